From an optimization exercise on the open Yosys and OpenROAD flow, aimed at small area; shortcuts taken in it are not production practice.
Where RTL was checked, it was by simulation tests only, not by an equivalence proof against the original.
Runs are listed by start time; runs that overlapped did not see each other's results, and the first one shown may already differ from the original design.
Not every run is shown, and edits may drop behaviour that the tests do not exercise.
Function not checked in run 3: the RTL went through the layout flow alone.
Power and IR drop assume default switching activity.

`flow/constraint.sdc`:
```
create_clock -name core_clock -period 24.0 [get_ports {clk}]
set_input_delay 4.8000 -clock core_clock [delete_from_list [all_inputs] [get_ports {clk}]]
set_output_delay 4.8000 -clock core_clock [all_outputs]
set_load 0.01 [all_outputs]
```
`flow/config.mk`:
```
export PLATFORM = sky130hd
export DESIGN_NAME = pfse_frdec4
export DESIGN_NICKNAME = pfse_frdec4
export VERILOG_FILES = /design/flow/design.v
export SDC_FILE = /design/flow/constraint.sdc
export NUM_CORES = 4
export LEC_CHECK = 0
export CAP_MARGIN = 20
export CORE_MARGIN = 2
export CORE_UTILIZATION = 40
export SLEW_MARGIN = 20
```
`flow/design.v`:
```
module pfse_frdec4 (
    input  wire        clk,
    input  wire        rst,
    input  wire        in_valid,
    input  wire [31:0] in_data,
    input  wire        in_last,
    input  wire [1:0]  in_nbytes,
    output wire        out_valid,
    output wire [1:0]  out_demux,       
    output wire [11:0] out_status,      
    output wire [6:0]  out_rel_id,
    output wire        out_agg,
    output wire [31:0] out_entry_id,
    output wire [31:0] out_attr2,
    output wire [31:0] out_attr3,
    output wire [31:0] out_udp_ports,   
    output wire [31:0] out_udp_lencs,   
    output wire [15:0] out_pay_off,
    output wire [15:0] out_pay_len,
    output wire [47:0] out_dmac,
    output wire [47:0] out_smac,
    output wire [31:0] out_src_ip,
    output wire [31:0] out_dst_ip,
    output wire [3:0]  out_ihl,
    output wire [7:0]  out_proto,
    output wire [15:0] out_totlen
);
    localparam [7:0] PROTO_REL = 8'd250;
    localparam [7:0] PROTO_UDP = 8'd17;
    reg        fresh;      
    reg        fin;        
    reg [16:0] pos;        
    wire [16:0] p = fresh ? 17'd0 : pos;    
    wire [2:0] nb = !in_last ? 3'd4 : (in_nbytes == 2'd0) ? 3'd4 : {1'b0, in_nbytes};
    reg [47:0] dmac, smac;
    reg [15:0] ethtype;
    reg [7:0]  verihl;
    reg [15:0] tot;
    reg [15:0] frag;
    reg [7:0]  proto;
    reg [31:0] src_ip, dst_ip;
    reg [7:0]  rh;
    reg [95:0] er;         
    reg [63:0] hdr1;       
    reg [63:0] hdr2;       
    reg [31:0] ip_acc;     
    reg [31:0] sum1;       
    reg [31:0] sum2;       
    wire [3:0]  ihl  = verihl[3:0];
    wire [16:0] hl   = {11'd0, ihl, 2'b00};
    wire [16:0] off  = 17'd14 + hl;
    wire [16:0] endp = 17'd14 + {1'b0, tot};
    wire [16:0] s1   = (proto == PROTO_REL) ? off + 17'd1 : off;
    wire [16:0] s2   = off + 17'd13;
    wire [3:0]  ihl_now = (p == 17'd12) ? in_data[11:8] : ihl;
    wire [16:0] iph_end = 17'd14 + {11'd0, ihl_now, 2'b00};
    reg  [7:0]  lb   [0:3];
    reg  [16:0] lp   [0:3];
    reg  [3:0]  lv;
    reg  [17:0] c_ip, c_s1, c_s2;
    reg  [16:0] dd1, dd2;
    integer j;
    always @(*) begin
        c_ip = 18'd0;
        c_s1 = 18'd0;
        c_s2 = 18'd0;
        for (j = 0; j < 4; j = j + 1) begin
            lb[j] = in_data[31 - 8*j -: 8];
            lp[j] = p + j[16:0];
            lv[j] = (j < nb);
            dd1 = lp[j] - s1;
            dd2 = lp[j] - s2;
            if (lv[j] && lp[j] >= 17'd14 && lp[j] < iph_end)
                c_ip = c_ip + (lp[j][0] ? {10'd0, lb[j]} : {2'd0, lb[j], 8'd0});
            if (lv[j] && lp[j] >= 17'd34 && lp[j] >= s1 && lp[j] < endp)
                c_s1 = c_s1 + (dd1[0] ? {10'd0, lb[j]} : {2'd0, lb[j], 8'd0});
            if (lv[j] && lp[j] >= 17'd34 && lp[j] >= s2 && lp[j] < endp)
                c_s2 = c_s2 + (dd2[0] ? {10'd0, lb[j]} : {2'd0, lb[j], 8'd0});
        end
    end
    always @(posedge clk) begin
        if (rst) begin
            fresh <= 1'b1;
            fin   <= 1'b0;
            pos   <= 17'd0;
        end else begin
            fin <= in_valid & in_last;
            if (in_valid) begin
                pos   <= p + {14'd0, nb};
                fresh <= in_last;
            end
        end
    end
    integer i;
    always @(posedge clk) begin
        if (in_valid) begin
            for (i = 0; i < 4; i = i + 1) begin
                if (lv[i]) begin
                    if (lp[i] < 17'd6)
                        dmac[47 - 8*lp[i] -: 8] <= lb[i];
                    if (lp[i] >= 17'd6 && lp[i] < 17'd12)
                        smac[47 - 8*(lp[i] - 17'd6) -: 8] <= lb[i];
                    if (lp[i] == 17'd12) ethtype[15:8] <= lb[i];
                    if (lp[i] == 17'd13) ethtype[7:0]  <= lb[i];
                    if (lp[i] == 17'd14) verihl     <= lb[i];
                    if (lp[i] == 17'd16) tot[15:8]  <= lb[i];
                    if (lp[i] == 17'd17) tot[7:0]   <= lb[i];
                    if (lp[i] == 17'd20) frag[15:8] <= lb[i];
                    if (lp[i] == 17'd21) frag[7:0]  <= lb[i];
                    if (lp[i] == 17'd23) proto      <= lb[i];
                    if (lp[i] >= 17'd26 && lp[i] < 17'd30)
                        src_ip[31 - 8*(lp[i] - 17'd26) -: 8] <= lb[i];
                    if (lp[i] >= 17'd30 && lp[i] < 17'd34)
                        dst_ip[31 - 8*(lp[i] - 17'd30) -: 8] <= lb[i];
                    if (lp[i] >= 17'd34) begin
                        if (lp[i] == off)
                            rh <= lb[i];
                        if (lp[i] > off && lp[i] < off + 17'd13)
                            er[95 - 8*(lp[i] - off - 17'd1) -: 8] <= lb[i];
                        if (lp[i] >= s1 && lp[i] < s1 + 17'd8)
                            hdr1[63 - 8*(lp[i] - s1) -: 8] <= lb[i];
                        if (lp[i] >= s2 && lp[i] < s2 + 17'd8)
                            hdr2[63 - 8*(lp[i] - s2) -: 8] <= lb[i];
                    end
                end
            end
            if (fresh)
                ip_acc <= {14'd0, c_ip};
            else
                ip_acc <= ip_acc + {14'd0, c_ip};
            if (fresh) begin
                sum1 <= 32'd0;
                sum2 <= 32'd0;
            end else begin
                sum1 <= sum1 + {14'd0, c_s1};
                sum2 <= sum2 + {14'd0, c_s2};
            end
        end
    end
    function [15:0] fold;
        input [31:0] t;
        reg   [16:0] a;
        reg   [16:0] b;
        begin
            a    = {1'b0, t[15:0]} + {1'b0, t[31:16]};
            b    = {1'b0, a[15:0]} + {16'd0, a[16]};
            fold = b[15:0];
        end
    endfunction
    wire [16:0] n = pos;
    wire is_ipv4  = (n >= 17'd24) && (ethtype == 16'h0800);
    wire cls_rel  = is_ipv4 && (proto == PROTO_REL);
    wire cls_udp  = is_ipv4 && (proto == PROTO_UDP);
    wire [1:0] demux = cls_rel ? 2'd1 : cls_udp ? 2'd2 : 2'd3;
    wire [16:0] L      = {1'b0, tot} - hl;           
    wire ip_bad = (verihl[7:4] != 4'd4) || (ihl < 4'd5) ||
                  ({1'b0, tot} < hl) || (n < endp) ||
                  frag[13] || (frag[12:0] != 13'd0);
    wire [16:0] rem    = L - 17'd1;
    wire [15:0] lenA   = hdr1[31:16];
    wire [15:0] lenB   = hdr2[31:16];
    wire valid_a = (L >= 17'd1) && (rem >= 17'd8)  && ({1'b0, lenA} == rem);
    wire valid_b = (L >= 17'd1) && (rem >= 17'd20) && ({1'b0, lenB} == rem - 17'd12);
    wire rel_bad = (L < 17'd1) || (!valid_a && !valid_b);
    wire udp_bad = (L < 17'd8);
    wire malformed = ip_bad || (cls_rel && rel_bad) || (cls_udp && udp_bad);
    wire good      = (cls_rel || cls_udp) && !malformed;
    wire entry = cls_rel && valid_b;
    wire ambig = cls_rel && valid_b && valid_a;
    wire [63:0] uh    = entry ? hdr2 : hdr1;
    wire [16:0] u     = entry ? s2 : s1;
    wire [16:0] ulen  = endp - u;
    wire [31:0] usum  = entry ? sum2 : sum1;
    wire        lenok = ({1'b0, uh[31:16]} == ulen);
    wire        ipok  = (fold(ip_acc) == 16'hFFFF);
    wire [31:0] ph    = {16'd0, src_ip[31:16]} + {16'd0, src_ip[15:0]} +
                        {16'd0, dst_ip[31:16]} + {16'd0, dst_ip[15:0]} +
                        32'd17 + {15'd0, ulen};
    wire        udpok = !lenok ? 1'b0 :
                        (uh[15:0] == 16'd0) ? 1'b1 :
                        (fold(ph + usum) == 16'hFFFF);
    wire [11:0] status = !good ? (cls_rel || cls_udp ? 12'h083 : 12'h0B0) :
                         {lenok, udpok, ipok, ambig, 1'b1, entry,
                          (cls_rel ? 2'd1 : 2'd2), 4'd0};
    reg        r_valid;
    reg [1:0]  r_demux;
    reg [11:0] r_status;
    reg [6:0]  r_rel_id;
    reg        r_agg;
    reg [31:0] r_entry_id, r_attr2, r_attr3;
    reg [31:0] r_udp_ports, r_udp_lencs;
    reg [15:0] r_pay_off, r_pay_len;
    reg [47:0] r_dmac, r_smac;
    reg [31:0] r_src_ip, r_dst_ip;
    reg [3:0]  r_ihl;
    reg [7:0]  r_proto;
    reg [15:0] r_totlen;
    always @(posedge clk) begin
        if (rst)
            r_valid <= 1'b0;
        else
            r_valid <= fin;
        if (fin) begin
            r_demux     <= demux;
            r_status    <= status;
            r_rel_id    <= (good && cls_rel) ? rh[7:1] : 7'd0;
            r_agg       <= (good && cls_rel) ? rh[0]   : 1'b0;
            r_entry_id  <= (good && entry) ? er[95:64] : 32'd0;
            r_attr2     <= (good && entry) ? er[63:32] : 32'd0;
            r_attr3     <= (good && entry) ? er[31:0]  : 32'd0;
            r_udp_ports <= good ? uh[63:32] : 32'd0;
            r_udp_lencs <= good ? uh[31:0]  : 32'd0;
            r_pay_off   <= good ? u[15:0] + 16'd8 : 16'd0;
            r_pay_len   <= good ? ulen[15:0] - 16'd8 : 16'd0;
            r_dmac      <= good ? dmac   : 48'd0;
            r_smac      <= good ? smac   : 48'd0;
            r_src_ip    <= good ? src_ip : 32'd0;
            r_dst_ip    <= good ? dst_ip : 32'd0;
            r_ihl       <= good ? ihl    : 4'd0;
            r_proto     <= good ? proto  : 8'd0;
            r_totlen    <= good ? tot    : 16'd0;
        end
    end
    assign out_valid     = r_valid;
    assign out_demux     = r_demux;
    assign out_status    = r_status;
    assign out_rel_id    = r_rel_id;
    assign out_agg       = r_agg;
    assign out_entry_id  = r_entry_id;
    assign out_attr2     = r_attr2;
    assign out_attr3     = r_attr3;
    assign out_udp_ports = r_udp_ports;
    assign out_udp_lencs = r_udp_lencs;
    assign out_pay_off   = r_pay_off;
    assign out_pay_len   = r_pay_len;
    assign out_dmac      = r_dmac;
    assign out_smac      = r_smac;
    assign out_src_ip    = r_src_ip;
    assign out_dst_ip    = r_dst_ip;
    assign out_ihl       = r_ihl;
    assign out_proto     = r_proto;
    assign out_totlen    = r_totlen;
endmodule
```
`flow/run.sh`:
```
#!/bin/bash
# synth_recipe.tcl (not shown) runs the flow's synth.tcl, then flattens the netlist and writes it again
# the make line also repeats each setting of config.mk as NAME=value (left out here)
make -C /OpenROAD-flow-scripts/flow DESIGN_CONFIG=/design/flow/config.mk WORK_HOME=/design/flow/orfs CLKGATE_MAP_FILE= SYNTH_SCRIPT=/design/flow/synth_recipe.tcl finish
```
==> impl_metrics.py, run 1 <==
metrics = {
    "status": {
        "run_status": "complete, no violations",
    },
    "run": {
        "maxCapViolations": 0,
    },
    "synthesis": {
        "synth_ff_type": "edfxtp_1",
        "synthTopCellsByArea": "edfxtp_1, ha_1, mux2i_1",
        "yosysTopAreaCell": "edfxtp_1",
        "synthArstFlopShare_pct": 0,
        "synth.avg_cell_area_sq_um": 8.48,
        "yosysSeqAreaShare_pct": 31.1,
        "ys_ff_latch": 961,
        "netlist.area_leader.share_pct": 30.6,
        "synth.distinct_cells": 110,
        "synth.cell_area_sq_um": 92200,
        "yosysWarnings": 3,
        "synth-edff-count": 941,
        "synthCells": 10900,
    },
    "placed_design": {
        "pre_cts_ws_ns": 7.16,
        "dp_hpwl_um": 334000,
        "post_dp_cell_area_sq_um": 100000,
        "io_buffers": 430,
        "placed_cells": 14000,
        "gp_congestion": 1.04,
    },
    "worst_setup_path": {
        "cp-end-kind": "flip-flop",
        "regToRegStartpoint": "verihl[0]",
        "cpMostUsedCell": "a21oi_1",
        "worstSetupStartpoint": "verihl[0]",
        "worstPathMaxFanout": 35,
        "worstPathRequired_ns": 24.58,
        "crit_type": "reg2reg",
        "cp_slowest_cell": "xor2_1",
        "critical_path.max_stage_delay_ns": 0.87,
        "start_kind": "flip-flop",
        "cp.arrival_ns": 17.76,
    },
    "grt": {
        "grt_pass1_wl_um": 639000,
        "grt_util_all_layers_pct": 37.6,
        "overflow": 0,
        "grt_max_degree": 160,
        "use_met2_pct": 53.8,
        "grt_util_met3_pct": 9.59,
        "grt_pass1_vias": 84100,
        "grt_use_met1_pct": 50.6,
        "top_usage_layer": "met2",
        "antenna_found_initial": 49,
    },
    "floorplanning": {
        "io_pins": 441,
        "rows": 176,
        "initial_utilization_pct": 40.2,
        "core_area_sq_um": 230000,
        "die_w_um": 484,
        "die_y_um": 484,
        "die-area_sq_um": 234000,
    },
    "clocking": {
        "clock_sinks": 961,
        "cts_buffers": 111,
        "path_clk_slew_ns": 0.06,
        "htreeDepth": 3,
        "hold_buffers": 0,
        "cts_root_buffer": "clkbuf_16",
        "cts_buffer_depth": 3,
        "cts_tree": "done",
        "cts_resized": 0,
        "clock_latency_ns": 0.85,
        "cts_setup_buffers": 0,
    },
    "timing": {
        "whs_ns": 0.550,
        "finalCriticalPeriod_ns": 17.17,
        "worst_pin_slew_ns": 1.37,
        "period_share_pct": 71.6,
        "setup_violations": 0,
        "layout_setup_ws_ns": 6.83,
        "clock_skew_ns": 0.0674,
        "drv_slew": 0,
        "slew_headroom_pct": 8.22,
        "hold_violations": 0,
        "tns_ns": 0,
        "grt_setup_unrepaired": "false",
        "fmax_mhz": 58.2,
    },
    "power": {
        "powerDensity_nw_per_um2": 57.7,
        "cellLeakagePower_nw": 41.1,
        "max-vdd-ir-drop_v": 0.0000888,
        "power_mw": 6.03,
    },
    "finish": {
        "final_nets": 11700,
        "largest_reg_flops": 96,
        "design_area_sq_um": 105000,
        "multi_input_area_sq_um": 60000,
        "layout.area.seq_sq_um": 28700,
        "most-common-layout-cells": "nor2_1, nand2_1, a21oi_1",
        "utilization_pct": 45.5,
        "fin_cells": 14200,
        "layout-drive-gt1-share_pct": 8.29,
        "final_common_cell": "nor2_1",
        "fillers": 22100,
        "area_delta_synth_final_pct": 13.4,
    },
    "detailed_routing": {
        "vias": 91300,
        "wl_per_cell_um": 32.4,
        "dr.pass1.iters": 7,
        "drcViolationCount": 0,
        "final_antenna_net_count": 0,
        "routed_wl_um": 460000,
        "drtIter0Drc": 14300,
        "post_drt_via_cell_ratio": 6.43,
    },
    "min_path": {
        "hold_class": "reg2reg",
        "holdCritStartpoint": "smac[4]",
    },
}
[path summary, 6_finish.rpt]
| kind | slack, ns | depth (start not counted) | end |
|---|---|---|---|
| setup / recovery | 6.83 | 70 | r_status[10] |
| hold / removal | 0.55 | 1 | r_smac[4] |
| setup reg to reg | 6.83 | 70 | r_status[10] |
| hold reg to reg | 0.55 | 1 | r_smac[4] |
[report_power, final]
part,internal (mW),switching (mW),total (mW)
Clock,1.08,0.802,1.88
Combinational,0.815,1.33,2.15
Sequential,1.94,0.0718,2.01
Total,3.83,2.20,6.03
[worst max-delay path, delay by kind of cell (launching register included)]
| family | cells | cell delay [ns] |
|---|---|---|
| DFF | 1 | 0.32 |
| and+or+nand+nor | 20 | 3.46 |
| buffers and inverters | 6 | 1.10 |
| xor gates and xnor gates | 5 | 1.71 |
| AOI/OAI and AO/OA | 28 | 5.85 |
| adders and majority gates | 11 | 4.44 |
[area by class of cell]
class                           instances  share of cell area, %
Sequential cell                       961                   27.4
Tap cell                             3026                   3.62
Timing Repair Buffer                  737                   6.26
Multi-Input combinational cell       8821                   57.4
Clock inverter                         84                  0.966
Clock buffer                          123                   2.78
Antenna cell                           27                 0.0646
Inverter                              423                   1.52
[logic make-up (layout without fill, tap and decap cells)]
family	after synthesis	after routing	synth area share [%]
compound gates	2477	2477	16.5
xor+xnor	898	898	8.62
fa+ha+maj	633	633	9.25
buf+inv	1103	1367	4.54
flops	961	961	31.1
mux	850	850	9.49
other cells	2	43	0.00814
simple gates	3947	3947	20.6
[synth_stat cells (all sizes together), types with 194 or more instances]
cell / count
xor2: 249
clkbuf: 598
a21oi: 972
nand3: 194
edfxtp: 941
o21ai: 522
and2: 290
nor3: 251
inv: 407
nand2: 1022
ha: 551
xnor2: 644
nor2: 1204
mux2i: 659
[layer usage]
layer	vias up	wire (um)
li1	39500	-
met1	43900	184000
met2	6448	185000
met3	1443	56600
met4	12	34100
met5	-	78
==> run 2, diff against run 1 <==
==> flow/design.v (replaced) <==
module pfse_frdec4 (
    input  wire        clk,
    input  wire        rst,
    input  wire        in_valid,
    input  wire [31:0] in_data,
    input  wire        in_last,
    input  wire [1:0]  in_nbytes,
    output wire        out_valid,
    output wire [1:0]  out_demux,       
    output wire [11:0] out_status,      
    output wire [6:0]  out_rel_id,
    output wire        out_agg,
    output wire [31:0] out_entry_id,
    output wire [31:0] out_attr2,
    output wire [31:0] out_attr3,
    output wire [31:0] out_udp_ports,   
    output wire [31:0] out_udp_lencs,   
    output wire [15:0] out_pay_off,
    output wire [15:0] out_pay_len,
    output wire [47:0] out_dmac,
    output wire [47:0] out_smac,
    output wire [31:0] out_src_ip,
    output wire [31:0] out_dst_ip,
    output wire [3:0]  out_ihl,
    output wire [7:0]  out_proto,
    output wire [15:0] out_totlen
);
    reg        fresh;      
    reg        fin;        
    reg [4:0]  bc;         
    wire [4:0] kb = fresh ? 5'd0 : bc;     
    wire [2:0] nb = (in_last && in_nbytes != 2'd0) ? {1'b0, in_nbytes} : 3'd4;
    wire       lastb = in_valid & in_last;
    reg [47:0]  dmac, smac;
    reg [31:0]  sip, dip;
    reg [3:0]   ihl;
    reg [15:0]  tot;
    reg         eth_ok, ver_ok, frag_bad, p_rel, p_udp;
    reg [103:0] R;         
    reg [31:0]  bp;        
    reg [15:0]  bck;       
    reg         bh_ok, bl_ok;    
    reg         ipok;
    reg         n24, trunc;
    reg [14:0]  D;         
    reg [17:0]  A1, A2;
    wire [7:0] l0 = in_data[31:24];
    wire [7:0] l1 = in_data[23:16];
    wire [7:0] l2 = in_data[15:8];
    wire [7:0] l3 = in_data[7:0];
    wire [5:0] rk   = {1'b0, kb} - {2'b00, ihl} - 6'd3;
    wire       ph   = kb[4] | kb[3] | kb[2];           
    wire       rneg = rk[5];
    wire       rk0  = ph & (rk == 6'd0);
    wire       rk1  = ph & (rk == 6'd1);
    wire       rk2  = ph & (rk == 6'd2);
    wire       rk3  = ph & (rk == 6'd3);
    wire       rk4  = ph & (rk == 6'd4);
    wire       rk5  = ph & (rk == 6'd5);
    wire       rgt0 = ph & !rneg & (rk != 6'd0);
    wire       rgt3 = ph & !rneg & (rk > 6'd3);
    wire       ipph = ph & rneg;                       
    wire [16:0] T   = {1'b0, tot} - {11'd0, ihl, 2'b00};
    wire [15:0] T1  = T[15:0] - 16'd1;
    wire [15:0] T13 = T[15:0] - 16'd13;
    wire       dpos = !D[14] & (D != 15'd0);
    wire       dz   = (D == 15'd0);
    wire [1:0] el   = tot[1:0] + 2'd1;                 
    wire [3:0] dg;
    assign dg[0] = dpos | dz;
    assign dg[1] = dpos | (dz & (el >= 2'd1));
    assign dg[2] = dpos | (dz & (el >= 2'd2));
    assign dg[3] = dpos | (dz & (el == 2'd3));
    wire       hd  = rk1 | rk2 | rk3;                  
    wire [3:0] m1;
    assign m1[0] = in_valid & (ipph | rk0 | (hd & dg[0]));
    assign m1[1] = in_valid & (ipph | rk0 | (hd & dg[1]));
    assign m1[2] = in_valid & ((kb == 5'd3) | ipph | (hd & dg[2]));
    assign m1[3] = in_valid & ((kb == 5'd3) | ipph | ((rk1 | rk2) & dg[3]));
    wire       hs  = in_valid & rk1;                   
    wire [3:0] ps;
    assign ps[0] = (kb == 5'd7) | (kb == 5'd8);
    assign ps[1] = (kb == 5'd7) | (kb == 5'd8);
    assign ps[2] = (kb == 5'd6) | (kb == 5'd7);
    assign ps[3] = (kb == 5'd6) | (kb == 5'd7);
    wire       ud  = p_udp & rgt0;
    wire       rd  = p_rel & rgt3;
    wire [3:0] m2;
    assign m2[0] = in_valid & (ps[0] | ((ud | rd) & dg[0]));
    assign m2[1] = in_valid & (ps[1] | ((ud | rd) & dg[1]));
    assign m2[2] = in_valid & (ps[2] | ((ud | (p_udp & rk0) | rd) & dg[2]));
    assign m2[3] = in_valid & (ps[3] | ((ud | (p_udp & rk0) | rd | (p_rel & rk3)) & dg[3]));
    wire       odd2 = p_rel & (rk3 | rgt3);
    wire [7:0] a0 = m1[0] ? l0 : 8'd0;
    wire [7:0] a1 = m1[1] ? l1 : 8'd0;
    wire [7:0] a2 = m1[2] ? l2 : 8'd0;
    wire [7:0] a3 = m1[3] ? l3 : 8'd0;
    wire [15:0] w1a = hd ? {a1, a2} : {a0, a1};
    wire [15:0] w1b = hd ? {a3, a0} : {a2, a3};
    wire [7:0] b0 = m2[0] ? l0 : 8'd0;
    wire [7:0] b1 = m2[1] ? l1 : 8'd0;
    wire [7:0] b2 = m2[2] ? l2 : 8'd0;
    wire [7:0] b3 = m2[3] ? l3 : 8'd0;
    wire [15:0] w2a = odd2 ? {b1, b2} : {b0, b1};
    wire [15:0] w2b = odd2 ? {b3, b0} : {b2, b3};
    wire [15:0] a1lo = hs ? {R[95:88], 8'd0} : A1[15:0];
    wire [1:0]  a1hi = hs ? 2'd0 : A1[17:16];
    function [15:0] fold18;
        input [17:0] t;
        reg   [16:0] a;
        begin
            a      = {1'b0, t[15:0]} + {15'd0, t[17:16]};
            fold18 = a[15:0] + {15'd0, a[16]};
        end
    endfunction
    wire [16:0] dl = {1'b0, in_data[31:16]} - 17'd7;
    always @(posedge clk) begin
        if (rst) begin
            fresh <= 1'b1;
            fin   <= 1'b0;
        end else begin
            fin <= lastb;
            if (in_valid) begin
                fresh <= in_last;
                bc    <= (kb == 5'd31) ? 5'd31 : kb + 5'd1;
            end
        end
    end
    always @(posedge clk) begin
        A1 <= fresh ? 18'd0  : {2'd0, a1lo} + {16'd0, a1hi} + {2'd0, w1a} + {2'd0, w1b};
        A2 <= fresh ? 18'd17 : {2'd0, A2[15:0]} + {16'd0, A2[17:16]} + {2'd0, w2a} + {2'd0, w2b};
        if (hs)
            ipok <= (fold18(A1) == 16'hFFFF);
        if (in_valid) begin
            if (kb == 5'd0) dmac[47:16] <= in_data;
            if (kb == 5'd1) begin
                dmac[15:0]  <= in_data[31:16];
                smac[47:32] <= in_data[15:0];
            end
            if (kb == 5'd2) smac[31:0] <= in_data;
            if (kb == 5'd3) begin
                eth_ok <= (in_data[31:16] == 16'h0800);
                ver_ok <= (in_data[15:12] == 4'd4);
                ihl    <= in_data[11:8];
            end
            if (kb == 5'd4) begin
                tot <= in_data[31:16];
                D   <= dl[16:2];
            end else if (!D[14]) begin
                D   <= D - 15'd1;
            end
            if (kb == 5'd5) begin
                frag_bad <= in_data[29] | (in_data[28:16] != 13'd0);
                p_rel    <= (l3 == 8'd250);
                p_udp    <= (l3 == 8'd17);
            end
            if (kb == 5'd6) sip[31:16] <= in_data[15:0];
            if (kb == 5'd7) begin
                sip[15:0]  <= in_data[31:16];
                dip[31:16] <= in_data[15:0];
            end
            if (kb == 5'd8) dip[15:0] <= in_data[31:16];
            if (rk0) R[103:88] <= in_data[15:0];
            if (rk1) R[87:56]  <= in_data;
            if (rk2) R[55:24]  <= in_data;
            if (rk3) begin
                R[23:0]   <= in_data[31:8];
                bp[31:24] <= l3;
            end
            if (rk4) begin
                bp[23:0] <= in_data[31:8];
                bh_ok    <= (l3 == T13[15:8]);
            end
            if (rk5) begin
                bl_ok <= (l0 == T13[7:0]);
                bck   <= in_data[23:8];
            end
            if (in_last) begin
                n24   <= (kb > 5'd5) | ((kb == 5'd5) & (nb == 3'd4));
                trunc <= (!D[14] & (D != 15'd0)) | ((D == 15'd0) & (nb <= {1'b0, el}));
            end
        end
    end
    wire is_ipv4 = n24 & eth_ok;
    wire c_rel   = is_ipv4 & p_rel;
    wire c_udp   = is_ipv4 & p_udp;
    wire ip_bad  = !ver_ok | (ihl < 4'd5) | T[16] | trunc | frag_bad;
    wire valid_a = (T[15:0] >= 16'd9)  & (R[63:48] == T1);
    wire valid_b = (T[15:0] >= 16'd21) & bh_ok & bl_ok;
    wire rel_ok  = valid_a | valid_b;
    wire udp_ok  = (T[15:0] >= 16'd8);
    wire g_rel = c_rel & !ip_bad & rel_ok;
    wire g_udp = c_udp & !ip_bad & udp_ok;
    wire good  = g_rel | g_udp;
    wire g_b   = g_rel & valid_b;
    wire g_a   = g_rel & !valid_b;
    wire lenok = p_rel | (R[71:56] == T[15:0]);
    wire [15:0] ulen = p_udp ? T[15:0] : valid_b ? T13 : T1;
    wire [15:0] ck   = valid_b ? bck : p_rel ? R[47:32] : R[55:40];
    wire [18:0] us   = {1'b0, A2} + {3'd0, ulen} + ((p_rel & !valid_b) ? {1'b0, A1} : 19'd0);
    wire [16:0] uf1  = {1'b0, us[15:0]} + {14'd0, us[18:16]};
    wire [15:0] uf   = uf1[15:0] + {15'd0, uf1[16]};
    wire udpok = lenok & ((ck == 16'd0) | (uf == 16'hFFFF));
    wire [11:0] status = good ? {lenok, udpok, ipok, g_b & valid_a, 1'b1, g_b,
                                 (p_rel ? 2'd1 : 2'd2), 4'd0} :
                         (c_rel | c_udp) ? 12'h083 : 12'h0B0;
    assign out_valid     = fin & ~rst;
    assign out_demux     = c_rel ? 2'd1 : c_udp ? 2'd2 : 2'd3;
    assign out_status    = status;
    assign out_rel_id    = g_rel ? R[103:97] : 7'd0;
    assign out_agg       = g_rel & R[96];
    assign out_entry_id  = g_b ? R[95:64] : 32'd0;
    assign out_attr2     = g_b ? R[63:32] : 32'd0;
    assign out_attr3     = g_b ? R[31:0]  : 32'd0;
    assign out_udp_ports = g_b ? bp : g_a ? R[95:64] : g_udp ? R[103:72] : 32'd0;
    assign out_udp_lencs = g_b ? {T13, bck} : g_a ? R[63:32] : g_udp ? R[71:40] : 32'd0;
    assign out_pay_off   = good ? {10'd0, ihl, 2'b00} + 16'd22 + (g_b ? 16'd13 : g_a ? 16'd1 : 16'd0) : 16'd0;
    assign out_pay_len   = good ? ulen - 16'd8 : 16'd0;
    assign out_dmac      = good ? dmac : 48'd0;
    assign out_smac      = good ? smac : 48'd0;
    assign out_src_ip    = good ? sip  : 32'd0;
    assign out_dst_ip    = good ? dip  : 32'd0;
    assign out_ihl       = good ? ihl  : 4'd0;
    assign out_proto     = g_rel ? 8'd250 : g_udp ? 8'd17 : 8'd0;
    assign out_totlen    = good ? tot  : 16'd0;
endmodule
--- a/flow/config.mk
+++ b/flow/config.mk
@@ -5,6 +5,7 @@
 export SDC_FILE = /design/flow/constraint.sdc
 export NUM_CORES = 4
 export LEC_CHECK = 0
+export ABC_AREA = 1
 export CAP_MARGIN = 20
 export CORE_MARGIN = 2
 export CORE_UTILIZATION = 40
==> run 2 against run 1 <==
Synthesized cell count decreased by 70%. Clock skew decreased by 0.046 ns. Via count decreased by 74%. Design area decreased by 68%. Total power decreased by 74%. Clock-buffer cell count decreased by 76. Fmax increased by 4.2%. Area after synthesis decreased by 71%. First-iteration DRC count decreased by 81%. Non-clock buffer count decreased by 255. Critical endpoint is now out_status[10]. Largest cell class unchanged. Highest routed layer is now met4.
==> impl_metrics.py, run 2 <==
metrics = {
    "status": {
        "run_status": "complete, no violations",
    },
    "timing": {
        "whs_ns": 0.654,
        "period_share_pct": 68.7,
        "drv_slew": 0,
        "finalCriticalPeriod_ns": 16.48,
        "worst_pin_slew_ns": 1.08,
        "setup_violations": 0,
        "fmax_mhz": 60.7,
        "clock_skew_ns": 0.0216,
        "hold_violations": 0,
        "slew_headroom_pct": 27.6,
        "tns_ns": 0,
        "grt_setup_unrepaired": "false",
    },
    "synthesis": {
        "synth_common_cells": "nand2_1, inv_1, nor2_1",
        "synth.cell_area_sq_um": 26500,
        "synth.distinct_cells": 57,
        "netlist.area_leader.share_pct": 41.0,
        "synth_ff_type": "edfxtp_1",
        "synthArstFlopShare_pct": 0,
        "synthTopCellsByArea": "edfxtp_1, nand2_1, inv_1",
        "yosysSeqAreaShare_pct": 43.9,
        "ys_ff_latch": 400,
        "synth.avg_cell_area_sq_um": 8.12,
        "yosysMostFrequentCell": "nand2_1",
        "synthCells": 3263,
        "synth-edff-count": 362,
        "yosysTopAreaCell": "edfxtp_1",
        "yosysWarnings": 1,
    },
    "detailed_routing": {
        "dr.pass1.iters": 5,
        "routed_wl_um": 105000,
        "vias": 23800,
        "post_drt_via_cell_ratio": 5.17,
        "final_antenna_net_count": 0,
        "drcViolationCount": 0,
        "wl_per_cell_um": 22.8,
        "drtIter0Drc": 2671,
    },
    "floorplanning": {
        "core_area_sq_um": 65600,
        "die_y_um": 261,
        "io_pins": 441,
        "rows": 94,
        "initial_utilization_pct": 40.4,
        "die_w_um": 261,
        "die-area_sq_um": 68300,
    },
    "power": {
        "max-vdd-ir-drop_v": 0.0000439,
        "power_mw": 1.57,
        "powerDensity_nw_per_um2": 47.6,
        "cellLeakagePower_nw": 14.6,
    },
    "min_path": {
        "hold_class": "reg2reg",
    },
    "finish": {
        "final_common_cell": "nand2_1",
        "fin_cells": 4593,
        "layout-drive-gt1-share_pct": 8.21,
        "most-common-layout-cells": "nand2_1, inv_1, nor2_1",
        "area_delta_synth_final_pct": 24.9,
        "largest_reg_flops": 104,
        "final_nets": 3907,
    },
    "grt": {
        "grt_max_degree": 133,
        "overflow": 0,
        "grt_pass1_wl_um": 149000,
        "grt_util_all_layers_pct": 30.0,
        "grt_pass1_vias": 21700,
        "antenna_found_initial": 3,
    },
    "clocking": {
        "cts_root_buffer": "clkbuf_16",
        "cts_buffers": 45,
        "clock_latency_ns": 0.60,
        "htreeDepth": 2,
        "hold_buffers": 0,
        "cts_resized": 0,
        "cts_tree": "done",
        "clock_sinks": 400,
        "cts_buffer_depth": 3,
        "path_clk_slew_ns": 0.06,
        "cts_setup_buffers": 0,
    },
    "placed_design": {
        "placed_cells": 4506,
        "dp_hpwl_um": 78900,
        "gp_congestion": 1.01,
        "io_buffers": 427,
    },
    "worst_setup_path": {
        "crit_type": "reg2out",
        "cpMostUsedCell": "nand2_1",
        "start_kind": "flip-flop",
        "cp_slowest_cell": "nand2_2",
        "cp-end-kind": "output pin",
        "cp.arrival_ns": 11.68,
        "critical_path.max_stage_delay_ns": 0.58,
        "worstPathMaxFanout": 31,
        "worstPathRequired_ns": 19.20,
    },
    "run": {
        "maxCapViolations": 0,
    },
}
## run 2: cell types whose count changed after synthesis, sizes merged, moves of 364 or more
cell,change
a21oi,-889
mux2i,-659
xnor2,-628
nor2,-625
edfxtp,-579
clkbuf,-552
ha,-430
o21ai,-364
## run 2: cell type report
class,count,area [sq um]
well taps,864,1080
inverters,571,2160
diodes,2,5.00
clock inverters,37,268
repair buffers,482,4700
fillers,6394,32500
multi-input cells,2190,12100
clock buffers,47,1130
flip-flops and latches,400,11600
## run 2: worst max-delay path, delay by kind of cell, from the launching register on
family / cells / cell delay (ns)
AO/OA/AOI/OAI: 4 / 0.52
XOR/XNOR: 1 / 0.17
adder cells (fa/ha/maj): 8 / 2.55
buffers and inverters: 6 / 1.54
flip-flops: 1 / 0.37
AND/OR/NAND/NOR: 37 / 5.91
## run 2: report_power, final
part	switching (mW)	total (mW)	internal [mW]
Combinational	0.0951	0.133	0.0383
Sequential	0.00521	0.777	0.771
Clock	0.297	0.664	0.367
## run 2: kinds of logic (layout without fill, tap and decap cells)
group | Yosys count | in the layout | share of synthesized area (%)
and+or+nand+nor | 1650 | 1650 | 27.2
buffers and inverters | 684 | 1137 | 10.8
adders and majority gates | 179 | 179 | 10.1
other | 2 | 15 | 0.0283
AOI/OAI and AO/OA | 278 | 278 | 5.68
DFF | 400 | 400 | 43.9
xor gates and xnor gates | 70 | 70 | 2.31
## run 2: per-layer routing
metal	share of wire [%]	track usage (%)	wire length (um)
met1	41	39.4	43000
met2	47	50.6	49700
met3	7.6	4.54	8010
met4	3.8	10.2	3980
met5	0	0	0
## run 2: worst paths after layout
kind                                       end  cells past startpoint  startpoint  slack (ns)
worst max register to register          A1[17]                     38       fresh       16.15
worst max-delay path            out_status[10]                     56      tot[2]        7.52
worst min register to register            D[0]                      1        D[0]        0.65
worst min-delay path                      D[0]                      1        D[0]        0.65
## run 2: per-stage QoR
stage	setup slack (ns)	cell area (sq um)	utilization [%]
final	7.52	33100	50.4
after global routing	6.36	33100	50.4
after CTS	7.53	33100	50.4
after detailed placement	8.16	31700	48.2
after global placement	8.52	31700	48.2
after floorplan	11.16	26500	-
==> run 3, diff against run 2 <==
==> flow/design.v (replaced) <==
module pfse_frdec4 (
    input  wire        clk,
    input  wire        rst,
    input  wire        in_valid,
    input  wire [31:0] in_data,
    input  wire        in_last,
    input  wire [1:0]  in_nbytes,
    output wire        out_valid,
    output wire [1:0]  out_demux,       
    output wire [11:0] out_status,      
    output wire [6:0]  out_rel_id,
    output wire        out_agg,
    output wire [31:0] out_entry_id,
    output wire [31:0] out_attr2,
    output wire [31:0] out_attr3,
    output wire [31:0] out_udp_ports,   
    output wire [31:0] out_udp_lencs,   
    output wire [15:0] out_pay_off,
    output wire [15:0] out_pay_len,
    output wire [47:0] out_dmac,
    output wire [47:0] out_smac,
    output wire [31:0] out_src_ip,
    output wire [31:0] out_dst_ip,
    output wire [3:0]  out_ihl,
    output wire [7:0]  out_proto,
    output wire [15:0] out_totlen
);
    function [19:0] rca;
        input [19:0] a;
        input [19:0] b;
        input        ci;
        integer      i;
        reg          c;
        begin
            c = ci;
            for (i = 0; i < 20; i = i + 1) begin
                rca[i] = a[i] ^ b[i] ^ c;
                c      = (a[i] & b[i]) | (a[i] & c) | (b[i] & c);
            end
        end
    endfunction
    function [39:0] csa;      
        input [19:0] a;
        input [19:0] b;
        input [19:0] c;
        begin
            csa = {(a & b) | (a & c) | (b & c), a ^ b ^ c};
        end
    endfunction
    function [17:0] acc;
        input [15:0] lo;
        input        u0;
        input        u1;
        input [15:0] wa;
        input [15:0] wb;
        reg   [39:0] cs;
        reg   [19:0] r;
        begin
            cs  = csa({4'd0, lo}, {4'd0, wa}, {4'd0, wb});
            r   = rca({4'd0, cs[15:0]}, {3'd0, cs[35:20], u0}, u1);
            acc = {r[17], r[16] | r[17], r[15:0]};
        end
    endfunction
    reg        fresh;      
    reg        fin;        
    reg [4:0]  bc;         
    wire [4:0] kb = fresh ? 5'd0 : bc;     
    wire       lastb = in_valid & in_last;
    wire       nb4 = (in_nbytes == 2'd0);   
    reg [47:0]  dmac_n, smac_n;
    reg [31:0]  sip_n, dip_n;
    reg [3:0]   ihl;
    reg [15:0]  tot;
    reg         eth_ok, ver_ok, frag_bad, p_rel, p_udp;
    reg [103:0] R_n;       
    reg [31:0]  bp_n;      
    reg [15:0]  bck_n;     
    reg         ah_ok, al_ok, bh_ok, bl_ok;    
    reg         ipok;
    reg         n24, trunc;
    reg [13:0]  C;         
    reg [15:0]  A1;        
    reg         A1u0, A1u1;
    reg [15:0]  A2;
    reg         A2u0, A2u1;
    wire [7:0] l0 = in_data[31:24];
    wire [7:0] l1 = in_data[23:16];
    wire [7:0] l2 = in_data[15:8];
    wire [7:0] l3 = in_data[7:0];
    wire [19:0] kb3 = rca({15'd0, kb}, 20'hFFFFD, 1'b0);              
    wire [19:0] rkw = rca({15'd0, kb3[4:0]}, {16'hFFFF, ~ihl}, 1'b1);  
    wire [5:0]  rk  = rkw[5:0];
    wire       ph   = kb[4] | kb[3] | kb[2];           
    wire       rneg = rk[5];
    wire       rk0  = ph & (rk == 6'd0);
    wire       rk1  = ph & (rk == 6'd1);
    wire       rk2  = ph & (rk == 6'd2);
    wire       rk3  = ph & (rk == 6'd3);
    wire       rk4  = ph & (rk == 6'd4);
    wire       rk5  = ph & (rk == 6'd5);
    wire       rgt0 = ph & !rneg & (rk[4:0] != 5'd0);
    wire       rgt3 = ph & !rneg & (rk[4:2] != 3'd0);
    wire       ipph = ph & rneg;                       
    wire [19:0] Tw = rca({4'd0, tot}, {14'h3FFF, ~ihl, 2'b11}, 1'b1);
    wire [15:0] T  = Tw[15:0];
    wire        tneg = Tw[16];                         
    wire t_ge8  = |T[15:3];
    wire t_ge9  = |T[15:4] | (T[3] & |T[2:0]);
    wire t_ge21 = |T[15:5] | (T[4] & (T[3] | (T[2] & (T[1] | T[0]))));
    wire valid_b = t_ge21 & bh_ok & bl_ok;
    wire valid_a = t_ge9 & ah_ok & al_ok;
    wire m_a  = rk1 | rk2;                             
    wire m_b  = rk4 | rk5;                             
    wire x_nz = m_a | m_b | !p_udp;                    
    wire x_13 = m_b | (!m_a & valid_b);                
    wire [19:0] Xw = rca({4'd0, T}, {4'd0, {12{x_nz}}, x_nz & !x_13, x_nz & !x_13, x_nz, x_nz}, 1'b0);
    wire [15:0] X  = Xw[15:0];
    wire cmp_h = (l3 == X[15:8]);
    wire cmp_l = (l0 == X[7:0]);
    wire x3   = (tot[1:0] == 2'd3);
    wire c_ge3 = |C[13:2] | (C[1] & C[0]);
    wire c_ge2 = |C[13:1];
    wire dpos = x3 ? c_ge2 : c_ge3;
    wire dz   = x3 ? (C == 14'd1) : (C == 14'd2);
    wire [1:0] el = tot[1:0] + 2'd1;                   
    wire [3:0] dg;
    assign dg[0] = dpos | dz;
    assign dg[1] = dpos | (dz & (el != 2'd0));
    assign dg[2] = dpos | (dz & el[1]);
    assign dg[3] = dpos | (dz & (el == 2'd3));
    wire       hd  = rk1 | rk2 | rk3;                  
    wire [3:0] m1;
    assign m1[0] = in_valid & (ipph | rk0 | (hd & dg[0]));
    assign m1[1] = in_valid & (ipph | rk0 | (hd & dg[1]));
    assign m1[2] = in_valid & ((kb == 5'd3) | ipph | (hd & dg[2]));
    assign m1[3] = in_valid & ((kb == 5'd3) | ipph | ((rk1 | rk2) & dg[3]));
    wire       hs  = in_valid & rk1;                   
    wire [3:0] ps;
    assign ps[0] = (kb == 5'd7) | (kb == 5'd8);
    assign ps[1] = (kb == 5'd7) | (kb == 5'd8);
    assign ps[2] = (kb == 5'd6) | (kb == 5'd7);
    assign ps[3] = (kb == 5'd6) | (kb == 5'd7);
    wire       ud  = p_udp & rgt0;
    wire       rd  = p_rel & rgt3;
    wire [3:0] m2;
    assign m2[0] = in_valid & (ps[0] | ((ud | rd) & dg[0]));
    assign m2[1] = in_valid & (ps[1] | ((ud | rd) & dg[1]));
    assign m2[2] = in_valid & (ps[2] | ((ud | (p_udp & rk0) | rd) & dg[2]));
    assign m2[3] = in_valid & (ps[3] | ((ud | (p_udp & rk0) | rd | (p_rel & rk3)) & dg[3]));
    wire       odd2 = p_rel & (rk3 | rgt3);
    wire [7:0] a0 = m1[0] ? l0 : 8'd0;
    wire [7:0] a1 = m1[1] ? l1 : 8'd0;
    wire [7:0] a2 = m1[2] ? l2 : 8'd0;
    wire [7:0] a3 = m1[3] ? l3 : 8'd0;
    wire [15:0] w1a = hd ? {a1, a2} : {a0, a1};
    wire [15:0] w1b = hd ? {a3, a0} : {a2, a3};
    wire [7:0] b0 = m2[0] ? l0 : 8'd0;
    wire [7:0] b1 = m2[1] ? l1 : 8'd0;
    wire [7:0] b2 = m2[2] ? l2 : 8'd0;
    wire [7:0] b3 = m2[3] ? l3 : 8'd0;
    wire [15:0] w2a = odd2 ? {b1, b2} : {b0, b1};
    wire [15:0] w2b = odd2 ? {b3, b0} : {b2, b3};
    wire [15:0] a1lo = hs ? {R_n[95:88], 8'd0} : A1;
    wire [17:0] A1nx = acc(a1lo, A1u0 & !hs, A1u1 & !hs, w1a, w1b);
    wire [17:0] A2nx = acc(A2, A2u0, A2u1, w2a, w2b);
    wire a1_ok = (&A1[15:2]) & (A1[1] == !A1u1) & (A1[0] == !(A1u0 ^ A1u1));
    wire [4:0]  bc1 = (kb == 5'd31) ? 5'd31 : kb + 5'd1;
    wire [13:0] Cm1 = C - 14'd1;
    always @(posedge clk) begin
        if (rst) begin
            fresh <= 1'b1;
            fin   <= 1'b0;
        end else begin
            fin <= lastb;
            if (in_valid) begin
                fresh <= in_last;
                bc    <= bc1;
            end
        end
    end
    always @(posedge clk) begin
        {A1u1, A1u0, A1} <= fresh ? 18'd0  : A1nx;
        {A2u1, A2u0, A2} <= fresh ? 18'd17 : A2nx;
        if (hs)
            ipok <= a1_ok;
        if (in_valid) begin
            if (kb == 5'd0) dmac_n[47:16] <= in_data;
            if (kb == 5'd1) begin
                dmac_n[15:0]  <= in_data[31:16];
                smac_n[47:32] <= in_data[15:0];
            end
            if (kb == 5'd2) smac_n[31:0] <= in_data;
            if (kb == 5'd3) begin
                eth_ok <= (in_data[31:16] == 16'h0800);
                ver_ok <= (in_data[15:12] == 4'd4);
                ihl    <= in_data[11:8];
            end
            if (kb == 5'd4) begin
                tot <= in_data[31:16];
                C   <= in_data[31:18];
            end else if (C != 14'd0) begin
                C   <= Cm1;
            end
            if (kb == 5'd5) begin
                frag_bad <= in_data[29] | (in_data[28:16] != 13'd0);
                p_rel    <= (l3 == 8'd250);
                p_udp    <= (l3 == 8'd17);
            end
            if (kb == 5'd6) sip_n[31:16] <= in_data[15:0];
            if (kb == 5'd7) begin
                sip_n[15:0]  <= in_data[31:16];
                dip_n[31:16] <= in_data[15:0];
            end
            if (kb == 5'd8) dip_n[15:0] <= in_data[31:16];
            if (rk0) R_n[103:88] <= in_data[15:0];
            if (rk1) begin
                R_n[87:56] <= in_data;
                ah_ok      <= cmp_h;
            end
            if (rk2) begin
                R_n[55:24] <= in_data;
                al_ok      <= cmp_l;
            end
            if (rk3) begin
                R_n[23:0]   <= in_data[31:8];
                bp_n[31:24] <= l3;
            end
            if (rk4) begin
                bp_n[23:0] <= in_data[31:8];
                bh_ok      <= cmp_h;
            end
            if (rk5) begin
                bl_ok <= cmp_l;
                bck_n <= in_data[23:8];
            end
            if (in_last) begin
                n24   <= (kb[4:3] != 2'd0) | (kb[2:0] == 3'd7) | (kb[2:0] == 3'd6) |
                         ((kb == 5'd5) & nb4);
                trunc <= dpos | (dz & !nb4 & (in_nbytes <= el));
            end
        end
    end
    wire is_ipv4 = n24 & eth_ok;
    wire c_rel   = is_ipv4 & p_rel;
    wire c_udp   = is_ipv4 & p_udp;
    wire ihl_lt5 = !(ihl[3] | (ihl[2] & (ihl[1] | ihl[0])));
    wire ip_bad  = !ver_ok | ihl_lt5 | tneg | trunc | frag_bad;
    wire g_rel = c_rel & !ip_bad & (valid_a | valid_b);
    wire g_udp = c_udp & !ip_bad & t_ge8;
    wire good  = g_rel | g_udp;
    wire bad   = !good;
    wire g_b   = g_rel & valid_b;
    wire g_a   = g_rel & !valid_b;
    wire [15:0] R45 = R_n[71:56];
    wire lenok = p_rel | (R45 == X);
    wire [15:0] ck  = (p_rel & valid_b) ? bck_n : p_rel ? R_n[47:32] : R_n[55:40];
    wire        use1 = p_rel & !valid_b;
    wire [15:0] a1m  = use1 ? A1 : 16'd0;
    wire [39:0] us_cs = csa({4'd0, A2}, {4'd0, X}, {4'd0, a1m});
    wire [19:0] us    = rca({4'd0, us_cs[15:0]}, {3'd0, us_cs[35:20], A2u0}, A2u1);
    wire [2:0]  uz    = {1'b0, us[17:16]} + {2'd0, use1 & A1u0} + {2'd0, use1 & A1u1};
    wire        us_ok = (&us[15:3]) & (us[2:0] == ~uz);
    wire udpok = lenok & ((ck == 16'd0) | us_ok);
    wire [11:0] status = good ? {lenok, udpok, ipok, g_b & valid_a, 1'b1, g_b,
                                 !p_rel, p_rel, 4'd0} :
                         (c_rel | c_udp) ? 12'h083 : 12'h0B0;
    wire [19:0] plw = rca({4'd0, X}, 20'hFFFF8, 1'b0);    
    wire [4:0]  po  = {1'b0, ihl} + (g_b ? 5'd8 : 5'd5);
    assign out_valid     = fin & ~rst;
    assign out_demux     = {!c_rel, !c_udp};
    assign out_status    = status;
    assign out_rel_id    = (R_n[103:97] & {7{g_rel}});
    assign out_agg       = (R_n[96] & g_rel);
    assign out_entry_id  = (R_n[95:64] & {32{g_b}});
    assign out_attr2     = (R_n[63:32] & {32{g_b}});
    assign out_attr3     = (R_n[31:0] & {32{g_b}});
    assign out_udp_ports = g_b ? bp_n : g_a ? R_n[95:64] : g_udp ? R_n[103:72] : 32'd0;
    assign out_udp_lencs = {g_rel ? X : g_udp ? R45 : 16'd0,
                            g_b ? bck_n : g_a ? R_n[47:32] : g_udp ? R_n[55:40] : 16'd0};
    assign out_pay_off   = good ? {9'd0, po, 1'b1, g_rel} : 16'd0;
    assign out_pay_len   = good ? plw[15:0] : 16'd0;
    assign out_dmac      = (dmac_n & {48{good}});
    assign out_smac      = (smac_n & {48{good}});
    assign out_src_ip    = (sip_n & {32{good}});
    assign out_dst_ip    = (dip_n & {32{good}});
    assign out_ihl       = good ? ihl : 4'd0;
    assign out_proto     = {g_rel, g_rel, g_rel, g_rel | g_udp, g_rel, 1'b0, g_rel, g_udp};
    assign out_totlen    = good ? tot : 16'd0;
endmodule
==> flow/flow/run.sh (new file) <==
#!/bin/bash
# Standard ORFS layout; only the port buffers (smallest buffer cell) and the
# clock tree (no dummy loads) differ from the standard flow's own flow.
set -euo pipefail
bash standard.sh \
  "BUFFER_PORTS_ARGS=-buffer_cell sky130_fd_sc_hd__buf_1" \
  "CTS_ARGS=-sink_clustering_enable -repair_clock_nets -dont_use_dummy_load" \
  finish > standard_flow.log 2>&1
==> flow/standard.sh (new file) <==
#!/bin/bash
# synth_recipe.tcl (not shown) runs the flow's synth.tcl, then flattens the netlist and writes it again
# the make line also repeats each setting of config.mk as NAME=value (left out here)
make -C /OpenROAD-flow-scripts/flow DESIGN_CONFIG=/design/flow/config.mk WORK_HOME=/design/flow/orfs CLKGATE_MAP_FILE= SYNTH_SCRIPT=/design/flow/synth_recipe.tcl "${@:-finish}"
--- a/flow/config.mk
+++ b/flow/config.mk
@@ -8,5 +8,5 @@
 export ABC_AREA = 1
 export CAP_MARGIN = 20
 export CORE_MARGIN = 2
-export CORE_UTILIZATION = 40
+export CORE_UTILIZATION = 65
 export SLEW_MARGIN = 20
removed: flow/run.sh
==> run 3 against run 2 <==
Still clean on timing, DRC and antenna. Clock skew grew 0.030 ns. Fmax fell by 17%. Die area down 47%. Critical path depth down 8. Via count down 20%. Final cell count shrank 31%. Sequential power grew 0.9%.
==> impl_metrics.py, run 3 <==
metrics = {
    "finish": {
        "design_area_sq_um": 25500,
        "fillers": 2353,
        "final_nets": 2901,
        "area_delta_synth_final_pct": 12.9,
        "layout-drive-gt1-share_pct": 7.38,
        "final_common_cell": "inv_1",
        "utilization_pct": 74.3,
        "most-common-layout-cells": "inv_1, buf_1, nand2_1",
        "fin_cells": 3153,
        "largest_reg_flops": 104,
    },
    "power": {
        "power_mw": 1.47,
        "max-vdd-ir-drop_v": 0.0000584,
        "cellLeakagePower_nw": 11.6,
        "powerDensity_nw_per_um2": 57.6,
    },
    "worst_setup_path": {
        "critical_path.max_stage_delay_ns": 0.77,
        "worstPathRequired_ns": 19.20,
        "cpMostUsedCell": "fa_1",
        "cp-end-kind": "output pin",
        "worstPathMaxFanout": 20,
        "regToRegStartpoint": "fresh",
        "cp_slowest_cell": "dfxtp_1",
        "cp.arrival_ns": 14.97,
        "worstSetupStartpoint": "fresh",
        "crit_type": "reg2out",
        "start_kind": "flip-flop",
        "reg2regPathDepth": 40,
        "ff2ff_setup_slack_ns": 10.86,
    },
    "grt": {
        "grt_pass1_vias": 18100,
        "grt_pass1_wl_um": 112000,
        "grt_max_degree": 116,
        "overflow": 0,
        "grt_util_all_layers_pct": 42.8,
        "antenna_found_initial": 1,
    },
    "clocking": {
        "cts_buffer_depth": 3,
        "cts_buffers": 41,
        "clock_sinks": 401,
        "cts_setup_buffers": 0,
        "cts_resized": 0,
        "htreeDepth": 2,
        "path_clk_slew_ns": 0.07,
        "hold_buffers": 0,
        "clock_latency_ns": 0.55,
        "cts_tree": "done",
        "cts_root_buffer": "clkbuf_16",
    },
    "synthesis": {
        "synth.distinct_cells": 49,
        "synth_ff_type": "edfxtp_1",
        "yosysMostFrequentCell": "inv_1",
        "synth_common_cells": "inv_1, nand2_1, edfxtp_1",
        "synth.avg_cell_area_sq_um": 9.84,
        "yosysSeqAreaShare_pct": 51.5,
        "yosysTopAreaCell": "edfxtp_1",
        "yosysWarnings": 1,
        "synthTopCellsByArea": "edfxtp_1, fa_1, inv_1",
        "synth-edff-count": 363,
        "synthCells": 2300,
        "ys_ff_latch": 401,
        "synth.cell_area_sq_um": 22600,
        "synthArstFlopShare_pct": 0,
        "netlist.area_leader.share_pct": 48.2,
    },
    "timing": {
        "finalCriticalPeriod_ns": 19.77,
        "clock_skew_ns": 0.0513,
        "fmax_mhz": 50.6,
        "period_share_pct": 82.4,
        "drv_slew": 0,
        "setup_violations": 0,
        "whs_ns": 0.608,
        "worst_pin_slew_ns": 1.18,
        "grt_setup_unrepaired": "false",
        "hold_violations": 0,
        "layout_setup_ws_ns": 4.23,
        "slew_headroom_pct": 21.1,
        "tns_ns": 0,
    },
    "min_path": {
        "hold_class": "reg2reg",
        "holdPathStages": 2,
        "holdCritStartpoint": "A1[15]",
    },
    "detailed_routing": {
        "post_drt_via_cell_ratio": 6.06,
        "drtIter0Drc": 2831,
        "wl_per_cell_um": 24.9,
        "routed_wl_um": 78400,
        "vias": 19100,
        "drcViolationCount": 0,
        "dr.pass1.iters": 7,
        "final_antenna_net_count": 0,
    },
    "run": {
        "maxCapViolations": 0,
    },
    "floorplanning": {
        "initial_utilization_pct": 65.8,
        "die-area_sq_um": 36300,
        "io_pins": 441,
        "die_y_um": 191,
        "rows": 68,
        "die_w_um": 191,
        "core_area_sq_um": 34400,
    },
    "status": {
        "run_status": "complete, no violations",
    },
    "placed_design": {
        "post_dp_cell_area_sq_um": 24500,
        "pre_cts_ws_ns": 4.83,
        "placed_cells": 3108,
        "dp_hpwl_um": 53000,
        "io_buffers": 427,
        "gp_congestion": 0.986,
    },
}
-- run 3: cell count changes after synthesis, sizes merged, moves of 37 or more --
| cell | delta |
|---|---|
| nand4 | +99 |
| fa | +58 |
| a22oi | +37 |
| a21oi | -61 |
| ha | -71 |
| nor2 | -359 |
| inv | -57 |
| nand3 | -216 |
| o21ai | -84 |
| nand2 | -279 |
-- run 3: area by class of cell --
cell class	instances	area, sq um	area share, %
Tap cell	455	569	2.23
Multi-Input combinational cell	1267	8370	32.8
Inverter	511	1920	7.52
Antenna cell	3	7.51	0.0294
Clock buffer	41	1030	4.02
Timing Repair Buffer	475	1980	7.75
Sequential cell	401	11700	45.7
-- run 3: kinds of logic (layout without fill, tap and decap cells) --
group | count (synthesis) | after routing | synth area share (%)
buffers and inverters | 643 | 1027 | 11.9
DFF | 401 | 401 | 51.5
adders and majority gates | 166 | 166 | 13.0
AOI/OAI and AO/OA | 161 | 161 | 4.44
other | 2 | 16 | 0.0332
xor gates and xnor gates | 36 | 36 | 1.39
and+or+nand+nor | 891 | 891 | 17.6
-- run 3: final timing paths --
check	endpoint
setup reg to reg	A1[15]
hold / removal	ipok
hold reg to reg	ipok
setup / recovery	out_status[10]
-- run 3: critical path: cells and delay by family, from the launching register on --
family,cells,cell delay (ns)
flops,1,0.77
fa+ha+maj,25,10.05
compound gates,3,0.41
simple gates,9,1.72
buf+inv,11,1.46
-- run 3: power by group --
part | switching (mW) | total, mW | internal [mW] | leakage, nW
clock network | 0.251 | 0.551 | 0.300 | 0.505
registers | 0.00828 | 0.784 | 0.775 | 3.61
logic | 0.100 | 0.137 | 0.0366 | 7.45
total | 0.360 | 1.47 | 1.11 | 11.6
-- run 3: metal layers --
layer	wire length (um)	share of wire, %	up-vias	global-route usage, %
met5	0	0	-	0
met4	5320	6.8	0	24.1
met3	9850	13	355	9.46
met2	36700	47	1571	68.2
met1	26600	34	9065	54.8
li1	-	-	8108	-
==> run 4, diff against run 3 <==
--- a/flow/design.v
+++ b/flow/design.v
@@ -71,13 +71,13 @@
     reg [31:0]  sip_n, dip_n;
     reg [3:0]   ihl;
     reg [15:0]  tot;
-    reg         eth_ok, ver_ok, frag_bad, p_rel, p_udp;
+    reg         p_rel, p_udp;
     reg [103:0] R_n;       
     reg [31:0]  bp_n;      
     reg [15:0]  bck_n;     
-    reg         ah_ok, al_ok, bh_ok, bl_ok;    
+    reg         a_ok, b_ok;    
     reg         ipok;
-    reg         n24, trunc;
+    reg         g_reg;
     reg [13:0]  C;         
     reg [15:0]  A1;        
     reg         A1u0, A1u1;
@@ -107,12 +107,13 @@
     wire t_ge8  = |T[15:3];
     wire t_ge9  = |T[15:4] | (T[3] & |T[2:0]);
     wire t_ge21 = |T[15:5] | (T[4] & (T[3] | (T[2] & (T[1] | T[0]))));
-    wire valid_b = t_ge21 & bh_ok & bl_ok;
-    wire valid_a = t_ge9 & ah_ok & al_ok;
+    wire valid_b = t_ge21 & b_ok;
+    wire valid_a = t_ge9 & a_ok;
     wire m_a  = rk1 | rk2;                             
     wire m_b  = rk4 | rk5;                             
     wire x_nz = m_a | m_b | !p_udp;                    
-    wire x_13 = m_b | (!m_a & valid_b);                
+    wire kb6  = (kb == 5'd6);
+    wire x_13 = m_b | (!m_a & !kb6 & valid_b);         
     wire [19:0] Xw = rca({4'd0, T}, {4'd0, {12{x_nz}}, x_nz & !x_13, x_nz & !x_13, x_nz, x_nz}, 1'b0);
     wire [15:0] X  = Xw[15:0];
     wire cmp_h = (l3 == X[15:8]);
@@ -152,15 +153,15 @@
     wire [7:0] a1 = m1[1] ? l1 : 8'd0;
     wire [7:0] a2 = m1[2] ? l2 : 8'd0;
     wire [7:0] a3 = m1[3] ? l3 : 8'd0;
-    wire [15:0] w1a = hd ? {a1, a2} : {a0, a1};
-    wire [15:0] w1b = hd ? {a3, a0} : {a2, a3};
+    wire [15:0] w1a = {a0, a1};
+    wire [15:0] w1b = {a2, a3};
     wire [7:0] b0 = m2[0] ? l0 : 8'd0;
     wire [7:0] b1 = m2[1] ? l1 : 8'd0;
     wire [7:0] b2 = m2[2] ? l2 : 8'd0;
     wire [7:0] b3 = m2[3] ? l3 : 8'd0;
-    wire [15:0] w2a = odd2 ? {b1, b2} : {b0, b1};
+    wire [15:0] w2a = odd2 ? {b1, b2} : (in_valid & kb6) ? X : {b0, b1};
     wire [15:0] w2b = odd2 ? {b3, b0} : {b2, b3};
-    wire [15:0] a1lo = hs ? {R_n[95:88], 8'd0} : A1;
+    wire [15:0] a1lo = hs ? {8'd0, ~R_n[95:88]} : A1;
     wire [17:0] A1nx = acc(a1lo, A1u0 & !hs, A1u1 & !hs, w1a, w1b);
     wire [17:0] A2nx = acc(A2, A2u0, A2u1, w2a, w2b);
     wire a1_ok = (&A1[15:2]) & (A1[1] == !A1u1) & (A1[0] == !(A1u0 ^ A1u1));
@@ -184,82 +185,88 @@
         if (hs)
             ipok <= a1_ok;
         if (in_valid) begin
-            if (kb == 5'd0) dmac_n[47:16] <= in_data;
-            if (kb == 5'd1) begin
-                dmac_n[15:0]  <= in_data[31:16];
-                smac_n[47:32] <= in_data[15:0];
-            end
-            if (kb == 5'd2) smac_n[31:0] <= in_data;
             if (kb == 5'd3) begin
-                eth_ok <= (in_data[31:16] == 16'h0800);
-                ver_ok <= (in_data[15:12] == 4'd4);
-                ihl    <= in_data[11:8];
+                p_rel <= (in_data[31:16] == 16'h0800);
+                p_udp <= (in_data[31:16] == 16'h0800);
+                g_reg <= (in_data[15:12] == 4'd4) &
+                         (in_data[11] | (in_data[10] & (in_data[9] | in_data[8])));
             end
             if (kb == 5'd4) begin
-                tot <= in_data[31:16];
                 C   <= in_data[31:18];
             end else if (C != 14'd0) begin
                 C   <= Cm1;
             end
             if (kb == 5'd5) begin
-                frag_bad <= in_data[29] | (in_data[28:16] != 13'd0);
-                p_rel    <= (l3 == 8'd250);
-                p_udp    <= (l3 == 8'd17);
-            end
-            if (kb == 5'd6) sip_n[31:16] <= in_data[15:0];
-            if (kb == 5'd7) begin
-                sip_n[15:0]  <= in_data[31:16];
-                dip_n[31:16] <= in_data[15:0];
-            end
-            if (kb == 5'd8) dip_n[15:0] <= in_data[31:16];
-            if (rk0) R_n[103:88] <= in_data[15:0];
-            if (rk1) begin
-                R_n[87:56] <= in_data;
-                ah_ok      <= cmp_h;
-            end
-            if (rk2) begin
-                R_n[55:24] <= in_data;
-                al_ok      <= cmp_l;
-            end
-            if (rk3) begin
-                R_n[23:0]   <= in_data[31:8];
-                bp_n[31:24] <= l3;
-            end
-            if (rk4) begin
-                bp_n[23:0] <= in_data[31:8];
-                bh_ok      <= cmp_h;
-            end
-            if (rk5) begin
-                bl_ok <= cmp_l;
-                bck_n <= in_data[23:8];
-            end
+                g_reg <= g_reg & !in_data[29] & (in_data[28:16] == 13'd0);
+                p_rel <= p_rel & (l3 == 8'd250);
+                p_udp <= p_udp & (l3 == 8'd17);
+            end
+            if (rk1) a_ok <= cmp_h;
+            if (rk2) a_ok <= a_ok & cmp_l;
+            if (rk4) b_ok <= cmp_h;
+            if (rk5) b_ok <= b_ok & cmp_l;
             if (in_last) begin
-                n24   <= (kb[4:3] != 2'd0) | (kb[2:0] == 3'd7) | (kb[2:0] == 3'd6) |
-                         ((kb == 5'd5) & nb4);
-                trunc <= dpos | (dz & !nb4 & (in_nbytes <= el));
-            end
-        end
+                g_reg <= good_now;
+                if (!n24_now) begin
+                    p_rel <= 1'b0;
+                    p_udp <= 1'b0;
+                end
+            end
+        end
+        if (clr | (in_valid & (kb == 5'd0))) dmac_n[47:16] <= gd;
+        if (clr | (in_valid & (kb == 5'd1))) begin
+            dmac_n[15:0]  <= gd[31:16];
+            smac_n[47:32] <= gd[15:0];
+        end
+        if (clr | (in_valid & (kb == 5'd2))) smac_n[31:0] <= gd;
+        if (clr | (in_valid & (kb == 5'd3))) ihl <= gd[11:8];
+        if (clr | (in_valid & (kb == 5'd4))) tot <= gd[31:16];
+        if (clr | (in_valid & (kb == 5'd6))) sip_n[31:16] <= gd[15:0];
+        if (clr | (in_valid & (kb == 5'd7))) begin
+            sip_n[15:0]  <= gd[31:16];
+            dip_n[31:16] <= gd[15:0];
+        end
+        if (clr | (in_valid & (kb == 5'd8))) dip_n[15:0] <= gd[31:16];
+        if (clr | (in_valid & rk0)) R_n[103:88] <= gn[15:0];
+        if (clr | (in_valid & rk1)) R_n[87:56]  <= gn;
+        if (clr | (in_valid & rk2)) R_n[55:24]  <= gn;
+        if (clr | (in_valid & rk3)) begin
+            R_n[23:0]   <= gn[31:8];
+            bp_n[31:24] <= gn[7:0];
+        end
+        if (clr | (in_valid & rk4)) bp_n[23:0] <= gn[31:8];
+        if (clr | (in_valid & rk5)) bck_n <= gn[23:8];
     end
-    wire is_ipv4 = n24 & eth_ok;
-    wire c_rel   = is_ipv4 & p_rel;
-    wire c_udp   = is_ipv4 & p_udp;
-    wire ihl_lt5 = !(ihl[3] | (ihl[2] & (ihl[1] | ihl[0])));
-    wire ip_bad  = !ver_ok | ihl_lt5 | tneg | trunc | frag_bad;
-    wire g_rel = c_rel & !ip_bad & (valid_a | valid_b);
-    wire g_udp = c_udp & !ip_bad & t_ge8;
-    wire good  = g_rel | g_udp;
-    wire bad   = !good;
+    wire trunc_now = dpos | (dz & !nb4 & (in_nbytes <= el));
+    wire n24_now   = (kb[4:3] != 2'd0) | (kb[2:0] == 3'd7) | (kb[2:0] == 3'd6) |
+                     ((kb == 5'd5) & nb4);
+    wire va_now    = t_ge9  & a_ok & (!rk2 | cmp_l);
+    wire vb_now    = t_ge21 & b_ok & (!rk5 | cmp_l);
+    wire good_now  = (kb[4] | kb[3]) & g_reg & !tneg & !trunc_now &
+                     ((p_rel & (va_now | vb_now)) | (p_udp & t_ge8));
+    wire clr = lastb & !good_now;
+    wire [31:0] gd = in_data & {32{!clr}};
+    wire [31:0] gn = ~gd;                               
+    wire c_rel   = p_rel;
+    wire c_udp   = p_udp;
+    wire good  = g_reg;
+    wire g_rel = good & p_rel;
+    wire g_udp = good & p_udp;
     wire g_b   = g_rel & valid_b;
     wire g_a   = g_rel & !valid_b;
-    wire [15:0] R45 = R_n[71:56];
+    wire sel_b = p_rel & valid_b;
+    wire [15:0] R45 = ~R_n[71:56];
     wire lenok = p_rel | (R45 == X);
-    wire [15:0] ck  = (p_rel & valid_b) ? bck_n : p_rel ? R_n[47:32] : R_n[55:40];
+    wire [15:0] ck  = ~(sel_b ? bck_n : p_rel ? R_n[47:32] : R_n[55:40]);
     wire        use1 = p_rel & !valid_b;
-    wire [15:0] a1m  = use1 ? A1 : 16'd0;
-    wire [39:0] us_cs = csa({4'd0, A2}, {4'd0, X}, {4'd0, a1m});
-    wire [19:0] us    = rca({4'd0, us_cs[15:0]}, {3'd0, us_cs[35:20], A2u0}, A2u1);
-    wire [2:0]  uz    = {1'b0, us[17:16]} + {2'd0, use1 & A1u0} + {2'd0, use1 & A1u1};
-    wire        us_ok = (&us[15:3]) & (us[2:0] == ~uz);
+    wire [15:0] a1m  = use1 ? {A1[7:0], A1[15:8]} : 16'd0;
+    wire [19:0] us   = rca({4'd0, A2}, {4'd0, a1m}, A2u0);
+    wire [1:0]  hs2  = {us[16] & A2u1, us[16] ^ A2u1};        
+    wire [1:0]  h1   = {use1 & A1u1, use1 & (A1u0 ^ A1u1)};    
+    wire        z0   = (&us[15:10]) & (us[9:8] == ~h1) & (&us[7:2]) & (us[1:0] == ~hs2);
+    wire        z12  = (us[15:4] == 12'd0) &
+                       (us[3:0] == ((hs2 == 2'd0) ? 4'd12 : (hs2 == 2'd1) ? 4'd11 : 4'd10));
+    wire        us_ok = (p_rel & valid_b) ? z12 : z0;
     wire udpok = lenok & ((ck == 16'd0) | us_ok);
     wire [11:0] status = good ? {lenok, udpok, ipok, g_b & valid_a, 1'b1, g_b,
                                  !p_rel, p_rel, 4'd0} :
@@ -269,21 +276,20 @@
     assign out_valid     = fin & ~rst;
     assign out_demux     = {!c_rel, !c_udp};
     assign out_status    = status;
-    assign out_rel_id    = (R_n[103:97] & {7{g_rel}});
-    assign out_agg       = (R_n[96] & g_rel);
-    assign out_entry_id  = (R_n[95:64] & {32{g_b}});
-    assign out_attr2     = (R_n[63:32] & {32{g_b}});
-    assign out_attr3     = (R_n[31:0] & {32{g_b}});
-    assign out_udp_ports = g_b ? bp_n : g_a ? R_n[95:64] : g_udp ? R_n[103:72] : 32'd0;
-    assign out_udp_lencs = {g_rel ? X : g_udp ? R45 : 16'd0,
-                            g_b ? bck_n : g_a ? R_n[47:32] : g_udp ? R_n[55:40] : 16'd0};
+    assign out_rel_id    = ~(R_n[103:97] | {7{!p_rel}});
+    assign out_agg       = ~(R_n[96] | !p_rel);
+    assign out_entry_id  = ~(R_n[95:64] | {32{!sel_b}});
+    assign out_attr2     = ~(R_n[63:32] | {32{!sel_b}});
+    assign out_attr3     = ~(R_n[31:0]  | {32{!sel_b}});
+    assign out_udp_ports = ~(sel_b ? bp_n : p_rel ? R_n[95:64] : R_n[103:72]);
+    assign out_udp_lencs = {g_rel ? X : p_rel ? 16'd0 : R45, ck};
     assign out_pay_off   = good ? {9'd0, po, 1'b1, g_rel} : 16'd0;
     assign out_pay_len   = good ? plw[15:0] : 16'd0;
-    assign out_dmac      = (dmac_n & {48{good}});
-    assign out_smac      = (smac_n & {48{good}});
-    assign out_src_ip    = (sip_n & {32{good}});
-    assign out_dst_ip    = (dip_n & {32{good}});
-    assign out_ihl       = good ? ihl : 4'd0;
-    assign out_proto     = {g_rel, g_rel, g_rel, g_rel | g_udp, g_rel, 1'b0, g_rel, g_udp};
-    assign out_totlen    = good ? tot : 16'd0;
+    assign out_dmac      = dmac_n;
+    assign out_smac      = smac_n;
+    assign out_src_ip    = sip_n;
+    assign out_dst_ip    = dip_n;
+    assign out_ihl       = ihl;
+    assign out_proto     = {g_rel, g_rel, g_rel, good, g_rel, 1'b0, g_rel, g_udp};
+    assign out_totlen    = tot;
 endmodule
==> flow/flow/run.sh (replaced) <==
#!/bin/bash
# The standard ORFS layout (standard.sh, unchanged synthesis), with two
# layout choices of its own:
#  - the port buffers use the smallest buffer cell (buf_1);
#  - the clock tree inserts no dummy loads.
set -euo pipefail
bash standard.sh \
  "BUFFER_PORTS_ARGS=-buffer_cell sky130_fd_sc_hd__buf_1" \
  "CTS_ARGS=-sink_clustering_enable -repair_clock_nets -dont_use_dummy_load" \
  finish > standard_flow.log 2>&1
--- a/flow/config.mk
+++ b/flow/config.mk
@@ -5,8 +5,7 @@
 export SDC_FILE = /design/flow/constraint.sdc
 export NUM_CORES = 4
 export LEC_CHECK = 0
-export ABC_AREA = 1
 export CAP_MARGIN = 20
 export CORE_MARGIN = 2
-export CORE_UTILIZATION = 65
+export CORE_UTILIZATION = 45
 export SLEW_MARGIN = 20
==> run 4 against run 3 <==
Still clean. Utilization fell by 22 points. Design area decreased by 9.1%. Clock skew decreased by 0.0045 ns. Via count is 20% lower. Worst setup slack gained 0.88 ns.
==> impl_metrics.py, run 4 <==
metrics = {
    "clocking": {
        "htreeDepth": 2,
        "cts_root_buffer": "clkbuf_16",
        "clock_latency_ns": 0.57,
        "cts_buffer_depth": 3,
        "cts_buffers": 43,
        "clock_sinks": 395,
        "path_clk_slew_ns": 0.06,
        "cts_setup_buffers": 0,
        "cts_tree": "done",
        "hold_buffers": 0,
        "cts_resized": 0,
    },
    "power": {
        "powerDensity_nw_per_um2": 71.0,
        "cellLeakagePower_nw": 8.46,
        "max-vdd-ir-drop_v": 0.0000436,
    },
    "finish": {
        "final_nets": 2287,
        "most-common-layout-cells": "buf_1, edfxtp_1, nand2_1",
        "area_delta_synth_final_pct": 16.1,
        "design_area_sq_um": 23200,
        "layout-drive-gt1-share_pct": 5.05,
        "final_common_cell": "buf_1",
        "largest_reg_flops": 104,
    },
    "synthesis": {
        "synth.avg_cell_area_sq_um": 11.8,
        "yosysSeqAreaShare_pct": 57.4,
        "synth.cell_area_sq_um": 20000,
        "synthTopCellsByArea": "edfxtp_1, fa_1, nand2_1",
        "yosysWarnings": 1,
        "ys_ff_latch": 395,
        "synthArstFlopShare_pct": 0,
        "synth_ff_type": "edfxtp_1",
        "yosysTopAreaCell": "edfxtp_1",
        "synth.distinct_cells": 68,
        "synthCells": 1690,
        "synth_common_cells": "edfxtp_1, nand2_1, nor2_1",
        "netlist.area_leader.share_pct": 53.6,
        "synth-edff-count": 357,
        "yosysMostFrequentCell": "edfxtp_1",
    },
    "worst_setup_path": {
        "critical_path.max_stage_delay_ns": 0.63,
        "worstPathRequired_ns": 19.20,
        "cp-end-kind": "output pin",
        "worstPathMaxFanout": 18,
        "cpMostUsedCell": "fa_1",
        "crit_type": "reg2out",
        "reg2regPathDepth": 34,
        "cp.arrival_ns": 14.09,
        "cp_slowest_cell": "or4b_2",
        "start_kind": "flip-flop",
    },
    "timing": {
        "hold_violations": 0,
        "finalCriticalPeriod_ns": 18.89,
        "fmax_mhz": 52.9,
        "setup_violations": 0,
        "drv_slew": 0,
        "slew_headroom_pct": 28.3,
        "tns_ns": 0,
        "clock_skew_ns": 0.0469,
        "worst_pin_slew_ns": 1.08,
        "period_share_pct": 78.7,
        "grt_setup_unrepaired": "false",
    },
    "floorplanning": {
        "die-area_sq_um": 46100,
        "initial_utilization_pct": 45.4,
        "die_y_um": 215,
        "io_pins": 441,
        "core_area_sq_um": 44000,
        "rows": 77,
        "die_w_um": 215,
    },
    "detailed_routing": {
        "vias": 15300,
        "drcViolationCount": 0,
        "final_antenna_net_count": 0,
        "drtIter0Drc": 1926,
        "routed_wl_um": 69500,
        "wl_per_cell_um": 25.8,
        "dr.pass1.iters": 6,
        "post_drt_via_cell_ratio": 5.70,
    },
    "placed_design": {
        "post_dp_cell_area_sq_um": 22100,
        "io_buffers": 427,
        "gp_congestion": 0.980,
        "dp_hpwl_um": 51200,
    },
    "min_path": {
        "hold_class": "reg2reg",
        "holdPathStages": 2,
    },
    "grt": {
        "grt_util_all_layers_pct": 29.7,
        "grt_pass1_wl_um": 101000,
        "antenna_found_initial": 3,
        "grt_max_degree": 103,
        "overflow": 0,
        "grt_pass1_vias": 14900,
    },
    "status": {
        "run_status": "complete, no violations",
    },
    "run": {
        "maxCapViolations": 0,
    },
}
run 4: worst paths after layout:
check	to	from	slack, ns
worst max-delay path	out_status[10]	ihl[0]	5.11
worst min-delay path	ipok	A1[15]	0.62
worst max register to register	A2[15]	fresh	11.15
worst min register to register	ipok	A1[15]	0.62
run 4: final cells by class:
type / count / area [sq um]
fill: 3880 / 20800
sequential: 395 / 11500
multi-input combinational: 1085 / 7640
timing repair buffer: 458 / 1840
clock buffer: 43 / 1080
tap: 592 / 741
inverter: 117 / 439
antenna: 1 / 2.50
run 4: critical path, delay by kind of cell (launching register included):
family / cells / cell delay, ns
compound gates: 5 / 1.65
simple gates: 5 / 1.39
fa+ha+maj: 31 / 9.16
flops: 1 / 0.44
buf+inv: 9 / 0.89
run 4: metrics by stage:
step	cells	hold slack [ns]	power [mW]	utilization [%]	setup slack [ns]
finish	2691	0.620	1.65	52.7	5.11
global route	2691	0.652	1.70	52.7	4.52
CTS	2690	0.620	1.65	52.7	5.20
detailed placement	2647	0.612	1.10	50.3	5.83
global placement	2647	0.610	1.09	50.3	6.11
floorplan	1701	0.565	0.975	-	7.09
run 4: routing by layer:
layer,GRT usage (%),share of wire [%],vias to the layer above
li1,-,-,6605
met1,40.7,40,7655
met2,47.1,47,925
met3,6.57,10,149
met4,10.4,3.2,2
met5,0,0.016,-
run 4: logic make-up (layout without fill, tap and decap cells):
group	Yosys count	after routing	share of synthesized area, %
AO/OA/AOI/OAI	254	254	7.68
XOR/XNOR	57	57	2.53
adder cells (fa/ha/maj)	149	149	13.0
buffers and inverters	221	618	4.84
flip-flops	395	395	57.4
multiplexers	5	5	0.257
other	2	14	0.0376
AND/OR/NAND/NOR	607	607	14.2
run 4: report_power, final:
group | internal (mW) | total (mW) | switching (mW)
Clock | 0.314 | 0.558 | 0.245
Combinational | 0.0787 | 0.273 | 0.195
Sequential | 0.795 | 0.815 | 0.0201
Total | 1.19 | 1.65 | 0.460
==> run 5, diff against run 4 <==
==> flow/flow/run.sh (replaced) <==
#!/bin/bash
# The standard ORFS layout (standard.sh, unchanged synthesis), with two
# layout choices of its own:
#  - the port buffers use the smallest buffer cell (buf_1);
#  - the clock tree uses clkbuf_8 in small sink clusters and inserts no dummy loads.
set -euo pipefail
bash standard.sh \
  "BUFFER_PORTS_ARGS=-buffer_cell sky130_fd_sc_hd__buf_1" \
  "CTS_ARGS=-sink_clustering_enable -repair_clock_nets -dont_use_dummy_load -buf_list sky130_fd_sc_hd__clkbuf_8 -sink_clustering_size 12 -sink_clustering_max_diameter 40" \
  finish > standard_flow.log 2>&1
==> run 5 against run 4 <==
Final cell count is 0.56% higher. Area after synthesis unchanged. Global-route usage hardly changed. Wire length is 0.25% higher. Sequential share of layout area is 0.65 points higher. Synthesized cell count unchanged. Clock skew grew 0.067 ns. Register-to-register slack about the same.
==> impl_metrics.py, run 5 <==
metrics = {
    "timing": {
        "clock_skew_ns": 0.114,
        "drv_slew": 0,
        "finalCriticalPeriod_ns": 18.95,
        "grt_setup_unrepaired": "false",
        "period_share_pct": 79.0,
        "hold_violations": 0,
        "whs_ns": 0.618,
        "tns_ns": 0,
        "worst_pin_slew_ns": 1.08,
        "slew_headroom_pct": 27.7,
        "fmax_mhz": 52.8,
        "setup_violations": 0,
    },
    "detailed_routing": {
        "wl_per_cell_um": 25.7,
        "drcViolationCount": 0,
        "vias": 15400,
        "dr.pass1.iters": 5,
        "met1Wirelength_um": 28200,
        "post_drt_via_cell_ratio": 5.68,
        "routed_wl_um": 69600,
        "met2_wirelength_um": 32400,
        "drtIter0Drc": 1981,
        "final_antenna_net_count": 0,
        "dr_wl_met3_um": 6760,
        "routed.top_layer": "met5",
    },
    "synthesis": {
        "synth_common_cells": "edfxtp_1, nand2_1, nor2_1",
        "ys_ff_latch": 395,
        "yosysSeqAreaShare_pct": 57.4,
        "yosysTopAreaCell": "edfxtp_1",
        "synth.avg_cell_area_sq_um": 11.8,
        "synthTopCellsByArea": "edfxtp_1, fa_1, nand2_1",
        "yosysMostFrequentCell": "edfxtp_1",
        "yosysWarnings": 1,
        "synth.distinct_cells": 68,
        "synthCells": 1690,
        "synth_ff_type": "edfxtp_1",
        "netlist.area_leader.share_pct": 53.6,
        "synthArstFlopShare_pct": 0,
        "synth-edff-count": 357,
        "synth.cell_area_sq_um": 20000,
    },
    "clocking": {
        "clock_sinks": 395,
        "clock_latency_ns": 0.69,
        "hold_buffers": 0,
        "path_clk_slew_ns": 0.07,
        "cts_tree": "done",
        "cts_resized": 0,
        "htreeDepth": 2,
        "cts_root_buffer": "clkbuf_8",
        "cts_buffers": 56,
        "cts_setup_buffers": 0,
        "cts_buffer_depth": 3,
    },
    "worst_setup_path": {
        "start_kind": "flip-flop",
        "cp_slowest_cell": "or4b_2",
        "cp.arrival_ns": 14.15,
        "worstReg2RegEnd": "A2[15]",
        "regToRegStartpoint": "ihl[0]",
        "cpMostUsedCell": "fa_1",
        "worstPathRequired_ns": 19.20,
        "crit_type": "reg2out",
        "reg2regPathDepth": 43,
        "critical_path.max_stage_delay_ns": 0.63,
        "cp-end-kind": "output pin",
        "ff2ff_setup_slack_ns": 11.14,
        "worstPathMaxFanout": 18,
    },
    "power": {
        "cellLeakagePower_nw": 8.33,
        "max-vdd-ir-drop_v": 0.0000343,
        "powerDensity_nw_per_um2": 66.5,
    },
    "floorplanning": {
        "die-area_sq_um": 46100,
        "die_w_um": 215,
        "die_y_um": 215,
        "rows": 77,
        "core_area_sq_um": 44000,
        "io_pins": 441,
        "initial_utilization_pct": 45.4,
    },
    "placed_design": {
        "gp_congestion": 0.980,
        "dp_hpwl_um": 51200,
        "io_buffers": 427,
        "post_dp_cell_area_sq_um": 22100,
    },
    "grt": {
        "grt_util_all_layers_pct": 29.7,
        "antenna_found_initial": 4,
        "grt_pass1_vias": 15000,
        "grt_max_degree": 103,
        "grt_pass1_wl_um": 101000,
        "overflow": 0,
    },
    "finish": {
        "final_common_cell": "buf_1",
        "largest_reg_flops": 104,
        "most-common-layout-cells": "buf_1, edfxtp_1, nand2_1",
        "final_nets": 2300,
        "design_area_sq_um": 22900,
        "area_delta_synth_final_pct": 14.6,
        "layout-drive-gt1-share_pct": 5.64,
    },
    "min_path": {
        "hold_class": "reg2reg",
        "hold_path_end": "ipok",
        "holdPathStages": 2,
        "holdCritStartpoint": "A1[15]",
    },
    "status": {
        "run_status": "complete, no violations",
    },
    "run": {
        "maxCapViolations": 0,
    },
}
run 5: worst max-delay path: cells and delay by family, from the launching register on:
kind                       cells  cell delay (ns)
adders and majority gates     31             9.14
AOI/OAI and AO/OA              5             1.63
and+or+nand+nor                5             1.38
buffers and inverters          9             0.88
DFF                            1             0.45
run 5: power by group:
part	internal (mW)	total, mW	switching (mW)
Clock	0.204	0.436	0.232
Combinational	0.0788	0.274	0.195
Sequential	0.795	0.815	0.0200
run 5: layer usage:
| layer | track usage, % | vias up |
|---|---|---|
| li1 | - | 6632 |
| met1 | 40.5 | 7689 |
| met2 | 47.1 | 873 |
| met3 | 7.33 | 161 |
| met4 | 9.10 | 4 |
| met5 | 0 | - |
run 5: area by class of cell:
| class | count | area, sq um |
|---|---|---|
| tap | 592 | 741 |
| antenna | 3 | 7.51 |
| clock buffer | 56 | 771 |
| multi-input combinational | 1085 | 7640 |
| sequential | 395 | 11500 |
| timing repair buffer | 458 | 1840 |
| fill | 3920 | 21100 |
| inverter | 117 | 439 |
run 5: worst max path at each step:
stage / cells past startpoint / endpoint / slack (ns) / startpoint
after floorplan: 49 / out_status[10] / 7.09 / ihl[0]
after global routing: 50 / out_status[10] / 4.39 / ihl[0]
after detailed placement: 50 / out_status[10] / 5.83 / ihl[0]
after CTS: 50 / out_status[10] / 5.06 / ihl[0]
final: 50 / out_status[10] / 5.05 / ihl[0]
after global placement: 50 / out_status[10] / 6.11 / ihl[0]
run 5: stage by stage:
step                cells  total power, mW  utilization (%)  setup WS [ns]
finish               2706             1.52             52.0           5.05
global route         2704             1.57             52.0           4.39
CTS                  2703             1.53             52.0           5.06
detailed placement   2647             1.10             50.3           5.83
global placement     2647             1.09             50.3           6.11
floorplan            1701            0.975                -           7.09
run 5: kinds of logic (layout without fill, tap and decap cells):
family	Yosys count	count (layout)	synth area share, %
buffers and inverters	221	631	4.84
other	2	16	0.0376
AOI/OAI and AO/OA	254	254	7.68
muxes	5	5	0.257
adders and majority gates	149	149	13.0
xor gates and xnor gates	57	57	2.53
DFF	395	395	57.4
and+or+nand+nor	607	607	14.2
==> run 6, diff against run 5 <==
--- a/flow/design.v
+++ b/flow/design.v
@@ -159,7 +159,9 @@
     wire [7:0] b1 = m2[1] ? l1 : 8'd0;
     wire [7:0] b2 = m2[2] ? l2 : 8'd0;
     wire [7:0] b3 = m2[3] ? l3 : 8'd0;
-    wire [15:0] w2a = odd2 ? {b1, b2} : (in_valid & kb6) ? X : {b0, b1};
+    wire        use1 = p_rel & !valid_b;
+    wire [15:0] a1m  = use1 ? {A1[7:0], A1[15:8]} : 16'd0;
+    wire [15:0] w2a = fin ? a1m : odd2 ? {b1, b2} : (in_valid & kb6) ? X : {b0, b1};
     wire [15:0] w2b = odd2 ? {b3, b0} : {b2, b3};
     wire [15:0] a1lo = hs ? {8'd0, ~R_n[95:88]} : A1;
     wire [17:0] A1nx = acc(a1lo, A1u0 & !hs, A1u1 & !hs, w1a, w1b);
@@ -258,10 +260,8 @@
     wire [15:0] R45 = ~R_n[71:56];
     wire lenok = p_rel | (R45 == X);
     wire [15:0] ck  = ~(sel_b ? bck_n : p_rel ? R_n[47:32] : R_n[55:40]);
-    wire        use1 = p_rel & !valid_b;
-    wire [15:0] a1m  = use1 ? {A1[7:0], A1[15:8]} : 16'd0;
-    wire [19:0] us   = rca({4'd0, A2}, {4'd0, a1m}, A2u0);
-    wire [1:0]  hs2  = {us[16] & A2u1, us[16] ^ A2u1};        
+    wire [17:0] us   = A2nx;                                   
+    wire [1:0]  hs2  = {us[17], us[16] ^ us[17]};             
     wire [1:0]  h1   = {use1 & A1u1, use1 & (A1u0 ^ A1u1)};    
     wire        z0   = (&us[15:10]) & (us[9:8] == ~h1) & (&us[7:2]) & (us[1:0] == ~hs2);
     wire        z12  = (us[15:4] == 12'd0) &
==> run 6 against run 5 <==
Still clean on timing, DRC and antenna. Design area stayed put. Worst setup slack worse by 0.36 ns. Combinational power hardly changed. Critical path type unchanged. Critical endpoint unchanged. Largest cell class unchanged. Largest power group unchanged. Highest routed layer is now met4.
==> impl_metrics.py, run 6 <==
metrics = {
    "status": {
        "run_status": "complete, no violations",
    },
    "worst_setup_path": {
        "cpLargestDelayFamily": "adder cells",
        "crit_buf_inv": 12,
        "crit_type": "reg2out",
        "cp-end-kind": "output pin",
        "cp.arrival_ns": 14.51,
        "cpMostUsedCell": "fa_1",
        "start_kind": "flip-flop",
        "worstSetupStartpoint": "ihl[0]",
        "cp_slowest_cell": "buf_4",
        "worstPathMaxFanout": 48,
        "critical_path.max_stage_delay_ns": 0.64,
        "worstPathRequired_ns": 19.20,
        "regToRegStartpoint": "fresh",
    },
    "synthesis": {
        "synth.distinct_cells": 77,
        "synthCells": 1642,
        "yosysWarnings": 1,
        "synth_common_cells": "edfxtp_1, nor2_1, nand2_1",
        "synth-edff-count": 357,
        "synthArstFlopShare_pct": 0,
        "synth_ff_type": "edfxtp_1",
        "yosysMostFrequentCell": "edfxtp_1",
        "yosysTopAreaCell": "edfxtp_1",
        "synth.avg_cell_area_sq_um": 12.1,
        "synthTopCellsByArea": "edfxtp_1, fa_1, nor2_1",
        "yosysSeqAreaShare_pct": 57.8,
        "synth.cell_area_sq_um": 19800,
        "ys_ff_latch": 395,
        "netlist.area_leader.share_pct": 54.0,
    },
    "detailed_routing": {
        "drcViolationCount": 0,
        "wl_per_cell_um": 26.7,
        "post_drt_via_cell_ratio": 5.70,
        "routed_wl_um": 71300,
        "final_antenna_net_count": 0,
        "vias": 15200,
        "drtIter0Drc": 1531,
        "dr.pass1.iters": 5,
    },
    "grt": {
        "overflow": 0,
        "grt_util_all_layers_pct": 30.4,
        "grt_pass1_vias": 14700,
        "grt_max_degree": 104,
        "grt_pass1_wl_um": 101000,
        "antenna_found_initial": 3,
    },
    "clocking": {
        "cts_tree": "done",
        "clock_latency_ns": 0.70,
        "path_clk_slew_ns": 0.06,
        "cts_root_buffer": "clkbuf_8",
        "cts_resized": 0,
        "clock_sinks": 395,
        "cts_buffer_depth": 3,
        "cts_buffers": 57,
        "htreeDepth": 2,
        "hold_buffers": 0,
        "cts_setup_buffers": 0,
    },
    "finish": {
        "final_common_cell": "buf_1",
        "final_nets": 2257,
        "layout-drive-gt1-share_pct": 6.77,
        "area_delta_synth_final_pct": 15.5,
        "most-common-layout-cells": "buf_1, edfxtp_1, nor2_1",
        "largest_reg_flops": 104,
    },
    "timing": {
        "hold_violations": 0,
        "slew_headroom_pct": 29.6,
        "setup_violations": 0,
        "layout_setup_ws_ns": 4.69,
        "period_share_pct": 80.4,
        "worst_pin_slew_ns": 1.06,
        "grt_setup_unrepaired": "false",
        "whs_ns": 0.582,
        "clock_skew_ns": 0.120,
        "finalCriticalPeriod_ns": 19.31,
        "drv_slew": 0,
        "fmax_mhz": 51.8,
        "tns_ns": 0,
    },
    "min_path": {
        "hold_class": "reg2reg",
        "holdCritStartpoint": "A1[10]",
    },
    "floorplanning": {
        "io_pins": 441,
        "rows": 76,
        "die-area_sq_um": 45800,
        "initial_utilization_pct": 45.9,
        "die_w_um": 214,
        "core_area_sq_um": 43300,
        "die_y_um": 214,
    },
    "run": {
        "maxCapViolations": 0,
    },
    "power": {
        "powerDensity_nw_per_um2": 66.7,
        "cellLeakagePower_nw": 8.59,
        "max-vdd-ir-drop_v": 0.0000399,
        "power_mw": 1.53,
    },
    "placed_design": {
        "pre_cts_ws_ns": 5.32,
        "io_buffers": 427,
        "gp_congestion": 1.01,
        "dp_hpwl_um": 53600,
    },
}
==> run 6: cells by family (layout without fill, tap and decap cells) <==
kind of cell / Yosys count / in the layout / synth area share [%]
mux: 45 / 45 / 2.28
simple gates: 556 / 556 / 13.4
fa+ha+maj: 134 / 134 / 11.5
flops: 395 / 395 / 57.8
compound gates: 234 / 234 / 7.57
other cells: 2 / 14 / 0.0378
buf+inv: 220 / 650 / 4.82
xor+xnor: 56 / 56 / 2.51
==> run 6: through the flow <==
stage	cells	util (%)	instance area, sq um
5_1_grt	2668	53.0	22900
3_5_place_dp	2611	51.1	22100
3_3_place_gp	2611	51.1	22100
2_1_floorplan	1653	-	19900
6_report	2669	53.0	22900
4_1_cts	2668	53.0	22900
==> run 6: final timing paths <==
kind	endpoint	depth (start not counted)	slack [ns]
hold / removal	ipok	2	0.58
setup / recovery	out_status[10]	56	4.69
setup reg to reg	A1[15]	36	10.66
hold reg to reg	ipok	2	0.58
==> run 6: where the power goes <==
| group | leakage (nW) | internal [mW] | switching (mW) |
|---|---|---|---|
| Clock | 0.410 | 0.208 | 0.232 |
| Sequential | 3.69 | 0.795 | 0.0200 |
| Combinational | 4.49 | 0.0820 | 0.192 |
| Total | 8.59 | 1.08 | 0.444 |
==> run 6: metal layers <==
layer	GRT usage (%)	up-vias	wire, um
met3	6.07	158	6090
met2	48.5	828	34100
li1	-	6566	-
met1	40.9	7664	28400
met4	12.1	0	2790
met5	0	-	0
==> run 6: tightest hold or removal path: cells and delay by family (launching register included) <==
family	cells	cell delay, ns
DFF	1	0.35
and+or+nand+nor	2	0.15
==> run 6: area by class of cell <==
cell class / count / area (sq um)
clock buffer: 57 / 785
fill: 3879 / 20400
inverter: 118 / 443
multi-input combinational: 1038 / 7510
timing repair buffer: 475 / 1960
antenna: 1 / 2.50
sequential: 395 / 11500
tap: 585 / 732
==> run 7, diff against run 6 <==
==> flow/flow/run.sh (replaced) <==
#!/bin/bash
# The standard ORFS layout (standard.sh, unchanged synthesis), with two
# layout choices of its own:
#  - the port buffers use the smallest buffer cell (buf_1);
#  - the clock tree uses clkbuf_4 in small sink clusters and inserts no dummy loads.
set -euo pipefail
bash standard.sh \
  "BUFFER_PORTS_ARGS=-buffer_cell sky130_fd_sc_hd__buf_1" \
  "CTS_ARGS=-sink_clustering_enable -repair_clock_nets -dont_use_dummy_load -buf_list sky130_fd_sc_hd__clkbuf_4 -sink_clustering_size 8 -sink_clustering_max_diameter 40" \
  finish > standard_flow.log 2>&1
==> run 7 against run 6 <==
Still clean on timing, DRC and antenna. Combinational power hardly changed. Utilization is 0.60 points lower. Hold slack better by 0.074 ns. Via count is 0.66% higher. Flip-flop and latch count stayed put. Critical path depth is 4 lower. Non-clock buffer count stayed put. Critical path type unchanged.
==> impl_metrics.py, run 7 <==
metrics = {
    "status": {
        "run_status": "complete, no violations",
    },
    "timing": {
        "slew_headroom_pct": 29.6,
        "worst_pin_slew_ns": 1.06,
        "period_share_pct": 81.0,
        "layout_setup_ws_ns": 4.55,
        "tns_ns": 0,
        "drv_slew": 0,
        "grt_setup_unrepaired": "false",
        "hold_violations": 0,
        "clock_skew_ns": 0.0894,
        "finalCriticalPeriod_ns": 19.45,
        "whs_ns": 0.656,
        "setup_violations": 0,
        "fmax_mhz": 51.4,
    },
    "clocking": {
        "cts_resized": 0,
        "clock_latency_ns": 0.85,
        "cts_root_buffer": "clkbuf_4",
        "hold_buffers": 0,
        "cts_buffer_depth": 3,
        "clock_sinks": 395,
        "cts_buffers": 70,
        "htreeDepth": 3,
        "path_clk_slew_ns": 0.08,
        "cts_tree": "done",
        "cts_setup_buffers": 0,
    },
    "finish": {
        "final_nets": 2270,
        "most-common-layout-cells": "buf_1, edfxtp_1, nor2_1",
        "final_common_cell": "buf_1",
        "largest_reg_flops": 104,
        "area_delta_synth_final_pct": 14.1,
        "layout-drive-gt1-share_pct": 7.35,
        "fillers": 3926,
    },
    "synthesis": {
        "yosysMostFrequentCell": "edfxtp_1",
        "netlist.area_leader.share_pct": 54.0,
        "synthCells": 1642,
        "yosysWarnings": 1,
        "synth.avg_cell_area_sq_um": 12.1,
        "synth_ff_type": "edfxtp_1",
        "synth_common_cells": "edfxtp_1, nor2_1, nand2_1",
        "yosysTopAreaCell": "edfxtp_1",
        "synthArstFlopShare_pct": 0,
        "synth.distinct_cells": 77,
        "yosysSeqAreaShare_pct": 57.8,
        "synthTopCellsByArea": "edfxtp_1, fa_1, nor2_1",
        "synth.cell_area_sq_um": 19800,
        "synth-edff-count": 357,
        "ys_ff_latch": 395,
    },
    "grt": {
        "antenna_found_initial": 4,
        "grt_pass1_vias": 14800,
        "grt_max_degree": 104,
        "grt_util_all_layers_pct": 30.6,
        "grt_pass1_wl_um": 102000,
        "overflow": 0,
    },
    "detailed_routing": {
        "drcViolationCount": 0,
        "drtIter0Drc": 1607,
        "dr.pass1.iters": 5,
        "post_drt_via_cell_ratio": 5.71,
        "routed_wl_um": 71700,
        "wl_per_cell_um": 26.7,
        "final_antenna_net_count": 0,
        "vias": 15300,
    },
    "floorplanning": {
        "core_area_sq_um": 43300,
        "die-area_sq_um": 45800,
        "die_w_um": 214,
        "die_y_um": 214,
        "initial_utilization_pct": 45.9,
        "rows": 76,
        "io_pins": 441,
    },
    "min_path": {
        "hold_class": "reg2reg",
    },
    "run": {
        "maxCapViolations": 0,
    },
    "power": {
        "max-vdd-ir-drop_v": 0.0000314,
        "power_mw": 1.45,
        "p_sw_uw": 440,
        "netSwitchingFraction_pct": 30.3,
        "powerDensity_nw_per_um2": 64.0,
        "pwr-share-clk_pct": 24.9,
        "power_frac_comb_pct": 19.0,
        "intPower_mw": 1.01,
        "seq_power_share_pct": 56.1,
        "cellLeakagePower_nw": 8.50,
    },
    "worst_setup_path": {
        "cp.arrival_ns": 14.65,
        "critical_path.max_stage_delay_ns": 0.72,
        "worstPathRequired_ns": 19.20,
        "cpLargestDelayFamily": "adder cells",
        "cpMostUsedCell": "fa_1",
        "crit_type": "reg2out",
        "cp-end-kind": "output pin",
        "crit_buf_inv": 9,
        "worstPathMaxFanout": 48,
        "cp_slowest_cell": "fa_1",
        "start_kind": "flip-flop",
    },
    "placed_design": {
        "io_buffers": 427,
        "gp_congestion": 1.01,
        "dp_hpwl_um": 53600,
        "pre_cts_ws_ns": 5.32,
    },
}
==> run 7: cell counts after synthesis <==
Identical to the previous run, type by type.
==> run 7: path summary, 6_finish.rpt <==
kind	start	to	slack, ns	cells past startpoint
setup / recovery	ihl[0]	out_status[10]	4.55	52
hold reg to reg	A1[10]	ipok	0.66	2
hold / removal	A1[10]	ipok	0.66	2
setup reg to reg	fresh	A1[15]	10.64	36
==> run 7: kinds of logic (layout without fill, tap and decap cells) <==
kind of cell / Yosys count / in the layout / share of synthesized area [%]
muxes: 45 / 45 / 2.28
DFF: 395 / 395 / 57.8
and+or+nand+nor: 556 / 556 / 13.4
buffers and inverters: 220 / 663 / 4.82
AOI/OAI and AO/OA: 234 / 234 / 7.57
xor gates and xnor gates: 56 / 56 / 2.51
other: 2 / 14 / 0.0378
adders and majority gates: 134 / 134 / 11.5
==> run 7: through the flow <==
stage / utilization, % / area, sq um / cells
after detailed placement: 51.1 / 22100 / 2611
after global routing: 52.4 / 22700 / 2682
final: 52.4 / 22700 / 2682
after CTS: 52.4 / 22700 / 2681
after floorplan: - / 19900 / 1653
after global placement: 51.1 / 22100 / 2611
==> run 7: metal layers <==
layer | vias to the layer above | part of all wire, % | global-route usage, %
li1 | 6619 | - | -
met1 | 7703 | 40 | 41.0
met2 | 838 | 47 | 48.6
met3 | 157 | 8.4 | 6.10
met4 | 0 | 4.0 | 13.3
met5 | - | 0 | 0
==> run 7: area by class of cell <==
cell class / count / area [sq um] / area share (%)
diodes: 1 / 2.50 / 0.0110
well taps: 585 / 732 / 3.23
flip-flops and latches: 395 / 11500 / 50.7
clock buffers: 70 / 526 / 2.32
inverters: 118 / 443 / 1.96
repair buffers: 475 / 1960 / 8.67
multi-input cells: 1038 / 7510 / 33.1
==> run 7: power groups by stage <==
stage	sequential [mW]	combinational, mW	clock [mW]
floorplan	0.831	0.146	0
global placement	0.829	0.268	0
detailed placement	0.829	0.270	0
CTS	0.814	0.272	0.368
global route	0.817	0.292	0.395
finish	0.814	0.275	0.361
==> run 7: worst min-delay path: cells and delay by family (launching register included) <==
family	cells	cell delay [ns]
AND/OR/NAND/NOR	2	0.15
flip-flops	1	0.35
==> run 8, diff against run 7 <==
--- a/flow/design.v
+++ b/flow/design.v
@@ -167,19 +167,21 @@
     wire [17:0] A1nx = acc(a1lo, A1u0 & !hs, A1u1 & !hs, w1a, w1b);
     wire [17:0] A2nx = acc(A2, A2u0, A2u1, w2a, w2b);
     wire a1_ok = (&A1[15:2]) & (A1[1] == !A1u1) & (A1[0] == !(A1u0 ^ A1u1));
-    wire [4:0]  bc1 = (kb == 5'd31) ? 5'd31 : kb + 5'd1;
-    wire [13:0] Cm1 = C - 14'd1;
+    wire [19:0] bc1 = rca({15'd0, kb}, 20'd0, in_valid & (kb != 5'd31));
+    wire [19:0] Cm1 = rca({6'd0, C}, 20'hFFFFF, !(in_valid & (C != 14'd0)));
     always @(posedge clk) begin
         if (rst) begin
             fresh <= 1'b1;
             fin   <= 1'b0;
         end else begin
             fin <= lastb;
-            if (in_valid) begin
+            if (in_valid)
                 fresh <= in_last;
-                bc    <= bc1;
-            end
-        end
+        end
+    end
+    always @(posedge clk) begin
+        bc <= bc1[4:0];
+        C  <= (in_valid & (kb == 5'd4)) ? in_data[31:18] : Cm1[13:0];
     end
     always @(posedge clk) begin
         {A1u1, A1u0, A1} <= fresh ? 18'd0  : A1nx;
@@ -192,11 +194,6 @@
                 p_udp <= (in_data[31:16] == 16'h0800);
                 g_reg <= (in_data[15:12] == 4'd4) &
                          (in_data[11] | (in_data[10] & (in_data[9] | in_data[8])));
-            end
-            if (kb == 5'd4) begin
-                C   <= in_data[31:18];
-            end else if (C != 14'd0) begin
-                C   <= Cm1;
             end
             if (kb == 5'd5) begin
                 g_reg <= g_reg & !in_data[29] & (in_data[28:16] == 13'd0);
==> run 8 against run 7 <==
Register-to-register slack improved by 0.87 ns. Largest power group unchanged. Global-route usage increased by 0.31 points. Critical endpoint unchanged. Clock power decreased by 2%. Fmax increased by 2.2%. Clock-buffer cell count decreased by 3. Wire length decreased by 1.6%. Hold slack got worse by 0.088 ns. Design area decreased by 1.3%. Clock skew increased by 0.036 ns. Sequential share of layout area decreased by 0.20 points. Critical path depth increased by 4.
==> impl_metrics.py, run 8 <==
metrics = {
    "min_path": {
        "holdPathStages": 3,
        "hold_class": "reg2reg",
        "hold_path_end": "C[7]",
        "holdCritStartpoint": "C[7]",
    },
    "placed_design": {
        "dp_hpwl_um": 51200,
        "io_buffers": 427,
        "pre_cts_ws_ns": 5.46,
        "gp_congestion": 0.952,
    },
    "synthesis": {
        "synthArstFlopShare_pct": 0,
        "ys_ff_latch": 395,
        "yosysTopAreaCell": "edfxtp_1",
        "yosysMostFrequentCell": "edfxtp_1",
        "synth_common_cells": "edfxtp_1, nand2_1, nor2_1",
        "synth_comb_area_leader": "simple AND/OR/NAND/NOR gates",
        "synth.distinct_cells": 72,
        "synthAdderAreaFrac_pct": 12.5,
        "synth.avg_cell_area_sq_um": 11.6,
        "synth_ff_type": "edfxtp_1",
        "synthCells": 1686,
        "synth-edff-count": 338,
        "yosysWarnings": 1,
        "synth_xor_area_share_pct": 2.10,
        "synth-compound-area-share_pct": 8.52,
        "netlist.area_leader.share_pct": 51.9,
        "synthTopCellsByArea": "edfxtp_1, fa_1, dfxtp_1",
        "synth.cell_area_sq_um": 19500,
        "synth_mux_area_share_pct": 0.0512,
        "synth-simple-area-share_pct": 13.9,
        "yosysSeqAreaShare_pct": 57.8,
    },
    "timing": {
        "worst_pin_slew_ns": 1.04,
        "grt_setup_unrepaired": "false",
        "finalCriticalPeriod_ns": 19.03,
        "drv_slew": 0,
        "clock_skew_ns": 0.126,
        "period_share_pct": 79.3,
        "setup_violations": 0,
        "fmax_mhz": 52.5,
        "hold_violations": 0,
        "layout_setup_ws_ns": 4.97,
        "tns_ns": 0,
        "slew_headroom_pct": 30.6,
    },
    "worst_setup_path": {
        "critical_path.max_stage_delay_ns": 0.58,
        "cpLargestDelayFamily": "adder cells",
        "crit_type": "reg2out",
        "cp-end-kind": "output pin",
        "reg2regPathDepth": 52,
        "cp.arrival_ns": 14.23,
        "worstReg2RegEnd": "A2u1",
        "start_kind": "flip-flop",
        "ff2ff_setup_slack_ns": 11.51,
        "crit_buf_inv": 12,
        "regToRegStartpoint": "ihl[0]",
        "worstPathMaxFanout": 46,
        "cp_slowest_cell": "fa_1",
        "cpMostUsedCell": "fa_1",
        "worstPathRequired_ns": 19.20,
    },
    "detailed_routing": {
        "drtIter0Drc": 1671,
        "post_drt_via_cell_ratio": 5.69,
        "routed_wl_um": 70500,
        "final_antenna_net_count": 0,
        "vias": 15500,
        "wl_per_cell_um": 25.9,
        "drcViolationCount": 0,
        "dr.pass1.iters": 7,
    },
    "floorplanning": {
        "rows": 76,
        "die-area_sq_um": 45100,
        "core_area_sq_um": 43000,
        "io_pins": 441,
        "die_w_um": 212,
        "initial_utilization_pct": 45.5,
        "die_y_um": 212,
    },
    "finish": {
        "largest_reg_flops": 104,
        "final_nets": 2323,
        "final_common_cell": "buf_1",
        "most-common-layout-cells": "buf_1, edfxtp_1, nand2_1",
        "layout-drive-gt1-share_pct": 6.88,
        "area_delta_synth_final_pct": 14.4,
        "fillers": 3970,
    },
    "clocking": {
        "cts_buffers": 67,
        "clock_sinks": 395,
        "cts_buffer_depth": 3,
        "cts_setup_buffers": 0,
        "clock_latency_ns": 0.82,
        "cts_root_buffer": "clkbuf_4",
        "cts_tree": "done",
        "htreeDepth": 3,
        "cts_resized": 0,
        "path_clk_slew_ns": 0.09,
        "hold_buffers": 0,
    },
    "power": {
        "cellLeakagePower_nw": 8.43,
        "intPower_mw": 1.00,
        "power_frac_comb_pct": 17.5,
        "powerDensity_nw_per_um2": 64.0,
        "seq_power_share_pct": 57.8,
        "netSwitchingFraction_pct": 30.0,
        "max-vdd-ir-drop_v": 0.0000397,
        "pwr-share-clk_pct": 24.7,
        "p_sw_uw": 430,
    },
    "grt": {
        "grt_max_degree": 72,
        "overflow": 0,
        "grt_util_all_layers_pct": 30.9,
        "grt_pass1_vias": 14700,
        "antenna_found_initial": 4,
        "grt_pass1_wl_um": 99500,
    },
    "status": {
        "run_status": "complete, no violations",
    },
    "run": {
        "maxCapViolations": 0,
    },
}
[run 8: cell count changes in the layout (fill, tap and decap cells not counted), sizes merged, moves of 10 or more]
cell | previous run | this run
xnor2 | 34 | 21
edfxtp | 357 | 338
a21oi | 70 | 135
nor2 | 213 | 184
mux2i | 43 | 1
ha | 52 | 62
inv | 117 | 129
nand2 | 129 | 203
dfxtp | 38 | 57
[run 8: power groups by stage]
stage | Clock [mW] | Combinational (mW) | Sequential [mW]
floorplan | 0 | 0.127 | 0.844
global placement | 0 | 0.244 | 0.843
detailed placement | 0 | 0.245 | 0.843
CTS | 0.359 | 0.248 | 0.828
global route | 0.386 | 0.268 | 0.832
finish | 0.353 | 0.251 | 0.828
[run 8: cells by family after synthesis]
logic type,after synthesis
xor+xnor,46
mux,1
flops,395
other cells,2
compound gates,276
fa+ha+maj,145
buf+inv,235
simple gates,586
[run 8: how the worst max path moves through the flow]
stage	end	depth (start not counted)	slack [ns]	from
global placement	out_status[10]	37	5.68	in_valid
global route	out_status[10]	55	4.22	ihl[0]
floorplan	out_status[10]	35	6.62	in_valid
finish	out_status[10]	56	4.97	ihl[0]
detailed placement	out_status[10]	37	5.46	in_valid
CTS	out_status[10]	56	4.98	ihl[0]
[run 8: through the flow]
stage / area [sq um] / utilization [%] / power [mW] / hold slack, ns / cells
2_1_floorplan: 19600 / - / 0.971 / 0.535 / 1697
3_3_place_gp: 21900 / 50.8 / 1.09 / 0.552 / 2656
3_5_place_dp: 21900 / 50.8 / 1.09 / 0.561 / 2656
4_1_cts: 22400 / 52.0 / 1.43 / 0.569 / 2723
5_1_grt: 22400 / 52.0 / 1.49 / 0.606 / 2724
6_report: 22400 / 52.0 / 1.43 / 0.569 / 2727
[run 8: tightest hold or removal path, delay by kind of cell, from the launching register on]
family / cells / cell delay [ns]
buffers and inverters: 1 / 0.05
adder cells (fa/ha/maj): 1 / 0.12
flip-flops: 1 / 0.31
AO/OA/AOI/OAI: 1 / 0.05
[run 8: per-layer routing]
metal	global-route usage (%)	wire (um)	vias to the layer above
met2	49.7	33000	996
met5	0	0	-
li1	-	-	6699
met4	10.8	2360	0
met1	41.9	27900	7683
met3	6.09	7250	140
[run 8: final cells by class]
class                      count  area, sq um  area share [%]
sequential                   395        11300            50.5
multi-input combinational   1067         7350            32.8
timing repair buffer         480         2000            8.94
tap                          585          732            3.27
clock buffer                  67          503            2.25
inverter                     129          484            2.16
antenna                        4         10.0          0.0448
==> run 9, diff against run 8 <==
--- a/flow/config.mk
+++ b/flow/config.mk
@@ -7,5 +7,5 @@
 export LEC_CHECK = 0
 export CAP_MARGIN = 20
 export CORE_MARGIN = 2
-export CORE_UTILIZATION = 45
+export CORE_UTILIZATION = 55
 export SLEW_MARGIN = 20
==> run 9 against run 8 <==
Non-clock buffer count down 9. Worst setup slack better by 0.32 ns. Still clean. Register-to-register slack better by 0.11 ns. Fmax up 1.7%. Flip-flop and latch count unchanged. Largest cell class unchanged. Combinational power about the same. Clock skew down 0.045 ns. Critical endpoint unchanged. Hold slack better by 0.0069 ns.
==> impl_metrics.py, run 9 <==
metrics = {
    "status": {
        "run_status": "complete, no violations",
    },
    "synthesis": {
        "synth_ff_type": "edfxtp_1",
        "netlist.area_leader.share_pct": 51.9,
        "ys_ff_latch": 395,
        "synth.distinct_cells": 72,
        "yosysTopAreaCell": "edfxtp_1",
        "yosysMostFrequentCell": "edfxtp_1",
        "synthTopCellsByArea": "edfxtp_1, fa_1, dfxtp_1",
        "synth.avg_cell_area_sq_um": 11.6,
        "synth-edff-count": 338,
        "yosysSeqAreaShare_pct": 57.8,
        "synth_common_cells": "edfxtp_1, nand2_1, nor2_1",
        "yosysWarnings": 1,
        "synth.cell_area_sq_um": 19500,
        "synthArstFlopShare_pct": 0,
        "synthCells": 1686,
    },
    "floorplanning": {
        "initial_utilization_pct": 55.4,
        "io_pins": 441,
        "die_y_um": 193,
        "rows": 69,
        "die_w_um": 193,
        "die-area_sq_um": 37100,
        "core_area_sq_um": 35300,
    },
    "power": {
        "max-vdd-ir-drop_v": 0.0000443,
        "cellLeakagePower_nw": 8.35,
        "powerDensity_nw_per_um2": 63.9,
    },
    "grt": {
        "grt_pass1_wl_um": 97000,
        "overflow": 0,
        "antenna_found_initial": 5,
        "grt_util_all_layers_pct": 37.0,
        "grt_pass1_vias": 14600,
        "grt_max_degree": 107,
    },
    "detailed_routing": {
        "dr.pass1.iters": 8,
        "vias": 15500,
        "drcViolationCount": 0,
        "post_drt_via_cell_ratio": 6.00,
        "routed_wl_um": 69200,
        "drtIter0Drc": 1764,
        "wl_per_cell_um": 26.7,
        "final_antenna_net_count": 0,
    },
    "timing": {
        "setup_violations": 0,
        "period_share_pct": 78.0,
        "tns_ns": 0,
        "grt_setup_unrepaired": "false",
        "layout_setup_ws_ns": 5.29,
        "clock_skew_ns": 0.0810,
        "whs_ns": 0.576,
        "hold_violations": 0,
        "finalCriticalPeriod_ns": 18.71,
        "drv_slew": 0,
        "worst_pin_slew_ns": 1.13,
        "fmax_mhz": 53.4,
        "slew_headroom_pct": 24.6,
    },
    "worst_setup_path": {
        "critical_path.max_stage_delay_ns": 0.56,
        "cpMostUsedCell": "fa_1",
        "worstPathRequired_ns": 19.20,
        "start_kind": "flip-flop",
        "worstPathMaxFanout": 46,
        "cp.arrival_ns": 13.91,
        "cp-end-kind": "output pin",
        "cp_slowest_cell": "fa_1",
        "reg2regPathDepth": 51,
        "crit_type": "reg2out",
    },
    "finish": {
        "most-common-layout-cells": "buf_1, edfxtp_1, nand2_1",
        "fillers": 3013,
        "layout-drive-gt1-share_pct": 6.17,
        "final_nets": 2308,
        "area_delta_synth_final_pct": 13.0,
        "largest_reg_flops": 104,
        "final_common_cell": "buf_1",
    },
    "clocking": {
        "clock_sinks": 395,
        "htreeDepth": 2,
        "hold_buffers": 0,
        "cts_resized": 0,
        "cts_tree": "done",
        "cts_buffers": 61,
        "cts_buffer_depth": 3,
        "cts_root_buffer": "clkbuf_4",
        "cts_setup_buffers": 0,
        "clock_latency_ns": 0.82,
        "path_clk_slew_ns": 0.09,
    },
    "placed_design": {
        "io_buffers": 427,
        "gp_congestion": 0.978,
        "pre_cts_ws_ns": 5.47,
        "dp_hpwl_um": 49600,
    },
    "run": {
        "maxCapViolations": 0,
    },
    "min_path": {
        "hold_class": "reg2reg",
        "holdPathStages": 3,
    },
}
run 9: cell counts after synthesis:
Identical to the previous run, type by type.
run 9: final timing paths:
kind              startpoint        endpoint  slack (ns)
setup / recovery      ihl[0]  out_status[10]        5.29
hold / removal         C[12]           C[12]        0.58
setup reg to reg      ihl[0]            A2u1       11.62
hold reg to reg        C[12]           C[12]        0.58
run 9: area by class of cell:
type	instances	area, sq um	area share, %
Sequential cell	395	11300	51.1
Multi-Input combinational cell	1067	7340	33.2
Timing Repair Buffer	471	1930	8.75
Tap cell	461	577	2.61
Inverter	129	485	2.20
Clock buffer	61	458	2.07
Antenna cell	2	5.00	0.0227
run 9: through the flow:
step / instances / cell area [sq um] / power (mW) / util [%]
global route: 2585 / 22100 / 1.46 / 62.6
CTS: 2584 / 22100 / 1.41 / 62.6
detailed placement: 2523 / 21600 / 1.09 / 61.3
global placement: 2523 / 21600 / 1.08 / 61.3
finish: 2586 / 22100 / 1.41 / 62.6
floorplan: 1697 / 19600 / 0.971 / -
run 9: worst max-delay path: cells and delay by family (launching register included):
kind | cells | cell delay (ns)
AO/OA/AOI/OAI | 9 | 1.47
adder cells (fa/ha/maj) | 31 | 9.10
AND/OR/NAND/NOR | 5 | 0.87
flip-flops | 1 | 0.46
buffers and inverters | 10 | 1.20
run 9: power by group:
group	switching (mW)	internal, mW	leakage, nW	total, mW
Sequential	0.0290	0.800	3.71	0.829
Combinational	0.175	0.0735	4.36	0.248
Clock	0.220	0.115	0.281	0.335
Total	0.423	0.989	8.35	1.41
run 9: metal layers:
metal	GRT usage, %	up-vias	routed length, um
li1	-	6663	-
met1	48.9	7553	25900
met2	58.1	1090	32000
met3	9.24	214	7860
met4	16.9	2	3370
met5	0	-	12
run 9: logic make-up (layout without fill, tap and decap cells):
logic type               after synthesis  count (layout)  synth area share [%]
buffers and inverters                235             661                  5.13
flip-flops                           395             395                  57.8
AO/OA/AOI/OAI                        276             276                  8.52
AND/OR/NAND/NOR                      586             586                  13.9
multiplexers                           1               1                0.0512
adder cells (fa/ha/maj)              145             145                  12.5
XOR/XNOR                              46              46                  2.10
other                                  2              15                0.0384
==> run 10, diff against run 9 <==
--- a/flow/design.v
+++ b/flow/design.v
@@ -67,8 +67,8 @@
     wire [4:0] kb = fresh ? 5'd0 : bc;     
     wire       lastb = in_valid & in_last;
     wire       nb4 = (in_nbytes == 2'd0);   
-    reg [47:0]  dmac_n, smac_n;
-    reg [31:0]  sip_n, dip_n;
+    reg [47:0]  dmac, smac;
+    reg [31:0]  sip, dip;
     reg [3:0]   ihl;
     reg [15:0]  tot;
     reg         p_rel, p_udp;
@@ -212,20 +212,20 @@
                 end
             end
         end
-        if (clr | (in_valid & (kb == 5'd0))) dmac_n[47:16] <= gd;
+        if (clr | (in_valid & (kb == 5'd0))) dmac[47:16] <= gd;
         if (clr | (in_valid & (kb == 5'd1))) begin
-            dmac_n[15:0]  <= gd[31:16];
-            smac_n[47:32] <= gd[15:0];
-        end
-        if (clr | (in_valid & (kb == 5'd2))) smac_n[31:0] <= gd;
+            dmac[15:0]  <= gd[31:16];
+            smac[47:32] <= gd[15:0];
+        end
+        if (clr | (in_valid & (kb == 5'd2))) smac[31:0] <= gd;
         if (clr | (in_valid & (kb == 5'd3))) ihl <= gd[11:8];
         if (clr | (in_valid & (kb == 5'd4))) tot <= gd[31:16];
-        if (clr | (in_valid & (kb == 5'd6))) sip_n[31:16] <= gd[15:0];
+        if (clr | (in_valid & (kb == 5'd6))) sip[31:16] <= gd[15:0];
         if (clr | (in_valid & (kb == 5'd7))) begin
-            sip_n[15:0]  <= gd[31:16];
-            dip_n[31:16] <= gd[15:0];
-        end
-        if (clr | (in_valid & (kb == 5'd8))) dip_n[15:0] <= gd[31:16];
+            sip[15:0]  <= gd[31:16];
+            dip[31:16] <= gd[15:0];
+        end
+        if (clr | (in_valid & (kb == 5'd8))) dip[15:0] <= gd[31:16];
         if (clr | (in_valid & rk0)) R_n[103:88] <= gn[15:0];
         if (clr | (in_valid & rk1)) R_n[87:56]  <= gn;
         if (clr | (in_valid & rk2)) R_n[55:24]  <= gn;
@@ -269,7 +269,8 @@
                                  !p_rel, p_rel, 4'd0} :
                          (c_rel | c_udp) ? 12'h083 : 12'h0B0;
     wire [19:0] plw = rca({4'd0, X}, 20'hFFFF8, 1'b0);    
-    wire [4:0]  po  = {1'b0, ihl} + (g_b ? 5'd8 : 5'd5);
+    wire [19:0] pow = rca({16'd0, ihl}, {16'd0, g_b, !g_b, 1'b0, !g_b}, 1'b0);
+    wire [4:0]  po  = pow[4:0];                        
     assign out_valid     = fin & ~rst;
     assign out_demux     = {!c_rel, !c_udp};
     assign out_status    = status;
@@ -282,10 +283,10 @@
     assign out_udp_lencs = {g_rel ? X : p_rel ? 16'd0 : R45, ck};
     assign out_pay_off   = good ? {9'd0, po, 1'b1, g_rel} : 16'd0;
     assign out_pay_len   = good ? plw[15:0] : 16'd0;
-    assign out_dmac      = dmac_n;
-    assign out_smac      = smac_n;
-    assign out_src_ip    = sip_n;
-    assign out_dst_ip    = dip_n;
+    assign out_dmac      = dmac;
+    assign out_smac      = smac;
+    assign out_src_ip    = sip;
+    assign out_dst_ip    = dip;
     assign out_ihl       = ihl;
     assign out_proto     = {g_rel, g_rel, g_rel, good, g_rel, 1'b0, g_rel, g_udp};
     assign out_totlen    = tot;
==> run 10 against run 9 <==
Highest routed layer is now met4. Utilization is 0.49 points higher. Largest cell class unchanged. Design area is 0.79% higher. Register-to-register slack worse by 0.92 ns. Synthesized cell count is 1.4% lower. Still clean on timing, DRC and antenna. Critical endpoint unchanged. Final cell count is 0.35% lower.
==> impl_metrics.py, run 10 <==
metrics = {
    "synthesis": {
        "synth_ff_type": "edfxtp_1",
        "yosysSeqAreaShare_pct": 57.7,
        "synthTopCellsByArea": "edfxtp_1, fa_1, dfxtp_1",
        "synth_comb_area_leader": "simple AND/OR/NAND/NOR gates",
        "synth-simple-area-share_pct": 14.9,
        "synth.distinct_cells": 76,
        "synth_mux_area_share_pct": 0.109,
        "synth_xor_area_share_pct": 2.02,
        "yosysWarnings": 1,
        "yosysMostFrequentCell": "edfxtp_1",
        "netlist.area_leader.share_pct": 51.9,
        "ys_ff_latch": 395,
        "synth-edff-count": 338,
        "synth_common_cells": "edfxtp_1, nand2_1, nor2_1",
        "yosysTopAreaCell": "edfxtp_1",
        "synthAdderAreaFrac_pct": 12.5,
        "synth.cell_area_sq_um": 19600,
        "synthCells": 1663,
        "synth.avg_cell_area_sq_um": 11.8,
        "synth-compound-area-share_pct": 7.47,
        "synthArstFlopShare_pct": 0,
    },
    "clocking": {
        "cts_buffer_depth": 3,
        "clock_latency_ns": 0.78,
        "cts_root_buffer": "clkbuf_4",
        "hold_buffers": 0,
        "path_clk_slew_ns": 0.09,
        "clock_sinks": 395,
        "cts_resized": 0,
        "cts_buffers": 68,
        "cts_setup_buffers": 0,
        "cts_tree": "done",
        "htreeDepth": 3,
    },
    "timing": {
        "hold_violations": 0,
        "setup_violations": 0,
        "grt_setup_unrepaired": "false",
        "tns_ns": 0,
        "drv_slew": 0,
        "fmax_mhz": 50.4,
        "finalCriticalPeriod_ns": 19.85,
        "slew_headroom_pct": 26.9,
        "worst_pin_slew_ns": 1.10,
        "period_share_pct": 82.7,
        "clock_skew_ns": 0.0644,
    },
    "grt": {
        "grt_util_met3_pct": 11.3,
        "antenna_found_initial": 5,
        "grt_util_all_layers_pct": 37.1,
        "use_met2_pct": 56.1,
        "grt_pass1_vias": 14500,
        "overflow": 0,
        "grt_use_met1_pct": 49.0,
        "top_usage_layer": "met2",
        "grt_max_degree": 109,
        "grt_pass1_wl_um": 96000,
    },
    "floorplanning": {
        "die-area_sq_um": 37100,
        "initial_utilization_pct": 55.4,
        "die_y_um": 193,
        "io_pins": 441,
        "die_w_um": 193,
        "rows": 69,
        "core_area_sq_um": 35300,
    },
    "worst_setup_path": {
        "ff2ff_setup_slack_ns": 10.70,
        "worstPathRequired_ns": 19.20,
        "cpLargestDelayFamily": "adder cells",
        "crit_buf_inv": 8,
        "crit_type": "reg2out",
        "worstReg2RegEnd": "A2u1",
        "cp-end-kind": "output pin",
        "regToRegStartpoint": "ihl[0]",
        "worstPathMaxFanout": 49,
        "critical_path.max_stage_delay_ns": 0.99,
        "start_kind": "flip-flop",
        "cp.arrival_ns": 15.05,
        "reg2regPathDepth": 48,
        "cpMostUsedCell": "fa_1",
        "cp_slowest_cell": "and2_2",
    },
    "finish": {
        "area_delta_synth_final_pct": 13.8,
        "most-common-layout-cells": "buf_1, edfxtp_1, nand2_1",
        "layout-drive-gt1-share_pct": 7.48,
        "final_common_cell": "buf_1",
        "fin_cells": 2577,
        "final_nets": 2296,
        "largest_reg_flops": 104,
    },
    "placed_design": {
        "io_buffers": 427,
        "placed_cells": 2504,
        "dp_hpwl_um": 50700,
        "gp_congestion": 0.971,
    },
    "power": {
        "max-vdd-ir-drop_v": 0.0000485,
        "intPower_uw": 994,
        "powerDensity_nw_per_um2": 63.1,
        "pwr-share-clk_pct": 24.8,
        "cellLeakagePower_nw": 8.38,
        "netSwitchingFraction_pct": 29.2,
        "seq_power_share_pct": 58.1,
        "power_frac_comb_pct": 17.0,
        "p_sw_uw": 411,
        "power_mw": 1.40,
    },
    "min_path": {
        "holdPathStages": 2,
        "hold_class": "reg2reg",
        "hold_path_end": "C[13]",
        "holdCritStartpoint": "C[13]",
    },
    "detailed_routing": {
        "drcViolationCount": 0,
        "wl_per_cell_um": 26.9,
        "final_antenna_net_count": 0,
        "vias": 15400,
        "routed_wl_um": 69200,
        "dr.pass1.iters": 7,
        "post_drt_via_cell_ratio": 5.97,
        "drtIter0Drc": 1776,
    },
    "status": {
        "run_status": "complete, no violations",
    },
    "run": {
        "maxCapViolations": 0,
    },
}
run 10: cells by family (layout without fill, tap and decap cells):
group | count (synthesis) | after routing
AOI/OAI and AO/OA | 227 | 227
xor gates and xnor gates | 43 | 43
adders and majority gates | 145 | 145
buffers and inverters | 243 | 680
DFF | 395 | 395
muxes | 2 | 2
other | 2 | 18
and+or+nand+nor | 606 | 606
run 10: stage by stage:
step                hold WS [ns]  util, %  setup WS [ns]  cell area (sq um)
floorplan                  0.535        -           6.95              19600
global placement           0.554     61.6           5.40              21700
detailed placement         0.560     61.6           5.16              21700
CTS                        0.579     63.0           4.28              22300
global route               0.591     63.0           3.60              22300
finish                     0.574     63.1           4.15              22300
run 10: worst max path at each step:
stage / startpoint / endpoint / slack, ns / cells after the start
floorplan: in_valid / out_status[10] / 6.95 / 36
global placement: ihl[0] / out_status[10] / 5.40 / 52
detailed placement: ihl[0] / out_status[10] / 5.16 / 52
CTS: ihl[0] / out_status[10] / 4.28 / 52
global route: ihl[0] / out_status[10] / 3.60 / 52
finish: ihl[0] / out_status[10] / 4.15 / 52
run 10: worst min-delay path: stages (launching register included):
cell and delay (ns):
dfxtp_1 0.36, xnor2_1 0.12, a21oi_1 0.06
run 10: area by class of cell:
cell class	count	area [sq um]
diodes	5	12.5
clock buffers	68	510
fillers	2964	13000
inverters	133	499
multi-input cells	1036	7380
flip-flops and latches	395	11300
well taps	461	577
repair buffers	479	1990
run 10: power groups by stage:
stage                     clock (mW)  sequential, mW  combinational, mW
after floorplan                    0           0.831              0.129
after global placement             0           0.830              0.234
after detailed placement           0           0.832              0.236
after CTS                      0.357           0.816              0.236
after global routing           0.385           0.820              0.257
final                          0.349           0.816              0.240
run 10: routing by layer:
| metal | vias to the layer above | share of wire [%] |
|---|---|---|
| li1 | 6636 | - |
| met1 | 7528 | 37 |
| met2 | 1007 | 45 |
| met3 | 202 | 12 |
| met4 | 0 | 5.2 |
| met5 | - | 0 |
==> run 11, diff against run 10 <==
--- a/flow/config.mk
+++ b/flow/config.mk
@@ -5,7 +5,7 @@
 export SDC_FILE = /design/flow/constraint.sdc
 export NUM_CORES = 4
 export LEC_CHECK = 0
-export CAP_MARGIN = 20
+export CAP_MARGIN = 0
 export CORE_MARGIN = 2
 export CORE_UTILIZATION = 55
-export SLEW_MARGIN = 20
+export SLEW_MARGIN = 0
==> run 11 against run 10 <==
Final cell count barely moved. Hold slack about the same. Critical path type unchanged. Clock skew fell by 0.0035 ns. Largest cell class unchanged.
==> impl_metrics.py, run 11 <==
metrics = {
    "clocking": {
        "cts_setup_buffers": 0,
        "clock_sinks": 395,
        "cts_buffer_depth": 3,
        "cts_root_buffer": "clkbuf_4",
        "cts_resized": 0,
        "cts_buffers": 68,
        "hold_buffers": 0,
        "cts_tree": "done",
        "htreeDepth": 3,
        "clock_latency_ns": 0.78,
        "path_clk_slew_ns": 0.09,
    },
    "worst_setup_path": {
        "crit_buf_inv": 8,
        "cpMostUsedCell": "fa_1",
        "worstPathMaxFanout": 49,
        "cp_slowest_cell": "and2_2",
        "ff2ff_setup_slack_ns": 10.74,
        "crit_type": "reg2out",
        "worstReg2RegEnd": "A2u1",
        "cpLargestDelayFamily": "adder cells",
        "start_kind": "flip-flop",
        "reg2regPathDepth": 48,
        "cp-end-kind": "output pin",
        "regToRegStartpoint": "ihl[0]",
        "worstPathRequired_ns": 19.20,
        "critical_path.max_stage_delay_ns": 0.98,
        "cp.arrival_ns": 14.99,
    },
    "power": {
        "power_frac_comb_pct": 17.1,
        "seq_power_share_pct": 58.1,
        "power_mw": 1.41,
        "p_sw_uw": 411,
        "max-vdd-ir-drop_v": 0.0000486,
        "powerDensity_nw_per_um2": 63.1,
        "cellLeakagePower_nw": 8.38,
        "netSwitchingFraction_pct": 29.2,
        "intPower_uw": 994,
        "pwr-share-clk_pct": 24.8,
    },
    "timing": {
        "fmax_mhz": 50.5,
        "grt_setup_unrepaired": "false",
        "clock_skew_ns": 0.0609,
        "worst_pin_slew_ns": 1.15,
        "drv_slew": 0,
        "setup_violations": 0,
        "period_share_pct": 82.5,
        "tns_ns": 0,
        "hold_violations": 0,
        "finalCriticalPeriod_ns": 19.79,
        "slew_headroom_pct": 23.0,
    },
    "synthesis": {
        "synth.distinct_cells": 76,
        "synth_ff_type": "edfxtp_1",
        "yosysTopAreaCell": "edfxtp_1",
        "synth_common_cells": "edfxtp_1, nand2_1, nor2_1",
        "synthTopCellsByArea": "edfxtp_1, fa_1, dfxtp_1",
        "synthCells": 1663,
        "yosysMostFrequentCell": "edfxtp_1",
        "yosysSeqAreaShare_pct": 57.7,
        "synth.avg_cell_area_sq_um": 11.8,
        "ys_ff_latch": 395,
        "netlist.area_leader.share_pct": 51.9,
        "synth-edff-count": 338,
        "synthArstFlopShare_pct": 0,
        "synth.cell_area_sq_um": 19600,
        "yosysWarnings": 1,
    },
    "placed_design": {
        "dp_hpwl_um": 50700,
        "io_buffers": 427,
        "gp_congestion": 0.971,
    },
    "floorplanning": {
        "io_pins": 441,
        "initial_utilization_pct": 55.4,
        "rows": 69,
        "die_y_um": 193,
        "core_area_sq_um": 35300,
        "die-area_sq_um": 37100,
        "die_w_um": 193,
    },
    "finish": {
        "layout-drive-gt1-share_pct": 7.44,
        "largest_reg_flops": 104,
        "final_common_cell": "buf_1",
        "most-common-layout-cells": "buf_1, edfxtp_1, nand2_1",
        "final_nets": 2296,
        "area_delta_synth_final_pct": 13.8,
    },
    "min_path": {
        "holdCritStartpoint": "C[13]",
        "hold_class": "reg2reg",
        "hold_path_end": "C[13]",
        "holdPathStages": 2,
    },
    "detailed_routing": {
        "drcViolationCount": 0,
        "vias": 15400,
        "routed_wl_um": 69200,
        "dr.pass1.iters": 6,
        "drtIter0Drc": 1777,
        "final_antenna_net_count": 0,
        "wl_per_cell_um": 26.9,
        "post_drt_via_cell_ratio": 5.98,
    },
    "grt": {
        "overflow": 0,
        "grt_util_all_layers_pct": 37.1,
        "grt_pass1_wl_um": 96000,
        "antenna_found_initial": 5,
        "grt_max_degree": 109,
        "grt_pass1_vias": 14500,
    },
    "run": {
        "maxCapViolations": 0,
    },
    "status": {
        "run_status": "complete, no violations",
    },
}
==> run 11: layout make-up <==
type / count / area (sq um)
antenna: 6 / 15.0
clock buffer: 68 / 510
fill: 2961 / 13000
inverter: 133 / 499
multi-input combinational: 1036 / 7380
sequential: 395 / 11300
tap: 461 / 577
timing repair buffer: 479 / 1990
==> run 11: worst max path at each step <==
stage / startpoint / endpoint / slack [ns] / depth (start not counted)
final: ihl[0] / out_status[10] / 4.21 / 52
after global routing: ihl[0] / out_status[10] / 3.61 / 52
after CTS: ihl[0] / out_status[10] / 4.28 / 52
after detailed placement: ihl[0] / out_status[10] / 5.16 / 52
after global placement: ihl[0] / out_status[10] / 5.40 / 52
after floorplan: in_valid / out_status[10] / 6.95 / 36
==> run 11: cells by family (layout without fill, tap and decap cells) <==
group	after synthesis	in the layout	synth area share [%]
AND/OR/NAND/NOR	606	606	14.9
flip-flops	395	395	57.7
buffers and inverters	243	680	5.24
AO/OA/AOI/OAI	227	227	7.47
adder cells (fa/ha/maj)	145	145	12.5
XOR/XNOR	43	43	2.02
other	2	19	0.0384
multiplexers	2	2	0.109
==> run 11: routing by layer <==
metal / share of wire [%] / global-route usage, %
met1: 38 / 49.0
met4: 4.9 / 18.2
met5: 0 / 0
met2: 45 / 56.1
met3: 12 / 11.3
==> run 11: through the flow <==
stage / hold WS (ns) / instances / setup WS, ns / utilization [%] / instance area, sq um
global placement: 0.554 / 2504 / 5.40 / 61.6 / 21700
finish: 0.575 / 2578 / 4.21 / 63.1 / 22300
global route: 0.591 / 2574 / 3.61 / 63.0 / 22300
detailed placement: 0.560 / 2504 / 5.16 / 61.6 / 21700
floorplan: 0.535 / 1674 / 6.95 / - / 19600
CTS: 0.579 / 2572 / 4.28 / 63.0 / 22300
==> run 11: tightest hold or removal path: cells and delay by family, from the launching register on <==
family	cells	cell delay (ns)
AO/OA/AOI/OAI	1	0.06
flip-flops	1	0.36
XOR/XNOR	1	0.12
==> run 11: power groups by stage <==
stage	combinational, mW	sequential, mW	clock [mW]
6_report	0.240	0.816	0.349
5_1_grt	0.257	0.820	0.385
4_1_cts	0.236	0.816	0.357
3_5_place_dp	0.236	0.832	0
3_3_place_gp	0.234	0.830	0
2_1_floorplan	0.129	0.831	0
==> run 12, diff against run 11 <==
--- a/flow/design.v
+++ b/flow/design.v
@@ -112,8 +112,7 @@
     wire m_a  = rk1 | rk2;                             
     wire m_b  = rk4 | rk5;                             
     wire x_nz = m_a | m_b | !p_udp;                    
-    wire kb6  = (kb == 5'd6);
-    wire x_13 = m_b | (!m_a & !kb6 & valid_b);         
+    wire x_13 = m_b | (!m_a & valid_b);                
     wire [19:0] Xw = rca({4'd0, T}, {4'd0, {12{x_nz}}, x_nz & !x_13, x_nz & !x_13, x_nz, x_nz}, 1'b0);
     wire [15:0] X  = Xw[15:0];
     wire cmp_h = (l3 == X[15:8]);
@@ -161,8 +160,8 @@
     wire [7:0] b3 = m2[3] ? l3 : 8'd0;
     wire        use1 = p_rel & !valid_b;
     wire [15:0] a1m  = use1 ? {A1[7:0], A1[15:8]} : 16'd0;
-    wire [15:0] w2a = fin ? a1m : odd2 ? {b1, b2} : (in_valid & kb6) ? X : {b0, b1};
-    wire [15:0] w2b = odd2 ? {b3, b0} : {b2, b3};
+    wire [15:0] w2a = fin ? a1m : odd2 ? {b1, b2} : {b0, b1};
+    wire [15:0] w2b = fin ? X   : odd2 ? {b3, b0} : {b2, b3};
     wire [15:0] a1lo = hs ? {8'd0, ~R_n[95:88]} : A1;
     wire [17:0] A1nx = acc(a1lo, A1u0 & !hs, A1u1 & !hs, w1a, w1b);
     wire [17:0] A2nx = acc(A2, A2u0, A2u1, w2a, w2b);
@@ -257,13 +256,10 @@
     wire [15:0] R45 = ~R_n[71:56];
     wire lenok = p_rel | (R45 == X);
     wire [15:0] ck  = ~(sel_b ? bck_n : p_rel ? R_n[47:32] : R_n[55:40]);
-    wire [17:0] us   = A2nx;                                   
+    wire [17:0] us   = A2nx;
     wire [1:0]  hs2  = {us[17], us[16] ^ us[17]};             
     wire [1:0]  h1   = {use1 & A1u1, use1 & (A1u0 ^ A1u1)};    
-    wire        z0   = (&us[15:10]) & (us[9:8] == ~h1) & (&us[7:2]) & (us[1:0] == ~hs2);
-    wire        z12  = (us[15:4] == 12'd0) &
-                       (us[3:0] == ((hs2 == 2'd0) ? 4'd12 : (hs2 == 2'd1) ? 4'd11 : 4'd10));
-    wire        us_ok = (p_rel & valid_b) ? z12 : z0;
+    wire        us_ok = (&us[15:10]) & (us[9:8] == ~h1) & (&us[7:2]) & (us[1:0] == ~hs2);
     wire udpok = lenok & ((ck == 16'd0) | us_ok);
     wire [11:0] status = good ? {lenok, udpok, ipok, g_b & valid_a, 1'b1, g_b,
                                  !p_rel, p_rel, 4'd0} :
--- a/flow/config.mk
+++ b/flow/config.mk
@@ -5,7 +5,7 @@
 export SDC_FILE = /design/flow/constraint.sdc
 export NUM_CORES = 4
 export LEC_CHECK = 0
-export CAP_MARGIN = 0
+export CAP_MARGIN = 20
 export CORE_MARGIN = 2
 export CORE_UTILIZATION = 55
-export SLEW_MARGIN = 0
+export SLEW_MARGIN = 20
==> run 12 against run 11 <==
Global-route usage down 0.49 points. Wire length down 2.0%. Flip-flop and latch count unchanged. Total power down 2.9%. Clock skew up 0.053 ns. Non-clock buffer count up 3. Clock power down 7.4%. Hold slack worse by 0.0028 ns. Register-to-register slack better by 0.51 ns. Worst setup slack better by 0.55 ns. Critical path depth up 1. Die area down 0.52%. Critical endpoint unchanged.
==> impl_metrics.py, run 12 <==
metrics = {
    "detailed_routing": {
        "wl_per_cell_um": 27.0,
        "drcViolationCount": 0,
        "routed_wl_um": 67900,
        "dr.pass1.iters": 8,
        "vias": 15000,
        "drtIter0Drc": 1668,
        "post_drt_via_cell_ratio": 5.98,
        "final_antenna_net_count": 0,
    },
    "timing": {
        "fmax_mhz": 52.0,
        "finalCriticalPeriod_ns": 19.24,
        "drv_slew": 0,
        "layout_setup_ws_ns": 4.76,
        "clock_skew_ns": 0.114,
        "grt_setup_unrepaired": "false",
        "setup_violations": 0,
        "tns_ns": 0,
        "slew_headroom_pct": 31.9,
        "period_share_pct": 80.2,
        "hold_violations": 0,
        "worst_pin_slew_ns": 1.02,
        "whs_ns": 0.572,
    },
    "synthesis": {
        "synth_ff_type": "edfxtp_1",
        "synth-edff-count": 338,
        "synthCells": 1612,
        "netlist.area_leader.share_pct": 52.2,
        "synth.avg_cell_area_sq_um": 12.1,
        "synth_common_cells": "edfxtp_1, nand2_1, nor2_1",
        "synthArstFlopShare_pct": 0,
        "synthTopCellsByArea": "edfxtp_1, fa_1, dfxtp_1",
        "yosysSeqAreaShare_pct": 58.0,
        "yosysWarnings": 1,
        "ys_ff_latch": 395,
        "synth.cell_area_sq_um": 19500,
        "synth.distinct_cells": 78,
        "yosysMostFrequentCell": "edfxtp_1",
        "yosysTopAreaCell": "edfxtp_1",
    },
    "min_path": {
        "holdPathStages": 3,
        "hold_class": "reg2reg",
        "holdCritStartpoint": "C[7]",
        "hold_path_end": "C[7]",
    },
    "finish": {
        "layout-drive-gt1-share_pct": 7.54,
        "utilization_pct": 63.6,
        "most-common-layout-cells": "buf_1, edfxtp_1, nand2_1",
        "multi_input_area_sq_um": 7210,
        "design_area_sq_um": 22100,
        "largest_reg_flops": 104,
        "final_nets": 2240,
        "fillers": 2854,
        "fin_cells": 2514,
        "layout.area.seq_sq_um": 11300,
        "area_delta_synth_final_pct": 13.5,
        "final_common_cell": "buf_1",
    },
    "grt": {
        "grt_pass1_vias": 14200,
        "grt_util_all_layers_pct": 36.6,
        "grt_pass1_wl_um": 95600,
        "grt_max_degree": 97,
        "overflow": 0,
        "antenna_found_initial": 7,
    },
    "floorplanning": {
        "die_y_um": 192,
        "die-area_sq_um": 36900,
        "die_w_um": 192,
        "initial_utilization_pct": 56.1,
        "io_pins": 441,
        "rows": 68,
        "core_area_sq_um": 34700,
    },
    "power": {
        "power_mw": 1.36,
        "cellLeakagePower_nw": 8.42,
        "powerDensity_nw_per_um2": 61.8,
        "max-vdd-ir-drop_v": 0.0000428,
        "p_sw_uw": 395,
        "seq_power_share_pct": 59.3,
        "netSwitchingFraction_pct": 28.9,
        "intPower_uw": 970,
        "pwr-share-clk_pct": 23.7,
        "power_frac_comb_pct": 17.0,
    },
    "clocking": {
        "clock_latency_ns": 0.78,
        "htreeDepth": 2,
        "clock_sinks": 395,
        "cts_root_buffer": "clkbuf_4",
        "cts_tree": "done",
        "cts_setup_buffers": 0,
        "cts_buffer_depth": 3,
        "hold_buffers": 0,
        "cts_resized": 0,
        "cts_buffers": 59,
        "path_clk_slew_ns": 0.09,
    },
    "worst_setup_path": {
        "start_kind": "flip-flop",
        "crit_buf_inv": 11,
        "ff2ff_setup_slack_ns": 11.25,
        "cp_slowest_cell": "a2111o_1",
        "cpMostUsedCell": "fa_1",
        "cp.arrival_ns": 14.44,
        "cp-end-kind": "output pin",
        "worstPathRequired_ns": 19.20,
        "crit_type": "reg2out",
        "worstReg2RegEnd": "A2[15]",
        "worstPathMaxFanout": 20,
        "worstSetupStartpoint": "ihl[0]",
        "critical_path.max_stage_delay_ns": 0.74,
        "cpLargestDelayFamily": "adder cells",
        "regToRegStartpoint": "ihl[0]",
        "reg2regPathDepth": 47,
    },
    "status": {
        "run_status": "complete, no violations",
    },
    "placed_design": {
        "gp_congestion": 0.979,
        "pre_cts_ws_ns": 5.16,
        "post_dp_cell_area_sq_um": 21600,
        "io_buffers": 427,
        "placed_cells": 2452,
        "dp_hpwl_um": 49400,
    },
    "run": {
        "maxCapViolations": 0,
    },
}
==> run 12: area by class of cell <==
class | instances | share of cell area (%)
Timing Repair Buffer | 482 | 9.13
Clock buffer | 59 | 2.01
Tap cell | 455 | 2.58
Multi-Input combinational cell | 973 | 32.6
Sequential cell | 395 | 51.1
Inverter | 147 | 2.50
Antenna cell | 3 | 0.0340
==> run 12: routing by layer <==
layer	track usage (%)	wire length, um	vias to the layer above
li1	-	-	6455
met1	50.5	25700	7410
met2	56.6	31400	1010
met3	8.17	7910	156
met4	15.1	2910	2
met5	0	12	-
==> run 12: worst max path at each step <==
stage | slack [ns] | cells after the start | end
2_1_floorplan | 6.59 | 32 | out_status[10]
3_3_place_gp | 5.24 | 33 | out_status[10]
3_5_place_dp | 5.16 | 33 | out_status[10]
4_1_cts | 4.77 | 53 | out_status[10]
5_1_grt | 4.13 | 48 | out_status[10]
6_report | 4.76 | 53 | out_status[10]
==> run 12: power groups by stage <==
| stage | Sequential [mW] | Combinational, mW | Clock, mW |
|---|---|---|---|
| 6_report | 0.809 | 0.233 | 0.323 |
| 4_1_cts | 0.809 | 0.229 | 0.330 |
| 2_1_floorplan | 0.825 | 0.125 | 0 |
| 5_1_grt | 0.812 | 0.249 | 0.356 |
| 3_5_place_dp | 0.824 | 0.228 | 0 |
| 3_3_place_gp | 0.823 | 0.224 | 0 |
==> run 12: cells by family after synthesis <==
logic type	share of synthesized area [%]
AO/OA/AOI/OAI	7.17
XOR/XNOR	2.08
adder cells (fa/ha/maj)	12.5
buffers and inverters	5.68
flip-flops	58.0
multiplexers	0.0514
other	0.0386
AND/OR/NAND/NOR	14.4
==> run 12: worst register-to-register path, delay by kind of cell (launching register included) <==
| family | cells | cell delay [ns] |
|---|---|---|
| fa+ha+maj | 30 | 9.52 |
| compound gates | 3 | 1.20 |
| simple gates | 5 | 0.75 |
| buf+inv | 9 | 0.71 |
| flops | 1 | 0.47 |
==> run 13, diff against run 12 <==
--- a/flow/config.mk
+++ b/flow/config.mk
@@ -7,5 +7,5 @@
 export LEC_CHECK = 0
 export CAP_MARGIN = 20
 export CORE_MARGIN = 2
-export CORE_UTILIZATION = 55
+export CORE_UTILIZATION = 65
 export SLEW_MARGIN = 20
==> run 13 against run 12 <==
Utilization up 11 points. Area after synthesis did not move. Via count is 2.3% higher. Design area down 0.36%. Flip-flop and latch count stayed put. Clock skew shrank 0.027 ns. Highest routed layer unchanged.
==> impl_metrics.py, run 13 <==
metrics = {
    "synthesis": {
        "synthArstFlopShare_pct": 0,
        "synthTopCellsByArea": "edfxtp_1, fa_1, dfxtp_1",
        "synth.cell_area_sq_um": 19500,
        "synth.distinct_cells": 78,
        "synthCells": 1612,
        "synth_xor_area_share_pct": 2.08,
        "netlist.area_leader.share_pct": 52.2,
        "synth_common_cells": "edfxtp_1, nand2_1, nor2_1",
        "synthAdderAreaFrac_pct": 12.5,
        "ys_ff_latch": 395,
        "yosysMostFrequentCell": "edfxtp_1",
        "yosysWarnings": 1,
        "synth-simple-area-share_pct": 14.4,
        "synth.avg_cell_area_sq_um": 12.1,
        "synth_mux_area_share_pct": 0.0514,
        "yosysSeqAreaShare_pct": 58.0,
        "synth_comb_area_leader": "simple AND/OR/NAND/NOR gates",
        "synth-edff-count": 338,
        "yosysTopAreaCell": "edfxtp_1",
        "synth-compound-area-share_pct": 7.17,
        "synth_ff_type": "edfxtp_1",
    },
    "clocking": {
        "cts_buffers": 59,
        "hold_buffers": 0,
        "cts_root_buffer": "clkbuf_4",
        "htreeDepth": 2,
        "cts_setup_buffers": 0,
        "path_clk_slew_ns": 0.09,
        "cts_tree": "done",
        "cts_buffer_depth": 3,
        "clock_latency_ns": 0.75,
        "clock_sinks": 395,
        "cts_resized": 0,
    },
    "timing": {
        "grt_setup_unrepaired": "false",
        "hold_violations": 0,
        "tns_ns": 0,
        "drv_slew": 0,
        "period_share_pct": 78.8,
        "setup_violations": 0,
        "fmax_mhz": 52.8,
        "finalCriticalPeriod_ns": 18.92,
        "worst_pin_slew_ns": 1.03,
        "clock_skew_ns": 0.0866,
        "slew_headroom_pct": 31.4,
    },
    "worst_setup_path": {
        "cp.arrival_ns": 14.12,
        "worstReg2RegEnd": "A2[15]",
        "regToRegStartpoint": "ihl[0]",
        "worstPathRequired_ns": 19.20,
        "crit_type": "reg2out",
        "start_kind": "flip-flop",
        "reg2regPathDepth": 47,
        "cp-end-kind": "output pin",
        "cpMostUsedCell": "fa_1",
        "worstSetupStartpoint": "ihl[0]",
        "cp_slowest_cell": "a2111o_1",
        "ff2ff_setup_slack_ns": 11.41,
        "critical_path.max_stage_delay_ns": 0.71,
        "cp-endpoint": "out_status[10]",
        "worstPathMaxFanout": 20,
    },
    "detailed_routing": {
        "wl_per_cell_um": 26.9,
        "routed.top_layer": "met5",
        "dr.pass1.iters": 12,
        "met1Wirelength_um": 23200,
        "post_drt_via_cell_ratio": 6.29,
        "final_antenna_net_count": 0,
        "dr_wl_met3_um": 8620,
        "vias": 15400,
        "drcViolationCount": 0,
        "drtIter0Drc": 2308,
        "routed_wl_um": 65800,
        "met2_wirelength_um": 30800,
    },
    "power": {
        "intPower_uw": 970,
        "power_frac_comb_pct": 17.1,
        "netSwitchingFraction_pct": 28.8,
        "seq_power_share_pct": 59.3,
        "pwr-share-clk_pct": 23.6,
        "p_sw_uw": 393,
        "max-vdd-ir-drop_v": 0.0000605,
        "powerDensity_nw_per_um2": 61.9,
        "cellLeakagePower_nw": 8.42,
    },
    "grt": {
        "antenna_found_initial": 3,
        "overflow": 0,
        "grt_util_all_layers_pct": 41.6,
        "grt_pass1_vias": 14400,
        "grt_max_degree": 97,
        "grt_pass1_wl_um": 93200,
    },
    "finish": {
        "layout-drive-gt1-share_pct": 7.40,
        "final_common_cell": "buf_1",
        "most-common-layout-cells": "buf_1, edfxtp_1, nand2_1",
        "area_delta_synth_final_pct": 13.1,
        "utilization_pct": 74.5,
        "final_nets": 2238,
        "multi_input_area_sq_um": 7210,
        "fillers": 2081,
        "layout.area.seq_sq_um": 11300,
        "largest_reg_flops": 104,
    },
    "floorplanning": {
        "die-area_sq_um": 31300,
        "initial_utilization_pct": 65.8,
        "rows": 63,
        "die_w_um": 177,
        "core_area_sq_um": 29600,
        "io_pins": 441,
        "die_y_um": 177,
    },
    "placed_design": {
        "dp_hpwl_um": 47900,
        "io_buffers": 427,
        "gp_congestion": 0.993,
    },
    "status": {
        "run_status": "complete, no violations",
    },
    "min_path": {
        "hold_class": "reg2reg",
        "holdCritStartpoint": "C[9]",
    },
    "run": {
        "maxCapViolations": 0,
    },
}
-- run 13: cell types whose count changed in the layout (fill, tap and decap cells not counted) --
cell	previous run	this run
buf_4	55	52
nand3_2	2	1
buf_16	0	1
nand3_1	41	42
diode_2	3	4
-- run 13: worst min path at each step --
stage	endpoint	cells after the start
global placement	C[5]	3
global route	C[6]	3
finish	C[9]	3
CTS	C[9]	3
detailed placement	C[9]	3
floorplan	C[13]	2
-- run 13: cell families (layout without fill, tap and decap cells) --
family | count (synthesis) | in the layout
simple gates | 568 | 568
flops | 395 | 395
buf+inv | 255 | 686
compound gates | 203 | 203
fa+ha+maj | 144 | 144
xor+xnor | 44 | 44
other cells | 2 | 17
mux | 1 | 1
-- run 13: metrics by stage --
| stage | hold slack, ns | power (mW) | instances | setup WS, ns | area, sq um |
|---|---|---|---|---|---|
| after floorplan | 0.535 | 0.949 | 1623 | 6.59 | 19500 |
| after global placement | 0.549 | 1.04 | 2384 | 5.59 | 21500 |
| after detailed placement | 0.571 | 1.05 | 2384 | 5.53 | 21500 |
| after CTS | 0.584 | 1.36 | 2443 | 5.12 | 22000 |
| after global routing | 0.625 | 1.41 | 2445 | 4.49 | 22000 |
| final | 0.586 | 1.36 | 2448 | 5.08 | 22000 |
-- run 13: routing by layer --
metal  track usage [%]  up-vias
met5                 0        -
met4              19.0        2
met3              9.79      223
met2              64.4     1281
met1              56.5     7427
li1                  -     6453
-- run 13: power by group through the flow --
stage / clock network [mW] / registers, mW / logic (mW)
2_1_floorplan: 0 / 0.825 / 0.125
3_3_place_gp: 0 / 0.821 / 0.222
3_5_place_dp: 0 / 0.823 / 0.226
4_1_cts: 0.322 / 0.807 / 0.227
5_1_grt: 0.348 / 0.811 / 0.247
6_report: 0.322 / 0.808 / 0.233
-- run 13: layout make-up --
class,instances,area share (%)
diodes,4,0.0455
clock buffers,59,2.01
inverters,147,2.51
multi-input cells,973,32.7
flip-flops and latches,395,51.3
well taps,390,2.22
repair buffers,480,9.18
-- run 13: worst max-delay path, delay by kind of cell (launching register included) --
family          cells  cell delay [ns]
simple gates        5             0.92
fa+ha+maj          31             9.46
flops               1             0.47
buf+inv            11             0.84
xor+xnor            1             0.13
compound gates      5             1.59

==> re-timing with driven ports <==
The results above use ideal ports. As a check the final layouts listed here were re-extracted and re-timed, cells and wires unchanged.
Step 1 sets driving cells, clkbuf_16 on the clock port and buf_2 on the other inputs (assumed; they add their load-dependent delay and slew).
Step 2 times the ports against the registers' clock, not the clock port: input delays grow and output delays shrink by t, the midpoint of the rising clock arrivals with the driver on.
Slacks: no drivers / after step 1 / after step 2; pairs: no drivers / after step 1.
run | t, ns | setup slack, ns | latest minus earliest clock arrival (ns) | worst register clock-pin slew, ns | worst slew at a driven data input, ns
run 1 | 0.923 | 6.828 / 6.828 / 6.828 | 0.072 / 0.071 | 0.08 / 0.08 | 0.09
run 2 | 0.646 | 7.522 / 7.461 / 8.107 | 0.024 / 0.024 | 0.06 / 0.06 | 0.05
run 3 | 0.580 | 4.227 / 4.174 / 4.754 | 0.053 / 0.053 | 0.07 / 0.07 | 0.05
run 4 | 0.607 | 5.111 / 5.051 / 5.658 | 0.047 / 0.047 | 0.06 / 0.06 | 0.08
run 5 | 0.684 | 5.051 / 4.997 / 5.681 | 0.113 / 0.113 | 0.09 / 0.09 | 0.08
run 6 | 0.690 | 4.693 / 4.640 / 5.329 | 0.124 / 0.123 | 0.09 / 0.09 | 0.07
run 7 | 0.835 | 4.553 / 4.504 / 5.338 | 0.125 / 0.125 | 0.10 / 0.10 | 0.07
run 8 | 0.801 | 4.965 / 4.917 / 5.293 | 0.126 / 0.126 | 0.10 / 0.10 | 0.09
run 9 | 0.839 | 5.290 / 5.235 / 5.344 | 0.083 / 0.083 | 0.10 / 0.10 | 0.03
run 10 | 0.792 | 4.154 / 4.106 / 4.898 | 0.064 / 0.065 | 0.09 / 0.09 | 0.06
run 11 | 0.801 | 4.207 / 4.158 / 4.959 | 0.061 / 0.061 | 0.10 / 0.10 | 0.06
run 12 | 0.774 | 4.762 / 4.709 / 4.937 | 0.119 / 0.119 | 0.10 / 0.10 | 0.05
run 13 | 0.760 | 5.077 / 5.027 / 5.338 | 0.088 / 0.088 | 0.10 / 0.10 | 0.06
After both steps every run listed still meets setup and hold.
